Context: an optimization exercise on an open-source flow, tuned for small area, a short achievable clock period and few clock cycles per item. The choices shown serve that exercise and are no tape-out recipe.
At most, simulation tests tie the RTL to the original design; equivalence was not proved.
Runs are listed by start time; runs that overlapped did not see each other's results, and the first one shown may already differ from the original design.
The series may have gaps, and a smaller design here may also do less where the tests do not look.
Only the layout flow was run in runs 5 and 6; the RTL was not checked for function there.

File: flow/config.mk
export PLATFORM = sky130hd
export DESIGN_NAME = owcrc_engine
export DESIGN_NICKNAME = owcrc_engine
export VERILOG_FILES = /design/flow/design.v
export SDC_FILE = /design/flow/constraint.sdc
export NUM_CORES = 4
export LEC_CHECK = 0
export CAP_MARGIN = 20
export CORE_MARGIN = 2
export CORE_UTILIZATION = 30
export SLEW_MARGIN = 20
File: flow/constraint.sdc
create_clock -name core_clock -period 12.0 [get_ports {clk}]
set_input_delay 2.4000 -clock core_clock [delete_from_list [all_inputs] [get_ports {clk}]]
set_output_delay 2.4000 -clock core_clock [all_outputs]
set_load 0.01 [all_outputs]
File: flow/design.v
module owcrc_engine (
    input  wire        clk,
    input  wire        rst,           
    input  wire        host_sel,
    input  wire        host_we,
    input  wire [7:0]  host_addr,
    input  wire [31:0] host_wdata,
    output reg  [31:0] host_rdata
);
    localparam [7:0] A_CMD     = 8'h00;
    localparam [7:0] A_STATUS  = 8'h04;
    localparam [7:0] A_CRC     = 8'h08;
    localparam [7:0] A_DEVLO   = 8'h0C;
    localparam [7:0] A_DEVHI   = 8'h10;
    localparam [7:0] A_XFER    = 8'h14;
    localparam [7:0] A_DATA    = 8'h18;
    localparam [7:0] A_CFG     = 8'h1C;
    localparam [7:0] A_RESULT  = 8'h20;
    localparam [7:0] A_BRSTAT  = 8'h24;
    localparam [7:0] A_BUF0    = 8'h40;
    localparam [7:0] A_BUF1    = 8'h44;
    localparam [7:0] A_BUF2    = 8'h48;
    localparam [7:0] A_BUF3    = 8'h4C;
    localparam [7:0] OP_NOP       = 8'h00;
    localparam [7:0] OP_CRC_BYTE  = 8'h01;
    localparam [7:0] OP_CRC_BUF   = 8'h02;
    localparam [7:0] OP_DT_DECODE = 8'h22;
    localparam [7:0] OP_BT_DECODE = 8'h32;
    localparam [7:0] OP_LX_DECODE = 8'h42;
    localparam [2:0] C_NONE    = 3'd0;
    localparam [2:0] C_RANGE   = 3'd4;
    localparam [2:0] C_ILLEGAL = 3'd6;
    localparam [2:0] GSEL_RST = 3'd1;
    localparam [2:0] ISEL_RST = 3'd3;
    localparam [1:0] S_IDLE = 2'd0;
    localparam [1:0] S_DEC  = 2'd1;
    localparam [1:0] S_CRC  = 2'd2;
    localparam [1:0] S_DIV  = 2'd3;
    reg [31:0] cmd_q;
    reg        busy, err, wign;
    reg [2:0]  code;
    reg [15:0] crc_acc;
    reg [31:0] devid_lo, devid_hi;
    reg [6:0]  xfer_addr;
    reg [7:0]  xfer_reg;
    reg [4:0]  xfer_len;
    reg [15:0] data_q;
    reg [1:0]  cfg_speed;
    reg [2:0]  cfg_gsel, cfg_isel;
    reg [31:0] result;
    reg [7:0]  buf_q [0:15];
    reg [1:0]  state;
    reg [3:0]  byte_idx;      
    reg [2:0]  bit_idx;       
    reg [4:0]  crc_nbytes;    
    reg        crc_from_data;  
    reg [30:0] div_num;       
    reg [20:0] div_quo;
    reg [10:0] div_rem;
    reg [4:0]  div_cnt;
    wire [7:0] opcode = cmd_q[7:0];
    wire wr = host_sel &  host_we;
    wire rd = host_sel & ~host_we;
    wire aligned = (host_addr[1:0] == 2'b00);
    wire wr_dropable = aligned && (host_addr == A_CMD   || host_addr == A_CRC   ||
                                   host_addr == A_DEVLO || host_addr == A_DEVHI ||
                                   host_addr == A_XFER  || host_addr == A_DATA  ||
                                   host_addr == A_CFG   || host_addr == A_BUF0  ||
                                   host_addr == A_BUF1  || host_addr == A_BUF2  ||
                                   host_addr == A_BUF3);
    wire wr_ok = wr && wr_dropable && !busy;
    wire [31:0] status_word = {23'd0, wign, 3'd0, code, err, busy};
    reg [31:0] rd_val;
    always @(*) begin
        rd_val = 32'd0;
        if (aligned) begin
            case (host_addr)
                A_CMD:    rd_val = cmd_q;
                A_STATUS: rd_val = status_word;
                A_CRC:    rd_val = {16'd0, crc_acc};
                A_DEVLO:  rd_val = devid_lo;
                A_DEVHI:  rd_val = devid_hi;
                A_XFER:   rd_val = {11'd0, xfer_len, xfer_reg, 1'b0, xfer_addr};
                A_DATA:   rd_val = {16'd0, data_q};
                A_CFG:    rd_val = {21'd0, cfg_isel, 1'b0, cfg_gsel, 2'b00, cfg_speed};
                A_RESULT: rd_val = result;
                A_BRSTAT: rd_val = 32'd0;
                A_BUF0:   rd_val = {buf_q[3],  buf_q[2],  buf_q[1],  buf_q[0]};
                A_BUF1:   rd_val = {buf_q[7],  buf_q[6],  buf_q[5],  buf_q[4]};
                A_BUF2:   rd_val = {buf_q[11], buf_q[10], buf_q[9],  buf_q[8]};
                A_BUF3:   rd_val = {buf_q[15], buf_q[14], buf_q[13], buf_q[12]};
                default:  rd_val = 32'd0;
            endcase
        end
    end
    wire        dt_neg = data_q[15];
    wire [15:0] dt_mag = dt_neg ? (~data_q + 16'd1) : data_q;
    wire [14:0] dt_ip  = dt_mag[15:4] * 4'd10;
    wire [13:0] dt_frx = dt_mag[3:0] * 10'd640 + (dt_neg ? 14'd0 : 14'd512);
    wire [3:0]  dt_fr  = dt_frx[13:10];
    wire [15:0] dt_v   = dt_ip + dt_fr;
    wire        dt_ok  = dt_neg ? (dt_v <= 16'd550) : (dt_v <= 16'd1250);
    wire [31:0] dt_res = dt_neg ? (32'd0 - {16'd0, dt_v}) : {16'd0, dt_v};
    wire [15:0] bt_m10 = data_q[11:0] * 4'd10;
    wire [11:0] bt_v   = bt_m10[15:4];
    wire [31:0] bt_res = data_q[12] ? ({20'd0, bt_v} - 32'd2560) : {20'd0, bt_v};
    reg [3:0] gain_f;
    reg [6:0] it_f;
    always @(*) begin
        case (cfg_gsel)
            3'd0: gain_f = 4'd1;
            3'd1: gain_f = 4'd2;
            3'd2: gain_f = 4'd4;
            3'd3: gain_f = 4'd8;
            default: gain_f = 4'd0;
        endcase
        case (cfg_isel)
            3'd0: it_f = 7'd1;
            3'd1: it_f = 7'd2;
            3'd2: it_f = 7'd4;
            3'd3: it_f = 7'd8;
            3'd4: it_f = 7'd16;
            3'd5: it_f = 7'd32;
            3'd6: it_f = 7'd64;
            default: it_f = 7'd0;
        endcase
    end
    wire        lx_sel_ok = (cfg_gsel < 3'd4) && (cfg_isel < 3'd7);
    wire [14:0] lx_f      = 6'd36 * gain_f * it_f;
    wire [30:0] lx_prod   = data_q * lx_f;
    wire [10:0] div_shift = {div_rem[9:0], div_num[30]};
    wire        div_ge    = (div_shift >= 11'd1000);
    wire [10:0] div_next  = div_ge ? (div_shift - 11'd1000) : div_shift;
    wire [7:0]  crc_byte = crc_from_data ? data_q[7:0] : buf_q[byte_idx];
    wire        crc_fb   = crc_acc[0] ^ crc_byte[bit_idx];
    wire [15:0] crc_step = (crc_acc >> 1) ^ (crc_fb ? 16'hA001 : 16'h0000);
    integer i;
    always @(posedge clk) begin
        if (rst) begin
            cmd_q      <= 32'd0;
            busy       <= 1'b0;
            err        <= 1'b0;
            code       <= C_NONE;
            wign       <= 1'b0;
            crc_acc    <= 16'd0;
            devid_lo   <= 32'd0;
            devid_hi   <= 32'd0;
            xfer_addr  <= 7'd0;
            xfer_reg   <= 8'd0;
            xfer_len   <= 5'd0;
            data_q     <= 16'd0;
            cfg_speed  <= 2'd0;
            cfg_gsel   <= GSEL_RST;
            cfg_isel   <= ISEL_RST;
            result     <= 32'd0;
            for (i = 0; i < 16; i = i + 1)
                buf_q[i] <= 8'd0;
            state      <= S_IDLE;
            byte_idx   <= 4'd0;
            bit_idx    <= 3'd0;
            crc_nbytes <= 5'd0;
            crc_from_data <= 1'b0;
            div_num    <= 31'd0;
            div_quo    <= 21'd0;
            div_rem    <= 11'd0;
            div_cnt    <= 5'd0;
            host_rdata <= 32'd0;
        end else begin
            if (rd)
                host_rdata <= rd_val;
            if (wr && aligned && host_addr == A_STATUS && host_wdata[8])
                wign <= 1'b0;
            if (wr && wr_dropable && busy)
                wign <= 1'b1;
            if (wr_ok) begin
                case (host_addr)
                    A_CMD: begin
                        cmd_q <= host_wdata;
                        busy  <= 1'b1;
                        err   <= 1'b0;
                        code  <= C_NONE;
                        state <= S_DEC;
                    end
                    A_CRC:   crc_acc  <= host_wdata[15:0];
                    A_DEVLO: devid_lo <= host_wdata;
                    A_DEVHI: devid_hi <= host_wdata;
                    A_XFER: begin
                        xfer_addr <= host_wdata[6:0];
                        xfer_reg  <= host_wdata[15:8];
                        xfer_len  <= host_wdata[20:16];
                    end
                    A_DATA:  data_q <= host_wdata[15:0];
                    A_CFG: begin
                        cfg_speed <= host_wdata[1:0];
                        cfg_gsel  <= host_wdata[6:4];
                        cfg_isel  <= host_wdata[10:8];
                    end
                    A_BUF0: {buf_q[3],  buf_q[2],  buf_q[1],  buf_q[0]}  <= host_wdata;
                    A_BUF1: {buf_q[7],  buf_q[6],  buf_q[5],  buf_q[4]}  <= host_wdata;
                    A_BUF2: {buf_q[11], buf_q[10], buf_q[9],  buf_q[8]}  <= host_wdata;
                    A_BUF3: {buf_q[15], buf_q[14], buf_q[13], buf_q[12]} <= host_wdata;
                    default: ;
                endcase
            end
            case (state)
                S_DEC: begin
                    state <= S_IDLE;
                    busy  <= 1'b0;
                    if (cmd_q[31:8] != 24'd0) begin
                        err  <= 1'b1;
                        code <= C_ILLEGAL;
                    end else begin
                        case (opcode)
                            OP_NOP: ;
                            OP_CRC_BYTE: begin
                                crc_from_data <= 1'b1;
                                crc_nbytes    <= 5'd1;
                                byte_idx      <= 4'd0;
                                bit_idx       <= 3'd0;
                                state         <= S_CRC;
                                busy          <= 1'b1;
                            end
                            OP_CRC_BUF: begin
                                if (xfer_len > 5'd16) begin
                                    err  <= 1'b1;
                                    code <= C_ILLEGAL;
                                end else if (xfer_len != 5'd0) begin
                                    crc_from_data <= 1'b0;
                                    crc_nbytes    <= xfer_len;
                                    byte_idx      <= 4'd0;
                                    bit_idx       <= 3'd0;
                                    state         <= S_CRC;
                                    busy          <= 1'b1;
                                end
                            end
                            OP_DT_DECODE: begin
                                if (dt_ok) begin
                                    result <= dt_res;
                                end else begin
                                    result <= 32'd0;
                                    err    <= 1'b1;
                                    code   <= C_RANGE;
                                end
                            end
                            OP_BT_DECODE: result <= bt_res;
                            OP_LX_DECODE: begin
                                if (!lx_sel_ok) begin
                                    err  <= 1'b1;
                                    code <= C_ILLEGAL;
                                end else begin
                                    div_num <= lx_prod;
                                    div_quo <= 21'd0;
                                    div_rem <= 11'd0;
                                    div_cnt <= 5'd0;
                                    state   <= S_DIV;
                                    busy    <= 1'b1;
                                end
                            end
                            default: begin
                                err  <= 1'b1;
                                code <= C_ILLEGAL;
                            end
                        endcase
                    end
                end
                S_CRC: begin
                    crc_acc <= crc_step;
                    bit_idx <= bit_idx + 3'd1;
                    if (bit_idx == 3'd7) begin
                        byte_idx <= byte_idx + 4'd1;
                        if ({1'b0, byte_idx} == crc_nbytes - 5'd1) begin
                            state <= S_IDLE;
                            busy  <= 1'b0;
                        end
                    end
                end
                S_DIV: begin
                    div_rem <= div_next;
                    div_quo <= {div_quo[19:0], div_ge};
                    div_num <= {div_num[29:0], 1'b0};
                    div_cnt <= div_cnt + 5'd1;
                    if (div_cnt == 5'd30) begin
                        result <= {11'd0, div_quo[19:0], div_ge};
                        state  <= S_IDLE;
                        busy   <= 1'b0;
                    end
                end
                default: ;
            endcase
        end
    end
endmodule
File: flow/run.sh
#!/bin/bash
# synth_recipe.tcl (not shown) runs the flow's synth.tcl, then flattens the netlist and writes it again
# the make line also repeats each setting of config.mk as NAME=value (left out here)
make -C /OpenROAD-flow-scripts/flow DESIGN_CONFIG=/design/flow/config.mk WORK_HOME=/design/flow/orfs CLKGATE_MAP_FILE= SYNTH_SCRIPT=/design/flow/synth_recipe.tcl finish
==> metrics.csv, run 1 <==
stage;metric;value;unit
outcome;run_status;no timing/DRC/antenna violations;
clock_network;tritoncts;built;
timing;rsz_0062_raised_after_global_routing;false;
routing;final_routed_wirelength;107000;um
worst_setup_path;cp_common_cell;fa_1;
worst_setup_path;crit_path_top_delay_cell;fa_1;
layout;largest_reg_flops;128;
yosys;yosys_register_bits;423;
clock_network;number_of_buffers_on_the_longest_clock_path;3;
yosys;synth-main-ff-cell;dfxtp_1;
yosys;synth_cells;3848;
routing;firstDrtPassIters;6;
placed_design;globalplace.congestion;0.915;
timing;max_slew.worst_pin.slew;1180;ps
routing;drt_iter0_drc;3341;
clock_network;hold_buffer_count_at_cts;0;
routing;met3_wirelength;9280;um
floorplanning;fp-row-count;116;
placed_design;port_buffers;75;
worst_setup_path;critical_path_required;12440;ps
worst_setup_path;worst_ep_arrival_time;11550;ps
worst_setup_path;worst-setup-path-type;reg -> reg;
timing;report.final.setup_viol;0;
layout;max_flop_register;buf_q;
yosys;ys.warnings.count;2;
floorplanning;die_width;322;um
floorplanning;die_height;322;um
clock_network;cell_at_the_root_of_the_clock_tree;clkbuf_16;
global_routing;number_of_antenna_violations_at_the_first_check_in_global_routing;7;
timing;clock_skew;51.3;ps
routing;route.detailed.vias_per_inst;5.47;
yosys;netlist-cell-type-count;96;
yosys;synth_edf_count;0;
placed_design;hpwlAfterDp;73900;um
timing;final.setup.tns;0;ps
routing;route.vias.total;27900;
routing;postRouteAntennaNets;0;
routing;topRoutingLayerUsed;met5;
routing;detail_route.wirelength.met1;46000;um
routing;wl_met2;47200;um
floorplanning;initial_core_util;30.3;%
clock_network;clock_insertion_delay_worst_skew;640;ps
global_routing;globalRouteOverflowTotal;0;
clock_network;clk_pin_slew;60;ps
timing;upper_clock_frequency_limit;90.0;MHz
global_routing;grt_max_degree;99;
worst_setup_path;timing.critical_path.fanout_max;16;
floorplanning;die-area;103000;um2
global_routing;grt_usage;20.4;%
timing;slew_headroom;20.8;%
layout;post_route_cells_drive_above_1_share;6.38;%
yosys;synth.most_common_cell;nand2_1;
clock_network;cts_post_setup_buffers_inserted;0;
global_routing;grt_first_pass_wirelength;165000;um
routing;drc;0;
global_routing;vias_in_the_first_global_route;26700;
timing;final-hold-violation-count;0;
yosys;synth_top_area_share;28.0;%
layout;n_fill_cell;10400;
yosys;synth_async_reset_ratio;0;%
hold_path;min_path_type;reg -> reg;
yosys;avgSynthCellArea;7.87;um2
floorplanning;design.portCount;76;
yosys;synth_commonest_cells;nand2_1, dfxtp_1, a21oi_1;
yosys;post_synth_instance_area;30300;um2
worst_setup_path;worst_path_largest_cell_delay;540;ps
timing;min_period_over_period;92.6;%
layout;final_net_count;4166;
yosys;post_synth_main_area_contributors;dfxtp_1, fa_1, nand2_1, ha_1, a21oi_1;
worst_setup_path;setup.worst_path.start_class;flip-flop;
yosys;synth-seq-area-share;28.0;%
clock_network;cts_inserted_buffers;48;
routing;routedWlPerCell;20.9;um
timing;period_minus_slack;11110;ps
timing;slew_violations;0;
yosys;synthDominantAreaCellType;dfxtp_1;
job;maxCapViolations;0;
layout;areaGrowthSynthToFinish;12.3;%
floorplanning;core_area;100000;um2
worst_setup_path;worstSetupEndpointType;flip-flop;
clock_network;htree_num_levels;2;
clock_network;cts_num_sinks;423;
-- layout make-up --
type | instances | area, um2 | share of cell area, %
diodes | 2 | 5.00 | 0.0147
clock inverters | 29 | 425 | 1.25
inverters | 287 | 1080 | 3.17
multi-input cells | 2859 | 19800 | 58.2
repair buffers | 147 | 1300 | 3.82
flip-flops and latches | 423 | 8470 | 24.9
well taps | 1298 | 1620 | 4.78
clock buffers | 61 | 1320 | 3.88
-- per-stage QoR --
step                      hold WS (ps)  setup slack, ps  cells  cell area, um2  util (%)
after detailed placement           442              279   5014           32200      32.2
final                              449              891   5106           34000      34.0
after global placement             436              471   5013           32200      32.2
after CTS                          450              243   5104           34000      34.0
after global routing               467             7.99   5105           34000      34.0
after floorplan                    428             1300   3851           30300         -
-- logic make-up (layout without fill, tap and decap cells) --
kind of cell               after synthesis  in the layout  share of synthesized area [%]
AOI/OAI and AO/OA                      925            925                           20.0
xor gates and xnor gates                97             97                           2.87
adders and majority gates              356            356                           19.3
buffers and inverters                  569            524                           7.21
DFF                                    423            423                           28.0
muxes                                   28             28                           1.11
other                                    2              7                         0.0248
and+or+nand+nor                       1448           1448                           21.5
-- worst max-delay path: cells and delay by family, from the launching register on --
kind	cells	cell delay [ps]
adders and majority gates	14	5870
AOI/OAI and AO/OA	13	2680
and+or+nand+nor	4	1340
buffers and inverters	8	590
DFF	1	350
xor gates and xnor gates	1	140
-- final timing paths --
kind	from	slack, ps	to	depth (start not counted)
max	cfg_gsel[0]	890	div_num[27]	40
min	div_quo[19]	450	div_quo[19]	2
max reg2reg	cfg_gsel[0]	890	div_num[27]	40
min reg2reg	div_quo[19]	450	div_quo[19]	2
-- per-layer routing --
metal | vias up | track usage [%]
met4 | 6 | 7.90
met3 | 204 | 3.29
met2 | 1213 | 31.6
li1 | 13000 | -
met1 | 13500 | 28.3
met5 | - | 0
-- cell usage in the layout (no fill, tap or decap), types with 16 or more instances in the layout --
master / count
and3_1: 27
a221oi_1: 44
a211oi_1: 37
ha_1: 169
clkdlybuf4s50_1: 74
xor2_1: 29
nand4_1: 23
o21ai_0: 83
a31oi_1: 20
nor2_1: 158
inv_1: 286
nand2b_1: 37
buf_4: 71
dfxtp_1: 422
and2_1: 70
nor3_1: 45
o211ai_1: 16
mux2i_1: 20
fa_1: 186
or3_1: 19
nor4_1: 18
a21oi_1: 413
a22o_1: 17
nand2_1: 818
a21o_1: 17
a222oi_1: 47
clkbuf_16: 48
a22oi_1: 106
nand3_1: 126
xnor2_1: 66
-- what timing repair did --
item / 4_1_cts / 5_1_grt
endpoints found under the hold margin: 0 / 0
resized for setup: 0 / 7
setup endpoints to repair: 0 / 11
Testbench counts, summed over its fixed seeds: cycles 76,910, commands 1,920.
Power of run 1 is not shown: the default activity estimate is doubtful for this run.
==> inputs of run 2 (changes only) <==
==> flow/design.v (replaced) <==
module owcrc_engine (
    input  wire        clk,
    input  wire        rst,           
    input  wire        host_sel,
    input  wire        host_we,
    input  wire [7:0]  host_addr,
    input  wire [31:0] host_wdata,
    output reg  [31:0] host_rdata
);
    localparam integer K  = 4;             
    localparam integer RW = 21 + K;        
    reg [31:0] cmd_q;
    reg        err, ill, wign;
    reg [15:0] crc_acc;
    reg [31:0] devid_lo, devid_hi;
    reg [6:0]  xfer_addr;
    reg [7:0]  xfer_reg;
    reg [4:0]  xfer_len;
    reg [15:0] data_q;
    reg [1:0]  cfg_speed;
    reg [2:0]  cfg_gsel, cfg_isel;
    reg [RW-1:0] res;         
    reg [31:0] buf0, buf1, buf2, buf3;
    reg        crc_run;       
    reg [1:0]  widx;          
    reg        lx_run;        
    reg [2:0]  lx_cnt;        
    reg [7:0]  lx_r;          
    wire busy = crc_run | lx_run;
    wire wr = host_sel &  host_we;
    wire a_lo = (host_addr[7:6] == 2'b00) && (host_addr[1:0] == 2'b00);
    wire a_hi = (host_addr[7:4] == 4'b0100) && (host_addr[1:0] == 2'b00);
    wire [3:0] ai = host_addr[5:2];
    wire s_cmd  = a_lo && ai == 4'd0;
    wire s_stat = a_lo && ai == 4'd1;
    wire s_crc  = a_lo && ai == 4'd2;
    wire s_dlo  = a_lo && ai == 4'd3;
    wire s_dhi  = a_lo && ai == 4'd4;
    wire s_xfer = a_lo && ai == 4'd5;
    wire s_data = a_lo && ai == 4'd6;
    wire s_cfg  = a_lo && ai == 4'd7;
    wire s_buf  = a_hi;
    wire dropable = s_cmd | s_crc | s_dlo | s_dhi | s_xfer | s_data | s_cfg | s_buf;
    wire wr_ok    = wr & ~busy;
    wire [31:0] status_word = {23'd0, wign, 3'd0, err, ill, 1'b0, err, busy};
    reg  [31:0] rd_lo, rd_buf;
    always @(*) begin
        case (ai)
            4'd0: rd_lo = cmd_q;
            4'd1: rd_lo = status_word;
            4'd2: rd_lo = {16'd0, crc_acc};
            4'd3: rd_lo = devid_lo;
            4'd4: rd_lo = devid_hi;
            4'd5: rd_lo = {11'd0, xfer_len, xfer_reg, 1'b0, xfer_addr};
            4'd6: rd_lo = {16'd0, data_q};
            4'd7: rd_lo = {21'd0, cfg_isel, 1'b0, cfg_gsel, 2'b00, cfg_speed};
            4'd8: rd_lo = {{10{res[21]}}, res[21:0]};
            default: rd_lo = 32'd0;
        endcase
        case (ai[1:0])
            2'd0: rd_buf = buf0;
            2'd1: rd_buf = buf1;
            2'd2: rd_buf = buf2;
            default: rd_buf = buf3;
        endcase
    end
    wire [31:0] rd_val = a_lo ? rd_lo : (a_hi ? rd_buf : 32'd0);
    function [15:0] crc8;
        input [15:0] c;
        input [7:0]  b;
        integer k;
        reg [15:0] x;
        begin
            x = c ^ {8'h00, b};
            for (k = 0; k < 8; k = k + 1)
                x = x[0] ? ((x >> 1) ^ 16'hA001) : (x >> 1);
            crc8 = x;
        end
    endfunction
    wire [15:0] crc_byte_res = crc8(crc_acc, data_q[7:0]);
    reg [31:0] cw;
    always @(*) begin
        case (widx)
            2'd0: cw = buf0;
            2'd1: cw = buf1;
            2'd2: cw = buf2;
            default: cw = buf3;
        endcase
    end
    wire [15:0] t1 = crc8(crc_acc, cw[7:0]);
    wire [15:0] t2 = crc8(t1, cw[15:8]);
    wire [15:0] t3 = crc8(t2, cw[23:16]);
    wire [15:0] t4 = crc8(t3, cw[31:24]);
    wire [4:0]  crem = xfer_len - {1'b0, widx, 2'b00};    
    wire        clast = (crem <= 5'd4);
    reg  [15:0] chunk;
    always @(*) begin
        if (!clast) chunk = t4;
        else case (crem[1:0])
            2'd1: chunk = t1;
            2'd2: chunk = t2;
            2'd3: chunk = t3;
            default: chunk = t4;
        endcase
    end
    wire        dneg  = data_q[15];
    wire [6:0]  dg5   = {3'd0, data_q[3:0]} * 7'd5 + (dneg ? 7'd7 : 7'd4);
    wire [3:0]  dg    = dg5[6:3];
    wire [11:0] dh    = data_q[15:4];
    wire [12:0] dt_v  = {dh[11], dh} * 13'sd10 + {9'd0, dg};
    wire        dt_ok = dneg ? (data_q >= 16'hFC8F) : (data_q <= 16'd2000);
    wire [16:0] bt_m  = {{4{data_q[12]}}, data_q[12:0]} * 17'd10;
    wire [12:0] bt_v  = bt_m[16:4];
    wire        lx_sel_ok = ~cfg_gsel[2] & (cfg_isel != 3'd7);
    wire [3:0]  lx_s   = {2'b00, cfg_gsel[1:0]} + {1'b0, cfg_isel};
    wire [4:0]  lx_t   = 5'd13 + {1'b0, lx_s};
    wire [4:0]  lx_c   = (lx_t + K - 1) / K;                   
    wire [4:0]  lx_p   = lx_c * K - lx_t;                      
    wire [19:0] lx_x   = {data_q, 3'b000} + {4'd0, data_q};
    wire [RW+6:0] lx_w  = {lx_x, {(RW-13){1'b0}}} >> lx_p;
    wire [RW-1:0] lx_q0 = lx_w[RW-1:0];
    wire [7:0]  lx_r0  = lx_x >> (13 + lx_p);
    reg [RW-1:0] lx_qn;
    reg [7:0]    lx_rn;
    integer j;
    reg [8:0] lt;
    always @(*) begin
        lx_qn = res;
        lx_rn = lx_r;
        for (j = 0; j < K; j = j + 1) begin
            lt = {lx_rn, lx_qn[RW-1]};
            lx_qn = {lx_qn[RW-2:0], 1'b0};
            if (lt >= 9'd250) begin
                lt = lt - 9'd250;
                lx_qn[0] = 1'b1;
            end
            lx_rn = lt[7:0];
        end
    end
    wire [7:0] op = host_wdata[7:0];
    wire hz      = (host_wdata[31:8] == 24'd0);
    wire op_nop  = hz && op == 8'h00;
    wire op_byte = hz && op == 8'h01;
    wire op_buf  = hz && op == 8'h02;
    wire op_dt   = hz && op == 8'h22;
    wire op_bt   = hz && op == 8'h32;
    wire op_lx   = hz && op == 8'h42;
    wire len_bad = (xfer_len > 5'd16);
    wire c_ill   = ~(op_nop | op_byte | op_buf | op_dt | op_bt | op_lx)
                   | (op_buf & len_bad) | (op_lx & ~lx_sel_ok);
    wire c_rng   = op_dt & ~dt_ok;
    wire start = wr_ok & s_cmd;
    always @(posedge clk)
        host_rdata <= rd_val;
    always @(posedge clk) begin
        if (rst) begin
            cmd_q     <= 32'd0;
            err       <= 1'b0;
            ill       <= 1'b0;
            wign      <= 1'b0;
            crc_acc   <= 16'd0;
            devid_lo  <= 32'd0;
            devid_hi  <= 32'd0;
            xfer_addr <= 7'd0;
            xfer_reg  <= 8'd0;
            xfer_len  <= 5'd0;
            data_q    <= 16'd0;
            cfg_speed <= 2'd0;
            cfg_gsel  <= 3'd1;
            cfg_isel  <= 3'd3;
            res       <= {RW{1'b0}};
            buf0      <= 32'd0;
            buf1      <= 32'd0;
            buf2      <= 32'd0;
            buf3      <= 32'd0;
            crc_run   <= 1'b0;
            widx      <= 2'd0;
            lx_run    <= 1'b0;
            lx_cnt    <= 3'd0;
            lx_r      <= 8'd0;
        end else begin
            if (wr && s_stat && host_wdata[8])
                wign <= 1'b0;
            if (wr && dropable && busy)
                wign <= 1'b1;
            if (wr_ok) begin
                if (s_crc)  crc_acc  <= host_wdata[15:0];
                if (s_dlo)  devid_lo <= host_wdata;
                if (s_dhi)  devid_hi <= host_wdata;
                if (s_xfer) begin
                    xfer_addr <= host_wdata[6:0];
                    xfer_reg  <= host_wdata[15:8];
                    xfer_len  <= host_wdata[20:16];
                end
                if (s_data) data_q <= host_wdata[15:0];
                if (s_cfg) begin
                    cfg_speed <= host_wdata[1:0];
                    cfg_gsel  <= host_wdata[6:4];
                    cfg_isel  <= host_wdata[10:8];
                end
                if (s_buf) case (ai[1:0])
                    2'd0: buf0 <= host_wdata;
                    2'd1: buf1 <= host_wdata;
                    2'd2: buf2 <= host_wdata;
                    default: buf3 <= host_wdata;
                endcase
            end
            if (start) begin
                cmd_q <= host_wdata;
                err   <= c_ill | c_rng;
                ill   <= c_ill;
                if (op_byte)
                    crc_acc <= crc_byte_res;
                if (op_buf && !len_bad && xfer_len != 5'd0) begin
                    crc_acc <= chunk;
                    if (!clast) begin
                        crc_run <= 1'b1;
                        widx    <= 2'd1;
                    end
                end
                if (op_dt)
                    res <= dt_ok ? {{(RW-13){dt_v[12]}}, dt_v} : {RW{1'b0}};
                if (op_bt)
                    res <= {{(RW-13){bt_v[12]}}, bt_v};
                if (op_lx && lx_sel_ok) begin
                    res    <= lx_q0;
                    lx_r   <= lx_r0;
                    lx_cnt <= lx_c[2:0] - 3'd1;
                    lx_run <= 1'b1;
                end
            end
            if (crc_run) begin
                crc_acc <= chunk;
                widx    <= widx + 2'd1;
                if (clast) begin
                    crc_run <= 1'b0;
                    widx    <= 2'd0;
                end
            end
            if (lx_run) begin
                res    <= lx_qn;
                lx_r   <= lx_rn;
                lx_cnt <= lx_cnt - 3'd1;
                if (lx_cnt == 3'd0)
                    lx_run <= 1'b0;
            end
        end
    end
endmodule
==> run 2 against run 1 <==
Against the previous run: still clean; critical path depth decreased by 27; area after synthesis shrank 26%; setup slack better by 5000 ps; final area decreased by 25%; first-iteration DRC count fell by 11%; cell count decreased by 25%; critical path type is now in -> reg.
==> metrics.csv, run 2 <==
stage;metric;value;unit
worst_setup_path;cp_num_buf_inv;3;
yosys;post_synth_and_or_nand_nor_area_fraction;19.5;%
layout;layout.cells.most_common;nand2_1;
timing;slew_violations;0;
placed_design;hpwlAfterDp;58000;um
yosys;post_synth_xor_area_fraction;7.25;%
timing;max_slew.worst_pin.slew;1440;ps
layout;areaGrowthSynthToFinish;12.7;%
placed_design;port_buffers;75;
placed_design;dp_worst_setup_slack;5340;ps
yosys;yosys_register_bits;359;
placed_design;globalplace.congestion;0.987;
timing;period_minus_slack;6130;ps
layout;final_net_count;2955;
routing;final_routed_wirelength;86100;um
worst_setup_path;critPathTopFamily;simple AND/OR/NAND/NOR gates;
yosys;synth_async_reset_ratio;0;%
global_routing;globalRouteOverflowTotal;0;
layout;mostFrequentLayoutCells;nand2_1, a21oi_1, dfxtp_1, nor2_1;
layout;post_route_cells_drive_above_1_share;7.91;%
worst_setup_path;cp_common_cell;nor2_1;
global_routing;number_of_antenna_violations_at_the_first_check_in_global_routing;3;
yosys;synthDominantAreaCellType;dfxtp_1;
global_routing;grt_first_pass_wirelength;130000;um
yosys;netlist-cell-type-count;90;
timing;final-hold-violation-count;0;
outcome;run_status;no timing/DRC/antenna violations;
worst_setup_path;crit_path_top_delay_cell;clkdlybuf4s50_1;
job;maxCapViolations;0;
routing;drt_iter0_drc;2971;
floorplanning;die_width;278;um
floorplanning;initial_core_util;30.3;%
yosys;post_synth_fa_ha_maj_area_fraction;4.15;%
floorplanning;fp-row-count;100;
yosys;avgSynthCellArea;7.73;um2
yosys;post_synth_instance_area;22500;um2
yosys;synth_edf_count;0;
hold_path;min_path_type;reg -> reg;
timing;upper_clock_frequency_limit;163;MHz
clock_network;htree_num_levels;2;
worst_setup_path;worst-setup-path-type;in -> reg;
global_routing;grt_usage;21.5;%
clock_network;cts_post_setup_buffers_inserted;0;
routing;route.vias.total;22200;
timing;rsz_0062_raised_after_global_routing;false;
worst_setup_path;setup.worst_path.start_class;primary input;
worst_setup_path;critical_path_required;12460;ps
yosys;post_synth_main_area_contributors;dfxtp_1, nand2_1, a21oi_1, mux4_2, xnor2_1;
worst_setup_path;timing.critical_path.fanout_max;13;
clock_network;cell_at_the_root_of_the_clock_tree;clkbuf_16;
yosys;combinational_family_with_the_most_area_after_synthesis;compound AO/OA/AOI/OAI gates;
clock_network;number_of_buffers_on_the_longest_clock_path;3;
yosys;synth-seq-area-share;31.9;%
clock_network;cts_inserted_buffers;40;
routing;route.detailed.vias_per_inst;5.77;
yosys;synth_commonest_cells;nand2_1, a21oi_1, dfxtp_1;
worst_setup_path;critical_path.cell_chain;clkdlybuf4s50_1 > nor4_1 > nand4_1 > nor2_1 > nor4b_2 > buf_4 > nor2_1 > inv_1 > or4_1 > o2111ai_1 > or2_2 > a21oi_1 > a2111oi_0;
clock_network;hold_buffer_count_at_cts;0;
clock_network;postCtsResizedCells;0;
timing;min_period_over_period;51.1;%
floorplanning;die_height;278;um
worst_setup_path;worst_path_largest_cell_delay;950;ps
yosys;synth-main-ff-cell;dfxtp_1;
yosys;synth_top_area_share;31.9;%
routing;routedWlPerCell;22.4;um
routing;firstDrtPassIters;9;
yosys;ys.warnings.count;1;
clock_network;clk_pin_slew;60;ps
timing;clock_skew;29.9;ps
floorplanning;core_area;74300;um2
timing;slew_headroom;4.27;%
floorplanning;die-area;77300;um2
clock_network;clock_insertion_delay_worst_skew;600;ps
global_routing;grt_max_degree;237;
routing;postRouteAntennaNets;0;
floorplanning;design.portCount;76;
worst_setup_path;worst_ep_arrival_time;6600;ps
yosys;synth_cells;2913;
timing;report.final.setup_viol;0;
clock_network;tritoncts;built;
yosys;proportion_of_synthesized_area_in_mux_cells;6.37;%
worst_setup_path;worstSetupEndpointType;flip-flop;
yosys;compound_gate_fraction_of_synth_area;25.5;%
clock_network;cts_num_sinks;359;
timing;final.setup.tns;0;ps
global_routing;vias_in_the_first_global_route;20800;
yosys;synth.most_common_cell;nand2_1;
layout;n_fill_cell;7853;
timing;post-route-worst-setup-slack;5870;ps
routing;drc;0;
run 2: final timing paths:
path	start	end	slack [ps]	cells after the start
worst max register to register	lx_r[0]	lx_r[6]	6330	21
worst min-delay path	devid_lo[5]	devid_lo[5]	450	2
worst min register to register	devid_lo[5]	devid_lo[5]	450	2
worst max-delay path	host_wdata[8]	res[18]	5870	13
run 2: cell families (layout without fill, tap and decap cells):
kind of cell,count (synthesis),after routing
AO/OA/AOI/OAI,900,900
XOR/XNOR,157,157
adder cells (fa/ha/maj),71,71
buffers and inverters,310,268
flip-flops,359,359
multiplexers,92,92
other,0,2
AND/OR/NAND/NOR,1024,1024
run 2: layout make-up:
type | instances | area (um2) | share of cell area (%)
clock buffers | 57 | 1160 | 4.59
inverters | 63 | 236 | 0.932
flip-flops and latches | 359 | 7190 | 28.3
diodes | 2 | 5.00 | 0.0197
well taps | 969 | 1210 | 4.78
repair buffers | 132 | 1190 | 4.67
multi-input cells | 2244 | 14200 | 55.9
clock inverters | 16 | 204 | 0.803
run 2: worst register-to-register path, cell delays in order (launching register included):
cell,delay (ps)
dfxtp_1,410
inv_1,100
ha_1,350
inv_1,170
a31oi_1,270
nor2_1,110
nor2_1,200
ha_1,310
o41ai_4,140
a31oi_4,440
xnor2_1,270
ha_1,360
o32a_1,230
o31ai_4,510
xnor2_1,260
inv_1,80
ha_1,250
a21oi_1,150
mux2i_1,120
o21a_1,260
o31a_1,290
o32ai_1,280
run 2: routing by layer:
| metal | vias up | global-route usage (%) | wire (um) |
|---|---|---|---|
| li1 | 10300 | - | - |
| met1 | 10700 | 29.0 | 36700 |
| met2 | 1067 | 33.9 | 38800 |
| met3 | 172 | 3.93 | 7180 |
| met4 | 4 | 8.34 | 3430 |
| met5 | - | 0 | 25 |
run 2: stage by stage:
step                cells  hold slack (ps)  utilization (%)  area [um2]
CTS                  3839              454             34.1       25400
detailed placement   3766              446             32.3       24000
floorplan            2913              435                -       22500
global route         3840              468             34.1       25400
global placement     3766              442             32.3       24000
finish               3842              454             34.2       25400
Testbench counts for the RTL of run 2, summed over its fixed seeds: cycles 15,305, commands 1,920.
Power of run 2 is not shown: the default activity estimate is doubtful for this run.
==> inputs of run 3 (changes only) <==
--- a/flow/config.mk
+++ b/flow/config.mk
@@ -6,4 +6,5 @@
 export NUM_CORES = 4
 export LEC_CHECK = 0
+export ABC_AREA = 1
 export CAP_MARGIN = 20
 export CORE_MARGIN = 2
==> run 3 against run 2 <==
Against the previous run: cell count is 7.5% higher; highest routed layer unchanged; largest cell class unchanged; non-clock buffer count is 20 lower; utilization is 0.40 points higher; maximum frequency is 18% lower; first-iteration DRC count is 16% lower; sequential share of layout area is 0.63 points higher.
==> metrics.csv, run 3 <==
stage;metric;value;unit
placed_design;dp_worst_setup_slack;4000;ps
global_routing;number_of_antenna_violations_at_the_first_check_in_global_routing;3;
placed_design;placed_cell_area;23400;um2
placed_design;hpwlAfterDp;62000;um
outcome;run_status;no timing/DRC/antenna violations;
timing;min_period_over_period;62.5;%
yosys;synth-seq-area-share;32.9;%
yosys;netlist-cell-type-count;63;
placed_design;globalplace.congestion;0.986;
timing;final.setup.tns;0;ps
clock_network;postCtsResizedCells;0;
timing;clock_skew;29.1;ps
worst_setup_path;setup.reg_to_reg.worst_slack;5980;ps
yosys;post_synth_instance_area;21900;um2
layout;n_fill_cell;7794;
layout;final_area;24800;um2
worst_setup_path;setup.worst_path.start_class;primary input;
routing;route.detailed.vias_per_inst;5.50;
routing;drc;0;
clock_network;cell_at_the_root_of_the_clock_tree;clkbuf_16;
floorplanning;core_area;71900;um2
floorplanning;design.portCount;76;
layout;post_route_cells_drive_above_1_share;6.67;%
clock_network;number_of_buffers_on_the_longest_clock_path;3;
yosys;synth_commonest_cells;nand2_1, o21ai_0, a21oi_1;
timing;period_minus_slack;7500;ps
yosys;combinational_family_with_the_most_area_after_synthesis;compound AO/OA/AOI/OAI gates;
yosys;post_synth_and_or_nand_nor_area_fraction;19.1;%
yosys;synth-main-ff-cell;dfxtp_1;
layout;n_antenna_cell;0;
floorplanning;die_height;274;um
global_routing;vias_in_the_first_global_route;20600;
timing;rsz_0062_raised_after_global_routing;false;
layout;sequential_standard_cell_area;7190;um2
yosys;synth_edf_count;0;
yosys;proportion_of_synthesized_area_in_mux_cells;0.321;%
yosys;post_synth_fa_ha_maj_area_fraction;4.27;%
floorplanning;die-area;75000;um2
global_routing;grt_max_degree;153;
clock_network;htree_num_levels;2;
routing;drt_iter0_drc;2495;
floorplanning;fp-row-count;98;
worst_setup_path;worstSetupEndpointType;flip-flop;
timing;upper_clock_frequency_limit;133;MHz
layout;mostFrequentLayoutCells;nand2_1, o21ai_0, a21oi_1, dfxtp_1, inv_1;
worst_setup_path;critical_path_required;12420;ps
floorplanning;initial_core_util;30.4;%
floorplanning;die_width;274;um
timing;post-route-worst-setup-slack;4500;ps
yosys;synth_async_reset_ratio;0;%
worst_setup_path;worst_ep_arrival_time;7930;ps
yosys;yosys_register_bits;359;
clock_network;clock_insertion_delay_worst_skew;600;ps
layout;areaGrowthSynthToFinish;13.6;%
yosys;post_synth_xor_area_fraction;5.06;%
timing;final-hold-violation-count;0;
global_routing;grt_first_pass_wirelength;130000;um
timing;slew_violations;0;
worst_setup_path;worst-setup-path-type;in -> reg;
clock_network;cts_inserted_buffers;42;
clock_network;clk_pin_slew;60;ps
clock_network;tritoncts;built;
layout;final_net_count;3266;
timing;slew_headroom;29.1;%
routing;routedWlPerCell;21.0;um
layout;multi_input_area;12600;um2
clock_network;cts_post_setup_buffers_inserted;0;
yosys;synth.most_common_cell;nand2_1;
global_routing;globalRouteOverflowTotal;0;
yosys;ys.warnings.count;1;
yosys;avgSynthCellArea;6.87;um2
timing;report.final.setup_viol;0;
yosys;synth_cells;3181;
layout;layout.cells.most_common;nand2_1;
global_routing;grt_usage;22.5;%
placed_design;port_buffers;75;
yosys;synthDominantAreaCellType;dfxtp_1;
routing;route.vias.total;22700;
clock_network;cts_num_sinks;359;
clock_network;hold_buffer_count_at_cts;0;
worst_setup_path;timing.critical_path.fanout_max;35;
job;maxCapViolations;0;
timing;max_slew.worst_pin.slew;1060;ps
yosys;post_synth_main_area_contributors;dfxtp_1, o21ai_0, a21oi_1, nand2_1, inv_1;
hold_path;min_path_type;reg -> reg;
routing;final_routed_wirelength;86700;um
yosys;synth_top_area_share;32.9;%
yosys;compound_gate_fraction_of_synth_area;28.7;%
routing;firstDrtPassIters;6;
routing;postRouteAntennaNets;0;
-- run 3: changes by cell type after synthesis, moves of 59 or more --
| cell | before | now |
|---|---|---|
| o21ai_0 | 97 | 460 |
| xnor2_1 | 97 | 37 |
| nand3_1 | 34 | 134 |
| a222oi_1 | 59 | 0 |
| o22ai_1 | 23 | 84 |
| nor2_1 | 144 | 203 |
| nand2_1 | 659 | 479 |
| inv_1 | 61 | 353 |
| a21oi_1 | 431 | 367 |
-- run 3: final timing paths --
| check | cells past startpoint | startpoint | endpoint |
|---|---|---|---|
| setup / recovery | 15 | host_wdata[20] | res[6] |
| hold / removal | 2 | xfer_reg[3] | xfer_reg[3] |
| setup reg to reg | 37 | widx[0] | crc_acc[0] |
| hold reg to reg | 2 | xfer_reg[3] | xfer_reg[3] |
-- run 3: worst max-delay path, stage by stage --
cell             delay (ps)
clkdlybuf4s50_1         610
nor4_1                  570
nand3_1                 140
nor4_1                  560
nand4_1                 410
nor3_1                  270
nand3_1                 260
inv_1                   150
nor2_1                  110
inv_1                   100
nand2_1                 270
nand2_1                 510
clkinv_1                890
a221oi_1                530
a221oi_1                130
-- run 3: kinds of logic after synthesis --
kind of cell,after synthesis
simple gates,955
compound gates,1106
buf+inv,561
flops,359
xor+xnor,122
mux,7
fa+ha+maj,71
-- run 3: stage by stage --
stage | cells | hold slack, ps | utilization, %
global route | 4129 | 470 | 34.6
global placement | 4056 | 440 | 32.5
finish | 4129 | 454 | 34.6
detailed placement | 4057 | 444 | 32.6
floorplan | 3181 | 429 | -
CTS | 4129 | 453 | 34.5
-- run 3: layout make-up --
type,instances,area share [%]
clock buffers,60,4.99
clock inverters,12,0.695
inverters,375,5.69
multi-input cells,2261,50.7
flip-flops and latches,359,28.9
well taps,950,4.79
repair buffers,112,4.20
-- run 3: metal layers --
metal | wire length (um) | vias up | GRT usage (%)
li1 | - | 10800 | -
met1 | 36900 | 10500 | 30.2
met2 | 37300 | 1151 | 34.6
met3 | 8310 | 245 | 4.90
met4 | 4140 | 4 | 9.60
met5 | 26 | - | 0
Power of run 3 is not shown: the default activity estimate is doubtful for this run.
==> inputs of run 4 (changes only) <==
--- a/flow/config.mk
+++ b/flow/config.mk
@@ -6,5 +6,5 @@
 export NUM_CORES = 4
 export LEC_CHECK = 0
-export ABC_AREA = 1
+export ABC_CLOCK_PERIOD_IN_PS = 3000
 export CAP_MARGIN = 20
 export CORE_MARGIN = 2
==> run 4 against run 3 <==
Against the previous run: synthesized cell count down 8.4%; final area up 2.2%; critical endpoint is now res[18]; critical path type unchanged; first-iteration DRC count up 19%; still clean on timing, DRC and antenna; global-route usage down 0.98 points; hold slack worse by 0.64 ps.
==> metrics.csv, run 4 <==
stage;metric;value;unit
yosys;synth_cells;2913;
yosys;ys.warnings.count;1;
clock_network;cts_inserted_buffers;40;
outcome;run_status;no timing/DRC/antenna violations;
routing;firstDrtPassIters;9;
routing;postRouteAntennaNets;0;
global_routing;vias_in_the_first_global_route;20800;
yosys;synthDominantAreaCellType;dfxtp_1;
yosys;avgSynthCellArea;7.73;um2
yosys;synth_async_reset_ratio;0;%
timing;upper_clock_frequency_limit;163;MHz
worst_setup_path;timing.critical_path.fanout_max;13;
floorplanning;design.portCount;76;
yosys;synth-main-ff-cell;dfxtp_1;
worst_setup_path;worst_ep_arrival_time;6600;ps
timing;period_minus_slack;6130;ps
placed_design;globalplace.congestion;0.987;
worst_setup_path;worstSetupEndpointType;flip-flop;
timing;max_slew.worst_pin.slew;1440;ps
clock_network;htree_num_levels;2;
placed_design;placed_insts;3766;
yosys;synth.most_common_cell;nand2_1;
timing;final.setup.tns;0;ps
clock_network;cell_at_the_root_of_the_clock_tree;clkbuf_16;
clock_network;number_of_buffers_on_the_longest_clock_path;3;
global_routing;grt_usage;21.5;%
layout;final_net_count;2955;
timing;slew_violations;0;
worst_setup_path;critical_path_required;12460;ps
layout;areaGrowthSynthToFinish;12.7;%
layout;layout.cells.most_common;nand2_1;
yosys;synth-seq-area-share;31.9;%
yosys;yosys_register_bits;359;
timing;rsz_0062_raised_after_global_routing;false;
routing;route.vias.total;22200;
placed_design;hpwlAfterDp;58000;um
layout;stdcell_count;3842;
routing;drt_iter0_drc;2971;
timing;final-hold-violation-count;0;
clock_network;cts_num_sinks;359;
layout;final_area;25400;um2
yosys;netlist-cell-type-count;90;
clock_network;hold_buffer_count_at_cts;0;
placed_design;port_buffers;75;
placed_design;placed_cell_area;24000;um2
layout;post_route_cells_drive_above_1_share;7.91;%
global_routing;number_of_antenna_violations_at_the_first_check_in_global_routing;3;
yosys;post_synth_instance_area;22500;um2
worst_setup_path;setup.worst_path.start_class;primary input;
routing;routedWlPerCell;22.4;um
hold_path;min_path_type;reg -> reg;
yosys;synth_edf_count;0;
floorplanning;core_area;74300;um2
timing;report.final.setup_viol;0;
clock_network;tritoncts;built;
timing;slew_headroom;4.27;%
global_routing;grt_max_degree;237;
layout;mostFrequentLayoutCells;nand2_1, a21oi_1, dfxtp_1, nor2_1;
job;maxCapViolations;0;
global_routing;grt_first_pass_wirelength;130000;um
floorplanning;die_height;278;um
routing;drc;0;
floorplanning;fp-row-count;100;
yosys;post_synth_main_area_contributors;dfxtp_1, nand2_1, a21oi_1, mux4_2, xnor2_1;
floorplanning;die_width;278;um
yosys;synth_top_area_share;31.9;%
worst_setup_path;worst-setup-path-type;in -> reg;
clock_network;clock_insertion_delay_worst_skew;600;ps
timing;min_period_over_period;51.1;%
timing;clock_skew;29.9;ps
floorplanning;initial_core_util;30.3;%
floorplanning;die-area;77300;um2
yosys;synth_commonest_cells;nand2_1, a21oi_1, dfxtp_1;
routing;final_routed_wirelength;86100;um
clock_network;postCtsResizedCells;0;
clock_network;cts_post_setup_buffers_inserted;0;
clock_network;clk_pin_slew;60;ps
routing;route.detailed.vias_per_inst;5.77;
global_routing;globalRouteOverflowTotal;0;
## run 4: changes by cell type in the layout (fill, tap and decap cells not counted), moves of 40 or more
cell and change:
a222oi_1 +59, xor2_1 -40, o21ai_0 -364, nor2_1 -59, nand2_2 -40, o22ai_1 -61, nand3_1 -99, nand2_1 +184
inv_1 -290, xnor2_1 +59, a21oi_1 +64
## run 4: worst paths after layout
path | from | end | slack [ps] | cells after the start
worst min register to register | devid_lo[5] | devid_lo[5] | 450 | 2
worst min-delay path | devid_lo[5] | devid_lo[5] | 450 | 2
worst max register to register | lx_r[0] | lx_r[6] | 6330 | 21
worst max-delay path | host_wdata[8] | res[18] | 5870 | 13
## run 4: logic make-up (layout without fill, tap and decap cells)
family / Yosys count / in the layout / share of synthesized area (%)
simple gates: 1024 / 1024 / 19.5
compound gates: 900 / 900 / 25.5
flops: 359 / 359 / 31.9
buf+inv: 310 / 268 / 5.36
xor+xnor: 157 / 157 / 7.25
mux: 92 / 92 / 6.37
fa+ha+maj: 71 / 71 / 4.15
other cells: 0 / 2 / 0
## run 4: final cells by class
class,count,area (um2)
Clock buffer,57,1160
Timing Repair Buffer,132,1190
Tap cell,969,1210
Sequential cell,359,7190
Antenna cell,2,5.00
Multi-Input combinational cell,2244,14200
Inverter,63,236
Clock inverter,16,204
Fill cell,7853,48900
## run 4: per-stage QoR
| step | utilization (%) | worst slack, ps | hold WS, ps |
|---|---|---|---|
| 2_1_floorplan | - | 6910 | 435 |
| 3_3_place_gp | 32.3 | 5520 | 442 |
| 3_5_place_dp | 32.3 | 5340 | 446 |
| 4_1_cts | 34.1 | 5990 | 454 |
| 5_1_grt | 34.1 | 5760 | 468 |
| 6_report | 34.2 | 5870 | 454 |
## run 4: worst max-delay path, stage by stage
cell	delay, ps
clkdlybuf4s50_1	950
nor4_1	180
nand4_1	190
nor2_1	160
nor4b_2	200
buf_4	210
nor2_1	460
inv_1	260
or4_1	550
o2111ai_1	430
or2_2	270
a21oi_1	50
a2111oi_0	270
## run 4: layer usage
layer | vias up | global-route usage, % | part of all wire, %
met5 | - | 0 | 0.029
met3 | 172 | 3.93 | 8.3
met2 | 1067 | 33.9 | 45
li1 | 10300 | - | -
met1 | 10700 | 29.0 | 43
met4 | 4 | 8.34 | 4.0
Power of run 4 is not shown: the default activity estimate is doubtful for this run.
==> inputs of run 5 (changes only) <==
--- a/flow/design.v
+++ b/flow/design.v
@@ -8,5 +8,5 @@
     output reg  [31:0] host_rdata
 );
-    localparam integer K  = 4;             
+    localparam integer K  = 6;             
     localparam integer RW = 21 + K;        
     reg [31:0] cmd_q;
@@ -121,19 +121,35 @@
     wire [RW-1:0] lx_q0 = lx_w[RW-1:0];
     wire [7:0]  lx_r0  = lx_x >> (13 + lx_p);
+    function [9:0] lx_step;            
+        input [7:0] r;
+        input [1:0] b;
+        reg [9:0] t;
+        reg ge1, ge2, ge3;
+        reg [9:0] d1, d2, d3;
+        begin
+            t   = {r, b};
+            d1  = t - 10'd250;
+            d2  = t - 10'd500;
+            d3  = t - 10'd750;
+            ge1 = (t >= 10'd250);
+            ge2 = (t >= 10'd500);
+            ge3 = (t >= 10'd750);
+            if (ge3)      lx_step = {2'd3, d3[7:0]};
+            else if (ge2) lx_step = {2'd2, d2[7:0]};
+            else if (ge1) lx_step = {2'd1, d1[7:0]};
+            else          lx_step = {2'd0, t[7:0]};
+        end
+    endfunction
     reg [RW-1:0] lx_qn;
     reg [7:0]    lx_rn;
+    reg [9:0]    lx_sr;
     integer j;
-    reg [8:0] lt;
     always @(*) begin
         lx_qn = res;
         lx_rn = lx_r;
-        for (j = 0; j < K; j = j + 1) begin
-            lt = {lx_rn, lx_qn[RW-1]};
-            lx_qn = {lx_qn[RW-2:0], 1'b0};
-            if (lt >= 9'd250) begin
-                lt = lt - 9'd250;
-                lx_qn[0] = 1'b1;
-            end
-            lx_rn = lt[7:0];
+        for (j = 0; j < K / 2; j = j + 1) begin
+            lx_sr = lx_step(lx_rn, lx_qn[RW-1:RW-2]);
+            lx_qn = {lx_qn[RW-3:0], lx_sr[9:8]};
+            lx_rn = lx_sr[7:0];
         end
     end
==> flow/flow/run.sh (new file) <==
#!/bin/bash
# Standard ORFS layout (standard.sh, standard synthesis unchanged),
# with timing repair asked to leave more setup slack than the clock needs.
set -euo pipefail
MARGIN=$(cat flow/margin.txt)
bash standard.sh SETUP_SLACK_MARGIN=$MARGIN finish > standard.log 2>&1
==> flow/flow/margin.txt (new file) <==
8
==> flow/standard.sh (new file) <==
#!/bin/bash
# synth_recipe.tcl (not shown) runs the flow's synth.tcl, then flattens the netlist and writes it again
# the make line also repeats each setting of config.mk as NAME=value (left out here)
make -C /OpenROAD-flow-scripts/flow DESIGN_CONFIG=/design/flow/config.mk WORK_HOME=/design/flow/orfs CLKGATE_MAP_FILE= SYNTH_SCRIPT=/design/flow/synth_recipe.tcl "${@:-finish}"
--- a/flow/config.mk
+++ b/flow/config.mk
@@ -6,5 +6,4 @@
 export NUM_CORES = 4
 export LEC_CHECK = 0
-export ABC_CLOCK_PERIOD_IN_PS = 3000
 export CAP_MARGIN = 20
 export CORE_MARGIN = 2
removed: flow/run.sh
==> run 5 against run 4 <==
Against the previous run: wire length grew 16%; setup slack better by 960 ps; maximum frequency is 18% higher; flip-flop and latch count increased by 2; die area up 3.3%; synthesized cell count up 3.5%; clock-buffer cell count is 9 higher; cell count increased by 11%; final area is 22% higher; non-clock buffer count up 228; clock skew grew 23 ps; sequential share of layout area decreased by 4.9 points; critical endpoint unchanged.
==> metrics.csv, run 5 <==
stage;metric;value;unit
outcome;run_status;no timing/DRC/antenna violations;
worst_setup_path;worstSetupEndpointType;flip-flop;
worst_setup_path;reg2reg_depth;27;
worst_setup_path;worst_ep_arrival_time;5610;ps
global_routing;grt_first_pass_wirelength;148000;um
timing;period_minus_slack;5180;ps
floorplanning;design.portCount;76;
hold_path;holdPathStages;2;
yosys;synth_edf_count;0;
yosys;post_synth_instance_area;23300;um2
floorplanning;die-area;79800;um2
floorplanning;die_width;283;um
layout;post_route_cells_drive_above_1_share;24.7;%
worst_setup_path;r2r_start;cfg_isel[0];
routing;final_routed_wirelength;99700;um
worst_setup_path;setup.reg_to_reg.worst_slack;6820;ps
yosys;post_synth_main_area_contributors;dfxtp_1, nand2_1, a21oi_1, ha_1, xnor2_1;
global_routing;grt_max_degree;137;
yosys;synthDominantAreaCellType;dfxtp_1;
clock_network;clock_insertion_delay_worst_skew;620;ps
timing;slew_headroom;26.9;%
yosys;avgSynthCellArea;7.72;um2
placed_design;placed_insts;3945;
global_routing;grt_usage;24.2;%
worst_setup_path;setup.worst_path.start_class;flip-flop;
layout;stdcell_count;4268;
yosys;synth_async_reset_ratio;0;%
yosys;synth-seq-area-share;31.1;%
hold_path;worst_hold_path.endpoint;cmd_q[7];
worst_setup_path;worstReg2RegEnd;res[18];
routing;route.detailed.vias_per_inst;5.83;
worst_setup_path;critical_path_required;12440;ps
layout;layout.cells.most_common;nand2_1;
floorplanning;die_height;283;um
timing;max_slew.worst_pin.slew;1100;ps
layout;utilization;40.2;%
clock_network;cts_num_sinks;361;
yosys;yosys_register_bits;361;
yosys;synth.most_common_cell;nand2_1;
placed_design;port_buffers;75;
clock_network;htree_num_levels;2;
timing;report.final.setup_viol;0;
clock_network;cell_at_the_root_of_the_clock_tree;clkbuf_16;
hold_path;min_path_type;reg -> reg;
clock_network;clk_pin_slew;60;ps
yosys;synth-main-ff-cell;dfxtp_1;
worst_setup_path;worst-setup-path-type;reg -> reg;
yosys;synth_top_area_share;31.1;%
clock_network;number_of_buffers_on_the_longest_clock_path;3;
placed_design;globalplace.congestion;0.940;
layout;mostFrequentLayoutCells;nand2_1, a21oi_1, dfxtp_1, buf_4, nor2_1;
yosys;netlist-cell-type-count;106;
hold_path;min-delay-start;cmd_q[7];
routing;route.vias.total;24900;
job;maxCapViolations;0;
floorplanning;core_area;77100;um2
global_routing;vias_in_the_first_global_route;22900;
layout;areaGrowthSynthToFinish;33.2;%
layout;final_net_count;3327;
timing;final-hold-violation-count;0;
timing;min_period_over_period;43.2;%
placed_design;hpwlAfterDp;60600;um
timing;clock_skew;52.6;ps
yosys;ys.warnings.count;1;
timing;slew_violations;0;
clock_network;cts_inserted_buffers;43;
worst_setup_path;timing.critical_path.fanout_max;4;
timing;final.setup.tns;0;ps
global_routing;globalRouteOverflowTotal;0;
routing;drc;0;
routing;drt_iter0_drc;3100;
timing;rsz_0062_raised_after_global_routing;true;
yosys;synth_commonest_cells;nand2_1, a21oi_1, dfxtp_1;
routing;firstDrtPassIters;7;
routing;routedWlPerCell;23.4;um
yosys;synth_cells;3016;
global_routing;number_of_antenna_violations_at_the_first_check_in_global_routing;9;
timing;upper_clock_frequency_limit;193;MHz
floorplanning;fp-row-count;102;
clock_network;tritoncts;built;
routing;postRouteAntennaNets;0;
floorplanning;initial_core_util;30.2;%
## run 5: area by class of cell
| class | count | area [um2] |
|---|---|---|
| sequential | 361 | 7260 |
| timing repair buffer | 360 | 3550 |
| inverter | 70 | 294 |
| clock inverter | 12 | 230 |
| tap | 1040 | 1300 |
| antenna | 6 | 15.0 |
| clock buffer | 66 | 1280 |
| multi-input combinational | 2353 | 17100 |
| fill | 7661 | 46100 |
## run 5: stage by stage
| step | setup WS (ps) | hold slack (ps) | area (um2) |
|---|---|---|---|
| floorplan | 6920 | 436 | 23900 |
| global placement | 5300 | 441 | 25300 |
| detailed placement | 5220 | 446 | 25300 |
| CTS | 6820 | 453 | 30200 |
| global route | 6650 | 471 | 31000 |
| finish | 6820 | 453 | 31000 |
## run 5: layer usage
metal	global-route usage, %	up-vias	routed length, um
met2	36.7	1555	42900
met5	0	-	36
met3	6.48	342	12000
met1	32.2	11900	39400
met4	10.3	6	5290
li1	-	11100	-
## run 5: kinds of logic (layout without fill, tap and decap cells)
logic type,after synthesis,count (layout),share of synthesized area (%)
adders and majority gates,94,94,5.31
xor gates and xnor gates,175,175,7.34
other,0,6,0
muxes,81,81,5.58
AOI/OAI and AO/OA,932,932,25.8
buffers and inverters,310,508,5.19
DFF,361,361,31.1
and+or+nand+nor,1063,1071,19.7
## run 5: worst max-delay path by stage
stage	startpoint	to	slack [ps]	cells past startpoint
after global routing	cfg_isel[0]	res[18]	6650	27
after CTS	cfg_isel[0]	res[15]	6820	26
after detailed placement	host_addr[7]	res[13]	5220	9
after floorplan	cfg_isel[0]	res[16]	6920	25
after global placement	host_addr[7]	res[13]	5300	9
final	cfg_isel[0]	res[18]	6820	27
## run 5: what timing repair did
item	4_1_cts	5_1_grt
setup endpoints to repair	360	211
cloned	21	3
resized for setup	544	87
hold buffers	0	0
setup buffers	170	45
pin swaps	166	77
## run 5: critical path: stages, from the launching register on
cell      delay (ps)
dfxtp_4          350
inv_2             40
ha_4             160
inv_4             50
fa_2             490
ha_4             210
o21ai_4          210
xor2_4           200
ha_4             210
inv_8             50
o21ai_4          180
mux2i_1          240
o22ai_2          100
o21ai_2           90
ha_2             210
inv_2             30
fa_1             490
inv_2             50
ha_4             300
buf_12           130
xor2_4           140
buf_6            150
buf_12           100
nor2_4            30
a222oi_1         320
nand2_1          180
a221oi_2         240
a211oi_1          70
Power of run 5 is not shown: the default activity estimate is doubtful for this run.
==> inputs of run 6 (changes only) <==
--- a/flow/design.v
+++ b/flow/design.v
@@ -8,6 +8,4 @@
     output reg  [31:0] host_rdata
 );
-    localparam integer K  = 6;             
-    localparam integer RW = 21 + K;        
     reg [31:0] cmd_q;
     reg        err, ill, wign;
@@ -20,11 +18,11 @@
     reg [1:0]  cfg_speed;
     reg [2:0]  cfg_gsel, cfg_isel;
-    reg [RW-1:0] res;         
+    reg        res_lx;
+    reg [23:0] res;
     reg [31:0] buf0, buf1, buf2, buf3;
     reg        crc_run;       
     reg [1:0]  widx;          
     reg        lx_run;        
-    reg [2:0]  lx_cnt;        
-    reg [7:0]  lx_r;          
+    reg        lx_cnt;        
     wire busy = crc_run | lx_run;
     wire wr = host_sel &  host_we;
@@ -55,5 +53,5 @@
             4'd6: rd_lo = {16'd0, data_q};
             4'd7: rd_lo = {21'd0, cfg_isel, 1'b0, cfg_gsel, 2'b00, cfg_speed};
-            4'd8: rd_lo = {{10{res[21]}}, res[21:0]};
+            4'd8: rd_lo = res_lx ? {11'd0, lx_val} : {{19{res[12]}}, res[12:0]};
             default: rd_lo = 32'd0;
         endcase
@@ -114,44 +112,40 @@
     wire        lx_sel_ok = ~cfg_gsel[2] & (cfg_isel != 3'd7);
     wire [3:0]  lx_s   = {2'b00, cfg_gsel[1:0]} + {1'b0, cfg_isel};
-    wire [4:0]  lx_t   = 5'd13 + {1'b0, lx_s};
-    wire [4:0]  lx_c   = (lx_t + K - 1) / K;                   
-    wire [4:0]  lx_p   = lx_c * K - lx_t;                      
-    wire [19:0] lx_x   = {data_q, 3'b000} + {4'd0, data_q};
-    wire [RW+6:0] lx_w  = {lx_x, {(RW-13){1'b0}}} >> lx_p;
-    wire [RW-1:0] lx_q0 = lx_w[RW-1:0];
-    wire [7:0]  lx_r0  = lx_x >> (13 + lx_p);
+    wire [19:0] lx_x   = {data_q, 3'b000} + {4'd0, data_q};    
     function [9:0] lx_step;            
         input [7:0] r;
         input [1:0] b;
         reg [9:0] t;
-        reg ge1, ge2, ge3;
         reg [9:0] d1, d2, d3;
         begin
-            t   = {r, b};
-            d1  = t - 10'd250;
-            d2  = t - 10'd500;
-            d3  = t - 10'd750;
-            ge1 = (t >= 10'd250);
-            ge2 = (t >= 10'd500);
-            ge3 = (t >= 10'd750);
-            if (ge3)      lx_step = {2'd3, d3[7:0]};
-            else if (ge2) lx_step = {2'd2, d2[7:0]};
-            else if (ge1) lx_step = {2'd1, d1[7:0]};
-            else          lx_step = {2'd0, t[7:0]};
+            t  = {r, b};
+            d1 = t - 10'd250;
+            d2 = t - 10'd500;
+            d3 = t - 10'd750;
+            if (t >= 10'd750)      lx_step = {2'd3, d3[7:0]};
+            else if (t >= 10'd500) lx_step = {2'd2, d2[7:0]};
+            else if (t >= 10'd250) lx_step = {2'd1, d1[7:0]};
+            else                   lx_step = {2'd0, t[7:0]};
         end
     endfunction
-    reg [RW-1:0] lx_qn;
-    reg [7:0]    lx_rn;
-    reg [9:0]    lx_sr;
+    reg [11:0] lx_qn;
+    reg [7:0]  lx_rn;
+    reg [9:0]  lx_sr;
     integer j;
     always @(*) begin
-        lx_qn = res;
-        lx_rn = lx_r;
-        for (j = 0; j < K / 2; j = j + 1) begin
-            lx_sr = lx_step(lx_rn, lx_qn[RW-1:RW-2]);
-            lx_qn = {lx_qn[RW-3:0], lx_sr[9:8]};
+        lx_qn = res[11:0];
+        lx_rn = res[19:12];
+        for (j = 0; j < 3; j = j + 1) begin
+            lx_sr = lx_step(lx_rn, lx_qn[11:10]);
+            lx_qn = {lx_qn[9:0], lx_sr[9:8]};
             lx_rn = lx_sr[7:0];
         end
     end
+    wire [7:0]  lx_b   = res[19:12];
+    wire [16:0] lx_b6  = {lx_b, 1'b0} + {lx_b, 2'b00};             
+    wire [3:0]  lx_h   = lx_b6 / 17'd125;                           
+    wire [8:0]  lx_f   = {lx_b, 1'b0} + {5'd0, lx_h};               
+    wire [38:0] lx_sh  = {18'd0, res[11:0], lx_f} << res[23:20];
+    wire [20:0] lx_val = lx_sh[29:9];
     wire [7:0] op = host_wdata[7:0];
     wire hz      = (host_wdata[31:8] == 24'd0);
@@ -185,5 +179,6 @@
             cfg_gsel  <= 3'd1;
             cfg_isel  <= 3'd3;
-            res       <= {RW{1'b0}};
+            res_lx    <= 1'b0;
+            res       <= 24'd0;
             buf0      <= 32'd0;
             buf1      <= 32'd0;
@@ -193,6 +188,5 @@
             widx      <= 2'd0;
             lx_run    <= 1'b0;
-            lx_cnt    <= 3'd0;
-            lx_r      <= 8'd0;
+            lx_cnt    <= 1'b0;
         end else begin
             if (wr && s_stat && host_wdata[8])
@@ -235,12 +229,16 @@
                     end
                 end
-                if (op_dt)
-                    res <= dt_ok ? {{(RW-13){dt_v[12]}}, dt_v} : {RW{1'b0}};
-                if (op_bt)
-                    res <= {{(RW-13){bt_v[12]}}, bt_v};
+                if (op_dt) begin
+                    res_lx <= 1'b0;
+                    res    <= dt_ok ? {11'd0, dt_v} : 24'd0;
+                end
+                if (op_bt) begin
+                    res_lx <= 1'b0;
+                    res    <= {11'd0, bt_v};
+                end
                 if (op_lx && lx_sel_ok) begin
-                    res    <= lx_q0;
-                    lx_r   <= lx_r0;
-                    lx_cnt <= lx_c[2:0] - 3'd1;
+                    res_lx <= 1'b1;
+                    res    <= {lx_s, lx_x[19:12], lx_x[11:0]};
+                    lx_cnt <= 1'b0;
                     lx_run <= 1'b1;
                 end
@@ -255,8 +253,7 @@
             end
             if (lx_run) begin
-                res    <= lx_qn;
-                lx_r   <= lx_rn;
-                lx_cnt <= lx_cnt - 3'd1;
-                if (lx_cnt == 3'd0)
+                res[19:0] <= {lx_rn, lx_qn};
+                lx_cnt    <= 1'b1;
+                if (lx_cnt)
                     lx_run <= 1'b0;
             end
==> flow/run.sh (new file) <==
#!/bin/bash
# synth_recipe.tcl (not shown) runs the flow's synth.tcl, then flattens the netlist and writes it again
# the make line also repeats each setting of config.mk as NAME=value (left out here)
make -C /OpenROAD-flow-scripts/flow DESIGN_CONFIG=/design/flow/config.mk WORK_HOME=/design/flow/orfs CLKGATE_MAP_FILE= SYNTH_SCRIPT=/design/flow/synth_recipe.tcl finish
removed: flow/flow/run.sh
removed: flow/flow/margin.txt
removed: flow/standard.sh
==> run 6 against run 5 <==
Against the previous run: hold slack hardly changed; global-route usage shrank 2.4 points; clock skew is 38 ps lower; utilization decreased by 5.9 points; clock-buffer cell count shrank 13; first-iteration DRC count is 9.4% lower; non-clock buffer count fell by 232; sequential share of layout area up 3.4 points; critical path depth unchanged; flip-flop and latch count fell by 12; critical endpoint is now host_rdata[3]; highest routed layer unchanged.
==> metrics.csv, run 6 <==
stage;metric;value;unit
floorplanning;die-area;79100;um2
outcome;run_status;no timing/DRC/antenna violations;
timing;final.setup.tns;0;ps
global_routing;vias_in_the_first_global_route;21200;
yosys;synth_async_reset_ratio;0;%
yosys;synth_top_area_share;30.3;%
global_routing;globalRouteOverflowTotal;0;
routing;final_routed_wirelength;88300;um
global_routing;number_of_antenna_violations_at_the_first_check_in_global_routing;8;
routing;drt_iter0_drc;2808;
yosys;yosys_register_bits;349;
placed_design;hpwlAfterDp;60100;um
floorplanning;initial_core_util;30.3;%
worst_setup_path;worst_setup_path_endpoint;host_rdata[3];
timing;slew_violations;0;
yosys;post_synth_xor_area_fraction;6.99;%
worst_setup_path;worst_ep_arrival_time;8130;ps
global_routing;grt_first_pass_wirelength;133000;um
yosys;synth-main-ff-cell;dfxtp_1;
worst_setup_path;worst_path_largest_cell_delay;780;ps
timing;worst_hold_slack;453;ps
worst_setup_path;timing.critical_path.fanout_max;11;
yosys;compound_gate_fraction_of_synth_area;25.9;%
floorplanning;die_width;281;um
clock_network;cts_inserted_buffers;41;
clock_network;tritoncts;built;
routing;routedWlPerCell;21.9;um
floorplanning;die_height;281;um
yosys;synth_commonest_cells;nand2_1, a21oi_1, dfxtp_1;
clock_network;hold_buffer_count_at_cts;0;
layout;stdcell_count;4033;
timing;upper_clock_frequency_limit;130;MHz
hold_path;min_path_type;reg -> reg;
worst_setup_path;worstSetupEndpointType;flip-flop;
yosys;post_synth_and_or_nand_nor_area_fraction;20.3;%
layout;layout.cells.most_common;nand2_1;
worst_setup_path;setup.reg_to_reg.worst_slack;4330;ps
layout;mostFrequentLayoutCells;nand2_1, a21oi_1, dfxtp_1, xnor2_1, nor2_1;
routing;firstDrtPassIters;7;
floorplanning;core_area;75900;um2
clock_network;postCtsResizedCells;0;
timing;rsz_0062_raised_after_global_routing;false;
yosys;synth_cells;3039;
worst_setup_path;critical_path_required;12470;ps
yosys;combinational_family_with_the_most_area_after_synthesis;compound AO/OA/AOI/OAI gates;
worst_setup_path;setup.worst_path.start_class;flip-flop;
worst_setup_path;worstSetupStartpoint;res[13];
yosys;synth.most_common_cell;nand2_1;
layout;post_route_cells_drive_above_1_share;7.34;%
global_routing;grt_usage;21.8;%
yosys;ys.warnings.count;1;
yosys;post_synth_instance_area;23000;um2
timing;clock_skew;15.0;ps
worst_setup_path;crit_path_top_delay_cell;a31oi_1;
job;maxCapViolations;0;
clock_network;cell_at_the_root_of_the_clock_tree;clkbuf_16;
routing;route.detailed.vias_per_inst;5.72;
clock_network;cts_num_sinks;349;
timing;min_period_over_period;63.9;%
placed_design;globalplace.congestion;0.983;
layout;areaGrowthSynthToFinish;13.0;%
global_routing;grt_max_degree;91;
clock_network;number_of_buffers_on_the_longest_clock_path;3;
yosys;synth-seq-area-share;30.3;%
routing;postRouteAntennaNets;0;
timing;max_slew.worst_pin.slew;1060;ps
clock_network;clock_insertion_delay_worst_skew;580;ps
yosys;synthDominantAreaCellType;dfxtp_1;
layout;n_fill_cell;8054;
routing;route.vias.total;23100;
clock_network;clk_pin_slew;60;ps
yosys;synth_edf_count;0;
yosys;post_synth_fa_ha_maj_area_fraction;6.11;%
worst_setup_path;worst-setup-path-type;reg -> reg;
layout;final_net_count;3116;
placed_design;port_buffers;75;
routing;drc;0;
yosys;post_synth_main_area_contributors;dfxtp_1, nand2_1, a21oi_1, ha_1, xnor2_1;
clock_network;htree_num_levels;2;
yosys;proportion_of_synthesized_area_in_mux_cells;5.22;%
timing;final-hold-violation-count;0;
floorplanning;design.portCount;76;
timing;slew_headroom;28.1;%
clock_network;cts_post_setup_buffers_inserted;0;
worst_setup_path;r2r_start;res[13];
yosys;avgSynthCellArea;7.58;um2
worst_setup_path;reg2reg_depth;27;
yosys;netlist-cell-type-count;101;
floorplanning;fp-row-count;101;
worst_setup_path;worstReg2RegEnd;host_rdata[3];
timing;report.final.setup_viol;0;
timing;period_minus_slack;7670;ps
placed_design;placed_insts;3952;
==> run 6: cell count changes in the layout (fill, tap and decap cells not counted), moves of 34 or more <==
cell             change
o21ai_0             +37
clkdlybuf4s50_1     +40
xnor2_1             +49
buf_4              -155
nand2_1             +34
buf_6               -43
==> run 6: worst max-delay path: cells and delay by family (launching register included) <==
family | cells | cell delay, ps
and+or+nand+nor | 6 | 1560
buffers and inverters | 2 | 310
adders and majority gates | 3 | 950
DFF | 1 | 560
AOI/OAI and AO/OA | 11 | 2940
xor gates and xnor gates | 2 | 470
muxes | 3 | 770
==> run 6: cell families (layout without fill, tap and decap cells) <==
family | count (synthesis) | after routing
muxes | 79 | 79
buffers and inverters | 307 | 265
other | 0 | 6
adders and majority gates | 108 | 108
xor gates and xnor gates | 184 | 184
DFF | 349 | 349
AOI/OAI and AO/OA | 931 | 931
and+or+nand+nor | 1081 | 1081
==> run 6: final cells by class <==
type                            count  area [um2]  area share [%]
Antenna cell                        6        15.0          0.0576
Clock buffer                       53        1160            4.46
Clock inverter                     22         283            1.09
Inverter                           62         233           0.893
Multi-Input combinational cell   2383       14900            57.4
Sequential cell                   349        6990            26.8
Tap cell                         1030        1290            4.95
Timing Repair Buffer              128        1140            4.39
==> run 6: how the worst min path moves through the flow <==
stage | startpoint | endpoint | slack (ps) | cells past startpoint
floorplan | cmd_q[21] | cmd_q[21] | 440 | 2
global placement | xfer_reg[2] | xfer_reg[2] | 440 | 2
detailed placement | devid_hi[10] | devid_hi[10] | 450 | 2
CTS | devid_lo[13] | devid_lo[13] | 450 | 2
global route | devid_hi[17] | devid_hi[17] | 470 | 2
finish | xfer_reg[7] | xfer_reg[7] | 450 | 2
==> run 6: per-stage QoR <==
stage	utilization [%]	worst slack (ps)	cell area, um2
6_report	34.3	4330	26100
5_1_grt	34.3	3550	26000
4_1_cts	34.3	4440	26000
3_5_place_dp	32.4	4450	24600
3_3_place_gp	32.4	4520	24600
2_1_floorplan	-	5520	23000
==> run 6: layer usage <==
| layer | wire (um) | share of wire, % | global-route usage (%) |
|---|---|---|---|
| met5 | 49 | 0.056 | 0 |
| met4 | 2780 | 3.1 | 7.64 |
| met3 | 10200 | 12 | 5.25 |
| met2 | 37700 | 43 | 32.5 |
| met1 | 37500 | 42 | 30.4 |
Power of run 6 is not shown: the default activity estimate is doubtful for this run.
==> inputs of run 7 (changes only) <==
--- a/flow/design.v
+++ b/flow/design.v
@@ -18,5 +18,4 @@
     reg [1:0]  cfg_speed;
     reg [2:0]  cfg_gsel, cfg_isel;
-    reg        res_lx;
     reg [23:0] res;
     reg [31:0] buf0, buf1, buf2, buf3;
@@ -24,5 +23,5 @@
     reg [1:0]  widx;          
     reg        lx_run;        
-    reg        lx_cnt;        
+    reg [1:0]  lx_cnt;        
     wire busy = crc_run | lx_run;
     wire wr = host_sel &  host_we;
@@ -53,5 +52,5 @@
             4'd6: rd_lo = {16'd0, data_q};
             4'd7: rd_lo = {21'd0, cfg_isel, 1'b0, cfg_gsel, 2'b00, cfg_speed};
-            4'd8: rd_lo = res_lx ? {11'd0, lx_val} : {{19{res[12]}}, res[12:0]};
+            4'd8: rd_lo = {{10{res[21]}}, res[21:0]};
             default: rd_lo = 32'd0;
         endcase
@@ -142,10 +141,264 @@
         end
     end
-    wire [7:0]  lx_b   = res[19:12];
-    wire [16:0] lx_b6  = {lx_b, 1'b0} + {lx_b, 2'b00};             
-    wire [3:0]  lx_h   = lx_b6 / 17'd125;                           
-    wire [8:0]  lx_f   = {lx_b, 1'b0} + {5'd0, lx_h};               
-    wire [38:0] lx_sh  = {18'd0, res[11:0], lx_f} << res[23:20];
-    wire [20:0] lx_val = lx_sh[29:9];
+    reg [3:0] lx_h;
+    always @(*) begin
+        case (res[19:12])
+            8'd0: lx_h = 4'd0;
+            8'd1: lx_h = 4'd0;
+            8'd2: lx_h = 4'd0;
+            8'd3: lx_h = 4'd0;
+            8'd4: lx_h = 4'd0;
+            8'd5: lx_h = 4'd0;
+            8'd6: lx_h = 4'd0;
+            8'd7: lx_h = 4'd0;
+            8'd8: lx_h = 4'd0;
+            8'd9: lx_h = 4'd0;
+            8'd10: lx_h = 4'd0;
+            8'd11: lx_h = 4'd0;
+            8'd12: lx_h = 4'd0;
+            8'd13: lx_h = 4'd0;
+            8'd14: lx_h = 4'd0;
+            8'd15: lx_h = 4'd0;
+            8'd16: lx_h = 4'd0;
+            8'd17: lx_h = 4'd0;
+            8'd18: lx_h = 4'd0;
+            8'd19: lx_h = 4'd0;
+            8'd20: lx_h = 4'd0;
+            8'd21: lx_h = 4'd1;
+            8'd22: lx_h = 4'd1;
+            8'd23: lx_h = 4'd1;
+            8'd24: lx_h = 4'd1;
+            8'd25: lx_h = 4'd1;
+            8'd26: lx_h = 4'd1;
+            8'd27: lx_h = 4'd1;
+            8'd28: lx_h = 4'd1;
+            8'd29: lx_h = 4'd1;
+            8'd30: lx_h = 4'd1;
+            8'd31: lx_h = 4'd1;
+            8'd32: lx_h = 4'd1;
+            8'd33: lx_h = 4'd1;
+            8'd34: lx_h = 4'd1;
+            8'd35: lx_h = 4'd1;
+            8'd36: lx_h = 4'd1;
+            8'd37: lx_h = 4'd1;
+            8'd38: lx_h = 4'd1;
+            8'd39: lx_h = 4'd1;
+            8'd40: lx_h = 4'd1;
+            8'd41: lx_h = 4'd1;
+            8'd42: lx_h = 4'd2;
+            8'd43: lx_h = 4'd2;
+            8'd44: lx_h = 4'd2;
+            8'd45: lx_h = 4'd2;
+            8'd46: lx_h = 4'd2;
+            8'd47: lx_h = 4'd2;
+            8'd48: lx_h = 4'd2;
+            8'd49: lx_h = 4'd2;
+            8'd50: lx_h = 4'd2;
+            8'd51: lx_h = 4'd2;
+            8'd52: lx_h = 4'd2;
+            8'd53: lx_h = 4'd2;
+            8'd54: lx_h = 4'd2;
+            8'd55: lx_h = 4'd2;
+            8'd56: lx_h = 4'd2;
+            8'd57: lx_h = 4'd2;
+            8'd58: lx_h = 4'd2;
+            8'd59: lx_h = 4'd2;
+            8'd60: lx_h = 4'd2;
+            8'd61: lx_h = 4'd2;
+            8'd62: lx_h = 4'd2;
+            8'd63: lx_h = 4'd3;
+            8'd64: lx_h = 4'd3;
+            8'd65: lx_h = 4'd3;
+            8'd66: lx_h = 4'd3;
+            8'd67: lx_h = 4'd3;
+            8'd68: lx_h = 4'd3;
+            8'd69: lx_h = 4'd3;
+            8'd70: lx_h = 4'd3;
+            8'd71: lx_h = 4'd3;
+            8'd72: lx_h = 4'd3;
+            8'd73: lx_h = 4'd3;
+            8'd74: lx_h = 4'd3;
+            8'd75: lx_h = 4'd3;
+            8'd76: lx_h = 4'd3;
+            8'd77: lx_h = 4'd3;
+            8'd78: lx_h = 4'd3;
+            8'd79: lx_h = 4'd3;
+            8'd80: lx_h = 4'd3;
+            8'd81: lx_h = 4'd3;
+            8'd82: lx_h = 4'd3;
+            8'd83: lx_h = 4'd3;
+            8'd84: lx_h = 4'd4;
+            8'd85: lx_h = 4'd4;
+            8'd86: lx_h = 4'd4;
+            8'd87: lx_h = 4'd4;
+            8'd88: lx_h = 4'd4;
+            8'd89: lx_h = 4'd4;
+            8'd90: lx_h = 4'd4;
+            8'd91: lx_h = 4'd4;
+            8'd92: lx_h = 4'd4;
+            8'd93: lx_h = 4'd4;
+            8'd94: lx_h = 4'd4;
+            8'd95: lx_h = 4'd4;
+            8'd96: lx_h = 4'd4;
+            8'd97: lx_h = 4'd4;
+            8'd98: lx_h = 4'd4;
+            8'd99: lx_h = 4'd4;
+            8'd100: lx_h = 4'd4;
+            8'd101: lx_h = 4'd4;
+            8'd102: lx_h = 4'd4;
+            8'd103: lx_h = 4'd4;
+            8'd104: lx_h = 4'd4;
+            8'd105: lx_h = 4'd5;
+            8'd106: lx_h = 4'd5;
+            8'd107: lx_h = 4'd5;
+            8'd108: lx_h = 4'd5;
+            8'd109: lx_h = 4'd5;
+            8'd110: lx_h = 4'd5;
+            8'd111: lx_h = 4'd5;
+            8'd112: lx_h = 4'd5;
+            8'd113: lx_h = 4'd5;
+            8'd114: lx_h = 4'd5;
+            8'd115: lx_h = 4'd5;
+            8'd116: lx_h = 4'd5;
+            8'd117: lx_h = 4'd5;
+            8'd118: lx_h = 4'd5;
+            8'd119: lx_h = 4'd5;
+            8'd120: lx_h = 4'd5;
+            8'd121: lx_h = 4'd5;
+            8'd122: lx_h = 4'd5;
+            8'd123: lx_h = 4'd5;
+            8'd124: lx_h = 4'd5;
+            8'd125: lx_h = 4'd6;
+            8'd126: lx_h = 4'd6;
+            8'd127: lx_h = 4'd6;
+            8'd128: lx_h = 4'd6;
+            8'd129: lx_h = 4'd6;
+            8'd130: lx_h = 4'd6;
+            8'd131: lx_h = 4'd6;
+            8'd132: lx_h = 4'd6;
+            8'd133: lx_h = 4'd6;
+            8'd134: lx_h = 4'd6;
+            8'd135: lx_h = 4'd6;
+            8'd136: lx_h = 4'd6;
+            8'd137: lx_h = 4'd6;
+            8'd138: lx_h = 4'd6;
+            8'd139: lx_h = 4'd6;
+            8'd140: lx_h = 4'd6;
+            8'd141: lx_h = 4'd6;
+            8'd142: lx_h = 4'd6;
+            8'd143: lx_h = 4'd6;
+            8'd144: lx_h = 4'd6;
+            8'd145: lx_h = 4'd6;
+            8'd146: lx_h = 4'd7;
+            8'd147: lx_h = 4'd7;
+            8'd148: lx_h = 4'd7;
+            8'd149: lx_h = 4'd7;
+            8'd150: lx_h = 4'd7;
+            8'd151: lx_h = 4'd7;
+            8'd152: lx_h = 4'd7;
+            8'd153: lx_h = 4'd7;
+            8'd154: lx_h = 4'd7;
+            8'd155: lx_h = 4'd7;
+            8'd156: lx_h = 4'd7;
+            8'd157: lx_h = 4'd7;
+            8'd158: lx_h = 4'd7;
+            8'd159: lx_h = 4'd7;
+            8'd160: lx_h = 4'd7;
+            8'd161: lx_h = 4'd7;
+            8'd162: lx_h = 4'd7;
+            8'd163: lx_h = 4'd7;
+            8'd164: lx_h = 4'd7;
+            8'd165: lx_h = 4'd7;
+            8'd166: lx_h = 4'd7;
+            8'd167: lx_h = 4'd8;
+            8'd168: lx_h = 4'd8;
+            8'd169: lx_h = 4'd8;
+            8'd170: lx_h = 4'd8;
+            8'd171: lx_h = 4'd8;
+            8'd172: lx_h = 4'd8;
+            8'd173: lx_h = 4'd8;
+            8'd174: lx_h = 4'd8;
+            8'd175: lx_h = 4'd8;
+            8'd176: lx_h = 4'd8;
+            8'd177: lx_h = 4'd8;
+            8'd178: lx_h = 4'd8;
+            8'd179: lx_h = 4'd8;
+            8'd180: lx_h = 4'd8;
+            8'd181: lx_h = 4'd8;
+            8'd182: lx_h = 4'd8;
+            8'd183: lx_h = 4'd8;
+            8'd184: lx_h = 4'd8;
+            8'd185: lx_h = 4'd8;
+            8'd186: lx_h = 4'd8;
+            8'd187: lx_h = 4'd8;
+            8'd188: lx_h = 4'd9;
+            8'd189: lx_h = 4'd9;
+            8'd190: lx_h = 4'd9;
+            8'd191: lx_h = 4'd9;
+            8'd192: lx_h = 4'd9;
+            8'd193: lx_h = 4'd9;
+            8'd194: lx_h = 4'd9;
+            8'd195: lx_h = 4'd9;
+            8'd196: lx_h = 4'd9;
+            8'd197: lx_h = 4'd9;
+            8'd198: lx_h = 4'd9;
+            8'd199: lx_h = 4'd9;
+            8'd200: lx_h = 4'd9;
+            8'd201: lx_h = 4'd9;
+            8'd202: lx_h = 4'd9;
+            8'd203: lx_h = 4'd9;
+            8'd204: lx_h = 4'd9;
+            8'd205: lx_h = 4'd9;
+            8'd206: lx_h = 4'd9;
+            8'd207: lx_h = 4'd9;
+            8'd208: lx_h = 4'd9;
+            8'd209: lx_h = 4'd10;
+            8'd210: lx_h = 4'd10;
+            8'd211: lx_h = 4'd10;
+            8'd212: lx_h = 4'd10;
+            8'd213: lx_h = 4'd10;
+            8'd214: lx_h = 4'd10;
+            8'd215: lx_h = 4'd10;
+            8'd216: lx_h = 4'd10;
+            8'd217: lx_h = 4'd10;
+            8'd218: lx_h = 4'd10;
+            8'd219: lx_h = 4'd10;
+            8'd220: lx_h = 4'd10;
+            8'd221: lx_h = 4'd10;
+            8'd222: lx_h = 4'd10;
+            8'd223: lx_h = 4'd10;
+            8'd224: lx_h = 4'd10;
+            8'd225: lx_h = 4'd10;
+            8'd226: lx_h = 4'd10;
+            8'd227: lx_h = 4'd10;
+            8'd228: lx_h = 4'd10;
+            8'd229: lx_h = 4'd10;
+            8'd230: lx_h = 4'd11;
+            8'd231: lx_h = 4'd11;
+            8'd232: lx_h = 4'd11;
+            8'd233: lx_h = 4'd11;
+            8'd234: lx_h = 4'd11;
+            8'd235: lx_h = 4'd11;
+            8'd236: lx_h = 4'd11;
+            8'd237: lx_h = 4'd11;
+            8'd238: lx_h = 4'd11;
+            8'd239: lx_h = 4'd11;
+            8'd240: lx_h = 4'd11;
+            8'd241: lx_h = 4'd11;
+            8'd242: lx_h = 4'd11;
+            8'd243: lx_h = 4'd11;
+            8'd244: lx_h = 4'd11;
+            8'd245: lx_h = 4'd11;
+            8'd246: lx_h = 4'd11;
+            8'd247: lx_h = 4'd11;
+            8'd248: lx_h = 4'd11;
+            8'd249: lx_h = 4'd11;
+            default: lx_h = 4'bxxxx;
+        endcase
+    end
+    wire [8:0]  lx_f   = {res[19:12], 1'b0} + {5'd0, lx_h};
+    wire [20:0] lx_af  = {res[11:0], lx_f};
+    wire [3:0]  lx_rs  = 4'd9 - res[23:20];
+    wire [20:0] lx_val = lx_af >> lx_rs;
     wire [7:0] op = host_wdata[7:0];
     wire hz      = (host_wdata[31:8] == 24'd0);
@@ -179,5 +432,4 @@
             cfg_gsel  <= 3'd1;
             cfg_isel  <= 3'd3;
-            res_lx    <= 1'b0;
             res       <= 24'd0;
             buf0      <= 32'd0;
@@ -188,5 +440,5 @@
             widx      <= 2'd0;
             lx_run    <= 1'b0;
-            lx_cnt    <= 1'b0;
+            lx_cnt    <= 2'd0;
         end else begin
             if (wr && s_stat && host_wdata[8])
@@ -229,16 +481,11 @@
                     end
                 end
-                if (op_dt) begin
-                    res_lx <= 1'b0;
-                    res    <= dt_ok ? {11'd0, dt_v} : 24'd0;
-                end
-                if (op_bt) begin
-                    res_lx <= 1'b0;
-                    res    <= {11'd0, bt_v};
-                end
+                if (op_dt)
+                    res <= dt_ok ? {{11{dt_v[12]}}, dt_v} : 24'd0;
+                if (op_bt)
+                    res <= {{11{bt_v[12]}}, bt_v};
                 if (op_lx && lx_sel_ok) begin
-                    res_lx <= 1'b1;
                     res    <= {lx_s, lx_x[19:12], lx_x[11:0]};
-                    lx_cnt <= 1'b0;
+                    lx_cnt <= 2'd0;
                     lx_run <= 1'b1;
                 end
@@ -253,8 +500,10 @@
             end
             if (lx_run) begin
-                res[19:0] <= {lx_rn, lx_qn};
-                lx_cnt    <= 1'b1;
-                if (lx_cnt)
+                lx_cnt <= lx_cnt + 2'd1;
+                if (lx_cnt[1]) begin
+                    res    <= {3'd0, lx_val};
                     lx_run <= 1'b0;
+                end else
+                    res[19:0] <= {lx_rn, lx_qn};
             end
         end
==> run 7 against run 6 <==
Against the previous run: still clean; cell count down 2.4%; clock-buffer cell count increased by 2; synthesized cell count is 0.89% lower; setup slack worse by 180 ps; die area shrank 1.0%; final area down 2.1%; wire length decreased by 1.5%; first-iteration DRC count down 3.3%; largest cell class unchanged.
==> metrics.csv, run 7 <==
stage;metric;value;unit
floorplanning;initial_core_util;30.2;%
timing;upper_clock_frequency_limit;127;MHz
hold_path;min_path_type;reg -> reg;
global_routing;global_route.usage.met3;3.78;%
floorplanning;design.portCount;76;
clock_network;tritoncts;built;
clock_network;hold_buffer_count_at_cts;0;
yosys;synthDominantAreaCellType;dfxtp_1;
timing;post-route-worst-setup-slack;4150;ps
yosys;synth_top_area_share;31.0;%
yosys;synth-seq-area-share;31.0;%
global_routing;grt_first_pass_wirelength;132000;um
timing;max_slew.worst_pin.slew;1140;ps
routing;route.vias.total;22700;
placed_design;hpwlAfterDp;58000;um
clock_network;postCtsResizedCells;0;
global_routing;globalRouteOverflowTotal;0;
global_routing;vias_in_the_first_global_route;21400;
routing;route.detailed.vias_per_inst;5.76;
yosys;synth_cells;3012;
yosys;ys.warnings.count;1;
yosys;netlist-cell-type-count;104;
worst_setup_path;critical_path_required;12490;ps
worst_setup_path;worst_ep_arrival_time;8340;ps
routing;drt_iter0_drc;2715;
floorplanning;fp-row-count;101;
routing;firstDrtPassIters;9;
global_routing;grt_usage;21.6;%
layout;areaGrowthSynthToFinish;11.8;%
placed_design;placed_insts;3867;
worst_setup_path;worst-setup-path-type;reg -> reg;
timing;period_minus_slack;7850;ps
worst_setup_path;worstSetupEndpointType;flip-flop;
floorplanning;die-area;78200;um2
yosys;post_synth_main_area_contributors;dfxtp_1, nand2_1, a21oi_1, ha_1, xnor2_1;
clock_network;number_of_buffers_on_the_longest_clock_path;3;
clock_network;htree_num_levels;2;
timing;clock_skew;22.2;ps
job;maxCapViolations;0;
yosys;post_synth_instance_area;22800;um2
floorplanning;die_width;280;um
placed_design;port_buffers;75;
timing;rsz_0062_raised_after_global_routing;false;
yosys;synth_async_reset_ratio;0;%
layout;final_net_count;3064;
clock_network;clock_insertion_delay_worst_skew;580;ps
floorplanning;die_height;280;um
timing;report.final.setup_viol;0;
global_routing;grt_most_used_layer;met2;
yosys;synth.most_common_cell;nand2_1;
routing;postRouteAntennaNets;0;
yosys;synth_edf_count;0;
worst_setup_path;timing.critical_path.fanout_max;14;
timing;final-hold-violation-count;0;
worst_setup_path;setup.worst_path.start_class;flip-flop;
timing;slew_violations;0;
clock_network;cts_inserted_buffers;39;
routing;final_routed_wirelength;86900;um
timing;worst_hold_slack;455;ps
yosys;synth_commonest_cells;nand2_1, a21oi_1, dfxtp_1;
layout;n_fill_cell;8086;
placed_design;dp_worst_setup_slack;3890;ps
yosys;yosys_register_bits;353;
timing;final.setup.tns;0;ps
clock_network;cell_at_the_root_of_the_clock_tree;clkbuf_16;
layout;stdcell_count;3935;
clock_network;cts_post_setup_buffers_inserted;0;
clock_network;cts_num_sinks;353;
yosys;avgSynthCellArea;7.57;um2
layout;n_antenna_cell;0;
outcome;run_status;no timing/DRC/antenna violations;
layout;layout.cells.most_common;nand2_1;
routing;drc;0;
clock_network;clk_pin_slew;60;ps
worst_setup_path;setup.reg_to_reg.worst_slack;4150;ps
layout;post_route_cells_drive_above_1_share;7.17;%
global_routing;number_of_antenna_violations_at_the_first_check_in_global_routing;0;
global_routing;met1_usage;27.6;%
placed_design;globalplace.congestion;0.959;
yosys;synth-main-ff-cell;dfxtp_1;
routing;routedWlPerCell;22.1;um
timing;min_period_over_period;65.4;%
global_routing;fraction_of_met2_tracks_used_by_global_routing;35.0;%
layout;mostFrequentLayoutCells;nand2_1, a21oi_1, dfxtp_1, o21ai_0, nor2_1;
global_routing;grt_max_degree;94;
timing;slew_headroom;24.2;%
floorplanning;core_area;75600;um2
==> run 7: path summary, 6_finish.rpt <==
kind	cells after the start	endpoint	start
setup / recovery	23	lx_h[0]	res[11]
setup reg to reg	23	lx_h[0]	res[11]
hold reg to reg	2	devid_lo[22]	devid_lo[22]
hold / removal	2	devid_lo[22]	devid_lo[22]
==> run 7: critical path, cell delays in order, from the launching register on <==
cell	delay, ps
dfxtp_1	510
inv_1	260
ha_1	170
or3b_4	390
a211oi_2	730
o2111a_1	380
a211oi_4	80
a211oi_2	800
nand3_1	390
a21boi_1	340
nor3_1	90
nor2_1	490
inv_1	100
ha_1	240
o31ai_1	80
a211oi_1	130
a211o_1	310
o41ai_4	470
nand2_1	190
a311oi_1	530
nand2_1	310
o31ai_1	500
o21ai_1	130
o22ai_1	150
==> run 7: logic make-up (layout without fill, tap and decap cells) <==
group / after synthesis / count (layout) / share of synthesized area (%)
DFF: 353 / 353 / 31.0
and+or+nand+nor: 1069 / 1069 / 19.9
AOI/OAI and AO/OA: 957 / 957 / 27.4
adders and majority gates: 90 / 90 / 5.17
xor gates and xnor gates: 164 / 164 / 6.33
buffers and inverters: 308 / 253 / 5.34
muxes: 71 / 71 / 4.90
==> run 7: layout make-up <==
type	instances	area, um2	share of cell area [%]
clock buffers	55	1120	4.38
clock inverters	13	159	0.623
inverters	58	218	0.854
multi-input cells	2351	14600	57.2
flip-flops and latches	353	7070	27.7
well taps	978	1220	4.80
repair buffers	127	1140	4.45
==> run 7: through the flow <==
step	util [%]	area [um2]
2_1_floorplan	-	22800
3_3_place_gp	32.1	24200
3_5_place_dp	32.1	24200
4_1_cts	33.7	25500
5_1_grt	33.7	25500
6_report	33.7	25500
==> run 7: routing by layer <==
layer	up-vias	part of all wire, %
met3	219	8.1
met2	1059	46
met5	-	0
met4	0	5.2
met1	10800	41
li1	10600	-
Testbench counts for the RTL of run 7, summed over its fixed seeds: cycles 14,518, commands 1,920.
Power of run 7 is not shown: the default activity estimate is doubtful for this run.
==> inputs of run 8 (changes only) <==
==> flow/flow/run.sh (new file) <==
#!/bin/bash
# Standard ORFS layout (standard.sh, standard synthesis unchanged),
# with timing repair asked to leave more setup slack than the clock needs.
set -euo pipefail
MARGIN=$(cat flow/margin.txt)
bash standard.sh SETUP_SLACK_MARGIN=$MARGIN finish > standard.log 2>&1
==> flow/flow/margin.txt (new file) <==
7.5
==> flow/standard.sh (new file) <==
#!/bin/bash
# synth_recipe.tcl (not shown) runs the flow's synth.tcl, then flattens the netlist and writes it again
# the make line also repeats each setting of config.mk as NAME=value (left out here)
make -C /OpenROAD-flow-scripts/flow DESIGN_CONFIG=/design/flow/config.mk WORK_HOME=/design/flow/orfs CLKGATE_MAP_FILE= SYNTH_SCRIPT=/design/flow/synth_recipe.tcl "${@:-finish}"
removed: flow/run.sh
==> run 8 against run 7 <==
Against the previous run: flip-flop and latch count unchanged; register-to-register slack better by 2200 ps; global-route usage up 0.20 points; clock-buffer cell count unchanged; setup slack better by 2200 ps; area after synthesis unchanged; critical path type is now in -> reg; largest cell class unchanged.
==> metrics.csv, run 8 <==
stage;metric;value;unit
outcome;run_status;no timing/DRC/antenna violations;
clock_network;clk_pin_slew;60;ps
timing;slew_violations;0;
yosys;synth_commonest_cells;nand2_1, a21oi_1, dfxtp_1;
timing;rsz_0062_raised_after_global_routing;true;
clock_network;number_of_buffers_on_the_longest_clock_path;3;
floorplanning;initial_core_util;30.2;%
routing;drt_iter0_drc;2683;
timing;period_minus_slack;5660;ps
global_routing;globalRouteOverflowTotal;0;
routing;final_routed_wirelength;90000;um
placed_design;dp_worst_setup_slack;4590;ps
clock_network;htree_num_levels;2;
worst_setup_path;worst-setup-path-type;in -> reg;
global_routing;fraction_of_met2_tracks_used_by_global_routing;35.9;%
yosys;synth-main-ff-cell;dfxtp_1;
routing;firstDrtPassIters;7;
layout;sequential_standard_cell_area;7130;um2
worst_setup_path;reg2reg_depth;27;
global_routing;grt_max_degree;94;
yosys;avgSynthCellArea;7.57;um2
hold_path;holdPathStages;2;
placed_design;hpwlAfterDp;56400;um
clock_network;clock_insertion_delay_worst_skew;600;ps
routing;postRouteAntennaNets;0;
clock_network;hold_buffer_count_at_cts;0;
clock_network;cts_num_sinks;353;
global_routing;grt_most_used_layer;met2;
floorplanning;design.portCount;76;
yosys;post_synth_instance_area;22800;um2
worst_setup_path;setup.worst_path.start_class;primary input;
routing;drc;0;
clock_network;cell_at_the_root_of_the_clock_tree;clkbuf_16;
routing;route.vias.total;23700;
global_routing;vias_in_the_first_global_route;22100;
job;maxCapViolations;0;
floorplanning;die-area;78200;um2
yosys;ys.warnings.count;1;
timing;worst_hold_slack;456;ps
timing;slew_headroom;28.5;%
timing;upper_clock_frequency_limit;177;MHz
yosys;synth.most_common_cell;nand2_1;
yosys;post_synth_main_area_contributors;dfxtp_1, nand2_1, a21oi_1, ha_1, xnor2_1;
hold_path;worst_hold_path.endpoint;devid_hi[15];
global_routing;grt_first_pass_wirelength;135000;um
clock_network;tritoncts;built;
global_routing;number_of_antenna_violations_at_the_first_check_in_global_routing;2;
layout;n_fill_cell;7640;
placed_design;port_buffers;75;
layout;areaGrowthSynthToFinish;27.6;%
layout;mostFrequentLayoutCells;nand2_1, a21oi_1, dfxtp_1, buf_4, o21ai_0;
yosys;synth_edf_count;0;
floorplanning;die_width;280;um
routing;route.detailed.vias_per_inst;5.75;
placed_design;globalplace.congestion;0.941;
layout;final_net_count;3245;
timing;report.final.setup_viol;0;
hold_path;min-delay-start;devid_hi[15];
timing;final.setup.tns;0;ps
yosys;synth_cells;3012;
timing;min_period_over_period;47.2;%
yosys;synthDominantAreaCellType;dfxtp_1;
yosys;yosys_register_bits;353;
hold_path;min_path_type;reg -> reg;
worst_setup_path;setup.reg_to_reg.worst_slack;6360;ps
floorplanning;die_height;280;um
layout;post_route_cells_drive_above_1_share;21.5;%
yosys;netlist-cell-type-count;104;
timing;max_slew.worst_pin.slew;1070;ps
yosys;synth_top_area_share;31.0;%
global_routing;met1_usage;28.6;%
layout;stdcell_count;4117;
worst_setup_path;r2r_start;res[12];
yosys;synth-seq-area-share;31.0;%
layout;multi_input_area;16400;um2
yosys;synth_async_reset_ratio;0;%
worst_setup_path;timing.critical_path.fanout_max;12;
clock_network;cts_inserted_buffers;40;
worst_setup_path;critical_path_required;12450;ps
floorplanning;core_area;75600;um2
worst_setup_path;worst_ep_arrival_time;6110;ps
global_routing;global_route.usage.met3;3.12;%
timing;final-hold-violation-count;0;
timing;post-route-worst-setup-slack;6340;ps
routing;routedWlPerCell;21.9;um
worst_setup_path;worstReg2RegEnd;lx_h[0];
global_routing;grt_usage;21.8;%
placed_design;placed_insts;3871;
floorplanning;fp-row-count;101;
timing;clock_skew;32.1;ps
worst_setup_path;worstSetupEndpointType;flip-flop;
layout;layout.cells.most_common;nand2_1;
[run 8: logic make-up after synthesis]
group / synth area share, %
and+or+nand+nor: 19.9
AOI/OAI and AO/OA: 27.4
DFF: 31.0
buffers and inverters: 5.34
xor gates and xnor gates: 6.33
adders and majority gates: 5.17
muxes: 4.90
[run 8: area by class of cell]
cell class              instances  share of cell area (%)
diodes                          2                  0.0172
flip-flops and latches        353                    24.5
multi-input cells            2352                    56.5
well taps                     978                    4.21
inverters                      58                   0.804
clock buffers                  55                    3.81
clock inverters                13                   0.645
repair buffers                306                    9.50
[run 8: repair_timing]
| item | CTS | global route |
|---|---|---|
| setup buffers | 130 | 40 |
| resized for setup | 393 | 128 |
| cloned | 1 | 5 |
| pin swaps | 114 | 89 |
| setup endpoints to repair | 185 | 90 |
[run 8: worst max path at each step]
| stage | from | endpoint | slack [ps] | cells past startpoint |
|---|---|---|---|---|
| finish | host_wdata[10] | lx_h[0] | 6340 | 19 |
| global route | res[12] | lx_h[0] | 6190 | 23 |
| CTS | res[12] | lx_h[1] | 6490 | 23 |
| detailed placement | host_wdata[10] | lx_h[0] | 4590 | 17 |
| global placement | host_wdata[10] | lx_h[0] | 4730 | 16 |
| floorplan | res[11] | lx_h[0] | 6340 | 29 |
[run 8: per-stage QoR]
stage	cell area, um2	util (%)
after detailed placement	24500	32.4
final	29100	38.5
after CTS	28000	37.1
after global placement	24500	32.4
after global routing	29100	38.5
after floorplan	23100	-
[run 8: critical path, cell delays in order]
cell and delay, ps:
buf_4 180, nor4_4 290, nand4_1 210, nor2_4 200, and2_4 180, and3b_2 310, nand2_8 90, nand2_4 130
a21oi_4 60, buf_4 160, o21ai_4 240, o21ai_0 200, nand3_1 130, nor3_1 70, or4_4 580, a22oi_2 200
a311oi_2 80, a211oi_1 250, o22ai_1 120
[run 8: layer usage]
metal / part of all wire (%) / vias up
li1: - / 10900
met1: 41 / 11300
met2: 47 / 1199
met3: 8.2 / 225
met4: 4.2 / 0
met5: 0 / -
Power of run 8 is not shown: the default activity estimate is doubtful for this run.
==> inputs of run 9 (changes only) <==
--- a/flow/design.v
+++ b/flow/design.v
@@ -141,261 +141,16 @@
         end
     end
-    reg [3:0] lx_h;
-    always @(*) begin
-        case (res[19:12])
-            8'd0: lx_h = 4'd0;
-            8'd1: lx_h = 4'd0;
-            8'd2: lx_h = 4'd0;
-            8'd3: lx_h = 4'd0;
-            8'd4: lx_h = 4'd0;
-            8'd5: lx_h = 4'd0;
-            8'd6: lx_h = 4'd0;
-            8'd7: lx_h = 4'd0;
-            8'd8: lx_h = 4'd0;
-            8'd9: lx_h = 4'd0;
-            8'd10: lx_h = 4'd0;
-            8'd11: lx_h = 4'd0;
-            8'd12: lx_h = 4'd0;
-            8'd13: lx_h = 4'd0;
-            8'd14: lx_h = 4'd0;
-            8'd15: lx_h = 4'd0;
-            8'd16: lx_h = 4'd0;
-            8'd17: lx_h = 4'd0;
-            8'd18: lx_h = 4'd0;
-            8'd19: lx_h = 4'd0;
-            8'd20: lx_h = 4'd0;
-            8'd21: lx_h = 4'd1;
-            8'd22: lx_h = 4'd1;
-            8'd23: lx_h = 4'd1;
-            8'd24: lx_h = 4'd1;
-            8'd25: lx_h = 4'd1;
-            8'd26: lx_h = 4'd1;
-            8'd27: lx_h = 4'd1;
-            8'd28: lx_h = 4'd1;
-            8'd29: lx_h = 4'd1;
-            8'd30: lx_h = 4'd1;
-            8'd31: lx_h = 4'd1;
-            8'd32: lx_h = 4'd1;
-            8'd33: lx_h = 4'd1;
-            8'd34: lx_h = 4'd1;
-            8'd35: lx_h = 4'd1;
-            8'd36: lx_h = 4'd1;
-            8'd37: lx_h = 4'd1;
-            8'd38: lx_h = 4'd1;
-            8'd39: lx_h = 4'd1;
-            8'd40: lx_h = 4'd1;
-            8'd41: lx_h = 4'd1;
-            8'd42: lx_h = 4'd2;
-            8'd43: lx_h = 4'd2;
-            8'd44: lx_h = 4'd2;
-            8'd45: lx_h = 4'd2;
-            8'd46: lx_h = 4'd2;
-            8'd47: lx_h = 4'd2;
-            8'd48: lx_h = 4'd2;
-            8'd49: lx_h = 4'd2;
-            8'd50: lx_h = 4'd2;
-            8'd51: lx_h = 4'd2;
-            8'd52: lx_h = 4'd2;
-            8'd53: lx_h = 4'd2;
-            8'd54: lx_h = 4'd2;
-            8'd55: lx_h = 4'd2;
-            8'd56: lx_h = 4'd2;
-            8'd57: lx_h = 4'd2;
-            8'd58: lx_h = 4'd2;
-            8'd59: lx_h = 4'd2;
-            8'd60: lx_h = 4'd2;
-            8'd61: lx_h = 4'd2;
-            8'd62: lx_h = 4'd2;
-            8'd63: lx_h = 4'd3;
-            8'd64: lx_h = 4'd3;
-            8'd65: lx_h = 4'd3;
-            8'd66: lx_h = 4'd3;
-            8'd67: lx_h = 4'd3;
-            8'd68: lx_h = 4'd3;
-            8'd69: lx_h = 4'd3;
-            8'd70: lx_h = 4'd3;
-            8'd71: lx_h = 4'd3;
-            8'd72: lx_h = 4'd3;
-            8'd73: lx_h = 4'd3;
-            8'd74: lx_h = 4'd3;
-            8'd75: lx_h = 4'd3;
-            8'd76: lx_h = 4'd3;
-            8'd77: lx_h = 4'd3;
-            8'd78: lx_h = 4'd3;
-            8'd79: lx_h = 4'd3;
-            8'd80: lx_h = 4'd3;
-            8'd81: lx_h = 4'd3;
-            8'd82: lx_h = 4'd3;
-            8'd83: lx_h = 4'd3;
-            8'd84: lx_h = 4'd4;
-            8'd85: lx_h = 4'd4;
-            8'd86: lx_h = 4'd4;
-            8'd87: lx_h = 4'd4;
-            8'd88: lx_h = 4'd4;
-            8'd89: lx_h = 4'd4;
-            8'd90: lx_h = 4'd4;
-            8'd91: lx_h = 4'd4;
-            8'd92: lx_h = 4'd4;
-            8'd93: lx_h = 4'd4;
-            8'd94: lx_h = 4'd4;
-            8'd95: lx_h = 4'd4;
-            8'd96: lx_h = 4'd4;
-            8'd97: lx_h = 4'd4;
-            8'd98: lx_h = 4'd4;
-            8'd99: lx_h = 4'd4;
-            8'd100: lx_h = 4'd4;
-            8'd101: lx_h = 4'd4;
-            8'd102: lx_h = 4'd4;
-            8'd103: lx_h = 4'd4;
-            8'd104: lx_h = 4'd4;
-            8'd105: lx_h = 4'd5;
-            8'd106: lx_h = 4'd5;
-            8'd107: lx_h = 4'd5;
-            8'd108: lx_h = 4'd5;
-            8'd109: lx_h = 4'd5;
-            8'd110: lx_h = 4'd5;
-            8'd111: lx_h = 4'd5;
-            8'd112: lx_h = 4'd5;
-            8'd113: lx_h = 4'd5;
-            8'd114: lx_h = 4'd5;
-            8'd115: lx_h = 4'd5;
-            8'd116: lx_h = 4'd5;
-            8'd117: lx_h = 4'd5;
-            8'd118: lx_h = 4'd5;
-            8'd119: lx_h = 4'd5;
-            8'd120: lx_h = 4'd5;
-            8'd121: lx_h = 4'd5;
-            8'd122: lx_h = 4'd5;
-            8'd123: lx_h = 4'd5;
-            8'd124: lx_h = 4'd5;
-            8'd125: lx_h = 4'd6;
-            8'd126: lx_h = 4'd6;
-            8'd127: lx_h = 4'd6;
-            8'd128: lx_h = 4'd6;
-            8'd129: lx_h = 4'd6;
-            8'd130: lx_h = 4'd6;
-            8'd131: lx_h = 4'd6;
-            8'd132: lx_h = 4'd6;
-            8'd133: lx_h = 4'd6;
-            8'd134: lx_h = 4'd6;
-            8'd135: lx_h = 4'd6;
-            8'd136: lx_h = 4'd6;
-            8'd137: lx_h = 4'd6;
-            8'd138: lx_h = 4'd6;
-            8'd139: lx_h = 4'd6;
-            8'd140: lx_h = 4'd6;
-            8'd141: lx_h = 4'd6;
-            8'd142: lx_h = 4'd6;
-            8'd143: lx_h = 4'd6;
-            8'd144: lx_h = 4'd6;
-            8'd145: lx_h = 4'd6;
-            8'd146: lx_h = 4'd7;
-            8'd147: lx_h = 4'd7;
-            8'd148: lx_h = 4'd7;
-            8'd149: lx_h = 4'd7;
-            8'd150: lx_h = 4'd7;
-            8'd151: lx_h = 4'd7;
-            8'd152: lx_h = 4'd7;
-            8'd153: lx_h = 4'd7;
-            8'd154: lx_h = 4'd7;
-            8'd155: lx_h = 4'd7;
-            8'd156: lx_h = 4'd7;
-            8'd157: lx_h = 4'd7;
-            8'd158: lx_h = 4'd7;
-            8'd159: lx_h = 4'd7;
-            8'd160: lx_h = 4'd7;
-            8'd161: lx_h = 4'd7;
-            8'd162: lx_h = 4'd7;
-            8'd163: lx_h = 4'd7;
-            8'd164: lx_h = 4'd7;
-            8'd165: lx_h = 4'd7;
-            8'd166: lx_h = 4'd7;
-            8'd167: lx_h = 4'd8;
-            8'd168: lx_h = 4'd8;
-            8'd169: lx_h = 4'd8;
-            8'd170: lx_h = 4'd8;
-            8'd171: lx_h = 4'd8;
-            8'd172: lx_h = 4'd8;
-            8'd173: lx_h = 4'd8;
-            8'd174: lx_h = 4'd8;
-            8'd175: lx_h = 4'd8;
-            8'd176: lx_h = 4'd8;
-            8'd177: lx_h = 4'd8;
-            8'd178: lx_h = 4'd8;
-            8'd179: lx_h = 4'd8;
-            8'd180: lx_h = 4'd8;
-            8'd181: lx_h = 4'd8;
-            8'd182: lx_h = 4'd8;
-            8'd183: lx_h = 4'd8;
-            8'd184: lx_h = 4'd8;
-            8'd185: lx_h = 4'd8;
-            8'd186: lx_h = 4'd8;
-            8'd187: lx_h = 4'd8;
-            8'd188: lx_h = 4'd9;
-            8'd189: lx_h = 4'd9;
-            8'd190: lx_h = 4'd9;
-            8'd191: lx_h = 4'd9;
-            8'd192: lx_h = 4'd9;
-            8'd193: lx_h = 4'd9;
-            8'd194: lx_h = 4'd9;
-            8'd195: lx_h = 4'd9;
-            8'd196: lx_h = 4'd9;
-            8'd197: lx_h = 4'd9;
-            8'd198: lx_h = 4'd9;
-            8'd199: lx_h = 4'd9;
-            8'd200: lx_h = 4'd9;
-            8'd201: lx_h = 4'd9;
-            8'd202: lx_h = 4'd9;
-            8'd203: lx_h = 4'd9;
-            8'd204: lx_h = 4'd9;
-            8'd205: lx_h = 4'd9;
-            8'd206: lx_h = 4'd9;
-            8'd207: lx_h = 4'd9;
-            8'd208: lx_h = 4'd9;
-            8'd209: lx_h = 4'd10;
-            8'd210: lx_h = 4'd10;
-            8'd211: lx_h = 4'd10;
-            8'd212: lx_h = 4'd10;
-            8'd213: lx_h = 4'd10;
-            8'd214: lx_h = 4'd10;
-            8'd215: lx_h = 4'd10;
-            8'd216: lx_h = 4'd10;
-            8'd217: lx_h = 4'd10;
-            8'd218: lx_h = 4'd10;
-            8'd219: lx_h = 4'd10;
-            8'd220: lx_h = 4'd10;
-            8'd221: lx_h = 4'd10;
-            8'd222: lx_h = 4'd10;
-            8'd223: lx_h = 4'd10;
-            8'd224: lx_h = 4'd10;
-            8'd225: lx_h = 4'd10;
-            8'd226: lx_h = 4'd10;
-            8'd227: lx_h = 4'd10;
-            8'd228: lx_h = 4'd10;
-            8'd229: lx_h = 4'd10;
-            8'd230: lx_h = 4'd11;
-            8'd231: lx_h = 4'd11;
-            8'd232: lx_h = 4'd11;
-            8'd233: lx_h = 4'd11;
-            8'd234: lx_h = 4'd11;
-            8'd235: lx_h = 4'd11;
-            8'd236: lx_h = 4'd11;
-            8'd237: lx_h = 4'd11;
-            8'd238: lx_h = 4'd11;
-            8'd239: lx_h = 4'd11;
-            8'd240: lx_h = 4'd11;
-            8'd241: lx_h = 4'd11;
-            8'd242: lx_h = 4'd11;
-            8'd243: lx_h = 4'd11;
-            8'd244: lx_h = 4'd11;
-            8'd245: lx_h = 4'd11;
-            8'd246: lx_h = 4'd11;
-            8'd247: lx_h = 4'd11;
-            8'd248: lx_h = 4'd11;
-            8'd249: lx_h = 4'd11;
-            default: lx_h = 4'bxxxx;
-        endcase
-    end
-    wire [8:0]  lx_f   = {res[19:12], 1'b0} + {5'd0, lx_h};
+    wire [7:0]  lx_b  = res[19:12];
+    wire [11:1] lx_t  = {lx_b >= 8'd230, lx_b >= 8'd209, lx_b >= 8'd188,
+                         lx_b >= 8'd167, lx_b >= 8'd146, lx_b >= 8'd125,
+                         lx_b >= 8'd105, lx_b >= 8'd84,  lx_b >= 8'd63,
+                         lx_b >= 8'd42,  lx_b >= 8'd21};
+    wire [3:0]  lx_h  = {lx_t[8],
+                         lx_t[4] & ~lx_t[8],
+                         (lx_t[2] & ~lx_t[4]) | (lx_t[6] & ~lx_t[8]) | lx_t[10],
+                         (lx_t[1] & ~lx_t[2]) | (lx_t[3] & ~lx_t[4]) |
+                         (lx_t[5] & ~lx_t[6]) | (lx_t[7] & ~lx_t[8]) |
+                         (lx_t[9] & ~lx_t[10]) | lx_t[11]};
+    wire [8:0]  lx_f   = {lx_b, 1'b0} + {5'd0, lx_h};
     wire [20:0] lx_af  = {res[11:0], lx_f};
     wire [3:0]  lx_rs  = 4'd9 - res[23:20];
==> flow/run.sh (new file) <==
#!/bin/bash
# synth_recipe.tcl (not shown) runs the flow's synth.tcl, then flattens the netlist and writes it again
# the make line also repeats each setting of config.mk as NAME=value (left out here)
make -C /OpenROAD-flow-scripts/flow DESIGN_CONFIG=/design/flow/config.mk WORK_HOME=/design/flow/orfs CLKGATE_MAP_FILE= SYNTH_SCRIPT=/design/flow/synth_recipe.tcl finish
removed: flow/flow/run.sh
removed: flow/flow/margin.txt
removed: flow/standard.sh
==> run 9 against run 8 <==
Against the previous run: sequential share of layout area increased by 3.6 points; highest routed layer is now met5; still clean; non-clock buffer count shrank 172; critical endpoint is now res[17]; wire length is 3.8% lower.
==> metrics.csv, run 9 <==
stage;metric;value;unit
layout;n_fill_cell;7957;
worst_setup_path;critical_path_required;12510;ps
floorplanning;core_area;74100;um2
routing;route.detailed.vias_per_inst;5.73;
timing;slew_headroom;20.0;%
global_routing;globalRouteOverflowTotal;0;
worst_setup_path;worst_ep_arrival_time;7160;ps
global_routing;vias_in_the_first_global_route;21200;
timing;period_minus_slack;6650;ps
global_routing;grt_max_degree;92;
timing;clock_skew;20.5;ps
clock_network;clk_pin_slew;60;ps
worst_setup_path;setup.worst_path.start_class;flip-flop;
yosys;synth_edf_count;0;
floorplanning;die-area;76700;um2
clock_network;number_of_buffers_on_the_longest_clock_path;3;
routing;drc;0;
floorplanning;initial_core_util;30.2;%
yosys;synth-seq-area-share;31.3;%
layout;mostFrequentLayoutCells;nand2_1, a21oi_1, dfxtp_1, nor2_1, o21ai_0;
placed_design;hpwlAfterDp;57600;um
worst_setup_path;timing.critical_path.fanout_max;21;
worst_setup_path;worst-setup-path-type;reg -> reg;
yosys;post_synth_main_area_contributors;dfxtp_1, nand2_1, a21oi_1, ha_1, xnor2_1;
placed_design;globalplace.congestion;0.951;
timing;rsz_0062_raised_after_global_routing;false;
yosys;synth_async_reset_ratio;0;%
job;maxCapViolations;0;
yosys;avgSynthCellArea;7.49;um2
timing;max_slew.worst_pin.slew;1200;ps
clock_network;hold_buffer_count_at_cts;0;
layout;post_route_cells_drive_above_1_share;6.68;%
routing;final_routed_wirelength;86600;um
timing;worst_hold_slack;452;ps
yosys;synth_top_area_share;31.3;%
yosys;synth_commonest_cells;nand2_1, a21oi_1, dfxtp_1;
global_routing;grt_usage;21.8;%
yosys;netlist-cell-type-count;90;
clock_network;cell_at_the_root_of_the_clock_tree;clkbuf_16;
placed_design;dp_worst_setup_slack;5060;ps
floorplanning;die_width;277;um
layout;utilization;33.6;%
layout;layout.cells.most_common;nand2_1;
routing;route.vias.total;22300;
global_routing;number_of_antenna_violations_at_the_first_check_in_global_routing;5;
global_routing;grt_first_pass_wirelength;132000;um
yosys;synth-main-ff-cell;dfxtp_1;
timing;final.setup.tns;0;ps
placed_design;port_buffers;75;
routing;drt_iter0_drc;2675;
timing;post-route-worst-setup-slack;5350;ps
layout;areaGrowthSynthToFinish;11.4;%
timing;slew_violations;0;
routing;routedWlPerCell;22.2;um
routing;firstDrtPassIters;6;
layout;final_net_count;3036;
floorplanning;fp-row-count;100;
timing;final-hold-violation-count;0;
timing;report.final.setup_viol;0;
timing;min_period_over_period;55.4;%
floorplanning;design.portCount;76;
clock_network;tritoncts;built;
yosys;post_synth_instance_area;22300;um2
yosys;yosys_register_bits;349;
timing;upper_clock_frequency_limit;150;MHz
outcome;run_status;no timing/DRC/antenna violations;
routing;postRouteAntennaNets;0;
yosys;synthDominantAreaCellType;dfxtp_1;
yosys;ys.warnings.count;1;
clock_network;postCtsResizedCells;0;
yosys;synth.most_common_cell;nand2_1;
worst_setup_path;worstSetupEndpointType;flip-flop;
clock_network;htree_num_levels;2;
clock_network;cts_num_sinks;349;
clock_network;cts_inserted_buffers;39;
clock_network;cts_post_setup_buffers_inserted;0;
clock_network;clock_insertion_delay_worst_skew;580;ps
floorplanning;die_height;277;um
hold_path;min_path_type;reg -> reg;
yosys;synth_cells;2983;
-- run 9: cell types whose count changed in the layout (fill, tap and decap cells not counted), sizes merged, moves of 7 or more --
cell	previous run	this run
nand2	723	714
nor2b	22	13
nand3	53	43
clkdlybuf4s15	9	0
clkdlybuf4s50	41	72
nor3	29	36
nor2	134	160
clkbuf	60	51
o211ai	36	22
o21ai	136	121
buf	249	62
a21oi	424	433
mux2i	33	25
-- run 9: area by class of cell --
cell class	count	area (um2)	share of cell area, %
Sequential cell	349	6990	28.1
Antenna cell	2	5.00	0.0201
Multi-Input combinational cell	2316	14200	56.9
Inverter	61	229	0.919
Timing Repair Buffer	134	1190	4.77
Clock buffer	51	1050	4.22
Clock inverter	9	66.3	0.266
Tap cell	969	1210	4.87
-- run 9: final timing paths --
path | from | endpoint | slack, ps | depth (start not counted)
max reg2reg | res[18] | res[17] | 5350 | 21
max | res[18] | res[17] | 5350 | 21
min reg2reg | cmd_q[17] | cmd_q[17] | 450 | 2
min | cmd_q[17] | cmd_q[17] | 450 | 2
-- run 9: cells by family after synthesis --
kind of cell / synth area share (%)
fa+ha+maj: 5.33
flops: 31.3
compound gates: 25.9
xor+xnor: 6.63
buf+inv: 5.59
mux: 4.90
simple gates: 20.3
-- run 9: worst max-delay path, cell delays in order (launching register included) --
cell and delay (ps):
dfxtp_1 840, nand2_1 240, or4_1 620, nand2_1 330, o21ai_1 160, xnor2_1 670
inv_1 110, ha_1 270, o21ai_0 90, a21oi_1 50, o311ai_0 90, and4_1 330
and3_1 230, a2111o_1 120, o2111a_1 420, ha_1 270, nand2_1 80, a2111oi_0 450
o21a_1 410, a21oi_1 200, or4_1 500, nand3_1 70
-- run 9: metal layers --
metal / wire length (um) / GRT usage (%) / vias to the layer above
met5: 41 / 0 / -
met1: 36000 / 28.5 / 10600
met4: 3390 / 9.17 / 6
li1: - / - / 10400
met3: 7300 / 3.61 / 214
met2: 39800 / 35.5 / 1071
-- run 9: through the flow --
| step | cells | instance area, um2 |
|---|---|---|
| 3_5_place_dp | 3829 | 23800 |
| 4_1_cts | 3889 | 24900 |
| 5_1_grt | 3889 | 24900 |
| 6_report | 3891 | 24900 |
| 2_1_floorplan | 2983 | 22300 |
| 3_3_place_gp | 3829 | 23800 |
Testbench counts for the RTL of run 9, summed over its fixed seeds: cycles 14,518, commands 1,920.
Power of run 9 is not shown: the default activity estimate is doubtful for this run.
==> inputs of run 10 (changes only) <==
==> flow/flow/run.sh (new file) <==
#!/bin/bash
# The standard ORFS layout (standard.sh, standard synthesis unchanged) with
# faster port buffers and timing repair asked to leave extra setup slack.
set -euo pipefail
MARGIN=$(cat flow/margin.txt)
PORTBUF=$(cat flow/portbuf.txt)
bash standard.sh SETUP_SLACK_MARGIN=$MARGIN "BUFFER_PORTS_ARGS=-buffer_cell $PORTBUF" finish > standard.log 2>&1
==> flow/flow/margin.txt (new file) <==
8
==> flow/flow/portbuf.txt (new file) <==
sky130_fd_sc_hd__buf_4
==> flow/standard.sh (new file) <==
#!/bin/bash
# synth_recipe.tcl (not shown) runs the flow's synth.tcl, then flattens the netlist and writes it again
# the make line also repeats each setting of config.mk as NAME=value (left out here)
make -C /OpenROAD-flow-scripts/flow DESIGN_CONFIG=/design/flow/config.mk WORK_HOME=/design/flow/orfs CLKGATE_MAP_FILE= SYNTH_SCRIPT=/design/flow/synth_recipe.tcl "${@:-finish}"
removed: flow/run.sh
==> run 10 against run 9 <==
Against the previous run: non-clock buffer count is 150 higher; register-to-register slack better by 1800 ps; via count is 4.3% higher; utilization is 4.6 points higher; wire length is 3.9% higher; maximum frequency is 36% higher; die area stayed put; setup slack better by 1800 ps; hold slack better by 1.7 ps; critical path depth is 2 higher; final area is 14% higher; area after synthesis stayed put; critical endpoint is now res[13]; largest cell class unchanged.
==> metrics.csv, run 10 <==
stage;metric;value;unit
outcome;run_status;no timing/DRC/antenna violations;
layout;final_net_count;3190;
layout;layout.cells.most_common;nand2_1;
routing;drc;0;
global_routing;number_of_antenna_violations_at_the_first_check_in_global_routing;4;
hold_path;min_path_type;reg -> reg;
clock_network;clk_pin_slew;70;ps
layout;mostFrequentLayoutCells;nand2_1, a21oi_1, dfxtp_1, buf_4, nor2_1;
worst_setup_path;worst-setup-path-type;reg -> reg;
timing;clock_skew;27.1;ps
job;maxCapViolations;0;
yosys;synth_cells;2983;
routing;postRouteAntennaNets;0;
clock_network;hold_buffer_count_at_cts;0;
timing;slew_headroom;34.5;%
placed_design;globalplace.congestion;0.938;
placed_design;placed_insts;3818;
yosys;synth_commonest_cells;nand2_1, a21oi_1, dfxtp_1;
clock_network;cell_at_the_root_of_the_clock_tree;clkbuf_16;
yosys;netlist-cell-type-count;90;
yosys;synthDominantAreaCellType;dfxtp_1;
timing;final-hold-violation-count;0;
timing;report.final.setup_viol;0;
floorplanning;fp-row-count;100;
worst_setup_path;cp_common_cell;ha_4;
timing;final.setup.tns;0;ps
timing;slew_violations;0;
worst_setup_path;worstSetupEndpointType;flip-flop;
yosys;avgSynthCellArea;7.49;um2
worst_setup_path;worst_path_largest_cell_delay;510;ps
layout;stdcell_count;4055;
floorplanning;design.portCount;76;
worst_setup_path;timing.critical_path.fanout_max;5;
routing;route.detailed.vias_per_inst;5.73;
placed_design;port_buffers;75;
floorplanning;die_width;277;um
yosys;yosys_register_bits;349;
layout;multi_input_area;15800;um2
clock_network;cts_num_sinks;349;
clock_network;clock_insertion_delay_worst_skew;560;ps
worst_setup_path;critical_path_required;12430;ps
yosys;ys.warnings.count;1;
clock_network;htree_num_levels;2;
global_routing;grt_max_degree;89;
timing;min_period_over_period;40.7;%
worst_setup_path;worst_ep_arrival_time;5320;ps
layout;sequential_standard_cell_area;7060;um2
yosys;post_synth_main_area_contributors;dfxtp_1, nand2_1, a21oi_1, ha_1, xnor2_1;
timing;period_minus_slack;4880;ps
yosys;synth-main-ff-cell;dfxtp_1;
layout;n_fill_cell;7530;
timing;upper_clock_frequency_limit;205;MHz
floorplanning;core_area;74100;um2
global_routing;grt_first_pass_wirelength;133000;um
yosys;post_synth_instance_area;22300;um2
clock_network;number_of_buffers_on_the_longest_clock_path;3;
worst_setup_path;critPathTopFamily;compound AO/OA/AOI/OAI gates;
global_routing;vias_in_the_first_global_route;21600;
clock_network;cts_inserted_buffers;39;
yosys;synth.most_common_cell;nand2_1;
floorplanning;die-area;76700;um2
routing;final_routed_wirelength;90000;um
global_routing;globalRouteOverflowTotal;0;
routing;drt_iter0_drc;2892;
yosys;synth_async_reset_ratio;0;%
routing;route.vias.total;23200;
yosys;synth_top_area_share;31.3;%
timing;max_slew.worst_pin.slew;982;ps
floorplanning;initial_core_util;30.2;%
floorplanning;die_height;277;um
yosys;synth_edf_count;0;
worst_setup_path;cp_num_buf_inv;2;
worst_setup_path;critical_path.cell_chain;buf_12 > nand4bb_4 > or4b_4 > o211a_4 > o21ai_4 > xnor2_4 > inv_2 > ha_4 > o21ai_2 > a21oi_1 > o311ai_1 > and4_4 > and3_4 > a2111o_1 > o2111a_2 > ha_4 > a21o_1 > a31o_1 > a22oi_2 > nor2b_2 > or3_4 > a31oi_4 > o32ai_2;
layout;areaGrowthSynthToFinish;26.5;%
clock_network;tritoncts;built;
layout;post_route_cells_drive_above_1_share;22.0;%
global_routing;grt_usage;22.0;%
routing;firstDrtPassIters;10;
worst_setup_path;setup.reg_to_reg.worst_slack;7120;ps
timing;rsz_0062_raised_after_global_routing;true;
routing;routedWlPerCell;22.2;um
yosys;synth-seq-area-share;31.3;%
worst_setup_path;setup.worst_path.start_class;flip-flop;
worst_setup_path;crit_path_top_delay_cell;or4b_4;
placed_design;hpwlAfterDp;57300;um
## run 10: cell counts after synthesis
Identical to the previous run, type by type.
## run 10: timing repair
item	in CTS	in global routing
endpoints found under the setup margin	330	225
pin swaps	76	67
gates resized for setup	259	112
cloned	8	5
setup buffers	111	41
## run 10: cell type report
| type | count | share of cell area [%] |
|---|---|---|
| inverter | 61 | 0.881 |
| antenna | 1 | 0.00885 |
| sequential | 349 | 25.0 |
| clock buffer | 56 | 4.15 |
| clock inverter | 15 | 0.447 |
| multi-input combinational | 2320 | 56.0 |
| tap | 969 | 4.29 |
| timing repair buffer | 284 | 9.28 |
## run 10: worst reg2reg max path, cell delays in order (launching register included)
cell	delay (ps)
dfxtp_2	330
buf_12	120
nand4bb_4	200
or4b_4	510
o211a_4	280
o21ai_4	210
xnor2_4	140
inv_2	80
ha_4	130
o21ai_2	50
a21oi_1	120
o311ai_1	110
and4_4	220
and3_4	160
a2111o_1	340
o2111a_2	200
ha_4	200
a21o_1	170
a31o_1	190
a22oi_2	250
nor2b_2	90
or3_4	390
a31oi_4	170
o32ai_2	100
## run 10: cell families (layout without fill, tap and decap cells)
logic type | after synthesis | count (layout) | share of synthesized area (%)
simple gates | 1081 | 1084 | 20.3
compound gates | 911 | 912 | 25.9
flops | 349 | 349 | 31.3
buf+inv | 318 | 416 | 5.59
xor+xnor | 166 | 166 | 6.63
fa+ha+maj | 91 | 91 | 5.33
mux | 67 | 67 | 4.90
other cells | 0 | 1 | 0
## run 10: path summary, 6_finish.rpt
path / startpoint / endpoint / cells past startpoint
worst max-delay path: res[19] / res[13] / 23
worst min-delay path: cmd_q[17] / cmd_q[17] / 2
worst max register to register: res[19] / res[13] / 23
worst min register to register: cmd_q[17] / cmd_q[17] / 2
## run 10: metal layers
layer  up-vias  routed length, um  GRT usage, %
met5         -                144             0
met4        10               3490          6.97
met3       220               8910          4.53
met2      1181              40800          35.4
met1     11100              36600          29.4
li1      10700                  -             -
## run 10: through the flow
stage	cell area (um2)	hold slack (ps)	setup slack [ps]	utilization, %
2_1_floorplan	23100	436	7130	-
3_3_place_gp	23900	442	6080	32.3
3_5_place_dp	23900	446	6080	32.3
4_1_cts	27300	454	7180	36.8
5_1_grt	28300	465	6980	38.2
6_report	28300	454	7120	38.2
Power of run 10 is not shown: the default activity estimate is doubtful for this run.
==> inputs of run 11 (changes only) <==
--- a/flow/design.v
+++ b/flow/design.v
@@ -135,5 +135,5 @@
         lx_qn = res[11:0];
         lx_rn = res[19:12];
-        for (j = 0; j < 3; j = j + 1) begin
+        for (j = 0; j < 2; j = j + 1) begin
             lx_sr = lx_step(lx_rn, lx_qn[11:10]);
             lx_qn = {lx_qn[9:0], lx_sr[9:8]};
@@ -256,5 +256,5 @@
             if (lx_run) begin
                 lx_cnt <= lx_cnt + 2'd1;
-                if (lx_cnt[1]) begin
+                if (lx_cnt == 2'd3) begin
                     res    <= {3'd0, lx_val};
                     lx_run <= 1'b0;
==> flow/run.sh (new file) <==
#!/bin/bash
# synth_recipe.tcl (not shown) runs the flow's synth.tcl, then flattens the netlist and writes it again
# the make line also repeats each setting of config.mk as NAME=value (left out here)
make -C /OpenROAD-flow-scripts/flow DESIGN_CONFIG=/design/flow/config.mk WORK_HOME=/design/flow/orfs CLKGATE_MAP_FILE= SYNTH_SCRIPT=/design/flow/synth_recipe.tcl finish
removed: flow/flow/run.sh
removed: flow/flow/margin.txt
removed: flow/flow/portbuf.txt
removed: flow/standard.sh
==> run 11 against run 10 <==
Against the previous run: critical path depth fell by 13; wire length shrank 7.4%; non-clock buffer count decreased by 147; highest routed layer unchanged; sequential share of layout area grew 3.6 points; hold slack worse by 1.6 ps; maximum frequency fell by 24%.
==> metrics.csv, run 11 <==
stage;metric;value;unit
outcome;run_status;no timing/DRC/antenna violations;
global_routing;grt_usage;21.8;%
layout;n_fill_cell;7560;
timing;clock_skew;29.8;ps
routing;drc;0;
yosys;avgSynthCellArea;7.70;um2
global_routing;grt_first_pass_wirelength;126000;um
worst_setup_path;cp_num_buf_inv;1;
global_routing;globalRouteOverflowTotal;0;
floorplanning;die_width;272;um
routing;firstDrtPassIters;6;
hold_path;min-delay-start;cfg_speed[0];
floorplanning;die-area;74200;um2
placed_design;port_buffers;75;
layout;post_route_cells_drive_above_1_share;7.34;%
clock_network;cell_at_the_root_of_the_clock_tree;clkbuf_16;
worst_setup_path;setup.worst_path.start_class;primary input;
placed_design;globalplace.congestion;0.927;
timing;rsz_0062_raised_after_global_routing;false;
worst_setup_path;worstReg2RegEnd;res[14];
routing;final_routed_wirelength;83300;um
clock_network;postCtsResizedCells;0;
yosys;synth.most_common_cell;nand2_1;
layout;final_net_count;2880;
yosys;synthDominantAreaCellType;dfxtp_1;
yosys;synth_top_area_share;32.3;%
global_routing;grt_max_degree;157;
worst_setup_path;critPathTopFamily;simple AND/OR/NAND/NOR gates;
timing;slew_violations;0;
worst_setup_path;timing.critical_path.fanout_max;19;
yosys;post_synth_instance_area;21600;um2
timing;slew_headroom;26.3;%
floorplanning;initial_core_util;30.3;%
hold_path;holdPathStages;2;
yosys;synth-main-ff-cell;dfxtp_1;
timing;final.setup.tns;0;ps
yosys;post_synth_main_area_contributors;dfxtp_1, nand2_1, a21oi_1, ha_1, xnor2_1;
global_routing;number_of_antenna_violations_at_the_first_check_in_global_routing;4;
placed_design;hpwlAfterDp;56100;um
yosys;ys.warnings.count;1;
worst_setup_path;reg2reg_depth;20;
clock_network;cts_inserted_buffers;39;
yosys;synth_async_reset_ratio;0;%
worst_setup_path;critical_path_required;12410;ps
floorplanning;die_height;272;um
timing;report.final.setup_viol;0;
worst_setup_path;setup.reg_to_reg.worst_slack;6770;ps
yosys;synth_cells;2807;
floorplanning;design.portCount;76;
yosys;yosys_register_bits;349;
clock_network;number_of_buffers_on_the_longest_clock_path;3;
timing;worst_hold_slack;452;ps
worst_setup_path;worstSetupEndpointType;flip-flop;
yosys;synth_commonest_cells;nand2_1, a21oi_1, dfxtp_1;
worst_setup_path;worst_path_largest_cell_delay;720;ps
clock_network;clk_pin_slew;60;ps
routing;drt_iter0_drc;2906;
clock_network;clock_insertion_delay_worst_skew;580;ps
layout;mostFrequentLayoutCells;nand2_1, a21oi_1, dfxtp_1, nor2_1, xnor2_1;
floorplanning;fp-row-count;98;
timing;max_slew.worst_pin.slew;1110;ps
yosys;synth-seq-area-share;32.3;%
worst_setup_path;worst-setup-path-type;in -> reg;
yosys;synth_edf_count;0;
layout;stdcell_count;3729;
clock_network;cts_post_setup_buffers_inserted;0;
floorplanning;core_area;71400;um2
worst_setup_path;r2r_start;data_q[0];
worst_setup_path;worst_ep_arrival_time;6800;ps
timing;upper_clock_frequency_limit;157;MHz
clock_network;hold_buffer_count_at_cts;0;
timing;period_minus_slack;6390;ps
timing;final-hold-violation-count;0;
clock_network;tritoncts;built;
timing;min_period_over_period;53.2;%
hold_path;worst_hold_path.endpoint;cfg_speed[0];
job;maxCapViolations;0;
worst_setup_path;critical_path.cell_chain;clkdlybuf4s50_1 > nor4_1 > nand4_1 > nor2_1 > nand4_1 > and2_1 > nor2_1 > nor2_1 > o311ai_0 > a31oi_1;
worst_setup_path;cp_common_cell;nor2_1;
routing;routedWlPerCell;22.3;um
layout;final_area;24400;um2
placed_design;placed_insts;3659;
routing;route.detailed.vias_per_inst;5.69;
worst_setup_path;crit_path_top_delay_cell;nand4_1;
placed_design;placed_cell_area;23100;um2
clock_network;cts_num_sinks;349;
layout;layout.cells.most_common;nand2_1;
routing;route.vias.total;21200;
yosys;netlist-cell-type-count;77;
routing;postRouteAntennaNets;0;
hold_path;min_path_type;reg -> reg;
global_routing;vias_in_the_first_global_route;19800;
clock_network;htree_num_levels;2;
layout;areaGrowthSynthToFinish;13.1;%
[run 11: how the worst max path moves through the flow]
stage | start | end | slack [ps] | cells after the start
floorplan | host_wdata[7] | res[2] | 7100 | 13
global placement | host_wdata[16] | res[17] | 5310 | 11
detailed placement | host_wdata[17] | res[19] | 5200 | 10
CTS | host_wdata[17] | res[19] | 5790 | 10
global route | host_wdata[15] | res[17] | 5310 | 11
finish | host_wdata[17] | res[19] | 5610 | 10
[run 11: layout make-up]
cell class	instances	area [um2]	share of cell area [%]
clock inverters	10	121	0.497
clock buffers	58	1170	4.78
repair buffers	137	1230	5.04
diodes	1	2.50	0.0102
inverters	60	225	0.922
flip-flops and latches	349	6990	28.6
well taps	950	1190	4.86
multi-input cells	2164	13500	55.3
[run 11: routing by layer]
layer	vias up	GRT usage [%]	wire length (um)
met5	-	0	35
met4	6	8.98	3550
met3	214	4.24	8710
met2	1172	32.3	35200
met1	10000	30.8	35800
li1	9789	-	-
[run 11: cells by family (layout without fill, tap and decap cells)]
kind of cell	after synthesis	count (layout)	synth area share [%]
AND/OR/NAND/NOR	986	986	19.1
AO/OA/AOI/OAI	837	837	24.1
flip-flops	349	349	32.3
buffers and inverters	294	265	5.35
XOR/XNOR	174	174	8.18
adder cells (fa/ha/maj)	85	85	5.17
multiplexers	82	82	5.82
other	0	1	0
[run 11: worst reg2reg max path: stages, from the launching register on]
cell and delay, ps:
dfxtp_1 630, inv_1 180, ha_1 310, ha_1 270, and4_1 220, o21a_1 210, o21a_1 190, nor2_1 120
xor2_1 200, ha_1 250, a21o_1 180, a21oi_1 270, nor3b_1 140, nand3_1 140, inv_1 50, and3_1 190
nand3_1 130, mux2_2 370, a22oi_1 540, a211oi_1 120, a2111oi_0 410
[run 11: through the flow]
stage / setup WS [ps] / utilization (%)
after CTS: 5790 / 34.2
final: 5610 / 34.2
after global routing: 5310 / 34.2
after floorplan: 7100 / -
after detailed placement: 5200 / 32.4
after global placement: 5310 / 32.4
Testbench counts for the RTL of run 11, summed over its fixed seeds: cycles 14,986, commands 1,920.
Power of run 11 is not shown: the default activity estimate is doubtful for this run.
==> inputs of run 12 (changes only) <==
==> flow/flow/run.sh (new file) <==
#!/bin/bash
# The standard ORFS layout (standard.sh, standard synthesis unchanged) with
# faster port buffers and timing repair asked to leave extra setup slack.
set -euo pipefail
MARGIN=$(cat flow/margin.txt)
PORTBUF=$(cat flow/portbuf.txt)
bash standard.sh SETUP_SLACK_MARGIN=$MARGIN "BUFFER_PORTS_ARGS=-buffer_cell $PORTBUF" finish > standard.log 2>&1
==> flow/flow/margin.txt (new file) <==
8.2
==> flow/flow/portbuf.txt (new file) <==
sky130_fd_sc_hd__buf_4
==> flow/standard.sh (new file) <==
#!/bin/bash
# synth_recipe.tcl (not shown) runs the flow's synth.tcl, then flattens the netlist and writes it again
# the make line also repeats each setting of config.mk as NAME=value (left out here)
make -C /OpenROAD-flow-scripts/flow DESIGN_CONFIG=/design/flow/config.mk WORK_HOME=/design/flow/orfs CLKGATE_MAP_FILE= SYNTH_SCRIPT=/design/flow/synth_recipe.tcl "${@:-finish}"
--- a/flow/config.mk
+++ b/flow/config.mk
@@ -10,2 +10,3 @@
 export CORE_UTILIZATION = 30
 export SLEW_MARGIN = 20
+export TNS_END_PERCENT = 0
removed: flow/run.sh
==> run 12 against run 11 <==
Against the previous run: still clean on timing, DRC and antenna; synthesized cell count is the same; setup slack gained 1900 ps; maximum frequency grew 42%; flip-flop and latch count is the same; sequential share of layout area shrank 0.65 points; via count grew 1.6%; critical endpoint is now xfer_reg[5].
==> metrics.csv, run 12 <==
stage;metric;value;unit
routing;route.vias.total;21500;
timing;rsz_0062_raised_after_global_routing;true;
layout;mostFrequentLayoutCells;nand2_1, a21oi_1, dfxtp_1, buf_4, nor2_1;
timing;period_minus_slack;4490;ps
worst_setup_path;reg2reg_depth;15;
placed_design;globalplace.congestion;0.929;
timing;max_slew.worst_pin.slew;1060;ps
layout;n_antenna_cell;0;
outcome;run_status;no timing/DRC/antenna violations;
timing;report.final.setup_viol;0;
yosys;synth_top_area_share;32.3;%
routing;drc;0;
floorplanning;initial_core_util;30.3;%
worst_setup_path;setup.worst_path.start_class;primary input;
worst_setup_path;worst_ep_arrival_time;4990;ps
global_routing;number_of_antenna_violations_at_the_first_check_in_global_routing;1;
floorplanning;fp-row-count;98;
yosys;post_synth_main_area_contributors;dfxtp_1, nand2_1, a21oi_1, ha_1, xnor2_1;
hold_path;min_path_type;reg -> reg;
routing;firstDrtPassIters;7;
worst_setup_path;worst-setup-path-type;in -> reg;
placed_design;port_buffers;75;
layout;post_route_cells_drive_above_1_share;14.2;%
layout;layout.cells.most_common;nand2_1;
global_routing;globalRouteOverflowTotal;0;
floorplanning;die_height;272;um
yosys;synth_cells;2807;
yosys;netlist-cell-type-count;77;
job;maxCapViolations;0;
floorplanning;die_width;272;um
floorplanning;die-area;74200;um2
yosys;synth.most_common_cell;nand2_1;
timing;upper_clock_frequency_limit;223;MHz
timing;slew_headroom;29.2;%
worst_setup_path;timing.critical_path.fanout_max;43;
timing;clock_skew;40.9;ps
worst_setup_path;worst_setup_path_endpoint;xfer_reg[5];
placed_design;hpwlAfterDp;56500;um
clock_network;cts_num_sinks;349;
clock_network;hold_buffer_count_at_cts;0;
clock_network;clock_insertion_delay_worst_skew;610;ps
worst_setup_path;worstSetupEndpointType;flip-flop;
placed_design;placed_cell_area;22900;um2
worst_setup_path;worstSetupStartpoint;host_addr[3];
clock_network;cell_at_the_root_of_the_clock_tree;clkbuf_16;
yosys;synth-main-ff-cell;dfxtp_1;
layout;final_net_count;2909;
clock_network;number_of_buffers_on_the_longest_clock_path;3;
routing;route.detailed.vias_per_inst;5.73;
yosys;synth_async_reset_ratio;0;%
global_routing;grt_max_degree;93;
yosys;post_synth_instance_area;21600;um2
layout;n_fill_cell;7533;
global_routing;vias_in_the_first_global_route;20000;
yosys;ys.warnings.count;1;
worst_setup_path;worstReg2RegEnd;crc_acc[0];
clock_network;tritoncts;built;
floorplanning;design.portCount;76;
yosys;synth_commonest_cells;nand2_1, a21oi_1, dfxtp_1;
worst_setup_path;setup.reg_to_reg.worst_slack;7600;ps
clock_network;clk_pin_slew;60;ps
yosys;synth-seq-area-share;32.3;%
clock_network;cts_inserted_buffers;40;
routing;postRouteAntennaNets;0;
yosys;avgSynthCellArea;7.70;um2
timing;min_period_over_period;37.4;%
routing;final_routed_wirelength;84600;um
worst_setup_path;r2r_start;widx[0];
timing;final.setup.tns;0;ps
yosys;synthDominantAreaCellType;dfxtp_1;
yosys;yosys_register_bits;349;
worst_setup_path;critical_path_required;12500;ps
timing;slew_violations;0;
layout;final_area;25100;um2
routing;drt_iter0_drc;3221;
routing;routedWlPerCell;22.5;um
clock_network;htree_num_levels;2;
layout;areaGrowthSynthToFinish;16.3;%
timing;final-hold-violation-count;0;
floorplanning;core_area;71400;um2
global_routing;grt_usage;22.1;%
global_routing;grt_first_pass_wirelength;127000;um
yosys;synth_edf_count;0;
timing;worst_hold_slack;454;ps
-- run 12: routing by layer --
metal / vias up / part of all wire [%] / track usage [%] / wire length [um]
met5: - / 0 / 0 / 0
met4: 0 / 3.5 / 8.16 / 2990
met3: 182 / 11 / 4.06 / 9270
met2: 1251 / 43 / 33.4 / 36400
met1: 10300 / 42 / 31.1 / 35900
li1: 9844 / - / - / -
-- run 12: cells by family (layout without fill, tap and decap cells) --
family          count (synthesis)  after routing  share of synthesized area [%]
fa+ha+maj                      85             85                           5.17
xor+xnor                      174            174                           8.18
flops                         349            349                           32.3
simple gates                  986            987                           19.1
buf+inv                       294            297                           5.35
mux                            82             82                           5.82
compound gates                837            837                           24.1
-- run 12: stage by stage --
stage | setup WS, ps | utilization, % | std cells
finish | 7510 | 35.2 | 3761
global route | 7390 | 35.2 | 3761
CTS | 7620 | 35.0 | 3754
detailed placement | 5920 | 32.1 | 3647
global placement | 5970 | 32.1 | 3647
floorplan | 7430 | - | 2807
-- run 12: timing repair --
action	in CTS	in global routing
endpoints found under the setup margin	346	347
cloned	2	0
resized for setup	111	27
pin swaps	36	16
setup buffers	32	7
endpoints found under the hold margin	0	0
-- run 12: area by class of cell --
class	count	area [um2]	share of cell area [%]
clock inverter	17	214	0.852
inverter	60	225	0.896
tap	950	1190	4.73
clock buffer	56	1150	4.58
multi-input combinational	2165	14000	55.6
timing repair buffer	164	1350	5.37
sequential	349	7020	27.9
-- run 12: worst max-delay path, stage by stage --
cell,delay (ps)
buf_6,240
nand2b_1,320
nor2_1,730
buf_4,380
and2_2,600
nand2_1,110
a21oi_1,160
-- run 12: worst min path at each step --
| stage | start | end | slack, ps | cells after the start |
|---|---|---|---|---|
| finish | cmd_q[2] | cmd_q[2] | 450 | 2 |
| global route | devid_hi[19] | devid_hi[19] | 470 | 2 |
| CTS | xfer_addr[0] | xfer_addr[0] | 450 | 2 |
| detailed placement | cmd_q[31] | cmd_q[31] | 450 | 2 |
| global placement | devid_lo[6] | devid_lo[6] | 440 | 2 |
| floorplan | res[22] | res[22] | 430 | 2 |
Power of run 12 is not shown: the default activity estimate is doubtful for this run.
==> inputs of run 13 (changes only) <==
--- a/flow/design.v
+++ b/flow/design.v
@@ -171,25 +171,51 @@
     always @(posedge clk)
         host_rdata <= rd_val;
+    wire [31:0] wd    = host_wdata & {32{~rst}};
+    wire [31:0] wd_cfg = wd | {22'd0, rst, rst, 3'd0, rst, 4'd0};
+    wire ld_crc  = rst | (wr_ok & s_crc);
+    wire ld_dlo  = rst | (wr_ok & s_dlo);
+    wire ld_dhi  = rst | (wr_ok & s_dhi);
+    wire ld_xfer = rst | (wr_ok & s_xfer);
+    wire ld_data = rst | (wr_ok & s_data);
+    wire ld_cfg  = rst | (wr_ok & s_cfg);
+    wire ld_cmd  = rst | start;
+    wire ld_b0   = rst | (wr_ok & s_buf & ai[1:0] == 2'd0);
+    wire ld_b1   = rst | (wr_ok & s_buf & ai[1:0] == 2'd1);
+    wire ld_b2   = rst | (wr_ok & s_buf & ai[1:0] == 2'd2);
+    wire ld_b3   = rst | (wr_ok & s_buf & ai[1:0] == 2'd3);
+    always @(posedge clk) begin
+        if (ld_dlo)  devid_lo <= wd;
+        if (ld_dhi)  devid_hi <= wd;
+        if (ld_xfer) begin
+            xfer_addr <= wd[6:0];
+            xfer_reg  <= wd[15:8];
+            xfer_len  <= wd[20:16];
+        end
+        if (ld_data) data_q <= wd[15:0];
+        if (ld_cfg) begin
+            cfg_speed <= wd_cfg[1:0];
+            cfg_gsel  <= wd_cfg[6:4];
+            cfg_isel  <= wd_cfg[10:8];
+        end
+        if (ld_cmd) cmd_q <= wd;
+        if (ld_b0)  buf0 <= wd;
+        if (ld_b1)  buf1 <= wd;
+        if (ld_b2)  buf2 <= wd;
+        if (ld_b3)  buf3 <= wd;
+    end
+    always @(posedge clk) begin
+        if (ld_crc)
+            crc_acc <= wd[15:0];
+        else if (crc_run || (start && op_buf && !len_bad && xfer_len != 5'd0))
+            crc_acc <= chunk;
+        else if (start && op_byte)
+            crc_acc <= crc_byte_res;
+    end
     always @(posedge clk) begin
         if (rst) begin
-            cmd_q     <= 32'd0;
             err       <= 1'b0;
             ill       <= 1'b0;
             wign      <= 1'b0;
-            crc_acc   <= 16'd0;
-            devid_lo  <= 32'd0;
-            devid_hi  <= 32'd0;
-            xfer_addr <= 7'd0;
-            xfer_reg  <= 8'd0;
-            xfer_len  <= 5'd0;
-            data_q    <= 16'd0;
-            cfg_speed <= 2'd0;
-            cfg_gsel  <= 3'd1;
-            cfg_isel  <= 3'd3;
             res       <= 24'd0;
-            buf0      <= 32'd0;
-            buf1      <= 32'd0;
-            buf2      <= 32'd0;
-            buf3      <= 32'd0;
             crc_run   <= 1'b0;
             widx      <= 2'd0;
@@ -201,38 +227,10 @@
             if (wr && dropable && busy)
                 wign <= 1'b1;
-            if (wr_ok) begin
-                if (s_crc)  crc_acc  <= host_wdata[15:0];
-                if (s_dlo)  devid_lo <= host_wdata;
-                if (s_dhi)  devid_hi <= host_wdata;
-                if (s_xfer) begin
-                    xfer_addr <= host_wdata[6:0];
-                    xfer_reg  <= host_wdata[15:8];
-                    xfer_len  <= host_wdata[20:16];
-                end
-                if (s_data) data_q <= host_wdata[15:0];
-                if (s_cfg) begin
-                    cfg_speed <= host_wdata[1:0];
-                    cfg_gsel  <= host_wdata[6:4];
-                    cfg_isel  <= host_wdata[10:8];
-                end
-                if (s_buf) case (ai[1:0])
-                    2'd0: buf0 <= host_wdata;
-                    2'd1: buf1 <= host_wdata;
-                    2'd2: buf2 <= host_wdata;
-                    default: buf3 <= host_wdata;
-                endcase
-            end
             if (start) begin
-                cmd_q <= host_wdata;
                 err   <= c_ill | c_rng;
                 ill   <= c_ill;
-                if (op_byte)
-                    crc_acc <= crc_byte_res;
-                if (op_buf && !len_bad && xfer_len != 5'd0) begin
-                    crc_acc <= chunk;
-                    if (!clast) begin
-                        crc_run <= 1'b1;
-                        widx    <= 2'd1;
-                    end
+                if (op_buf && !len_bad && xfer_len != 5'd0 && !clast) begin
+                    crc_run <= 1'b1;
+                    widx    <= 2'd1;
                 end
                 if (op_dt)
@@ -247,6 +245,5 @@
             end
             if (crc_run) begin
-                crc_acc <= chunk;
-                widx    <= widx + 2'd1;
+                widx <= widx + 2'd1;
                 if (clast) begin
                     crc_run <= 1'b0;
==> run 13 against run 12 <==
Against the previous run: via count fell by 21%; setup slack got worse by 48 ps; critical path depth is 6 higher; die area fell by 4.0%; clock-buffer cell count stayed put; synthesized cell count fell by 32%.
==> metrics.csv, run 13 <==
stage;metric;value;unit
routing;drc;0;
clock_network;cts_num_sinks;349;
worst_setup_path;setup.worst_path.start_class;primary input;
clock_network;cts_inserted_buffers;39;
yosys;synth-main-ff-cell;edfxtp_1;
worst_setup_path;cp_num_buf_inv;3;
worst_setup_path;worst_path_largest_cell_delay;470;ps
yosys;post_synth_fa_ha_maj_area_fraction;5.39;%
yosys;netlist-cell-type-count;76;
yosys;synthDominantAreaCellType;edfxtp_1;
placed_design;port_buffers;75;
routing;route.vias.total;17000;
worst_setup_path;timing.critical_path.fanout_max;6;
worst_setup_path;critical_path.cell_chain;buf_4 > nor4_4 > nand4_1 > buf_4 > nor4_4 > buf_4 > nand2_2 > nor2_1 > a21oi_1 > a211oi_1 > a21oi_1 > a211o_1 > a21oi_1;
timing;period_minus_slack;4540;ps
yosys;post_synth_instance_area;20700;um2
floorplanning;die_height;267;um
yosys;post_synth_and_or_nand_nor_area_fraction;10.9;%
outcome;run_status;no timing/DRC/antenna violations;
global_routing;globalRouteOverflowTotal;0;
yosys;combinational_family_with_the_most_area_after_synthesis;compound AO/OA/AOI/OAI gates;
routing;firstDrtPassIters;9;
yosys;synth.most_common_cell;edfxtp_1;
worst_setup_path;setup.reg_to_reg.worst_slack;7470;ps
placed_design;placed_cell_area;22300;um2
job;maxCapViolations;0;
global_routing;grt_max_degree;66;
yosys;synth_cells;1914;
layout;n_fill_cell;6725;
layout;final_area;24800;um2
routing;routedWlPerCell;25.3;um
timing;post-route-worst-setup-slack;7460;ps
yosys;synth_edf_count;284;
clock_network;cell_at_the_root_of_the_clock_tree;clkbuf_16;
clock_network;clock_insertion_delay_worst_skew;570;ps
layout;mostFrequentLayoutCells;edfxtp_1, buf_4, a21oi_1, nand2_1, nor2_1;
yosys;compound_gate_fraction_of_synth_area;19.5;%
yosys;post_synth_xor_area_fraction;8.47;%
timing;slew_violations;0;
timing;final-hold-violation-count;0;
floorplanning;design.portCount;76;
floorplanning;fp-row-count;96;
layout;post_route_cells_drive_above_1_share;19.4;%
yosys;avgSynthCellArea;10.8;um2
yosys;proportion_of_synthesized_area_in_mux_cells;5.11;%
timing;report.final.setup_viol;0;
floorplanning;die_width;267;um
worst_setup_path;critPathTopFamily;simple AND/OR/NAND/NOR gates;
floorplanning;core_area;68500;um2
yosys;synth_commonest_cells;edfxtp_1, a21oi_1, nand2_1;
yosys;ys.warnings.count;1;
timing;rsz_0062_raised_after_global_routing;true;
yosys;synth_top_area_share;41.1;%
routing;postRouteAntennaNets;0;
timing;clock_skew;23.4;ps
worst_setup_path;worst_ep_arrival_time;5020;ps
timing;min_period_over_period;37.8;%
clock_network;tritoncts;built;
timing;upper_clock_frequency_limit;220;MHz
global_routing;number_of_antenna_violations_at_the_first_check_in_global_routing;2;
floorplanning;die-area;71200;um2
placed_design;hpwlAfterDp;48900;um
placed_design;globalplace.congestion;0.978;
timing;final.setup.tns;0;ps
yosys;synth-seq-area-share;47.4;%
clock_network;number_of_buffers_on_the_longest_clock_path;3;
floorplanning;initial_core_util;30.3;%
global_routing;grt_first_pass_wirelength;108000;um
routing;drt_iter0_drc;2503;
clock_network;clk_pin_slew;60;ps
global_routing;vias_in_the_first_global_route;16400;
worst_setup_path;crit_path_top_delay_cell;nor4_4;
global_routing;grt_usage;20.3;%
worst_setup_path;critical_path_required;12490;ps
routing;final_routed_wirelength;73700;um
routing;route.detailed.vias_per_inst;5.81;
timing;slew_headroom;16.8;%
timing;max_slew.worst_pin.slew;1250;ps
layout;areaGrowthSynthToFinish;19.5;%
layout;layout.cells.most_common;edfxtp_1;
yosys;post_synth_main_area_contributors;edfxtp_1, dfxtp_1, ha_1, xnor2_1, a21oi_1;
yosys;yosys_register_bits;349;
layout;final_net_count;2129;
yosys;synth_async_reset_ratio;0;%
worst_setup_path;worstSetupEndpointType;flip-flop;
clock_network;htree_num_levels;2;
worst_setup_path;worst-setup-path-type;in -> reg;
placed_design;dp_worst_setup_slack;5920;ps
hold_path;min_path_type;reg -> reg;
-- run 13: layout make-up --
type	count	area (um2)	area share, %
multi-input combinational	1390	10900	43.8
sequential	349	9850	39.8
timing repair buffer	168	1440	5.83
clock buffer	56	1120	4.54
tap	882	1100	4.45
inverter	52	211	0.854
clock inverter	16	176	0.712
antenna	2	5.00	0.0202
-- run 13: final timing paths --
kind / from / to / depth (start not counted)
max: host_wdata[14] / res[7] / 13
min: res[22] / res[22] / 2
max reg2reg: widx[1] / crc_acc[0] / 16
min reg2reg: res[22] / res[22] / 2
-- run 13: logic make-up (layout without fill, tap and decap cells) --
group                      count (synthesis)  after routing
AOI/OAI and AO/OA                        593            593
xor gates and xnor gates                 174            174
adders and majority gates                 85             85
buffers and inverters                    175            292
DFF                                      349            349
muxes                                     64             64
other                                      0              2
and+or+nand+nor                          474            474
-- run 13: stage by stage --
step / hold WS, ps / util (%) / cells
floorplan: 432 / - / 1914
global placement: 443 / 32.6 / 2782
detailed placement: 447 / 32.6 / 2782
CTS: 454 / 36.1 / 2912
global route: 472 / 36.2 / 2913
finish: 458 / 36.2 / 2915
-- run 13: timing repair --
action | in CTS | in global routing
gates cloned | 4 | 0
pin swaps | 45 | 4
hold buffers | 0 | 0
resized for setup | 116 | 14
endpoints found under the setup margin | 365 | 363
setup buffers | 54 | 1
-- run 13: tightest hold or removal path, cell delays in order, from the launching register on --
cell and delay, ps:
dfxtp_1 310, nand2_1 50, a21oi_1 50
-- run 13: metal layers --
layer / up-vias / GRT usage (%) / share of wire, %
li1: 7491 / - / -
met1: 8395 / 27.9 / 42
met2: 927 / 32.4 / 46
met3: 135 / 3.78 / 8.9
met4: 2 / 6.19 / 3.0
met5: - / 0 / 0.014
Testbench counts for the RTL of run 13, summed over its fixed seeds: cycles 14,986, commands 1,920.
Power of run 13 is not shown: the default activity estimate is doubtful for this run.
==> inputs of run 14 (changes only) <==
--- a/flow/design.v
+++ b/flow/design.v
@@ -168,5 +168,5 @@
                    | (op_buf & len_bad) | (op_lx & ~lx_sel_ok);
     wire c_rng   = op_dt & ~dt_ok;
-    wire start = wr_ok & s_cmd;
+    wire start = wr_ok & s_cmd & ~rst;
     always @(posedge clk)
         host_rdata <= rd_val;
@@ -204,12 +204,28 @@
         if (ld_b3)  buf3 <= wd;
     end
-    always @(posedge clk) begin
-        if (ld_crc)
-            crc_acc <= wd[15:0];
-        else if (crc_run || (start && op_buf && !len_bad && xfer_len != 5'd0))
-            crc_acc <= chunk;
-        else if (start && op_byte)
-            crc_acc <= crc_byte_res;
-    end
+    wire        crc_cmd_ld  = start & ((op_buf & ~len_bad & (xfer_len != 5'd0)) | op_byte);
+    wire [15:0] crc_cmd_val = host_wdata[0] ? crc_byte_res : chunk;
+    wire [15:0] crc_other   = ld_crc ? wd[15:0] : (crc_run ? chunk : crc_acc);
+    always @(posedge clk)
+        crc_acc <= crc_cmd_ld ? crc_cmd_val : crc_other;
+    wire        res_cmd_ld  = start & (op_dt | op_bt | (op_lx & lx_sel_ok));
+    wire [23:0] res_dt      = dt_ok ? {{11{dt_v[12]}}, dt_v} : 24'd0;
+    wire [23:0] res_bt      = {{11{bt_v[12]}}, bt_v};
+    wire [23:0] res_lx0     = {lx_s, lx_x[19:12], lx_x[11:0]};
+    wire [23:0] res_cmd_val = host_wdata[6] ? res_lx0 : (host_wdata[4] ? res_bt : res_dt);
+    reg  [23:0] res_other;
+    always @(*) begin
+        res_other = res;
+        if (rst)
+            res_other = 24'd0;
+        else if (lx_run) begin
+            if (lx_cnt == 2'd3)
+                res_other = {3'd0, lx_val};
+            else
+                res_other[19:0] = {lx_rn, lx_qn};
+        end
+    end
+    always @(posedge clk)
+        res <= res_cmd_ld ? res_cmd_val : res_other;
     always @(posedge clk) begin
         if (rst) begin
@@ -217,5 +233,4 @@
             ill       <= 1'b0;
             wign      <= 1'b0;
-            res       <= 24'd0;
             crc_run   <= 1'b0;
             widx      <= 2'd0;
@@ -234,10 +249,5 @@
                     widx    <= 2'd1;
                 end
-                if (op_dt)
-                    res <= dt_ok ? {{11{dt_v[12]}}, dt_v} : 24'd0;
-                if (op_bt)
-                    res <= {{11{bt_v[12]}}, bt_v};
                 if (op_lx && lx_sel_ok) begin
-                    res    <= {lx_s, lx_x[19:12], lx_x[11:0]};
                     lx_cnt <= 2'd0;
                     lx_run <= 1'b1;
@@ -253,9 +263,6 @@
             if (lx_run) begin
                 lx_cnt <= lx_cnt + 2'd1;
-                if (lx_cnt == 2'd3) begin
-                    res    <= {3'd0, lx_val};
+                if (lx_cnt == 2'd3)
                     lx_run <= 1'b0;
-                end else
-                    res[19:0] <= {lx_rn, lx_qn};
             end
         end
--- a/flow/config.mk
+++ b/flow/config.mk
@@ -10,3 +10,3 @@
 export CORE_UTILIZATION = 30
 export SLEW_MARGIN = 20
-export TNS_END_PERCENT = 0
+export TNS_END_PERCENT = 20
==> run 14 against run 13 <==
Against the previous run: critical endpoint is now crc_acc[15]; still clean; hold slack lost 4.3 ps; area after synthesis about the same; wire length increased by 3.1%; utilization up 2.8 points; synthesized cell count decreased by 2.2%.
==> metrics.csv, run 14 <==
stage;metric;value;unit
routing;routedWlPerCell;25.4;um
hold_path;min-delay-start;ill;
timing;slew_headroom;13.9;%
yosys;post_synth_main_area_contributors;edfxtp_1, ha_1, xnor2_1, dfxtp_1, mux4_2;
yosys;synth-seq-area-share;48.6;%
worst_setup_path;worstSetupEndpointType;flip-flop;
worst_setup_path;r2r_start;widx[1];
yosys;post_synth_xor_area_fraction;8.56;%
floorplanning;core_area;68500;um2
global_routing;grt_max_degree;50;
worst_setup_path;setup.worst_path.start_class;flip-flop;
floorplanning;die_width;267;um
timing;upper_clock_frequency_limit;234;MHz
timing;period_minus_slack;4280;ps
clock_network;cell_at_the_root_of_the_clock_tree;clkbuf_16;
timing;max_slew.worst_pin.slew;1290;ps
yosys;netlist-cell-type-count;84;
floorplanning;initial_core_util;30.3;%
clock_network;hold_buffer_count_at_cts;0;
clock_network;clk_pin_slew;60;ps
floorplanning;die-area;71200;um2
routing;postRouteAntennaNets;0;
clock_network;cts_num_sinks;349;
yosys;synth_top_area_share;44.6;%
layout;mostFrequentLayoutCells;edfxtp_1, buf_4, nand2_1, nor2_1, a21oi_1;
worst_setup_path;setup.reg_to_reg.worst_slack;7720;ps
routing;final_routed_wirelength;76000;um
clock_network;htree_num_levels;2;
hold_path;holdPathStages;1;
clock_network;number_of_buffers_on_the_longest_clock_path;3;
hold_path;worst_hold_path.endpoint;ill;
yosys;synth_edf_count;308;
outcome;run_status;no timing/DRC/antenna violations;
yosys;synth-main-ff-cell;edfxtp_1;
timing;clock_skew;13.7;ps
routing;drt_iter0_drc;2452;
yosys;proportion_of_synthesized_area_in_mux_cells;5.34;%
routing;firstDrtPassIters;8;
yosys;post_synth_instance_area;20700;um2
floorplanning;design.portCount;76;
routing;route.detailed.vias_per_inst;5.87;
timing;final-hold-violation-count;0;
global_routing;globalRouteOverflowTotal;0;
timing;report.final.setup_viol;0;
yosys;synth_async_reset_ratio;0;%
placed_design;port_buffers;75;
global_routing;grt_first_pass_wirelength;108000;um
worst_setup_path;reg2reg_depth;17;
floorplanning;die_height;267;um
yosys;avgSynthCellArea;11.1;um2
yosys;synth.most_common_cell;edfxtp_1;
yosys;yosys_register_bits;349;
job;maxCapViolations;0;
worst_setup_path;worst-setup-path-type;reg -> reg;
yosys;synth_commonest_cells;edfxtp_1, a21oi_1, nand2_1;
yosys;post_synth_and_or_nand_nor_area_fraction;10.8;%
yosys;ys.warnings.count;1;
worst_setup_path;timing.critical_path.fanout_max;8;
worst_setup_path;worst_ep_arrival_time;4700;ps
timing;slew_violations;0;
global_routing;number_of_antenna_violations_at_the_first_check_in_global_routing;5;
yosys;synth_cells;1872;
routing;drc;0;
layout;n_antenna_cell;0;
yosys;compound_gate_fraction_of_synth_area;17.9;%
layout;utilization;39.0;%
yosys;synthDominantAreaCellType;edfxtp_1;
layout;layout.cells.most_common;edfxtp_1;
clock_network;clock_insertion_delay_worst_skew;570;ps
timing;min_period_over_period;35.7;%
worst_setup_path;critical_path_required;12420;ps
yosys;combinational_family_with_the_most_area_after_synthesis;compound AO/OA/AOI/OAI gates;
timing;final.setup.tns;0;ps
layout;post_route_cells_drive_above_1_share;29.5;%
routing;route.vias.total;17600;
placed_design;hpwlAfterDp;49000;um
layout;n_fill_cell;6453;
hold_path;min_path_type;reg -> reg;
clock_network;cts_inserted_buffers;39;
global_routing;grt_usage;20.4;%
yosys;post_synth_fa_ha_maj_area_fraction;5.39;%
worst_setup_path;worstReg2RegEnd;crc_acc[15];
global_routing;vias_in_the_first_global_route;16300;
layout;final_net_count;2208;
clock_network;tritoncts;built;
timing;rsz_0062_raised_after_global_routing;true;
placed_design;globalplace.congestion;0.930;
layout;areaGrowthSynthToFinish;28.7;%
floorplanning;fp-row-count;96;
[run 14: cells by family (layout without fill, tap and decap cells)]
logic type               after synthesis  after routing
AO/OA/AOI/OAI                        553            553
AND/OR/NAND/NOR                      470            479
flip-flops                           349            349
XOR/XNOR                             178            178
buffers and inverters                171            400
adder cells (fa/ha/maj)               85             85
multiplexers                          66             66
[run 14: area by class of cell]
cell class	count	area, um2	share of cell area (%)
clock buffers	57	1150	4.30
clock inverters	15	123	0.460
inverters	58	245	0.920
multi-input cells	1361	11500	43.1
flip-flops and latches	349	10100	37.8
well taps	882	1100	4.14
repair buffers	270	2470	9.26
[run 14: worst max-delay path by stage]
| stage | from | slack, ps | end | cells past startpoint |
|---|---|---|---|---|
| after CTS | data_q[0] | 7770 | res[23] | 21 |
| after global routing | data_q[1] | 7630 | res[4] | 24 |
| final | widx[1] | 7720 | crc_acc[15] | 17 |
| after floorplan | host_addr[4] | 7370 | buf0[0] | 5 |
| after global placement | host_wdata[8] | 5700 | res[12] | 8 |
| after detailed placement | host_wdata[8] | 5640 | res[12] | 8 |
[run 14: critical path, cell delays in order, from the launching register on]
cell	delay, ps
dfxtp_4	380
inv_6	50
ha_4	190
buf_12	140
buf_16	140
a222oi_1	510
a21oi_4	180
xnor2_4	270
xnor3_2	350
xor2_1	210
xnor3_2	330
xor2_2	170
buf_4	170
xor2_2	140
mux2i_1	210
a211oi_2	130
or3_1	410
a21oi_2	140
[run 14: per-layer routing]
layer	GRT usage, %	part of all wire [%]	vias to the layer above
met5	0	0.053	-
met4	6.48	3.0	6
met3	3.82	11	147
met2	31.6	45	1052
met1	28.7	41	8774
li1	-	-	7594
[run 14: metrics by stage]
step	hold WS (ps)	setup WS [ps]	cells	instance area, um2
after floorplan	427	7370	1872	20900
after global placement	440	5700	2751	22300
after detailed placement	440	5640	2751	22300
after CTS	454	7770	2928	25500
after global routing	499	7630	2992	26700
final	454	7720	2992	26700
[run 14: what timing repair did]
| item | 4_1_cts | 5_1_grt |
|---|---|---|
| gates resized for setup | 240 | 125 |
| endpoints found under the setup margin | 368 | 362 |
| setup buffers | 95 | 57 |
| cloned | 10 | 7 |
| pin swaps | 83 | 96 |
Testbench counts for the RTL of run 14, summed over its fixed seeds: cycles 14,986, commands 1,920.
Power of run 14 is not shown: the default activity estimate is doubtful for this run.
==> inputs of run 15 (changes only) <==
--- a/flow/config.mk
+++ b/flow/config.mk
@@ -10,3 +10,3 @@
 export CORE_UTILIZATION = 30
 export SLEW_MARGIN = 20
-export TNS_END_PERCENT = 20
+export TNS_END_PERCENT = 0
==> run 15 against run 14 <==
Against the previous run: still clean on timing, DRC and antenna; final area decreased by 5.3%; first-iteration DRC count increased by 8.2%; flip-flop and latch count unchanged; area after synthesis unchanged.
==> metrics.csv, run 15 <==
stage;metric;value;unit
outcome;run_status;no timing/DRC/antenna violations;
floorplanning;design.portCount;76;
global_routing;vias_in_the_first_global_route;16100;
global_routing;globalRouteOverflowTotal;0;
timing;report.final.setup_viol;0;
clock_network;clock_insertion_delay_worst_skew;570;ps
timing;rsz_0062_raised_after_global_routing;true;
timing;clock_skew;13.6;ps
yosys;ys.warnings.count;1;
routing;route.vias.total;16800;
yosys;post_synth_instance_area;20700;um2
layout;multi_input_area;10800;um2
floorplanning;fp-row-count;96;
layout;mostFrequentLayoutCells;edfxtp_1, buf_4, nand2_1, a21oi_1, nor2_1;
clock_network;hold_buffer_count_at_cts;0;
routing;detail_route.wirelength.met1;30900;um
timing;final-hold-violation-count;0;
clock_network;tritoncts;built;
layout;post_route_cells_drive_above_1_share;22.5;%
timing;period_minus_slack;4300;ps
worst_setup_path;worstSetupEndpointType;flip-flop;
routing;routedWlPerCell;25.3;um
worst_setup_path;worstReg2RegEnd;crc_acc[15];
global_routing;grt_first_pass_wirelength;108000;um
clock_network;cts_inserted_buffers;39;
timing;slew_violations;0;
timing;upper_clock_frequency_limit;233;MHz
routing;drt_iter0_drc;2654;
yosys;synth_edf_count;308;
routing;drc;0;
worst_setup_path;worstSetupStartpoint;host_addr[3];
floorplanning;die_height;267;um
timing;max_slew.worst_pin.slew;1100;ps
yosys;synth-main-ff-cell;edfxtp_1;
yosys;synth-seq-area-share;48.6;%
floorplanning;initial_core_util;30.3;%
worst_setup_path;critical_path_required;12250;ps
yosys;synth_cells;1872;
yosys;synthDominantAreaCellType;edfxtp_1;
floorplanning;core_area;68500;um2
clock_network;htree_num_levels;2;
global_routing;number_of_antenna_violations_at_the_first_check_in_global_routing;2;
yosys;synth_commonest_cells;edfxtp_1, a21oi_1, nand2_1;
timing;slew_headroom;26.7;%
worst_setup_path;r2r_start;widx[0];
routing;met3_wirelength;8160;um
clock_network;number_of_buffers_on_the_longest_clock_path;3;
yosys;netlist-cell-type-count;84;
placed_design;globalplace.congestion;0.905;
routing;final_routed_wirelength;73800;um
global_routing;grt_max_degree;50;
clock_network;cts_num_sinks;349;
layout;sequential_standard_cell_area;10100;um2
timing;final.setup.tns;0;ps
worst_setup_path;reg2reg_depth;16;
placed_design;port_buffers;75;
routing;postRouteAntennaNets;0;
layout;areaGrowthSynthToFinish;21.9;%
yosys;synth_async_reset_ratio;0;%
yosys;avgSynthCellArea;11.1;um2
clock_network;cell_at_the_root_of_the_clock_tree;clkbuf_16;
layout;layout.cells.most_common;edfxtp_1;
worst_setup_path;worst_setup_path_endpoint;crc_acc[2];
yosys;synth_top_area_share;44.6;%
routing;firstDrtPassIters;8;
job;maxCapViolations;0;
placed_design;hpwlAfterDp;48100;um
timing;min_period_over_period;35.8;%
layout;final_net_count;2131;
yosys;post_synth_main_area_contributors;edfxtp_1, ha_1, xnor2_1, dfxtp_1, mux4_2;
routing;wl_met2;32900;um
yosys;yosys_register_bits;349;
routing;topRoutingLayerUsed;met5;
yosys;synth.most_common_cell;edfxtp_1;
floorplanning;die-area;71200;um2
hold_path;min_path_type;reg -> reg;
worst_setup_path;setup.reg_to_reg.worst_slack;7720;ps
clock_network;clk_pin_slew;60;ps
worst_setup_path;worst_ep_arrival_time;4540;ps
layout;n_fill_cell;6585;
global_routing;grt_usage;20.3;%
worst_setup_path;timing.critical_path.fanout_max;39;
worst_setup_path;setup.worst_path.start_class;primary input;
floorplanning;die_width;267;um
routing;route.detailed.vias_per_inst;5.75;
worst_setup_path;worst-setup-path-type;in -> reg;
[run 15: cell counts after synthesis]
Identical to the previous run, type by type.
[run 15: worst min path at each step]
stage                     start  end  depth (start not counted)
after floorplan             ill  ill                          1
after global placement      ill  ill                          1
after detailed placement    ill  ill                          1
after CTS                   ill  ill                          1
after global routing        ill  ill                          1
final                       ill  ill                          1
[run 15: kinds of logic after synthesis]
logic type / count (synthesis) / synth area share [%]
adder cells (fa/ha/maj): 85 / 5.39
buffers and inverters: 171 / 3.34
flip-flops: 349 / 48.6
XOR/XNOR: 178 / 8.56
multiplexers: 66 / 5.34
AO/OA/AOI/OAI: 553 / 17.9
AND/OR/NAND/NOR: 470 / 10.8
[run 15: final cells by class]
cell class	count	area share (%)
flip-flops and latches	349	39.9
inverters	58	0.907
clock buffers	54	4.38
multi-input cells	1354	42.8
well taps	882	4.37
repair buffers	200	6.70
diodes	1	0.00991
clock inverters	18	0.932
[run 15: worst max-delay path, stage by stage]
cell,delay (ps)
buf_6,390
nand2b_1,280
nor3_2,170
buf_4,280
nand2_1,180
nand2_1,370
nor2_1,190
nand2_4,250
[run 15: layer usage]
metal / GRT usage (%) / up-vias
met5: 0 / -
met4: 5.89 / 4
met3: 4.20 / 110
met2: 31.2 / 963
met1: 28.9 / 8253
li1: - / 7426
[run 15: timing repair]
item / CTS / global route
resized for setup: 157 / 20
pin swaps: 64 / 22
setup endpoints to repair: 368 / 369
cloned: 7 / 0
setup buffers: 82 / 3
[run 15: stage by stage]
stage	std cells	setup slack (ps)	instance area [um2]	utilization (%)	hold slack [ps]
floorplan	1872	7370	20900	-	427
global placement	2750	5660	22300	32.6	444
detailed placement	2750	5610	22300	32.6	444
CTS	2911	7800	25100	36.7	458
global route	2915	7600	25200	36.9	495
finish	2916	7700	25300	36.9	461
Power of run 15 is not shown: the default activity estimate is doubtful for this run.
==> inputs of run 16 (changes only) <==
--- a/flow/design.v
+++ b/flow/design.v
@@ -85,20 +85,35 @@
         endcase
     end
-    wire [15:0] t1 = crc8(crc_acc, cw[7:0]);
-    wire [15:0] t2 = crc8(t1, cw[15:8]);
-    wire [15:0] t3 = crc8(t2, cw[23:16]);
-    wire [15:0] t4 = crc8(t3, cw[31:24]);
-    wire [4:0]  crem = xfer_len - {1'b0, widx, 2'b00};    
+    wire [4:0]  crem  = xfer_len - {1'b0, widx, 2'b00};    
     wire        clast = (crem <= 5'd4);
-    reg  [15:0] chunk;
-    always @(*) begin
-        if (!clast) chunk = t4;
-        else case (crem[1:0])
-            2'd1: chunk = t1;
-            2'd2: chunk = t2;
-            2'd3: chunk = t3;
-            default: chunk = t4;
-        endcase
-    end
+    wire [1:0]  cn    = clast ? crem[1:0] : 2'd0;          
+    wire [31:0] ch_v  = cw ^ {16'h0000, crc_acc};
+    reg  [31:0] ch_a;
+    always @(*) begin
+        case (cn)
+            2'd1: ch_a = {ch_v[7:0], 24'h000000};
+            2'd2: ch_a = {ch_v[15:0], 16'h0000};
+            2'd3: ch_a = {ch_v[23:0], 8'h00};
+            default: ch_a = ch_v;
+        endcase
+    end
+    wire [15:0] ch_g;
+    assign ch_g[0] = ^(ch_a & 32'hFFFBFFE7);
+    assign ch_g[1] = ^(ch_a & 32'h000C0028);
+    assign ch_g[2] = ^(ch_a & 32'h00180050);
+    assign ch_g[3] = ^(ch_a & 32'h003000A0);
+    assign ch_g[4] = ^(ch_a & 32'h00600140);
+    assign ch_g[5] = ^(ch_a & 32'h00C00280);
+    assign ch_g[6] = ^(ch_a & 32'h01800500);
+    assign ch_g[7] = ^(ch_a & 32'h03000A00);
+    assign ch_g[8] = ^(ch_a & 32'h06001400);
+    assign ch_g[9] = ^(ch_a & 32'h0C002800);
+    assign ch_g[10] = ^(ch_a & 32'h18005001);
+    assign ch_g[11] = ^(ch_a & 32'h3000A003);
+    assign ch_g[12] = ^(ch_a & 32'h60014007);
+    assign ch_g[13] = ^(ch_a & 32'hC002800F);
+    assign ch_g[14] = ^(ch_a & 32'h7FFEFFF9);
+    assign ch_g[15] = ^(ch_a & 32'hFFFDFFF3);
+    wire [15:0] chunk = ch_g ^ ((cn == 2'd1) ? {8'h00, crc_acc[15:8]} : 16'h0000);
     wire        dneg  = data_q[15];
     wire [6:0]  dg5   = {3'd0, data_q[3:0]} * 7'd5 + (dneg ? 7'd7 : 7'd4);
==> run 16 against run 15 <==
Against the previous run: synthesized cell count is 3.0% higher; clock skew is 15 ps higher; cell count is 2.4% higher; non-clock buffer count is 25 lower; wire length is 1.6% lower; sequential share of layout area is 0.26 points higher; via count is 4.3% higher; register-to-register slack worse by 80 ps; critical path type unchanged; highest routed layer is now met4.
==> metrics.csv, run 16 <==
stage;metric;value;unit
outcome;run_status;no timing/DRC/antenna violations;
clock_network;tritoncts;built;
routing;drt_iter0_drc;2359;
timing;clock_skew;28.6;ps
yosys;avgSynthCellArea;10.9;um2
clock_network;cts_inserted_buffers;36;
clock_network;number_of_buffers_on_the_longest_clock_path;3;
hold_path;min_path_type;reg -> reg;
placed_design;hpwlAfterDp;48600;um
worst_setup_path;setup.worst_path.start_class;primary input;
worst_setup_path;worst_ep_arrival_time;4680;ps
global_routing;globalRouteOverflowTotal;0;
floorplanning;die-area;72400;um2
clock_network;hold_buffer_count_at_cts;0;
placed_design;port_buffers;75;
clock_network;htree_num_levels;2;
global_routing;grt_first_pass_wirelength;106000;um
yosys;yosys_register_bits;349;
yosys;synth_async_reset_ratio;0;%
yosys;synth-main-ff-cell;edfxtp_1;
timing;final.setup.tns;0;ps
layout;n_antenna_cell;0;
routing;route.vias.total;17500;
clock_network;clk_pin_slew;60;ps
floorplanning;design.portCount;76;
routing;routedWlPerCell;24.3;um
global_routing;grt_max_degree;52;
timing;report.final.setup_viol;0;
routing;drc;0;
timing;rsz_0062_raised_after_global_routing;true;
floorplanning;fp-row-count;97;
timing;slew_violations;0;
floorplanning;initial_core_util;30.2;%
global_routing;vias_in_the_first_global_route;16500;
layout;n_fill_cell;6789;
yosys;post_synth_main_area_contributors;edfxtp_1, ha_1, xnor2_1, dfxtp_1, a21oi_1;
routing;route.detailed.vias_per_inst;5.85;
layout;mostFrequentLayoutCells;edfxtp_1, buf_4, a21oi_1, nand2_1, nor2_1;
yosys;synth_top_area_share;43.9;%
layout;sequential_standard_cell_area;10100;um2
yosys;netlist-cell-type-count;89;
job;maxCapViolations;0;
yosys;synth-seq-area-share;47.7;%
worst_setup_path;critical_path_required;12270;ps
yosys;synthDominantAreaCellType;edfxtp_1;
timing;period_minus_slack;4410;ps
worst_setup_path;worst-setup-path-type;in -> reg;
layout;post_route_cells_drive_above_1_share;19.8;%
routing;firstDrtPassIters;9;
timing;max_slew.worst_pin.slew;1140;ps
placed_design;globalplace.congestion;0.894;
floorplanning;die_width;269;um
yosys;synth_edf_count;308;
timing;final-hold-violation-count;0;
timing;upper_clock_frequency_limit;227;MHz
routing;final_routed_wirelength;72700;um
clock_network;cts_num_sinks;349;
timing;slew_headroom;24.1;%
floorplanning;core_area;69800;um2
layout;multi_input_area;10900;um2
yosys;synth_cells;1929;
worst_setup_path;timing.critical_path.fanout_max;5;
timing;min_period_over_period;36.7;%
global_routing;number_of_antenna_violations_at_the_first_check_in_global_routing;0;
yosys;synth_commonest_cells;edfxtp_1, a21oi_1, nand2_1;
layout;final_net_count;2149;
floorplanning;die_height;269;um
worst_setup_path;worstSetupEndpointType;flip-flop;
global_routing;grt_usage;19.1;%
layout;layout.cells.most_common;edfxtp_1;
yosys;synth.most_common_cell;edfxtp_1;
yosys;ys.warnings.count;1;
clock_network;cell_at_the_root_of_the_clock_tree;clkbuf_16;
layout;areaGrowthSynthToFinish;18.9;%
routing;postRouteAntennaNets;0;
clock_network;clock_insertion_delay_worst_skew;540;ps
yosys;post_synth_instance_area;21100;um2
==> run 16: cells by family after synthesis <==
group | synth area share, %
compound gates | 19.3
xor+xnor | 6.75
fa+ha+maj | 5.35
buf+inv | 3.41
flops | 47.7
mux | 5.64
simple gates | 11.8
==> run 16: repair_timing <==
| action | 4_1_cts | 5_1_grt |
|---|---|---|
| pin swaps | 15 | 21 |
| endpoints found under the setup margin | 389 | 389 |
| setup buffers | 36 | 38 |
| gates resized for setup | 77 | 34 |
| gates cloned | 2 | 1 |
==> run 16: area by class of cell <==
class	count	area share, %
Multi-Input combinational cell	1403	43.6
Sequential cell	349	40.2
Timing Repair Buffer	175	5.64
Tap cell	940	4.69
Clock buffer	54	4.60
Inverter	54	0.843
Clock inverter	12	0.419
==> run 16: routing by layer <==
layer	part of all wire (%)	wire, um	vias to the layer above	GRT usage, %
li1	-	-	7660	-
met1	41	29700	8704	26.0
met2	46	33200	994	30.6
met3	10	7580	121	3.93
met4	3.0	2210	0	5.92
met5	0	0	-	0
==> run 16: through the flow <==
stage | utilization (%) | setup slack [ps] | hold WS (ps) | cell area [um2] | std cells
after floorplan | - | 7370 | 427 | 21200 | 1929
after detailed placement | 32.4 | 5640 | 470 | 22600 | 2844
after CTS | 35.3 | 7710 | 489 | 24600 | 2948
final | 35.9 | 7590 | 495 | 25100 | 2987
after global routing | 35.9 | 7530 | 503 | 25100 | 2987
after global placement | 32.4 | 5720 | 472 | 22600 | 2844
==> run 16: path summary, 6_finish.rpt <==
path	startpoint	endpoint	slack [ps]	depth (start not counted)
setup / recovery	host_wdata[10]	crc_acc[14]	7590	11
hold / removal	wign	wign	500	2
setup reg to reg	widx[0]	crc_acc[14]	7640	14
hold reg to reg	wign	wign	500	2
==> run 16: worst max-delay path: stages <==
cell and delay, ps:
buf_8 100, nor4_4 470, nand4_1 340, nor2_4 260, nand4_1 150, buf_6 170, a21oi_4 160, buf_12 140
mux2i_4 230, buf_4 150, o221ai_2 90
Testbench counts for the RTL of run 16, summed over its fixed seeds: cycles 14,986, commands 1,920.
Power of run 16 is not shown: the default activity estimate is doubtful for this run.
==> inputs of run 17 (changes only) <==
==> flow/flow/margin.txt (replaced) <==
8.6
==> run 17 against run 16 <==
Against the previous run: still clean; hold slack unchanged; global-route usage unchanged; synthesized cell count unchanged; non-clock buffer count unchanged; utilization unchanged; first-iteration DRC count unchanged; cell count unchanged; setup slack unchanged; critical path depth unchanged; clock-buffer cell count unchanged; sequential share of layout area unchanged; critical endpoint unchanged; highest routed layer unchanged.
==> metrics.csv, run 17 <==
stage;metric;value;unit
layout;mostFrequentLayoutCells;edfxtp_1, buf_4, a21oi_1, nand2_1, nor2_1;
worst_setup_path;critical_path.cell_chain;buf_8 > nor4_4 > nand4_1 > nor2_4 > nand4_1 > buf_6 > a21oi_4 > buf_12 > mux2i_4 > buf_4 > o221ai_2;
yosys;synth_cells;1929;
floorplanning;design.portCount;76;
worst_setup_path;crit_path_top_delay_cell;nor4_4;
yosys;netlist-cell-type-count;89;
clock_network;number_of_buffers_on_the_longest_clock_path;3;
worst_setup_path;worst_path_largest_cell_delay;470;ps
outcome;run_status;no timing/DRC/antenna violations;
yosys;post_synth_main_area_contributors;edfxtp_1, ha_1, xnor2_1, dfxtp_1, a21oi_1;
hold_path;holdPathStages;2;
floorplanning;core_area;69800;um2
timing;report.final.setup_viol;0;
timing;slew_violations;0;
timing;period_minus_slack;4410;ps
worst_setup_path;worstSetupEndpointType;flip-flop;
timing;max_slew.worst_pin.slew;1140;ps
clock_network;tritoncts;built;
placed_design;port_buffers;75;
routing;routedWlPerCell;24.3;um
routing;drc;0;
yosys;synth_async_reset_ratio;0;%
timing;clock_skew;28.6;ps
floorplanning;die_width;269;um
floorplanning;initial_core_util;30.2;%
yosys;synthDominantAreaCellType;edfxtp_1;
routing;firstDrtPassIters;9;
global_routing;grt_usage;19.1;%
routing;postRouteAntennaNets;0;
layout;post_route_cells_drive_above_1_share;19.8;%
routing;route.detailed.vias_per_inst;5.85;
hold_path;worst_hold_path.endpoint;wign;
yosys;ys.warnings.count;1;
timing;slew_headroom;24.1;%
placed_design;hpwlAfterDp;48600;um
timing;rsz_0062_raised_after_global_routing;true;
placed_design;placed_cell_area;22600;um2
yosys;avgSynthCellArea;10.9;um2
yosys;synth-main-ff-cell;edfxtp_1;
yosys;post_synth_xor_area_fraction;6.75;%
global_routing;globalRouteOverflowTotal;0;
timing;final.setup.tns;0;ps
layout;layout.cells.most_common;edfxtp_1;
yosys;compound_gate_fraction_of_synth_area;19.3;%
global_routing;vias_in_the_first_global_route;16500;
layout;final_net_count;2149;
floorplanning;fp-row-count;97;
worst_setup_path;worstReg2RegEnd;crc_acc[14];
clock_network;cts_inserted_buffers;36;
worst_setup_path;setup.reg_to_reg.worst_slack;7640;ps
worst_setup_path;critical_path_required;12270;ps
clock_network;clk_pin_slew;60;ps
global_routing;grt_max_degree;52;
layout;final_area;25100;um2
layout;n_antenna_cell;0;
timing;worst_hold_slack;495;ps
floorplanning;die_height;269;um
yosys;yosys_register_bits;349;
placed_design;globalplace.congestion;0.894;
yosys;post_synth_instance_area;21100;um2
routing;route.vias.total;17500;
yosys;synth_commonest_cells;edfxtp_1, a21oi_1, nand2_1;
routing;final_routed_wirelength;72700;um
yosys;combinational_family_with_the_most_area_after_synthesis;compound AO/OA/AOI/OAI gates;
worst_setup_path;reg2reg_depth;14;
worst_setup_path;worst_ep_arrival_time;4680;ps
timing;final-hold-violation-count;0;
worst_setup_path;setup.worst_path.start_class;primary input;
worst_setup_path;r2r_start;widx[0];
clock_network;clock_insertion_delay_worst_skew;540;ps
hold_path;min-delay-start;wign;
floorplanning;die-area;72400;um2
yosys;post_synth_and_or_nand_nor_area_fraction;11.8;%
global_routing;number_of_antenna_violations_at_the_first_check_in_global_routing;0;
global_routing;grt_first_pass_wirelength;106000;um
yosys;synth.most_common_cell;edfxtp_1;
yosys;synth_edf_count;308;
routing;drt_iter0_drc;2359;
yosys;post_synth_fa_ha_maj_area_fraction;5.35;%
timing;min_period_over_period;36.7;%
clock_network;cell_at_the_root_of_the_clock_tree;clkbuf_16;
clock_network;cts_num_sinks;349;
worst_setup_path;cp_common_cell;nand4_1;
clock_network;htree_num_levels;2;
yosys;synth_top_area_share;43.9;%
hold_path;min_path_type;reg -> reg;
yosys;synth-seq-area-share;47.7;%
job;maxCapViolations;0;
worst_setup_path;timing.critical_path.fanout_max;5;
timing;upper_clock_frequency_limit;227;MHz
yosys;proportion_of_synthesized_area_in_mux_cells;5.64;%
layout;areaGrowthSynthToFinish;18.9;%
worst_setup_path;worst-setup-path-type;in -> reg;
==> run 17: cell counts in the layout (fill, tap and decap cells not counted) <==
No cell type changed its count.
==> run 17: repair_timing <==
action	4_1_cts	5_1_grt
setup buffers	36	38
hold buffers	0	0
pin swaps	15	21
gates resized for setup	77	34
endpoints found under the setup margin	412	433
cloned	2	1
==> run 17: metrics by stage <==
step | worst slack, ps | cells | util (%)
after global routing | 7530 | 2987 | 35.9
after CTS | 7710 | 2948 | 35.3
final | 7590 | 2987 | 35.9
after global placement | 5720 | 2844 | 32.4
after detailed placement | 5640 | 2844 | 32.4
after floorplan | 7370 | 1929 | -
==> run 17: worst max path at each step <==
stage	start	end	slack, ps	cells past startpoint
2_1_floorplan	host_addr[4]	buf0[0]	7370	5
3_3_place_gp	host_wdata[8]	res[9]	5720	9
3_5_place_dp	host_wdata[8]	res[9]	5640	9
4_1_cts	host_wdata[11]	crc_acc[0]	7710	11
5_1_grt	xfer_len[2]	crc_acc[14]	7530	15
6_report	host_wdata[10]	crc_acc[14]	7590	11
==> run 17: metal layers <==
layer	share of wire, %	track usage (%)	vias to the layer above
li1	-	-	7660
met1	41	26.0	8704
met2	46	30.6	994
met3	10	3.93	121
met4	3.0	5.92	0
met5	0	0	-
==> run 17: critical path: cells and delay by family <==
kind	cells	cell delay, ps
AND/OR/NAND/NOR	4	1220
buffers and inverters	4	560
AO/OA/AOI/OAI	2	250
multiplexers	1	230
==> run 17: final cells by class <==
type | instances | area (um2)
Fill cell | 6789 | 44700
Multi-Input combinational cell | 1403 | 10900
Sequential cell | 349 | 10100
Timing Repair Buffer | 175 | 1410
Tap cell | 940 | 1180
Clock buffer | 54 | 1150
Inverter | 54 | 211
Clock inverter | 12 | 105
==> run 17: cell families (layout without fill, tap and decap cells) <==
| logic type | count (synthesis) | count (layout) |
|---|---|---|
| flops | 349 | 349 |
| mux | 75 | 75 |
| fa+ha+maj | 86 | 86 |
| compound gates | 592 | 592 |
| buf+inv | 179 | 295 |
| xor+xnor | 149 | 149 |
| simple gates | 499 | 501 |
Power of run 17 is not shown: the default activity estimate is doubtful for this run.
==> inputs of run 18 (changes only) <==
--- a/flow/design.v
+++ b/flow/design.v
@@ -227,5 +227,7 @@
     wire [23:0] res_dt      = dt_ok ? {{11{dt_v[12]}}, dt_v} : 24'd0;
     wire [23:0] res_bt      = {{11{bt_v[12]}}, bt_v};
-    wire [23:0] res_lx0     = {lx_s, lx_x[19:12], lx_x[11:0]};
+    wire [9:0]  lx_c1       = lx_step(lx_x[19:12], lx_x[11:10]);
+    wire [9:0]  lx_c2       = lx_step(lx_c1[7:0], lx_x[9:8]);
+    wire [23:0] res_lx0     = {lx_s, lx_c2[7:0], lx_x[7:0], lx_c1[9:8], lx_c2[9:8]};
     wire [23:0] res_cmd_val = host_wdata[6] ? res_lx0 : (host_wdata[4] ? res_bt : res_dt);
     reg  [23:0] res_other;
@@ -235,5 +237,5 @@
             res_other = 24'd0;
         else if (lx_run) begin
-            if (lx_cnt == 2'd3)
+            if (lx_cnt == 2'd2)
                 res_other = {3'd0, lx_val};
             else
@@ -278,5 +280,5 @@
             if (lx_run) begin
                 lx_cnt <= lx_cnt + 2'd1;
-                if (lx_cnt == 2'd3)
+                if (lx_cnt == 2'd2)
                     lx_run <= 1'b0;
             end
==> flow/flow/margin.txt (replaced) <==
8.2
==> run 18 against run 17 <==
Against the previous run: highest routed layer unchanged; clock skew grew 4.5 ps; still clean on timing, DRC and antenna; first-iteration DRC count down 2.8%; cell count up 4.9%; die area up 4.3%.
==> metrics.csv, run 18 <==
stage;metric;value;unit
yosys;synth_commonest_cells;edfxtp_1, a21oi_1, nand2_1;
layout;final_net_count;2284;
global_routing;grt_max_degree;47;
yosys;netlist-cell-type-count;100;
worst_setup_path;worst_ep_arrival_time;5140;ps
floorplanning;fp-row-count;99;
layout;areaGrowthSynthToFinish;16.7;%
clock_network;clock_insertion_delay_worst_skew;570;ps
layout;layout.cells.most_common;edfxtp_1;
floorplanning;core_area;72800;um2
timing;report.final.setup_viol;0;
clock_network;htree_num_levels;2;
timing;clock_skew;33.0;ps
floorplanning;die_height;275;um
layout;multi_input_area;11700;um2
yosys;synthDominantAreaCellType;edfxtp_1;
timing;max_slew.worst_pin.slew;1170;ps
routing;routedWlPerCell;24.2;um
yosys;synth-seq-area-share;45.7;%
hold_path;min-delay-start;wign;
layout;sequential_standard_cell_area;10100;um2
layout;post_route_cells_drive_above_1_share;18.0;%
outcome;run_status;no timing/DRC/antenna violations;
timing;rsz_0062_raised_after_global_routing;true;
clock_network;hold_buffer_count_at_cts;0;
worst_setup_path;timing.critical_path.fanout_max;10;
routing;drc;0;
timing;post-route-worst-setup-slack;7160;ps
timing;slew_violations;0;
routing;drt_iter0_drc;2293;
worst_setup_path;worst-setup-path-type;reg -> reg;
clock_network;clk_pin_slew;70;ps
worst_setup_path;reg2reg_depth;18;
yosys;synth_edf_count;308;
yosys;synth-main-ff-cell;edfxtp_1;
worst_setup_path;setup.worst_path.start_class;flip-flop;
placed_design;globalplace.congestion;0.935;
global_routing;globalRouteOverflowTotal;0;
layout;mostFrequentLayoutCells;edfxtp_1, buf_4, a21oi_1, nand2_1, nor2_1;
placed_design;dp_worst_setup_slack;6050;ps
routing;final_routed_wirelength;75800;um
timing;slew_headroom;21.6;%
routing;route.detailed.vias_per_inst;5.81;
timing;period_minus_slack;4840;ps
floorplanning;design.portCount;76;
worst_setup_path;r2r_start;data_q[3];
routing;firstDrtPassIters;7;
yosys;post_synth_main_area_contributors;edfxtp_1, ha_1, xnor2_1, a21oi_1, dfxtp_1;
layout;n_antenna_cell;0;
worst_setup_path;worstReg2RegEnd;res[18];
clock_network;cell_at_the_root_of_the_clock_tree;clkbuf_16;
clock_network;cts_num_sinks;349;
hold_path;holdPathStages;2;
hold_path;min_path_type;reg -> reg;
yosys;synth_async_reset_ratio;0;%
yosys;synth_top_area_share;42.0;%
floorplanning;die_width;275;um
routing;postRouteAntennaNets;0;
timing;final-hold-violation-count;0;
clock_network;number_of_buffers_on_the_longest_clock_path;3;
worst_setup_path;critical_path_required;12300;ps
global_routing;vias_in_the_first_global_route;17700;
yosys;yosys_register_bits;349;
worst_setup_path;setup.reg_to_reg.worst_slack;7160;ps
worst_setup_path;worstSetupEndpointType;flip-flop;
placed_design;hpwlAfterDp;52200;um
global_routing;grt_usage;19.6;%
routing;route.vias.total;18200;
floorplanning;initial_core_util;30.2;%
clock_network;tritoncts;built;
layout;n_fill_cell;7237;
yosys;post_synth_instance_area;22000;um2
hold_path;worst_hold_path.endpoint;wign;
timing;final.setup.tns;0;ps
job;maxCapViolations;0;
yosys;synth.most_common_cell;edfxtp_1;
timing;upper_clock_frequency_limit;206;MHz
yosys;synth_cells;2067;
clock_network;cts_inserted_buffers;36;
global_routing;grt_first_pass_wirelength;112000;um
yosys;ys.warnings.count;1;
floorplanning;die-area;75600;um2
yosys;avgSynthCellArea;10.7;um2
timing;min_period_over_period;40.4;%
placed_design;port_buffers;75;
global_routing;number_of_antenna_violations_at_the_first_check_in_global_routing;2;
[run 18: critical path, stage by stage, from the launching register on]
cell and delay [ps]:
edfxtp_1 470, ha_2 240, fa_2 400, a211oi_4 300, o21a_1 220, o211a_4 180, inv_1 70, ha_1 220
inv_1 80, a41oi_2 60, or3_4 410, a41o_1 320, nor2_2 190, nor2_4 90, a2111oi_4 490, a21o_1 290
a211oi_1 110, a2111oi_2 310, o31ai_1 120
[run 18: per-layer routing]
metal | wire, um | part of all wire, % | global-route usage, %
met2 | 36400 | 48 | 32.7
met5 | 0 | 0 | 0
met4 | 2830 | 3.7 | 7.13
met3 | 5860 | 7.7 | 2.73
met1 | 30700 | 40 | 25.8
[run 18: worst max path at each step]
stage / slack, ps / endpoint / startpoint
global route: 6970 / res[19] / res[12]
CTS: 7230 / res[18] / data_q[3]
global placement: 6160 / res[19] / host_addr[7]
finish: 7160 / res[18] / data_q[3]
detailed placement: 6050 / res[19] / host_addr[7]
floorplan: 7220 / res[19] / data_q[0]
[run 18: timing repair]
action | 4_1_cts | 5_1_grt
gates cloned | 1 | 0
gates resized for setup | 60 | 22
setup buffers | 46 | 17
endpoints found under the setup margin | 385 | 389
pin swaps | 15 | 11
[run 18: area by class of cell]
type,instances,area share (%)
multi-input cells,1529,45.6
inverters,59,0.886
flip-flops and latches,349,39.2
clock buffers,45,3.72
repair buffers,171,5.05
clock inverters,21,0.828
well taps,959,4.67
[run 18: metrics by stage]
step,instance area (um2),hold slack (ps),util [%],instances
floorplan,22100,427,-,2067
global placement,23600,458,32.4,3002
detailed placement,23600,467,32.4,3002
CTS,25400,481,34.9,3115
global route,25700,500,35.3,3133
finish,25700,491,35.3,3133
[run 18: cells by family (layout without fill, tap and decap cells)]
group | Yosys count | after routing | synth area share [%]
AOI/OAI and AO/OA | 670 | 670 | 21.5
xor gates and xnor gates | 163 | 163 | 6.68
adders and majority gates | 94 | 94 | 5.58
buffers and inverters | 190 | 296 | 3.47
DFF | 349 | 349 | 45.7
muxes | 81 | 81 | 5.58
and+or+nand+nor | 520 | 521 | 11.5
Testbench counts for the RTL of run 18, summed over its fixed seeds: cycles 14,518, commands 1,920.
Power of run 18 is not shown: the default activity estimate is doubtful for this run.
==> inputs of run 19 (changes only) <==
--- a/flow/config.mk
+++ b/flow/config.mk
@@ -8,5 +8,5 @@
 export CAP_MARGIN = 20
 export CORE_MARGIN = 2
-export CORE_UTILIZATION = 30
+export CORE_UTILIZATION = 45
 export SLEW_MARGIN = 20
 export TNS_END_PERCENT = 0
==> run 19 against run 18 <==
Against the previous run: sequential share of layout area fell by 0.60 points; still clean on timing, DRC and antenna; setup slack got worse by 70 ps; non-clock buffer count rose by 32; synthesized cell count did not move; clock skew fell by 7.9 ps; critical path depth fell by 11.
==> metrics.csv, run 19 <==
stage;metric;value;unit
yosys;yosys_register_bits;349;
floorplanning;design.portCount;76;
routing;drc;0;
outcome;run_status;no timing/DRC/antenna violations;
clock_network;cts_inserted_buffers;39;
floorplanning;die_height;225;um
routing;final_routed_wirelength;76300;um
timing;upper_clock_frequency_limit;203;MHz
worst_setup_path;worst_ep_arrival_time;5270;ps
layout;areaGrowthSynthToFinish;18.5;%
clock_network;clk_pin_slew;60;ps
global_routing;grt_first_pass_wirelength;112000;um
placed_design;hpwlAfterDp;50800;um
job;maxCapViolations;0;
timing;final-hold-violation-count;0;
clock_network;cts_num_sinks;349;
yosys;ys.warnings.count;1;
yosys;synth-main-ff-cell;edfxtp_1;
worst_setup_path;timing.critical_path.fanout_max;39;
timing;max_slew.worst_pin.slew;1110;ps
worst_setup_path;critical_path_required;12360;ps
global_routing;vias_in_the_first_global_route;17800;
floorplanning;fp-row-count;81;
yosys;synth_cells;2067;
floorplanning;die-area;50700;um2
floorplanning;core_area;48600;um2
yosys;post_synth_main_area_contributors;edfxtp_1, ha_1, xnor2_1, a21oi_1, dfxtp_1;
floorplanning;initial_core_util;45.3;%
timing;report.final.setup_viol;0;
layout;mostFrequentLayoutCells;edfxtp_1, buf_4, a21oi_1, nand2_1, nor2_1;
worst_setup_path;worstSetupEndpointType;flip-flop;
routing;firstDrtPassIters;7;
placed_design;port_buffers;75;
yosys;avgSynthCellArea;10.7;um2
timing;clock_skew;25.1;ps
floorplanning;die_width;225;um
yosys;synth_top_area_share;42.0;%
yosys;synthDominantAreaCellType;edfxtp_1;
yosys;synth.most_common_cell;edfxtp_1;
global_routing;grt_usage;29.5;%
timing;min_period_over_period;41.0;%
global_routing;globalRouteOverflowTotal;0;
routing;routedWlPerCell;26.9;um
clock_network;hold_buffer_count_at_cts;0;
clock_network;cell_at_the_root_of_the_clock_tree;clkbuf_16;
clock_network;htree_num_levels;2;
worst_setup_path;setup.worst_path.start_class;primary input;
routing;postRouteAntennaNets;0;
layout;final_net_count;2319;
routing;route.detailed.vias_per_inst;6.56;
timing;period_minus_slack;4910;ps
global_routing;number_of_antenna_violations_at_the_first_check_in_global_routing;7;
routing;drt_iter0_drc;2202;
layout;layout.cells.most_common;edfxtp_1;
timing;slew_headroom;25.8;%
hold_path;min_path_type;reg -> reg;
layout;post_route_cells_drive_above_1_share;21.9;%
yosys;synth-seq-area-share;45.7;%
worst_setup_path;worst-setup-path-type;in -> reg;
yosys;synth_async_reset_ratio;0;%
clock_network;tritoncts;built;
timing;rsz_0062_raised_after_global_routing;true;
global_routing;grt_max_degree;47;
timing;slew_violations;0;
routing;route.vias.total;18600;
clock_network;number_of_buffers_on_the_longest_clock_path;3;
yosys;synth_commonest_cells;edfxtp_1, a21oi_1, nand2_1;
yosys;synth_edf_count;308;
clock_network;clock_insertion_delay_worst_skew;560;ps
yosys;netlist-cell-type-count;100;
placed_design;globalplace.congestion;0.948;
timing;final.setup.tns;0;ps
yosys;post_synth_instance_area;22000;um2
## run 19: cell counts after synthesis
Identical to the previous run, type by type.
## run 19: per-stage QoR
step,utilization [%],setup WS (ps),instance area [um2],hold slack [ps],instances
4_1_cts,52.2,7120,25400,470,2794
2_1_floorplan,-,7220,22100,427,2067
6_report,53.6,7090,26100,471,2837
3_5_place_dp,47.7,5750,23200,456,2667
5_1_grt,53.6,7020,26100,508,2834
3_3_place_gp,47.7,5780,23200,445,2667
## run 19: final cells by class
class | count | area (um2)
Antenna cell | 3 | 7.51
Clock buffer | 50 | 1090
Clock inverter | 22 | 269
Fill cell | 4301 | 22600
Inverter | 59 | 236
Multi-Input combinational cell | 1529 | 12100
Sequential cell | 349 | 10100
Tap cell | 622 | 778
Timing Repair Buffer | 203 | 1540
## run 19: what timing repair did
item | 4_1_cts | 5_1_grt
endpoints found under the setup margin | 382 | 389
resized for setup | 79 | 73
gates cloned | 0 | 1
setup buffers | 55 | 39
pin swaps | 26 | 25
## run 19: worst max-delay path: stages
cell and delay [ps]:
buf_4 520, nand2b_1 310, nor3_2 530, buf_4 330, and3_1 670, a221oi_1 220, a31oi_1 260
## run 19: kinds of logic (layout without fill, tap and decap cells)
group / Yosys count / in the layout / synth area share [%]
buf+inv: 190 / 334 / 3.47
flops: 349 / 349 / 45.7
fa+ha+maj: 94 / 94 / 5.58
other cells: 0 / 3 / 0
mux: 81 / 81 / 5.58
simple gates: 520 / 521 / 11.5
xor+xnor: 163 / 163 / 6.68
compound gates: 670 / 670 / 21.5
## run 19: path summary, 6_finish.rpt
check	from	endpoint	slack [ps]	cells past startpoint
setup / recovery	host_addr[3]	crc_acc[7]	7090	7
hold / removal	ill	ill	470	1
setup reg to reg	data_q[0]	res[0]	7170	18
hold reg to reg	ill	ill	470	1
## run 19: per-layer routing
metal,vias to the layer above,share of wire (%),track usage [%]
met5,-,0.034,0
met4,4,4.3,12.4
met3,174,9.6,7.52
met2,1013,46,47.0
met1,9179,40,38.2
li1,8253,-,-
Power of run 19 is not shown: the default activity estimate is doubtful for this run.
==> inputs of run 20 (changes only) <==
==> flow/design.v: back to that of run 14 <==
==> flow/flow/margin.txt (replaced) <==
7.7
--- a/flow/config.mk
+++ b/flow/config.mk
@@ -8,5 +8,5 @@
 export CAP_MARGIN = 20
 export CORE_MARGIN = 2
-export CORE_UTILIZATION = 45
+export CORE_UTILIZATION = 30
 export SLEW_MARGIN = 20
 export TNS_END_PERCENT = 0
==> run 20 against run 19 <==
Against the previous run: still clean; non-clock buffer count is 16 lower; die area is 40% higher; flip-flop and latch count stayed put; maximum frequency is 11% higher; hold slack worse by 11 ps; synthesized cell count is 9.4% lower; area after synthesis is 5.9% lower; setup slack better by 490 ps; clock-buffer cell count is 4 higher; cell count is 2.3% higher; via count is 10% lower; clock skew is 11 ps lower; critical path type unchanged; largest cell class unchanged; highest routed layer is now met4.
==> metrics.csv, run 20 <==
stage;metric;value;unit
yosys;avgSynthCellArea;11.1;um2
clock_network;cts_num_sinks;349;
yosys;yosys_register_bits;349;
floorplanning;initial_core_util;30.3;%
worst_setup_path;worstSetupEndpointType;flip-flop;
yosys;synth-main-ff-cell;edfxtp_1;
layout;areaGrowthSynthToFinish;20.8;%
placed_design;hpwlAfterDp;48100;um
yosys;synth_edf_count;308;
global_routing;vias_in_the_first_global_route;15600;
yosys;synth_cells;1872;
floorplanning;die-area;71200;um2
worst_setup_path;cp_num_buf_inv;1;
floorplanning;die_width;267;um
routing;postRouteAntennaNets;0;
layout;final_area;25000;um2
timing;final.setup.tns;0;ps
worst_setup_path;critical_path_required;12320;ps
floorplanning;fp-row-count;96;
job;maxCapViolations;0;
routing;firstDrtPassIters;8;
floorplanning;design.portCount;76;
worst_setup_path;worst_ep_arrival_time;4750;ps
routing;final_routed_wirelength;72500;um
yosys;synthDominantAreaCellType;edfxtp_1;
clock_network;number_of_buffers_on_the_longest_clock_path;3;
yosys;synth-seq-area-share;48.6;%
timing;clock_skew;13.6;ps
yosys;synth_commonest_cells;edfxtp_1, a21oi_1, nand2_1;
layout;n_fill_cell;6597;
clock_network;clk_pin_slew;70;ps
clock_network;cts_inserted_buffers;39;
timing;slew_headroom;31.0;%
timing;rsz_0062_raised_after_global_routing;true;
global_routing;grt_first_pass_wirelength;105000;um
floorplanning;die_height;267;um
layout;post_route_cells_drive_above_1_share;21.3;%
global_routing;grt_max_degree;50;
layout;mostFrequentLayoutCells;edfxtp_1, buf_4, a21oi_1, nand2_1, nor2_1;
timing;slew_violations;0;
worst_setup_path;worst_path_largest_cell_delay;560;ps
placed_design;port_buffers;75;
yosys;post_synth_main_area_contributors;edfxtp_1, ha_1, xnor2_1, dfxtp_1, mux4_2;
yosys;post_synth_instance_area;20700;um2
global_routing;number_of_antenna_violations_at_the_first_check_in_global_routing;1;
yosys;synth.most_common_cell;edfxtp_1;
timing;min_period_over_period;36.8;%
timing;final-hold-violation-count;0;
clock_network;clock_insertion_delay_worst_skew;570;ps
global_routing;grt_usage;19.7;%
timing;period_minus_slack;4420;ps
worst_setup_path;critPathTopFamily;simple AND/OR/NAND/NOR gates;
clock_network;tritoncts;built;
yosys;synth_async_reset_ratio;0;%
worst_setup_path;crit_path_top_delay_cell;nor4_4;
worst_setup_path;setup.worst_path.start_class;primary input;
layout;final_net_count;2118;
global_routing;globalRouteOverflowTotal;0;
worst_setup_path;worst-setup-path-type;in -> reg;
routing;drt_iter0_drc;2465;
routing;route.detailed.vias_per_inst;5.76;
clock_network;hold_buffer_count_at_cts;0;
yosys;netlist-cell-type-count;84;
placed_design;globalplace.congestion;0.905;
floorplanning;core_area;68500;um2
timing;upper_clock_frequency_limit;226;MHz
routing;routedWlPerCell;25.0;um
routing;route.vias.total;16700;
worst_setup_path;cp_common_cell;nor4_4;
timing;report.final.setup_viol;0;
yosys;ys.warnings.count;1;
yosys;synth_top_area_share;44.6;%
clock_network;cell_at_the_root_of_the_clock_tree;clkbuf_16;
routing;drc;0;
timing;max_slew.worst_pin.slew;1030;ps
outcome;run_status;no timing/DRC/antenna violations;
placed_design;placed_cell_area;22300;um2
hold_path;min_path_type;reg -> reg;
clock_network;htree_num_levels;2;
worst_setup_path;timing.critical_path.fanout_max;14;
timing;worst_hold_slack;460;ps
layout;layout.cells.most_common;edfxtp_1;
worst_setup_path;critical_path.cell_chain;buf_4 > nor4_4 > nand4_1 > nor4_4 > and4_2 > or2_4 > o311a_1 > a21oi_2;
run 20: changes by cell type after synthesis, sizes merged, moves of 8 or more:
| cell | delta |
|---|---|
| a211oi | -16 |
| a21oi | -16 |
| a221oi | -10 |
| buf | -18 |
| ha | -9 |
| mux2i | -12 |
| nand2 | -25 |
| o211ai | -8 |
| o22ai | -8 |
run 20: cell families (layout without fill, tap and decap cells):
group / Yosys count / count (layout) / synth area share [%]
compound gates: 553 / 553 / 17.9
fa+ha+maj: 85 / 85 / 5.39
other cells: 0 / 1 / 0
buf+inv: 171 / 317 / 3.34
flops: 349 / 349 / 48.6
mux: 66 / 66 / 5.34
simple gates: 470 / 472 / 10.8
xor+xnor: 178 / 178 / 8.56
run 20: path summary, 6_finish.rpt:
| check | startpoint | end | slack (ps) | cells after the start |
|---|---|---|---|---|
| worst max-delay path | host_wdata[11] | crc_acc[15] | 7580 | 8 |
| worst max register to register | res[13] | res[18] | 7680 | 15 |
| worst min register to register | ill | ill | 460 | 1 |
| worst min-delay path | ill | ill | 460 | 1 |
run 20: cell type report:
| type | instances | area [um2] | share of cell area [%] |
|---|---|---|---|
| Multi-Input combinational cell | 1354 | 10700 | 42.9 |
| Sequential cell | 349 | 10100 | 40.3 |
| Timing Repair Buffer | 187 | 1540 | 6.15 |
| Clock buffer | 54 | 1100 | 4.41 |
| Tap cell | 882 | 1100 | 4.41 |
| Clock inverter | 18 | 235 | 0.940 |
| Inverter | 58 | 229 | 0.915 |
| Antenna cell | 1 | 2.50 | 0.0100 |
run 20: repair_timing:
| action | CTS | global route |
|---|---|---|
| resized for setup | 58 | 99 |
| gates cloned | 1 | 4 |
| pin swaps | 19 | 43 |
| setup buffers | 31 | 43 |
| endpoints found under the setup margin | 225 | 231 |
run 20: metal layers:
layer,up-vias,track usage (%),share of wire (%)
li1,7404,-,-
met3,102,3.83,11
met4,0,4.95,2.3
met1,8263,28.2,42
met5,-,0,0
met2,965,30.4,45
run 20: stage by stage:
step | worst slack (ps) | utilization (%) | instances
6_report | 7580 | 36.6 | 2903
5_1_grt | 7510 | 36.6 | 2902
4_1_cts | 7470 | 35.3 | 2854
3_5_place_dp | 5610 | 32.6 | 2750
3_3_place_gp | 5660 | 32.6 | 2750
2_1_floorplan | 7370 | - | 1872
Testbench counts for the RTL of run 20, summed over its fixed seeds: cycles 14,986, commands 1,920.
Power of run 20 is not shown: the default activity estimate is doubtful for this run.
==> inputs of run 21 (changes only) <==
==> flow/flow/run.sh (replaced) <==
#!/bin/bash
# The standard ORFS layout (standard.sh, standard synthesis unchanged) with
# faster port buffers, free cell sizing, and timing repair asked to leave
# extra setup slack.
set -euo pipefail
MARGIN=$(cat flow/margin.txt)
PORTBUF=$(cat flow/portbuf.txt)
bash standard.sh SETUP_SLACK_MARGIN=$MARGIN MATCH_CELL_FOOTPRINT=0 "BUFFER_PORTS_ARGS=-buffer_cell $PORTBUF" finish > standard.log 2>&1
==> flow/flow/margin.txt (replaced) <==
8.2
==> run 21 against run 20 <==
Against the previous run: setup slack improved by 180 ps; clock skew increased by 6.7 ps; die area stayed put; clock-buffer cell count up 2; critical endpoint unchanged; largest cell class unchanged; highest routed layer is now met5.
==> metrics.csv, run 21 <==
stage;metric;value;unit
outcome;run_status;no timing/DRC/antenna violations;
worst_setup_path;worstSetupStartpoint;widx[0];
clock_network;number_of_buffers_on_the_longest_clock_path;3;
layout;layout.cells.most_common;edfxtp_1;
clock_network;tritoncts;built;
global_routing;number_of_antenna_violations_at_the_first_check_in_global_routing;3;
routing;postRouteAntennaNets;0;
layout;post_route_cells_drive_above_1_share;23.3;%
global_routing;grt_usage;20.2;%
floorplanning;fp-row-count;96;
layout;n_fill_cell;6628;
clock_network;cts_inserted_buffers;39;
global_routing;grt_max_degree;48;
hold_path;min-delay-start;ill;
placed_design;port_buffers;75;
routing;routedWlPerCell;25.0;um
yosys;synth_edf_count;308;
timing;worst_hold_slack;454;ps
floorplanning;die-area;71200;um2
placed_design;hpwlAfterDp;48800;um
clock_network;cell_at_the_root_of_the_clock_tree;clkbuf_16;
yosys;synth_cells;1872;
worst_setup_path;worst-setup-path-type;reg -> reg;
hold_path;min_path_type;reg -> reg;
worst_setup_path;worst_ep_arrival_time;4560;ps
global_routing;vias_in_the_first_global_route;16400;
worst_setup_path;reg2reg_depth;17;
clock_network;cts_num_sinks;349;
timing;final-hold-violation-count;0;
placed_design;globalplace.congestion;0.926;
routing;drt_iter0_drc;2441;
timing;rsz_0062_raised_after_global_routing;true;
floorplanning;core_area;68500;um2
yosys;synth.most_common_cell;edfxtp_1;
yosys;synth-main-ff-cell;edfxtp_1;
floorplanning;initial_core_util;30.3;%
layout;mostFrequentLayoutCells;edfxtp_1, buf_4, a21oi_1, nand2_1, nor2_1;
floorplanning;design.portCount;76;
yosys;synth_commonest_cells;edfxtp_1, a21oi_1, nand2_1;
timing;upper_clock_frequency_limit;236;MHz
layout;areaGrowthSynthToFinish;21.9;%
yosys;synth_async_reset_ratio;0;%
yosys;yosys_register_bits;349;
clock_network;htree_num_levels;2;
global_routing;globalRouteOverflowTotal;0;
timing;slew_violations;0;
timing;max_slew.worst_pin.slew;1220;ps
routing;route.vias.total;17000;
yosys;ys.warnings.count;1;
placed_design;placed_cell_area;22300;um2
floorplanning;die_width;267;um
worst_setup_path;worstReg2RegEnd;crc_acc[15];
timing;slew_headroom;18.5;%
layout;final_area;25300;um2
timing;final.setup.tns;0;ps
yosys;synth_top_area_share;44.6;%
routing;firstDrtPassIters;9;
timing;min_period_over_period;35.3;%
worst_setup_path;setup.worst_path.start_class;flip-flop;
worst_setup_path;worst_setup_path_endpoint;crc_acc[15];
worst_setup_path;r2r_start;widx[0];
yosys;synthDominantAreaCellType;edfxtp_1;
yosys;netlist-cell-type-count;84;
yosys;synth-seq-area-share;48.6;%
worst_setup_path;timing.critical_path.fanout_max;16;
timing;clock_skew;20.3;ps
layout;utilization;36.9;%
yosys;avgSynthCellArea;11.1;um2
timing;period_minus_slack;4240;ps
yosys;post_synth_instance_area;20700;um2
routing;drc;0;
worst_setup_path;worstSetupEndpointType;flip-flop;
layout;final_net_count;2142;
global_routing;grt_first_pass_wirelength;108000;um
yosys;post_synth_main_area_contributors;edfxtp_1, ha_1, xnor2_1, dfxtp_1, mux4_2;
clock_network;clk_pin_slew;60;ps
timing;report.final.setup_viol;0;
job;maxCapViolations;0;
routing;route.detailed.vias_per_inst;5.81;
worst_setup_path;critical_path_required;12320;ps
routing;final_routed_wirelength;73200;um
worst_setup_path;setup.reg_to_reg.worst_slack;7760;ps
clock_network;clock_insertion_delay_worst_skew;570;ps
layout;n_antenna_cell;0;
floorplanning;die_height;267;um
run 21: logic make-up (layout without fill, tap and decap cells):
logic type | Yosys count | in the layout | synth area share, %
compound gates | 553 | 553 | 17.9
simple gates | 470 | 472 | 10.8
flops | 349 | 349 | 48.6
xor+xnor | 178 | 178 | 8.56
buf+inv | 171 | 340 | 3.34
fa+ha+maj | 85 | 85 | 5.39
mux | 66 | 66 | 5.34
run 21: metal layers:
metal	vias to the layer above	wire length, um	track usage [%]
met4	2	2410	5.91
met3	155	7770	3.81
met2	1010	32900	31.8
li1	7450	-	-
met1	8367	30200	28.2
met5	-	11	0
run 21: worst min path at each step:
stage	to	slack, ps	depth (start not counted)
final	ill	450	1
after global routing	ill	490	1
after CTS	ill	460	1
after detailed placement	ill	440	1
after global placement	ill	440	1
after floorplan	ill	430	1
run 21: worst max-delay path, stage by stage (launching register included):
cell,delay (ps)
dfxtp_4,380
inv_2,70
ha_4,190
buf_12,160
a222oi_1,380
a21oi_2,180
xnor2_4,250
xnor3_2,320
xnor3_1,430
xnor2_2,180
xor2_2,210
buf_4,190
buf_4,140
xnor2_2,170
mux2i_1,110
a211oi_2,330
o311a_1,230
a21oi_2,40
run 21: stage by stage:
step | worst slack, ps | instances
finish | 7760 | 2925
global route | 7610 | 2925
CTS | 7790 | 2902
detailed placement | 6120 | 2753
global placement | 6090 | 2753
floorplan | 7380 | 1872
run 21: area by class of cell:
type / instances / area (um2) / area share, %
multi-input combinational: 1354 / 10900 / 43.2
sequential: 349 / 10100 / 39.9
timing repair buffer: 211 / 1730 / 6.84
tap: 882 / 1100 / 4.37
clock buffer: 56 / 1090 / 4.32
inverter: 58 / 230 / 0.911
clock inverter: 15 / 114 / 0.451
run 21: timing repair:
action / 4_1_cts / 5_1_grt
gates resized for setup: 144 / 60
endpoints found under the setup margin: 375 / 360
gates cloned: 7 / 0
pin swaps: 54 / 43
setup buffers: 71 / 22
hold buffers: 0 / 0
Power of run 21 is not shown: the default activity estimate is doubtful for this run.
==> inputs of run 22 (changes only) <==
--- a/flow/design.v
+++ b/flow/design.v
@@ -85,20 +85,35 @@
         endcase
     end
-    wire [15:0] t1 = crc8(crc_acc, cw[7:0]);
-    wire [15:0] t2 = crc8(t1, cw[15:8]);
-    wire [15:0] t3 = crc8(t2, cw[23:16]);
-    wire [15:0] t4 = crc8(t3, cw[31:24]);
-    wire [4:0]  crem = xfer_len - {1'b0, widx, 2'b00};    
+    wire [4:0]  crem  = xfer_len - {1'b0, widx, 2'b00};    
     wire        clast = (crem <= 5'd4);
-    reg  [15:0] chunk;
-    always @(*) begin
-        if (!clast) chunk = t4;
-        else case (crem[1:0])
-            2'd1: chunk = t1;
-            2'd2: chunk = t2;
-            2'd3: chunk = t3;
-            default: chunk = t4;
-        endcase
-    end
+    wire [1:0]  cn    = clast ? crem[1:0] : 2'd0;          
+    wire [31:0] ch_v  = cw ^ {16'h0000, crc_acc};
+    reg  [31:0] ch_a;
+    always @(*) begin
+        case (cn)
+            2'd1: ch_a = {ch_v[7:0], 24'h000000};
+            2'd2: ch_a = {ch_v[15:0], 16'h0000};
+            2'd3: ch_a = {ch_v[23:0], 8'h00};
+            default: ch_a = ch_v;
+        endcase
+    end
+    wire [15:0] ch_g;
+    assign ch_g[0] = ^(ch_a & 32'hFFFBFFE7);
+    assign ch_g[1] = ^(ch_a & 32'h000C0028);
+    assign ch_g[2] = ^(ch_a & 32'h00180050);
+    assign ch_g[3] = ^(ch_a & 32'h003000A0);
+    assign ch_g[4] = ^(ch_a & 32'h00600140);
+    assign ch_g[5] = ^(ch_a & 32'h00C00280);
+    assign ch_g[6] = ^(ch_a & 32'h01800500);
+    assign ch_g[7] = ^(ch_a & 32'h03000A00);
+    assign ch_g[8] = ^(ch_a & 32'h06001400);
+    assign ch_g[9] = ^(ch_a & 32'h0C002800);
+    assign ch_g[10] = ^(ch_a & 32'h18005001);
+    assign ch_g[11] = ^(ch_a & 32'h3000A003);
+    assign ch_g[12] = ^(ch_a & 32'h60014007);
+    assign ch_g[13] = ^(ch_a & 32'hC002800F);
+    assign ch_g[14] = ^(ch_a & 32'h7FFEFFF9);
+    assign ch_g[15] = ^(ch_a & 32'hFFFDFFF3);
+    wire [15:0] chunk = ch_g ^ ((cn == 2'd1) ? {8'h00, crc_acc[15:8]} : 16'h0000);
     wire        dneg  = data_q[15];
     wire [6:0]  dg5   = {3'd0, data_q[3:0]} * 7'd5 + (dneg ? 7'd7 : 7'd4);
==> run 22 against run 21 <==
Against the previous run: synthesized cell count increased by 3.0%; clock-buffer cell count is 6 lower; sequential share of layout area increased by 0.37 points; via count up 3.0%; maximum frequency down 3.0%; non-clock buffer count decreased by 32; area after synthesis is 1.8% higher; clock skew is 3.8 ps lower; final area down 1.0%; register-to-register slack about the same; global-route usage fell by 1.3 points; critical path type is now in -> reg.
==> metrics.csv, run 22 <==
stage;metric;value;unit
clock_network;htree_num_levels;2;
routing;drc;0;
timing;min_period_over_period;36.4;%
placed_design;port_buffers;75;
global_routing;vias_in_the_first_global_route;16500;
hold_path;min_path_type;reg -> reg;
yosys;synth_edf_count;308;
yosys;yosys_register_bits;349;
global_routing;number_of_antenna_violations_at_the_first_check_in_global_routing;6;
worst_setup_path;cp_num_buf_inv;3;
outcome;run_status;no timing/DRC/antenna violations;
routing;drt_iter0_drc;2360;
global_routing;grt_max_degree;52;
worst_setup_path;worst_ep_arrival_time;4640;ps
hold_path;holdPathStages;1;
floorplanning;die_height;269;um
yosys;post_synth_instance_area;21100;um2
yosys;synth-main-ff-cell;edfxtp_1;
layout;post_route_cells_drive_above_1_share;20.0;%
routing;routedWlPerCell;24.1;um
worst_setup_path;crit_path_top_delay_cell;nor4_4;
placed_design;placed_cell_area;22700;um2
worst_setup_path;critPathTopFamily;simple AND/OR/NAND/NOR gates;
clock_network;cts_num_sinks;349;
yosys;synth_async_reset_ratio;0;%
global_routing;grt_first_pass_wirelength;106000;um
routing;final_routed_wirelength;72200;um
timing;slew_headroom;18.9;%
yosys;post_synth_main_area_contributors;edfxtp_1, ha_1, xnor2_1, dfxtp_1, a21oi_1;
yosys;avgSynthCellArea;10.9;um2
worst_setup_path;critical_path.cell_chain;buf_8 > nor4_4 > nand4_1 > nor2_4 > nand4_1 > buf_6 > a21oi_4 > buf_12 > mux2i_4 > nand4b_1 > o211ai_1;
timing;clock_skew;16.5;ps
routing;route.vias.total;17500;
layout;layout.cells.most_common;edfxtp_1;
worst_setup_path;critical_path_required;12270;ps
floorplanning;die-area;72400;um2
clock_network;cts_inserted_buffers;38;
worst_setup_path;setup.worst_path.start_class;primary input;
worst_setup_path;cp_num_cells;11;
worst_setup_path;timing.critical_path.fanout_max;6;
layout;areaGrowthSynthToFinish;18.6;%
yosys;netlist-cell-type-count;89;
floorplanning;die_width;269;um
global_routing;globalRouteOverflowTotal;0;
placed_design;globalplace.congestion;0.906;
yosys;synth_commonest_cells;edfxtp_1, a21oi_1, nand2_1;
floorplanning;core_area;69800;um2
worst_setup_path;worst-setup-path-type;in -> reg;
clock_network;clock_insertion_delay_worst_skew;550;ps
timing;rsz_0062_raised_after_global_routing;true;
yosys;ys.warnings.count;1;
worst_setup_path;setup.reg_to_reg.worst_slack;7760;ps
layout;final_area;25000;um2
global_routing;grt_usage;18.9;%
clock_network;hold_buffer_count_at_cts;0;
clock_network;cell_at_the_root_of_the_clock_tree;clkbuf_16;
clock_network;tritoncts;built;
yosys;synth-seq-area-share;47.7;%
worst_setup_path;worstSetupEndpointType;flip-flop;
floorplanning;initial_core_util;30.2;%
timing;max_slew.worst_pin.slew;1210;ps
timing;upper_clock_frequency_limit;229;MHz
layout;mostFrequentLayoutCells;edfxtp_1, buf_4, a21oi_1, nand2_1, nor2_1;
worst_setup_path;reg2reg_depth;14;
worst_setup_path;cp_common_cell;nand4_1;
floorplanning;fp-row-count;97;
yosys;synth_cells;1929;
timing;report.final.setup_viol;0;
worst_setup_path;worst_path_largest_cell_delay;500;ps
timing;final.setup.tns;0;ps
clock_network;number_of_buffers_on_the_longest_clock_path;3;
routing;postRouteAntennaNets;0;
routing;firstDrtPassIters;7;
routing;route.detailed.vias_per_inst;5.84;
yosys;synth.most_common_cell;edfxtp_1;
timing;slew_violations;0;
layout;final_net_count;2157;
clock_network;clk_pin_slew;60;ps
yosys;synthDominantAreaCellType;edfxtp_1;
timing;final-hold-violation-count;0;
yosys;synth_top_area_share;43.9;%
timing;period_minus_slack;4370;ps
placed_design;hpwlAfterDp;48700;um
floorplanning;design.portCount;76;
job;maxCapViolations;0;
run 22: cell types whose count changed in the layout (fill, tap and decap cells not counted), sizes merged, moves of 9 or more:
cell,previous run,this run
clkbuf,60,51
buf,207,178
o21ai,103,91
nor2,127,110
nand2,136,146
a221oi,15,25
xor2,51,32
run 22: logic make-up (layout without fill, tap and decap cells):
group	after synthesis	count (layout)	share of synthesized area, %
buffers and inverters	179	302	3.41
flip-flops	349	349	47.7
XOR/XNOR	149	149	6.75
AND/OR/NAND/NOR	499	503	11.8
multiplexers	75	75	5.64
AO/OA/AOI/OAI	592	592	19.3
adder cells (fa/ha/maj)	86	86	5.35
other	0	1	0
run 22: area by class of cell:
cell class	instances	area (um2)
antenna	1	2.50
clock buffer	50	1070
clock inverter	19	126
fill	6776	44800
inverter	54	209
multi-input combinational	1405	10900
sequential	349	10100
tap	940	1180
timing repair buffer	179	1450
run 22: worst paths after layout:
kind,from,endpoint
setup / recovery,host_wdata[10],crc_acc[0]
hold / removal,ill,ill
setup reg to reg,widx[0],crc_acc[14]
hold reg to reg,ill,ill
run 22: timing repair:
item                       in CTS  in global routing
gates resized for setup        67                 47
setup endpoints to repair     388                388
setup buffers                  40                 34
gates cloned                    2                  3
pin swaps                      17                 25
run 22: per-stage QoR:
step	instances	setup slack [ps]	util [%]	hold WS, ps
floorplan	1929	7380	-	427
global placement	2848	5570	32.5	443
detailed placement	2848	5920	32.5	447
CTS	2959	7710	35.1	460
global route	2996	7580	35.8	476
finish	2997	7630	35.8	458
run 22: metal layers:
layer | share of wire [%] | track usage [%] | vias to the layer above
li1 | - | - | 7679
met1 | 41 | 26.2 | 8639
met2 | 45 | 30.0 | 1049
met3 | 11 | 3.50 | 130
met5 | 0 | 0 | -
met4 | 3.2 | 6.04 | 0
Testbench counts for the RTL of run 22, summed over its fixed seeds: cycles 14,986, commands 1,920.
Power of run 22 is not shown: the default activity estimate is doubtful for this run.
==> inputs of run 23 (changes only) <==
--- a/flow/design.v
+++ b/flow/design.v
@@ -85,35 +85,20 @@
         endcase
     end
-    wire [4:0]  crem  = xfer_len - {1'b0, widx, 2'b00};    
+    wire [15:0] t1 = crc8(crc_acc, cw[7:0]);
+    wire [15:0] t2 = crc8(t1, cw[15:8]);
+    wire [15:0] t3 = crc8(t2, cw[23:16]);
+    wire [15:0] t4 = crc8(t3, cw[31:24]);
+    wire [4:0]  crem = xfer_len - {1'b0, widx, 2'b00};    
     wire        clast = (crem <= 5'd4);
-    wire [1:0]  cn    = clast ? crem[1:0] : 2'd0;          
-    wire [31:0] ch_v  = cw ^ {16'h0000, crc_acc};
-    reg  [31:0] ch_a;
-    always @(*) begin
-        case (cn)
-            2'd1: ch_a = {ch_v[7:0], 24'h000000};
-            2'd2: ch_a = {ch_v[15:0], 16'h0000};
-            2'd3: ch_a = {ch_v[23:0], 8'h00};
-            default: ch_a = ch_v;
-        endcase
-    end
-    wire [15:0] ch_g;
-    assign ch_g[0] = ^(ch_a & 32'hFFFBFFE7);
-    assign ch_g[1] = ^(ch_a & 32'h000C0028);
-    assign ch_g[2] = ^(ch_a & 32'h00180050);
-    assign ch_g[3] = ^(ch_a & 32'h003000A0);
-    assign ch_g[4] = ^(ch_a & 32'h00600140);
-    assign ch_g[5] = ^(ch_a & 32'h00C00280);
-    assign ch_g[6] = ^(ch_a & 32'h01800500);
-    assign ch_g[7] = ^(ch_a & 32'h03000A00);
-    assign ch_g[8] = ^(ch_a & 32'h06001400);
-    assign ch_g[9] = ^(ch_a & 32'h0C002800);
-    assign ch_g[10] = ^(ch_a & 32'h18005001);
-    assign ch_g[11] = ^(ch_a & 32'h3000A003);
-    assign ch_g[12] = ^(ch_a & 32'h60014007);
-    assign ch_g[13] = ^(ch_a & 32'hC002800F);
-    assign ch_g[14] = ^(ch_a & 32'h7FFEFFF9);
-    assign ch_g[15] = ^(ch_a & 32'hFFFDFFF3);
-    wire [15:0] chunk = ch_g ^ ((cn == 2'd1) ? {8'h00, crc_acc[15:8]} : 16'h0000);
+    reg  [15:0] chunk;
+    always @(*) begin
+        if (!clast) chunk = t4;
+        else case (crem[1:0])
+            2'd1: chunk = t1;
+            2'd2: chunk = t2;
+            2'd3: chunk = t3;
+            default: chunk = t4;
+        endcase
+    end
     wire        dneg  = data_q[15];
     wire [6:0]  dg5   = {3'd0, data_q[3:0]} * 7'd5 + (dneg ? 7'd7 : 7'd4);
==> flow/flow/margin.txt (replaced) <==
8.8
==> run 23 against run 22 <==
Against the previous run: highest routed layer is now met5; synthesized cell count shrank 3.0%; via count shrank 2.9%; maximum frequency is 3.1% higher.
==> metrics.csv, run 23 <==
stage;metric;value;unit
worst_setup_path;worstSetupEndpointType;flip-flop;
timing;slew_violations;0;
placed_design;hpwlAfterDp;48800;um
clock_network;number_of_buffers_on_the_longest_clock_path;3;
yosys;synthDominantAreaCellType;edfxtp_1;
worst_setup_path;critPathTopFamily;XOR/XNOR gates;
yosys;post_synth_instance_area;20700;um2
layout;n_antenna_cell;0;
layout;n_fill_cell;6628;
yosys;yosys_register_bits;349;
placed_design;globalplace.congestion;0.926;
floorplanning;die-area;71200;um2
clock_network;cts_num_sinks;349;
floorplanning;die_height;267;um
global_routing;grt_usage;20.2;%
timing;rsz_0062_raised_after_global_routing;true;
timing;min_period_over_period;35.3;%
yosys;synth_commonest_cells;edfxtp_1, a21oi_1, nand2_1;
placed_design;placed_cell_area;22300;um2
yosys;synth_edf_count;308;
worst_setup_path;cp_num_buf_inv;4;
placed_design;dp_worst_setup_slack;6120;ps
routing;drc;0;
outcome;run_status;no timing/DRC/antenna violations;
timing;final.setup.tns;0;ps
placed_design;placed_insts;2753;
layout;final_area;25300;um2
clock_network;clk_pin_slew;60;ps
timing;period_minus_slack;4240;ps
routing;routedWlPerCell;25.0;um
yosys;ys.warnings.count;1;
layout;mostFrequentLayoutCells;edfxtp_1, buf_4, a21oi_1, nand2_1, nor2_1;
global_routing;number_of_antenna_violations_at_the_first_check_in_global_routing;3;
clock_network;cts_inserted_buffers;39;
layout;stdcell_count;2925;
worst_setup_path;timing.critical_path.fanout_max;16;
yosys;synth-main-ff-cell;edfxtp_1;
timing;max_slew.worst_pin.slew;1220;ps
yosys;synth-seq-area-share;48.6;%
clock_network;cell_at_the_root_of_the_clock_tree;clkbuf_16;
global_routing;grt_first_pass_wirelength;108000;um
yosys;synth_cells;1872;
yosys;avgSynthCellArea;11.1;um2
timing;post-route-worst-setup-slack;7760;ps
routing;route.vias.total;17000;
yosys;synth_top_area_share;44.6;%
floorplanning;die_width;267;um
routing;final_routed_wirelength;73200;um
clock_network;clock_insertion_delay_worst_skew;570;ps
job;maxCapViolations;0;
hold_path;min_path_type;reg -> reg;
floorplanning;initial_core_util;30.3;%
timing;report.final.setup_viol;0;
clock_network;tritoncts;built;
clock_network;hold_buffer_count_at_cts;0;
yosys;synth_async_reset_ratio;0;%
global_routing;globalRouteOverflowTotal;0;
worst_setup_path;setup.worst_path.start_class;flip-flop;
worst_setup_path;worst_ep_arrival_time;4560;ps
floorplanning;design.portCount;76;
timing;upper_clock_frequency_limit;236;MHz
layout;layout.cells.most_common;edfxtp_1;
yosys;synth.most_common_cell;edfxtp_1;
layout;final_net_count;2142;
yosys;post_synth_main_area_contributors;edfxtp_1, ha_1, xnor2_1, dfxtp_1, mux4_2;
clock_network;htree_num_levels;2;
worst_setup_path;critical_path.cell_chain;inv_2 > ha_4 > buf_12 > a222oi_1 > a21oi_2 > xnor2_4 > xnor3_2 > xnor3_1 > xnor2_2 > xor2_2 > buf_4 > buf_4 > xnor2_2 > mux2i_1 > a211oi_2 > o311a_1 > a21oi_2;
floorplanning;core_area;68500;um2
timing;final-hold-violation-count;0;
routing;firstDrtPassIters;9;
floorplanning;fp-row-count;96;
routing;drt_iter0_drc;2441;
yosys;netlist-cell-type-count;84;
routing;postRouteAntennaNets;0;
global_routing;vias_in_the_first_global_route;16400;
routing;route.detailed.vias_per_inst;5.81;
worst_setup_path;crit_path_top_delay_cell;xnor3_1;
worst_setup_path;critical_path_required;12320;ps
timing;slew_headroom;18.5;%
global_routing;grt_max_degree;48;
placed_design;port_buffers;75;
worst_setup_path;worst-setup-path-type;reg -> reg;
worst_setup_path;worst_path_largest_cell_delay;430;ps
timing;clock_skew;20.3;ps
layout;areaGrowthSynthToFinish;21.9;%
layout;post_route_cells_drive_above_1_share;23.3;%
run 23: what timing repair did:
item / in CTS / in global routing
setup buffers: 71 / 22
gates resized for setup: 144 / 60
pin swaps: 54 / 43
cloned: 7 / 0
endpoints found under the setup margin: 551 / 600
run 23: metal layers:
metal  wire length [um]  vias up  track usage, %
li1                   -     7450               -
met1              30200     8367            28.2
met2              32900     1010            31.8
met3               7770      155            3.81
met4               2410        2            5.91
met5                 11        -               0
run 23: cell type report:
class,instances,area [um2],area share [%]
clock buffer,56,1090,4.32
clock inverter,15,114,0.451
inverter,58,230,0.911
multi-input combinational,1354,10900,43.2
sequential,349,10100,39.9
tap,882,1100,4.37
timing repair buffer,211,1730,6.84
run 23: kinds of logic (layout without fill, tap and decap cells):
group,count (synthesis),after routing,synth area share (%)
AOI/OAI and AO/OA,553,553,17.9
and+or+nand+nor,470,472,10.8
DFF,349,349,48.6
xor gates and xnor gates,178,178,8.56
buffers and inverters,171,340,3.34
adders and majority gates,85,85,5.39
muxes,66,66,5.34
run 23: worst register-to-register path, stage by stage (launching register included):
cell and delay [ps]:
dfxtp_4 380, inv_2 70, ha_4 190, buf_12 160, a222oi_1 390, a21oi_2 180
xnor2_4 250, xnor3_2 320, xnor3_1 430, xnor2_2 190, xor2_2 210, buf_4 190
buf_4 140, xnor2_2 170, mux2i_1 110, a211oi_2 330, o311a_1 230, a21oi_2 40
run 23: worst paths after layout:
check	end	depth (start not counted)	from	slack, ps
max	crc_acc[15]	17	widx[0]	7760
min	ill	1	ill	450
max reg2reg	crc_acc[15]	17	widx[0]	7760
min reg2reg	ill	1	ill	450
run 23: stage by stage:
stage	hold WS (ps)	utilization, %
floorplan	427	-
global placement	437	32.6
detailed placement	443	32.6
CTS	456	36.2
global route	493	36.9
finish	454	36.9
Testbench counts for the RTL of run 23, summed over its fixed seeds: cycles 14,986, commands 1,920.
Power of run 23 is not shown: the default activity estimate is doubtful for this run.

-- separate check: timing with driven ports --
No port has a modelled driver above. Below, the same layouts with a new extraction and two added sets of constraints.
Step 1 (the two cells are an assumption about what drives the block):
set clk [get_ports {clk}]
set_driving_cell -lib_cell sky130_fd_sc_hd__clkbuf_16 $clk
set_driving_cell -lib_cell sky130_fd_sc_hd__buf_2 [delete_from_list [all_inputs] $clk]
Step 2 also shifts input and output timing later by t, the mid clock arrival at the registers, as if the neighbouring blocks saw the same clock.
a / b / c = ideal ports / drivers / drivers and shift; a / b = the first two.
run	t (ns)	setup WS [ns]	worst setup path after step 2	slew at the worst register clock pin (ns)	cell pins on the clock port's net
run 1	0.681	0.891 / 0.891 / 0.891	register to register	0.07 / 0.07	1
run 2	0.639	5.866 / 5.898 / 5.260	input to register	0.07 / 0.07	1
run 3	0.645	4.499 / 4.537 / 3.892	input to register	0.07 / 0.07	1
run 4	0.639	5.866 / 5.898 / 5.260	input to register	0.07 / 0.07	1
run 5	0.657	6.822 / 6.822 / 6.274	input to register	0.07 / 0.07	1
run 6	0.627	4.334 / 4.334 / 4.334	register to register	0.07 / 0.07	1
run 7	0.625	4.149 / 4.149 / 3.793	input to register	0.07 / 0.07	1
run 8	0.643	6.340 / 6.363 / 5.720	input to register	0.06 / 0.06	1
run 9	0.625	5.355 / 5.355 / 4.772	input to register	0.06 / 0.06	1
run 10	0.611	7.116 / 7.116 / 6.821	input to register	0.07 / 0.07	1
run 11	0.618	5.611 / 5.648 / 5.030	input to register	0.07 / 0.07	1
run 12	0.655	7.509 / 7.538 / 6.882	input to register	0.07 / 0.07	1
run 13	0.611	7.461 / 7.470 / 6.875	input to register	0.06 / 0.06	1
run 14	0.613	7.719 / 7.719 / 7.160	input to register	0.06 / 0.06	1
run 15	0.617	7.702 / 7.698 / 7.081	input to register	0.07 / 0.07	1
run 16	0.584	7.594 / 7.558 / 6.974	input to register	0.07 / 0.07	1
run 17	0.584	7.594 / 7.558 / 6.974	input to register	0.07 / 0.07	1
run 18	0.611	7.155 / 7.155 / 6.615	input to register	0.07 / 0.07	1
run 19	0.607	7.085 / 7.118 / 6.511	input to register	0.06 / 0.06	1
run 20	0.618	7.579 / 7.577 / 6.959	input to register	0.07 / 0.07	1
run 21	0.614	7.760 / 7.760 / 7.213	input to register	0.06 / 0.06	1
run 22	0.593	7.628 / 7.604 / 7.011	input to register	0.07 / 0.07	1
run 23	0.614	7.760 / 7.760 / 7.213	input to register	0.06 / 0.06	1
After both steps setup and hold are still met in every run listed. The setup slack of run 12, which loses most, moves by +0.029 ns with the drivers and by -0.627 ns with both steps.
